This is an optimization exercise on Yosys and OpenROAD, whose aim is small area and a short achievable clock period, not a production implementation. Where RTL was checked, it was by simulation tests only, not by an equivalence proof against the original. The runs stand in the order in which they began. Some may have run side by side, so a run need not build on the results above it, and the first need not be the original design. Not every run is shown, and edits may drop behaviour that the tests do not exercise. The RTL of runs 3 to 5, 15 to 19, 25, 35 and 36 was laid out without a check of its function. Power figures rest on the tool's default switching activity, not on a simulated workload.

$ cat design/flow/constraint.sdc
create_clock -name core_clock -period 10.0 [get_ports {clk}]
set_input_delay 2.0000 -clock core_clock [delete_from_list [all_inputs] [get_ports {clk}]]
set_output_delay 2.0000 -clock core_clock [all_outputs]
set_load 0.01 [all_outputs]
$ cat design/flow/config.mk
export PLATFORM = sky130hd
export DESIGN_NAME = qd256
export DESIGN_NICKNAME = qd256
export VERILOG_FILES = /design/flow/design.v
export SDC_FILE = /design/flow/constraint.sdc
export NUM_CORES = 4
export LEC_CHECK = 0
export CAP_MARGIN = 20
export CORE_MARGIN = 2
export CORE_UTILIZATION = 40
export SLEW_MARGIN = 20
$ cat design/flow/run.sh
#!/bin/bash
# synth_recipe.tcl (not shown) runs the flow's synth.tcl, then flattens the netlist and writes it again
# the make line also repeats each setting of config.mk as NAME=value (left out here)
make -C /OpenROAD-flow-scripts/flow DESIGN_CONFIG=/design/flow/config.mk WORK_HOME=/design/flow/orfs CLKGATE_MAP_FILE= SYNTH_SCRIPT=/design/flow/synth_recipe.tcl finish
$ cat design/flow/design.v
module qd256 (
    input  wire       clk,
    input  wire       rst,
    input  wire       cmd_valid,
    input  wire [2:0] cmd_op,
    input  wire [7:0] cmd_a,
    input  wire [7:0] cmd_b,
    output reg        res_valid,
    output reg  [7:0] res,
    output wire       err
);
    localparam [2:0] OP_NOP = 3'b000;
    localparam [2:0] OP_MUL = 3'b001;
    localparam [2:0] OP_INV = 3'b010;
    localparam [2:0] OP_CLR = 3'b011;
    localparam [2:0] OP_ENC = 3'b100;
    localparam [2:0] OP_DEC = 3'b101;
    reg [7:0] acc;
    reg       err_q;
    function [7:0] gmul;
        input [7:0] x;
        input [7:0] y;
        reg [6:0] k;
        begin
            if (x[7] == 1'b0)
                k = x[6:0] + y[6:0];
            else
                k = x[6:0] + 7'd63 * y[6:0];
            gmul = {x[7] ^ y[7], k};
        end
    endfunction
    function [7:0] ginv;
        input [7:0] x;
        reg [6:0] nk;
        begin
            nk = 7'd0 - x[6:0];
            if (x[7] == 1'b0)
                ginv = {1'b0, nk};
            else
                ginv = {1'b1, 7'd63 * nk};
        end
    endfunction
    wire [7:0] inv_in  = (cmd_op == OP_INV) ? cmd_a : acc;
    wire [7:0] inv_out = ginv(inv_in);
    wire [7:0] mul_l   = (cmd_op == OP_MUL) ? cmd_a :
                         (cmd_op == OP_ENC) ? acc : inv_out;
    wire [7:0] mul_out = gmul(mul_l, cmd_b);
    wire [7:0] out     = (cmd_op == OP_INV) ? inv_out : mul_out;
    wire       emits   = (cmd_op == OP_MUL) || (cmd_op == OP_INV) ||
                         (cmd_op == OP_ENC) || (cmd_op == OP_DEC);
    wire       illegal = (cmd_op == 3'b110) || (cmd_op == 3'b111);
    always @(posedge clk) begin
        if (rst) begin
            acc       <= 8'h00;
            err_q     <= 1'b0;
            res_valid <= 1'b0;
        end else begin
            res_valid <= cmd_valid && emits;
            if (cmd_valid) begin
                case (cmd_op)
                    OP_CLR: acc <= 8'h00;
                    OP_ENC: acc <= mul_out;
                    OP_DEC: acc <= cmd_b;
                    default: ;
                endcase
                if (illegal)
                    err_q <= 1'b1;
            end
        end
    end
    always @(posedge clk) begin
        if (!rst && cmd_valid && emits)
            res <= out;
    end
    assign err = err_q;
endmodule
==> impl_metrics.yaml, run 1 <==
run_status:
  outcome: "no timing/DRC/antenna violations"
critical_path:
  critical_path.cell_chain: "clkdlybuf4s50_1 -> buf_4 -> nor3b_4 -> buf_4 -> mux2i_1 -> nor2_1 -> nor2_1 -> fa_1 -> ha_1 -> fa_1 -> inv_1 -> fa_1 -> xor2_1 -> o21ai_0 -> a221oi_1 -> o21ai_0 -> fa_1 -> ha_1 -> a21oi_1 -> xnor2_1 -> a21oi_1 -> o32ai_1 -> a221oi_2"
  cpMostUsedCell: "fa_1"
  slowest_delay_ns: 0.54
  slowest_stage: "fa_1"
  cp.required_ns: 10.08
  cp-end-kind: "register"
  cp.depth: 23
  reg2reg_depth: 21
  worstSetupPathType: "input pin to register"
  cp.arrival_ns: 8.81
  cp-start-kind: "input pin"
  crit_family: "adder cells"
  crit_buf_inv: 4
  critPathMaxFanout: 24
timing:
  setup_ws_ns: 1.27
  rsz0062_at_grt: "no"
  tns_ns: 0
  fin_crit_ns: 8.73
  setup-violations-final: 0
  relSlewSlack: 0.561
  slew_violations: 0
  max_freq_mhz: 115
  fin_skew_ns: 0.00139
  whs_ns: 0.468
  finalCritPeriodShare: 0.873
  tightest_slew_ns: 0.652
  hold_viol: 0
routing:
  viasPerCell: 5.76
  initialDrtViolationCount: 242
  drc_errors: 0
  routed_wl_um: 7420
  ant_nets: 0
  vias: 2524
  wl_per_cell_um: 16.9
  drt_pre_antenna_iters: 5
finish:
  final_cell_count_no_fill: 438
  fillers: 675
  drive_above_1_share: 0.0559
  area_growth_pct: 16.3
  final_nets: 424
  diodes: 0
clock_network:
  cts_resized: 0
  clock_path_buffers: 2
  cts_setup_buffers: 0
  holdBufCountCts: 0
  cts_tree: "built"
  htreeDepth: 1
  clk-insertion-delay-late_ns: 0.25
  clk_pin_slew_ns: 0.07
  clock-sinks: 18
  cts-root-buf: "clkbuf_8"
  cts_buffers: 3
place:
  dp_slack_ns: 1.03
  dp_hpwl_um: 6030
  place_congestion: 0.821
  io_buffers: 31
  dp.cells: 434
power:
  power_leakage_nw: 1.38
  ir_worst_vdd_mv: 0.0953
  power_mw: 0.464
  p_per_area_nw_per_um2: 145
synthesis:
  ys_types: 51
  synth_cells: 330
  synth-seq-area-share: 0.160
  synthArstFlopShare: 0
  synth.avg_cell_area_um2: 8.33
  synth-edff-count: 8
  synth_area_um2: 2750
  synth_seq_cells: 18
  synth_fp_nets: 395
  synthFlopType: "dfxtp_1"
  ys_warn_count: 1
grt:
  grt_pass1_wl_um: 12200
  track_usage: 0.207
  grt_max_degree: 26
  antenna_found_initial: 0
  grt_pass1_vias: 2457
  grt.overflow.total: 0
floorplanning:
  die_x_um: 86.9
  core_area_um2: 6720
  initial_utilization: 0.409
  die-area_um2: 7550
  num_io_pins: 32
  rows: 30
  fp.dieH_um: 86.9
hold_path:
  hp-class: "register to register"
  holdPathStages: 2
job:
  drv_cap: 0
-- power by group --
group / switching, mW / leakage [nW] / internal [mW] / total [mW]
sequential: 0.00328 / 0.155 / 0.0845 / 0.0878
clock: 0.0241 / 0.0288 / 0.0350 / 0.0590
combinational: 0.172 / 1.20 / 0.145 / 0.317
total: 0.199 / 1.38 / 0.264 / 0.464
-- state kept, by name, indices dropped and copies added (netlist names) --
name       count
acc            8
res_valid      1
err_q          1
res            8
-- cells by family after synthesis --
group,share of synthesized area
AOI/OAI and AO/OA,0.220
and+or+nand+nor,0.151
adders and majority gates,0.239
buffers and inverters,0.0555
xor gates and xnor gates,0.101
muxes,0.0737
DFF,0.160
-- Yosys cell counts, types with 5 or more instances --
master | instances | area share
a21oi_1 | 23 | 0.042
edfxtp_1 | 8 | 0.087
xnor2_1 | 21 | 0.067
fa_1 | 16 | 0.12
mux2_2 | 6 | 0.025
nor2b_1 | 5 | 0.011
inv_1 | 25 | 0.034
a22oi_1 | 8 | 0.022
nand2_1 | 34 | 0.046
a21o_1 | 8 | 0.022
xor2_1 | 8 | 0.025
ha_1 | 27 | 0.12
mux2i_1 | 12 | 0.044
clkbuf_1 | 8 | 0.011
dfxtp_1 | 10 | 0.073
o21ai_0 | 24 | 0.044
a221oi_1 | 7 | 0.022
nor2_1 | 31 | 0.042
-- path summary, 6_finish.rpt --
check	to	start	slack [ns]
worst max-delay path	res[6]	cmd_op[1]	1.27
worst min-delay path	err_q	err_q	0.47
worst max register to register	res[6]	acc[1]	3.83
worst min register to register	err_q	err_q	0.47
-- per-layer routing --
metal | vias to the layer above | wire, µm | GRT usage
met2 | 98 | 3440 | 0.348
li1 | 1233 | - | -
met1 | 1185 | 3460 | 0.292
met3 | 8 | 425 | 0.0237
met4 | 0 | 94 | 0.0298
met5 | - | 0 | 0
-- cell type report --
type / instances / area (µm²) / area share
multi-input combinational: 274 / 2160 / 0.674
sequential: 18 / 440 / 0.138
timing repair buffer: 36 / 348 / 0.109
tap: 80 / 100 / 0.0313
inverter: 26 / 97.6 / 0.0305
clock buffer: 4 / 55.1 / 0.0172
-- layout by cell type (no fill, tap or decap), types with 8 or more instances in the layout --
cell / count
mux2i_1: 12
a21oi_1: 23
clkdlybuf4s50_1: 31
xnor2_1: 21
nand2_1: 34
o21ai_0: 24
fa_1: 16
ha_1: 27
dfxtp_1: 10
a22oi_1: 8
inv_1: 25
edfxtp_1: 8
a21o_1: 8
xor2_1: 8
nor2_1: 31
-- through the flow --
step                instance area (µm²)  utilization
detailed placement                 3140        0.468
floorplan                          2750            -
global route                       3200        0.476
CTS                                3200        0.476
global placement                   3140        0.468
finish                             3200        0.476
-- tightest hold or removal path: cells and delay by family (launching register included) --
kind | cells | cell delay (ns)
compound gates | 1 | 0.04
flops | 1 | 0.33
simple gates | 1 | 0.06
==> inputs of run 2 (changes only) <==
==> design/flow/design.v (replaced) <==
module qd256 (
    input  wire       clk,
    input  wire       rst,
    input  wire       cmd_valid,
    input  wire [2:0] cmd_op,
    input  wire [7:0] cmd_a,
    input  wire [7:0] cmd_b,
    output reg        res_valid,
    output reg  [7:0] res,
    output wire       err
);
    reg [7:0] acc;
    reg       err_q;
    wire       use_acc = cmd_op[2];                  
    wire       inv     = ~(cmd_op[0] ^ cmd_op[2]);   
    wire       no_b    = cmd_op[1];                  
    wire [7:0] l    = use_acc ? acc : cmd_a;
    wire [7:0] r    = no_b ? 8'h00 : cmd_b;
    wire       jl   = l[7];
    wire       sub  = jl | inv;                      
    wire       cin  = jl;                            
    wire       nout = inv & ~jl;                     
    wire       flip = jl & (r[0] ^ (inv & l[0]));    
    wire [6:0] sum  = l[6:0] + (r[6:0] ^ {7{sub}}) + {6'd0, cin};
    wire [6:0] k    = sum ^ {7{nout}} ^ {flip, 6'd0};
    wire [7:0] out  = {jl ^ r[7], k};
    wire       emits = cmd_op[2] ? ~cmd_op[1] : (cmd_op[1] ^ cmd_op[0]);
    always @(posedge clk) begin
        if (rst) begin
            acc       <= 8'h00;
            err_q     <= 1'b0;
            res_valid <= 1'b0;
        end else begin
            res_valid <= cmd_valid & emits;
            if (cmd_valid) begin
                case (cmd_op)
                    3'b011: acc <= 8'h00;
                    3'b100: acc <= out;
                    3'b101: acc <= cmd_b;
                    default: ;
                endcase
                if (cmd_op[2] & cmd_op[1])
                    err_q <= 1'b1;
            end
        end
    end
    always @(posedge clk)
        res <= out;
    assign err = err_q;
endmodule
==> run 2 against run 1 <==
  * Setup slack gained 3.1 ns
  * Routed wire length shrank 58%
  * Non-clock buffer count shrank 5
  * Cell count shrank 52%
==> impl_metrics.yaml, run 2 <==
hold_path:
  whs_endpoint: "err_q"
  hp-class: "register to register"
  holdPathStages: 2
  hp-start: "err_q"
finish:
  drive_above_1_share: 0.0904
  layout_common_cells: "clkdlybuf4s50_1 (31), xnor2_1 (18), dfxtp_1 (18)"
  final_common_cell: "clkdlybuf4s50_1"
  largestRegisters: "acc: 8 flops, res: 8 flops"
  final_cell_count_no_fill: 210
  diodes: 0
  final_nets: 199
  area_growth_pct: 30.0
routing:
  viasPerCell: 5.29
  ant_nets: 0
  wl_per_cell_um: 14.8
  vias: 1111
  drc_errors: 0
  drt_pre_antenna_iters: 4
  initialDrtViolationCount: 56
  routed_wl_um: 3110
clock_network:
  cts_buffers: 3
  cts_setup_buffers: 0
  cts-root-buf: "clkbuf_4"
  clk_pin_slew_ns: 0.10
  htreeDepth: 1
  holdBufCountCts: 0
  clock_path_buffers: 2
  clk-insertion-delay-late_ns: 0.29
  clock-sinks: 18
  cts_resized: 0
  cts_tree: "built"
critical_path:
  cp-start-kind: "input pin"
  critical_path.cell_chain: "clkdlybuf4s50_1 -> mux2i_4 -> nand2_1 -> xnor2_1 -> fa_1 -> fa_1 -> a211oi_1 -> o21bai_1 -> a21oi_1 -> xor2_1 -> xnor2_1 -> o2bb2ai_1"
  reg2reg_depth: 11
  crit_buf_inv: 1
  critPathMaxFanout: 19
  cp-end-kind: "register"
  r2r_start: "acc[7]"
  cp.arrival_ns: 5.80
  slowest_delay_ns: 1.05
  slowest_stage: "clkdlybuf4s50_1"
  reg2reg_slack_ns: 7.02
  crit_family: "buffers and inverters"
  cp.required_ns: 10.23
  worstSetupPathType: "input pin to register"
  r2r-end: "acc[6]"
floorplanning:
  rows: 20
  num_io_pins: 32
  die_x_um: 60.2
  initial_utilization: 0.417
  core_area_um2: 3030
  fp.dieH_um: 60.2
  die-area_um2: 3620
synthesis:
  synth_cells: 135
  synth-adder-area-share: 0.111
  synthXorXnorAreaFrac: 0.146
  synth.avg_cell_area_um2: 9.35
  ys_warn_count: 1
  synth-seq-area-share: 0.285
  synth_top_area_share: 0.285
  ys_types: 41
  synth_mux_area_frac: 0.0882
  yosys.area_share.simple: 0.130
  synth_fp_nets: 167
  synth_common_cells: "dfxtp_1 (18), xnor2_1 (18), nand2_1 (12)"
  synthArstFlopShare: 0
  synth_seq_cells: 18
  synthFlopType: "dfxtp_1"
  synth-edff-count: 0
  synth_compound_area_frac: 0.203
  yosys.area.top_type: "dfxtp_1"
  synth_area_leaders: "dfxtp_1 (29%), xnor2_1 (12%), ha_1 (7.9%), mux2_2 (6.2%), nand2_1 (3.6%)"
  synth_area_um2: 1260
  synth_comb_area_leader: "compound AO/OA/AOI/OAI gates"
timing:
  relSlewSlack: 0.404
  finalCritPeriodShare: 0.558
  rsz0062_at_grt: "no"
  tightest_slew_ns: 0.891
  slew_violations: 0
  setup-violations-final: 0
  hold_viol: 0
  fin_skew_ns: 0.00179
  fin_crit_ns: 5.58
  max_freq_mhz: 179
  tns_ns: 0
grt:
  grt_pass1_wl_um: 5110
  track_usage: 0.190
  grt_pass1_vias: 1102
  grt_max_degree: 20
  antenna_found_initial: 0
  grt.overflow.total: 0
place:
  dp_hpwl_um: 2390
  dp.cells: 206
  place_congestion: 0.854
  io_buffers: 31
run_status:
  outcome: "no timing/DRC/antenna violations"
power:
  ir_worst_vdd_mv: 0.0703
  p_per_area_nw_per_um2: 150
  power_leakage_nw: 0.617
job:
  drv_cap: 0
[run 2: cell types whose count changed after synthesis, moves of 8 or more]
cell	delta
mux2i_1	-11
inv_1	-21
o21ai_0	-23
edfxtp_1	-8
dfxtp_1	+8
ha_1	-19
nand2_1	-22
nor2_1	-20
fa_1	-14
a21oi_1	-17
[run 2: metrics by stage]
stage               cell area, µm²  power (mW)  utilization  hold WS, ns  setup slack [ns]
finish                        1640       0.246        0.542        0.500              4.42
global placement              1610       0.202        0.530        0.470              4.22
global route                  1640       0.262        0.542        0.525              4.24
detailed placement            1610       0.202        0.530        0.480              4.11
floorplan                     1260       0.155            -        0.450              5.34
CTS                           1640       0.248        0.542        0.504              4.43
[run 2: layout make-up]
class	instances	area (µm²)
clock buffer	4	36.3
inverter	6	23.8
tap	44	55.1
multi-input combinational	107	856
timing repair buffer	31	310
fill	282	1390
sequential	18	360
[run 2: how the worst max path moves through the flow]
stage	startpoint	end	slack, ns	cells past startpoint
3_3_place_gp	cmd_op[2]	acc[6]	4.22	12
4_1_cts	cmd_op[2]	acc[6]	4.43	12
2_1_floorplan	cmd_op[2]	acc[6]	5.34	11
6_report	cmd_op[2]	acc[6]	4.42	12
3_5_place_dp	cmd_op[2]	acc[6]	4.11	12
5_1_grt	cmd_op[2]	acc[6]	4.24	12
[run 2: cell families after synthesis]
logic type      after synthesis
simple gates                 35
compound gates               32
xor+xnor                     21
flops                        18
buf+inv                      10
fa+ha+maj                    10
mux                           9
[run 2: report_power, final]
part           leakage [nW]  total, mW  internal, mW  switching (mW)
combinational         0.448      0.110        0.0600          0.0500
clock                0.0210     0.0455        0.0222          0.0233
sequential            0.149     0.0902        0.0863         0.00387
total                 0.617      0.246         0.168          0.0772
[run 2: metal layers]
metal / vias to the layer above / track usage / part of all wire
li1: 551 / - / -
met1: 511 / 0.251 / 0.45
met2: 39 / 0.300 / 0.46
met3: 10 / 0.0216 / 0.058
met4: 0 / 0.105 / 0.027
met5: - / 0 / 0
[run 2: tightest hold or removal path, delay by kind of cell, from the launching register on]
| family | cells | cell delay, ns |
|---|---|---|
| DFF | 1 | 0.35 |
| and+or+nand+nor | 1 | 0.07 |
| AOI/OAI and AO/OA | 1 | 0.05 |
==> inputs of run 3 (changes only) <==
--- a/design/flow/design.v
+++ b/design/flow/design.v
@@ -23,3 +23,12 @@
     wire       flip = jl & (r[0] ^ (inv & l[0]));    
-    wire [6:0] sum  = l[6:0] + (r[6:0] ^ {7{sub}}) + {6'd0, cin};
+    wire [6:0] ro   = r[6:0] ^ {7{sub}};
+    wire [7:0] c;
+    assign c[0] = cin;
+    genvar i;
+    generate
+        for (i = 0; i < 7; i = i + 1) begin : g_add
+            assign c[i+1] = (l[i] & ro[i]) | (c[i] & (l[i] | ro[i]));
+        end
+    endgenerate
+    wire [6:0] sum  = l[6:0] ^ ro ^ c[6:0];
     wire [6:0] k    = sum ^ {7{nout}} ^ {flip, 6'd0};
==> run 3 against run 2 <==
  * Still clean
  * Global-route usage fell by 0.37 points
  * Clock power decreased by 18%
  * Synthesized cell count down 13%
  * Cell count is 14% lower
  * Largest power group unchanged
  * Sequential power decreased by 1%
  * Maximum frequency is 6.5% lower
  * Clock skew grew 0.00056 ns
  * Highest routed layer unchanged
  * Register-to-register slack lost 0.94 ns
==> impl_metrics.yaml, run 3 <==
grt:
  antenna_found_initial: 0
  track_usage: 0.187
  grt_pass1_wl_um: 4710
  grt.overflow.total: 0
  grt_pass1_vias: 1000
  grt_max_degree: 21
synthesis:
  synth_comb_area_leader: "compound AO/OA/AOI/OAI gates"
  synth-seq-area-share: 0.313
  synth_area_um2: 1150
  synth_area_leaders: "dfxtp_1 (31%), xnor2_1 (11%), fa_1 (10%), a22oi_1 (4.6%), mux2_2 (3.9%)"
  synthArstFlopShare: 0
  synth_mux_area_frac: 0.0934
  synthXorXnorAreaFrac: 0.122
  synth-edff-count: 0
  ys_warn_count: 1
  synth_seq_cells: 18
  synth_cells: 118
  synth_top_area_share: 0.313
  synth.avg_cell_area_um2: 9.77
  synth_common_cells: "dfxtp_1 (18), xnor2_1 (14), nand2_1 (10)"
  yosys.area.top_type: "dfxtp_1"
  synthFlopType: "dfxtp_1"
  synth_compound_area_frac: 0.172
  yosys.area_share.simple: 0.114
  synth_fp_nets: 149
  synth_most_common_cell: "dfxtp_1"
  ys_types: 31
  synth-adder-area-share: 0.137
run_status:
  outcome: "no timing/DRC/antenna violations"
routing:
  wl_per_cell_um: 14.7
  drt_pre_antenna_iters: 4
  viasPerCell: 5.12
  initialDrtViolationCount: 29
  routed_wl_um: 2650
  drc_errors: 0
  ant_nets: 0
  vias: 922
timing:
  slew_violations: 0
  fin_crit_ns: 5.96
  fin_skew_ns: 0.00236
  tightest_slew_ns: 0.497
  setup-violations-final: 0
  rsz0062_at_grt: "no"
  relSlewSlack: 0.667
  hold_viol: 0
  tns_ns: 0
  max_freq_mhz: 168
  finalCritPeriodShare: 0.596
place:
  dp_hpwl_um: 1970
  dp.cells: 177
  io_buffers: 31
  place_congestion: 0.794
clock_network:
  clock_path_buffers: 2
  htreeDepth: 1
  clk-insertion-delay-late_ns: 0.29
  cts-root-buf: "clkbuf_4"
  cts_resized: 0
  holdBufCountCts: 0
  clk_pin_slew_ns: 0.11
  cts_tree: "built"
  clock-sinks: 18
  cts_buffers: 3
  cts_setup_buffers: 0
critical_path:
  critPathMaxFanout: 7
  cp-start-kind: "input pin"
  reg2reg_depth: 15
  cp.required_ns: 10.19
  worstSetupPathType: "input pin to register"
  r2r-end: "acc[5]"
  cp-end-kind: "register"
  reg2reg_slack_ns: 6.08
  r2r_start: "acc[7]"
  cp.arrival_ns: 6.16
finish:
  final_cell_count_no_fill: 180
  fillers: 245
  area_growth_pct: 30.8
  final_nets: 182
  regArea_um2: 360
  drive_above_1_share: 0.101
  multi_input_area_um2: 734
  final_common_cell: "clkdlybuf4s50_1"
  largestRegisters: "acc: 8 flops, res: 8 flops"
  diodes: 0
  layout_common_cells: "clkdlybuf4s50_1 (31), dfxtp_1 (18), xnor2_1 (14)"
hold_path:
  hp-class: "register to register"
  whs_endpoint: "acc[5]"
  hp-start: "acc[5]"
  holdPathStages: 2
floorplanning:
  initial_utilization: 0.418
  die-area_um2: 3330
  core_area_um2: 2760
  num_io_pins: 32
  die_x_um: 57.7
  fp.dieH_um: 57.7
  rows: 19
power:
  power_leakage_nw: 0.570
  ir_worst_vdd_mv: 0.100
  p_per_area_nw_per_um2: 145
job:
  drv_cap: 0
## run 3: changes by cell type in the layout (fill, tap and decap cells not counted), moves of 5 or more
cell     delta
nor2_1      -7
ha_1        -5
inv_1       +5
o21ai_0     +5
## run 3: area by class of cell
cell class	count	share of cell area
clock buffers	3	0.0149
flip-flops and latches	18	0.239
well taps	31	0.0257
repair buffers	32	0.211
multi-input cells	87	0.487
inverters	9	0.0224
## run 3: logic make-up after synthesis
| logic type | count (synthesis) |
|---|---|
| xor+xnor | 16 |
| mux | 9 |
| fa+ha+maj | 9 |
| simple gates | 26 |
| flops | 18 |
| compound gates | 27 |
| buf+inv | 13 |
## run 3: critical path: stages
cell and delay [ns]:
clkdlybuf4s50_1 0.67, inv_1 0.14, a31oi_2 0.48, xnor2_1 0.16, fa_1 0.40, fa_1 0.37
inv_1 0.08, fa_1 0.16, inv_1 0.05, fa_1 0.37, fa_1 0.36, inv_1 0.08
fa_1 0.42, xor2_1 0.19, a22oi_1 0.16, o21ai_1 0.07
## run 3: routing by layer
layer  GRT usage  part of all wire
met1       0.257              0.47
met4      0.0698            0.0064
met2       0.304              0.48
met5           0                 0
met3      0.0201             0.039
## run 3: power by group
part | total [mW] | switching, mW | internal (mW)
logic | 0.0928 | 0.0412 | 0.0517
clock network | 0.0371 | 0.0231 | 0.0140
registers | 0.0893 | 0.00361 | 0.0856
## run 3: how the worst max path moves through the flow
stage	startpoint	endpoint	cells after the start
3_3_place_gp	cmd_op[2]	acc[5]	17
4_1_cts	cmd_op[0]	acc[5]	16
5_1_grt	cmd_op[0]	acc[5]	16
3_5_place_dp	cmd_op[2]	acc[5]	17
2_1_floorplan	cmd_op[2]	acc[5]	15
6_report	cmd_op[0]	acc[5]	16
## run 3: metrics by stage
| step | hold WS, ns | util | instance area (µm²) | worst slack (ns) | power, mW |
|---|---|---|---|---|---|
| final | 0.455 | 0.547 | 1510 | 4.04 | 0.219 |
| after global routing | 0.501 | 0.547 | 1510 | 3.80 | 0.235 |
| after CTS | 0.458 | 0.547 | 1510 | 4.01 | 0.221 |
| after floorplan | 0.420 | - | 1150 | 4.59 | 0.141 |
| after detailed placement | 0.444 | 0.539 | 1490 | 3.70 | 0.184 |
| after global placement | 0.429 | 0.539 | 1490 | 3.82 | 0.183 |
==> inputs of run 4 (changes only) <==
--- a/design/flow/config.mk
+++ b/design/flow/config.mk
@@ -10,2 +10,3 @@
 export CORE_UTILIZATION = 40
+export SETUP_SLACK_MARGIN = 5
 export SLEW_MARGIN = 20
==> run 4 against run 3 <==
  * Global-route usage grew 0.68 points
  * Design area increased by 12%
  * Total power grew 7.0%
  * Combinational power up 15%
  * Setup slack gained 0.98 ns
  * Sequential share of layout area fell by 2.6 points
  * Clock power rose by 2%
  * Maximum frequency increased by 20%
  * Die area did not move
  * Synthesized area unchanged
  * Synthesized cell count is the same
  * Critical path type unchanged
==> impl_metrics.yaml, run 4 <==
routing:
  ant_nets: 0
  viasPerCell: 5.16
  drc_errors: 0
  wl_per_cell_um: 15.0
  routed_wl_um: 2830
  vias: 970
  initialDrtViolationCount: 36
  drt_pre_antenna_iters: 4
synthesis:
  synthArstFlopShare: 0
  synthFlopType: "dfxtp_1"
  synth_most_common_cell: "dfxtp_1"
  ys_types: 31
  synth_common_cells: "dfxtp_1 (18), xnor2_1 (14), nand2_1 (10)"
  synth_top_area_share: 0.313
  ys_warn_count: 1
  synth_area_leaders: "dfxtp_1 (31%), xnor2_1 (11%), fa_1 (10%), a22oi_1 (4.6%), mux2_2 (3.9%)"
  synth_fp_nets: 149
  synth-seq-area-share: 0.313
  synth_cells: 118
  synth.avg_cell_area_um2: 9.77
  synth_seq_cells: 18
  yosys.area.top_type: "dfxtp_1"
  synth_area_um2: 1150
  synth-edff-count: 0
timing:
  fin_skew_ns: 0.00151
  tightest_slew_ns: 0.440
  finalCritPeriodShare: 0.498
  relSlewSlack: 0.707
  tns_ns: 0
  hold_viol: 0
  slew_violations: 0
  rsz0062_at_grt: "yes"
  setup_ws_ns: 5.02
  max_freq_mhz: 201
  whs_ns: 0.457
  setup-violations-final: 0
  fin_crit_ns: 4.98
floorplanning:
  die-area_um2: 3330
  core_area_um2: 2760
  rows: 19
  num_io_pins: 32
  initial_utilization: 0.418
  die_x_um: 57.7
  fp.dieH_um: 57.7
place:
  io_buffers: 31
  dp_hpwl_um: 1920
  place_area_um2: 1540
  dp_slack_ns: 3.77
  dp.cells: 177
  place_congestion: 0.795
critical_path:
  crit_family: "adder cells"
  worstSetupPathType: "input pin to register"
  slowest_delay_ns: 0.44
  crit_buf_inv: 5
  cp.required_ns: 10.20
  critical_path.cell_chain: "buf_4 -> buf_12 -> nor3_4 -> a31oi_4 -> xnor2_2 -> fa_2 -> fa_2 -> inv_2 -> fa_2 -> inv_2 -> fa_2 -> fa_2 -> inv_2 -> fa_2 -> xor2_2 -> a22oi_1 -> o21ai_1"
  slowest_stage: "fa_2"
  critPathMaxFanout: 6
  reg2reg_slack_ns: 6.51
  cpMostUsedCell: "fa_2"
  cp-end-kind: "register"
  cp.arrival_ns: 5.18
  cp-start-kind: "input pin"
clock_network:
  cts_tree: "built"
  holdBufCountCts: 0
  cts_buffers: 3
  clk_pin_slew_ns: 0.11
  clock-sinks: 18
  clk-insertion-delay-late_ns: 0.30
  htreeDepth: 1
  clock_path_buffers: 2
  cts-root-buf: "clkbuf_4"
grt:
  grt_pass1_vias: 1030
  grt_max_degree: 11
  grt_pass1_wl_um: 4790
  antenna_found_initial: 0
  track_usage: 0.194
  grt.overflow.total: 0
finish:
  drive_above_1_share: 0.280
  largestRegisters: "acc: 8 flops, res: 8 flops"
  final_core_util: 0.614
  stdcell_area_um2: 1690
  area_growth_pct: 47.0
  final_nets: 190
  final_cell_count_no_fill: 188
  diodes: 0
  layout_common_cells: "clkdlybuf4s50_1 (25), dfxtp_1 (18), xnor2_1 (10), nand2_1 (10), buf_4 (8)"
  final_common_cell: "clkdlybuf4s50_1"
run_status:
  outcome: "no timing/DRC/antenna violations"
power:
  power_mw: 0.235
  ir_worst_vdd_mv: 0.159
  power_leakage_nw: 0.664
  p_per_area_nw_per_um2: 138
job:
  drv_cap: 0
hold_path:
  hp-class: "register to register"
run 4: changes by cell type in the layout (fill, tap and decap cells not counted), moves of 2 or more:
cell and change:
buf_12 +2, buf_4 +7, clkdlybuf4s50_1 -6, dlygate4sd2_1 +2
fa_1 -6, fa_2 +6, inv_1 -4, inv_2 +3
xnor2_1 -4, xnor2_2 +4
run 4: metal layers:
layer,part of all wire,track usage,up-vias
met3,0.034,0.0402,2
li1,-,-,480
met1,0.45,0.245,469
met5,0,0,-
met4,0.0081,0.0698,0
met2,0.50,0.326,19
run 4: cells by family (layout without fill, tap and decap cells):
kind of cell,after synthesis,in the layout,synth area share
XOR/XNOR,16,16,0.122
adder cells (fa/ha/maj),9,9,0.137
AO/OA/AOI/OAI,27,27,0.172
AND/OR/NAND/NOR,26,26,0.114
buffers and inverters,13,52,0.0499
flip-flops,18,18,0.313
multiplexers,9,9,0.0934
run 4: area by class of cell:
class | instances | area [µm²]
fillers | 245 | 1060
multi-input cells | 87 | 818
repair buffers | 40 | 417
clock buffers | 3 | 22.5
flip-flops and latches | 18 | 360
well taps | 31 | 38.8
inverters | 9 | 37.5
run 4: report_power, final:
group	internal [mW]	switching, mW
logic	0.0613	0.0458
clock network	0.0141	0.0239
registers	0.0857	0.00382
total	0.161	0.0736
run 4: tightest hold or removal path, cell delays in order, from the launching register on:
cell,delay [ns]
dfxtp_1,0.32
nand2_1,0.05
o21ai_1,0.05
run 4: final timing paths:
check | startpoint | end | depth (start not counted)
max | cmd_op[2] | acc[5] | 17
min | acc[5] | acc[5] | 2
max reg2reg | acc[7] | acc[5] | 15
min reg2reg | acc[5] | acc[5] | 2
run 4: timing repair:
| action | 4_1_cts | 5_1_grt |
|---|---|---|
| setup endpoints to repair | 7 | 2 |
| cloned | 1 | 0 |
| setup buffers | 6 | 1 |
| resized for setup | 23 | 9 |
| endpoints found under the hold margin | 0 | 0 |
| pin swaps | 8 | 9 |
==> inputs of run 5 (changes only) <==
==> design/flow/flow/run.sh (new file) <==
#!/bin/bash
# Own layout flow: the standard flow (standard synthesis unchanged) with
# smaller port buffers and a tighter internal setup target for repair_timing.
set -euo pipefail
cd "$(dirname "${BASH_SOURCE[0]}")/.."
KNOBS=$(cat flow/knobs.txt)
# shellcheck disable=SC2086
bash standard.sh $KNOBS \
  "BUFFER_PORTS_ARGS=-buffer_cell sky130_fd_sc_hd__buf_1" finish > make_finish.log 2>&1
==> design/flow/flow/knobs.txt (new file) <==
SETUP_SLACK_MARGIN=6.5
==> design/flow/standard.sh (new file) <==
#!/bin/bash
# synth_recipe.tcl (not shown) runs the flow's synth.tcl, then flattens the netlist and writes it again
# the make line also repeats each setting of config.mk as NAME=value (left out here)
make -C /OpenROAD-flow-scripts/flow DESIGN_CONFIG=/design/flow/config.mk WORK_HOME=/design/flow/orfs CLKGATE_MAP_FILE= SYNTH_SCRIPT=/design/flow/synth_recipe.tcl "${@:-finish}"
--- a/design/flow/config.mk
+++ b/design/flow/config.mk
@@ -10,3 +10,2 @@
 export CORE_UTILIZATION = 40
-export SETUP_SLACK_MARGIN = 5
 export SLEW_MARGIN = 20
removed: design/flow/run.sh
==> run 5 against run 4 <==
  * Maximum frequency decreased by 0.34%
  * Routed wire length decreased by 9.2%
  * Synthesized area unchanged
  * Clock skew increased by 0.0037 ns
  * Sequential share of layout area increased by 2.7 points
==> impl_metrics.yaml, run 5 <==
finish:
  final_core_util: 0.545
  drive_above_1_share: 0.255
  final_common_cell: "buf_1"
  final_nets: 189
  diodes: 0
  largestRegisters: "acc: 8 flops, res: 8 flops"
  layout_common_cells: "buf_1 (28), dfxtp_1 (18), xnor2_1 (12)"
  area_growth_pct: 30.5
synthesis:
  synth_top_area_share: 0.313
  synthFlopType: "dfxtp_1"
  ys_types: 31
  synth_cells: 118
  yosys.area.top_type: "dfxtp_1"
  synth-edff-count: 0
  synth_common_cells: "dfxtp_1 (18), xnor2_1 (14), nand2_1 (10)"
  synth.avg_cell_area_um2: 9.77
  synth_seq_cells: 18
  synth_most_common_cell: "dfxtp_1"
  ys_warn_count: 1
  synth_area_um2: 1150
  synthArstFlopShare: 0
  synth_area_leaders: "dfxtp_1 (31%), xnor2_1 (11%), fa_1 (10%), a22oi_1 (4.6%), mux2_2 (3.9%)"
  synth_fp_nets: 149
  synth-seq-area-share: 0.313
grt:
  grt_pass1_vias: 965
  grt_pass1_wl_um: 4390
  track_usage: 0.174
  grt_max_degree: 11
  antenna_found_initial: 0
  grt.overflow.total: 0
floorplanning:
  initial_utilization: 0.418
  core_area_um2: 2760
  rows: 19
  die-area_um2: 3330
  die_x_um: 57.7
  num_io_pins: 32
  fp.dieH_um: 57.7
routing:
  wl_per_cell_um: 13.6
  ant_nets: 0
  routed_wl_um: 2570
  initialDrtViolationCount: 25
  drc_errors: 0
  viasPerCell: 5.00
  vias: 940
  drt_pre_antenna_iters: 4
place:
  dp_hpwl_um: 1810
  io_buffers: 31
  place_congestion: 0.761
hold_path:
  hp-class: "register to register"
  hp-start: "acc[5]"
  holdPathStages: 2
  whs_endpoint: "acc[5]"
job:
  drv_cap: 0
timing:
  hold_viol: 0
  finalCritPeriodShare: 0.500
  rsz0062_at_grt: "yes"
  setup-violations-final: 0
  slew_violations: 0
  fin_crit_ns: 5.00
  max_freq_mhz: 200
  relSlewSlack: 0.709
  fin_skew_ns: 0.00521
  tns_ns: 0
  tightest_slew_ns: 0.436
critical_path:
  cp-end-kind: "register"
  r2r_start: "acc[7]"
  critPathMaxFanout: 6
  worstSetupPathType: "input pin to register"
  reg2reg_depth: 15
  cp.arrival_ns: 5.19
  cp.required_ns: 10.20
  reg2reg_slack_ns: 6.49
  cp-start-kind: "input pin"
  r2r-end: "acc[5]"
clock_network:
  cts_buffers: 3
  clock_path_buffers: 2
  clock-sinks: 18
  cts-root-buf: "clkbuf_4"
  htreeDepth: 1
  clk_pin_slew_ns: 0.11
  cts_tree: "built"
  holdBufCountCts: 0
  clk-insertion-delay-late_ns: 0.30
run_status:
  outcome: "no timing/DRC/antenna violations"
power:
  p_per_area_nw_per_um2: 148
  power_leakage_nw: 0.566
  ir_worst_vdd_mv: 0.112
run 5: cell types whose count changed in the layout (fill, tap and decap cells not counted), sizes merged:
cell | before | now
buf | 10 | 38
clkdlybuf4s15 | 1 | 0
clkdlybuf4s50 | 25 | 0
dlygate4sd2 | 2 | 0
run 5: area by class of cell:
| cell class | count | area, µm² |
|---|---|---|
| flip-flops and latches | 18 | 360 |
| inverters | 9 | 37.5 |
| well taps | 31 | 38.8 |
| clock buffers | 4 | 36.3 |
| fillers | 254 | 1250 |
| multi-input cells | 87 | 792 |
| repair buffers | 39 | 239 |
run 5: worst max path at each step:
stage,end,from,cells past startpoint,slack (ns)
floorplan,acc[5],cmd_op[2],16,4.80
global placement,acc[5],cmd_op[0],17,4.20
detailed placement,acc[5],cmd_op[0],17,4.13
CTS,acc[5],cmd_op[0],17,5.03
global route,acc[5],cmd_op[0],17,4.89
finish,acc[5],cmd_op[2],17,5.00
run 5: logic make-up after synthesis:
group | Yosys count | synth area share
AO/OA/AOI/OAI | 27 | 0.172
adder cells (fa/ha/maj) | 9 | 0.137
XOR/XNOR | 16 | 0.122
buffers and inverters | 13 | 0.0499
flip-flops | 18 | 0.313
multiplexers | 9 | 0.0934
AND/OR/NAND/NOR | 26 | 0.114
run 5: repair_timing:
| action | 4_1_cts | 5_1_grt |
|---|---|---|
| cloned | 1 | 0 |
| resized for setup | 15 | 0 |
| pin swaps | 10 | 4 |
| setup endpoints to repair | 14 | 11 |
| setup buffers | 6 | 0 |
run 5: per-stage QoR:
step	total power [mW]	setup slack [ns]	cell area [µm²]	instances	hold WS, ns
finish	0.223	5.00	1500	188	0.467
global route	0.238	4.89	1500	188	0.505
CTS	0.224	5.03	1500	188	0.467
detailed placement	0.167	4.13	1340	177	0.445
global placement	0.166	4.20	1340	177	0.430
floorplan	0.146	4.80	1220	118	0.420
run 5: where the power goes:
| part | internal [mW] | total, mW | switching [mW] | leakage [nW] |
|---|---|---|---|---|
| sequential | 0.0857 | 0.0898 | 0.00411 | 0.149 |
| combinational | 0.0409 | 0.0854 | 0.0445 | 0.397 |
| clock | 0.0222 | 0.0476 | 0.0254 | 0.0210 |
run 5: per-layer routing:
layer	part of all wire	GRT usage	routed length [µm]
met1	0.48	0.224	1220
met2	0.48	0.294	1230
met3	0.034	0.0313	87
met4	0.011	0.0598	28
met5	0	0	0
run 5: critical path: stages:
cell	delay, ns
buf_6	0.11
buf_12	0.13
nor3_4	0.18
a31oi_4	0.06
xnor2_2	0.16
fa_2	0.34
fa_2	0.34
inv_2	0.06
fa_2	0.18
inv_2	0.04
fa_2	0.33
fa_2	0.34
inv_2	0.06
fa_2	0.45
xor2_2	0.17
a22oi_1	0.16
o21ai_1	0.08
==> inputs of run 6 (changes only) <==
--- a/design/flow/design.v
+++ b/design/flow/design.v
@@ -19,16 +19,13 @@
     wire       jl   = l[7];
-    wire       sub  = jl | inv;                      
-    wire       cin  = jl;                            
-    wire       nout = inv & ~jl;                     
-    wire       flip = jl & (r[0] ^ (inv & l[0]));    
-    wire [6:0] ro   = r[6:0] ^ {7{sub}};
-    wire [7:0] c;
-    assign c[0] = cin;
-    genvar i;
-    generate
-        for (i = 0; i < 7; i = i + 1) begin : g_add
-            assign c[i+1] = (l[i] & ro[i]) | (c[i] & (l[i] | ro[i]));
-        end
-    endgenerate
-    wire [6:0] sum  = l[6:0] ^ ro ^ c[6:0];
+    wire       sub  = jl | inv;
+    wire       cin  = jl;
+    wire       nout = inv & ~jl;
+    wire       flip = jl & (r[0] ^ (inv & l[0]));
+    wire [6:0] ro = r[6:0] ^ {7{sub}};
+    wire [6:0] lo = l[6:0];
+    wire [7:0] g0 = {lo & ro, cin};
+    wire [7:0] p0 = {lo ^ ro, 1'b0};
+    wire [7:0] s8 = {lo, cin} + {ro, cin};
+    wire [6:0] cc = s8[7:1] ^ p0[7:1];
+    wire [6:0] sum = p0[7:1] ^ cc;
     wire [6:0] k    = sum ^ {7{nout}} ^ {flip, 6'd0};
==> design/flow/flow/knobs.txt (replaced) <==
SETUP_SLACK_MARGIN=7.2
==> run 6 against run 5 <==
  * Critical path depth fell by 5
  * Routed wire length rose by 36%
  * Setup slack improved by 1.2 ns
  * Total power rose by 18%
  * Non-clock buffer count rose by 9
  * Via count rose by 24%
  * Sequential share of layout area fell by 3.9 points
==> impl_metrics.yaml, run 6 <==
finish:
  largestRegisters: "acc: 8 flops, res: 8 flops"
  stdcell_area_um2: 1810
  multi_input_area_um2: 1030
  layout_common_cells: "buf_1 (20), dfxtp_1 (16), buf_4 (15)"
  fillers: 252
  regArea_um2: 363
  final_nets: 212
  final_common_cell: "buf_1"
  drive_above_1_share: 0.400
  area_growth_pct: 46.7
  diodes: 0
  final_cell_count_no_fill: 213
place:
  io_buffers: 31
  dp.cells: 191
  dp_hpwl_um: 2090
  place_congestion: 0.827
  place_area_um2: 1400
grt:
  gr-max-usage-layer: "met2"
  antenna_found_initial: 0
  met1_usage: 0.245
  met2_usage: 0.347
  grt_pass1_vias: 1107
  grt.overflow.total: 0
  track_usage: 0.198
  grt_max_degree: 12
  grt_pass1_wl_um: 5160
  use_met3: 0.0306
critical_path:
  worstSetupPathType: "input pin to register"
  cp.required_ns: 10.17
  cp-start-kind: "input pin"
  cp.arrival_ns: 3.92
  critPathMaxFanout: 5
  cp-end-kind: "register"
  reg2reg_slack_ns: 7.76
synthesis:
  synthArstFlopShare: 0
  ys_types: 36
  synth_common_cells: "dfxtp_1 (18), xnor2_1 (17), a21oi_1 (9), ha_1 (9)"
  synth_top_area_share: 0.293
  yosys.area.top_type: "dfxtp_1"
  synth_area_um2: 1230
  ys_warn_count: 1
  synth_fp_nets: 163
  synth-seq-area-share: 0.293
  synth.avg_cell_area_um2: 9.33
  synth_cells: 132
  synth_area_leaders: "dfxtp_1 (29%), xnor2_1 (12%), ha_1 (9.1%), mux2_2 (6.4%), a21oi_1 (3.7%)"
  synth_most_common_cell: "dfxtp_1"
  synth_seq_cells: 18
  synthFlopType: "dfxtp_1"
  synth-edff-count: 0
clock_network:
  clock-sinks: 18
  cts_tree: "built"
  htreeDepth: 1
  clk-insertion-delay-late_ns: 0.30
  holdBufCountCts: 0
  cts-root-buf: "clkbuf_4"
  clock_path_buffers: 2
  clk_pin_slew_ns: 0.11
  cts_buffers: 3
routing:
  wl_per_cell_um: 16.4
  drc_errors: 0
  viasPerCell: 5.48
  vias: 1167
  routed_wl_um: 3490
  initialDrtViolationCount: 62
  drt_pre_antenna_iters: 4
  ant_nets: 0
timing:
  rsz0062_at_grt: "yes"
  setup-violations-final: 0
  fin_crit_ns: 3.75
  relSlewSlack: 0.576
  tightest_slew_ns: 0.636
  max_freq_mhz: 267
  fin_skew_ns: 0.00614
  slew_violations: 0
  hold_viol: 0
  tns_ns: 0
  finalCritPeriodShare: 0.375
power:
  power_mw: 0.263
  power_leakage_nw: 0.744
  ir_worst_vdd_mv: 0.0764
  p_per_area_nw_per_um2: 146
hold_path:
  hp-class: "register to register"
run_status:
  outcome: "no timing/DRC/antenna violations"
floorplanning:
  num_io_pins: 32
  fp.dieH_um: 59.5
  initial_utilization: 0.413
  die-area_um2: 3540
  rows: 20
  die_x_um: 59.5
  core_area_um2: 2980
job:
  drv_cap: 0
run 6: cell count changes after synthesis, sizes merged, moves of 4 or more:
cell    change
a21oi       +5
a22oi       -5
a32oi       +4
fa          -6
ha          +6
nand2b      -4
nand3       +4
o21ai       -6
run 6: worst max-delay path, cell delays in order:
cell and delay, ns:
buf_16 0.10, mux2i_4 0.27, nand2_4 0.12, xnor2_2 0.22, ha_4 0.25, buf_4 0.13
a2bb2oi_2 0.16, o21ai_2 0.12, buf_4 0.15, a21oi_2 0.12, xor2_1 0.19, o22ai_1 0.09
run 6: timing repair:
| item | CTS | global route |
|---|---|---|
| pin swaps | 15 | 13 |
| gates cloned | 1 | 0 |
| setup buffers | 12 | 5 |
| endpoints found under the setup margin | 18 | 22 |
| gates resized for setup | 30 | 25 |
run 6: worst paths after layout:
check | startpoint | end | cells past startpoint
setup / recovery | cmd_op[2] | acc[5] | 12
hold / removal | err_q | err_q | 2
setup reg to reg | acc[7] | acc[5] | 11
hold reg to reg | err_q | err_q | 2
run 6: area by class of cell:
type,count,area share
Clock buffer,4,0.0201
Sequential cell,18,0.201
Inverter,7,0.0173
Tap cell,33,0.0229
Timing Repair Buffer,48,0.166
Multi-Input combinational cell,103,0.573
run 6: cell families after synthesis:
group	count (synthesis)	share of synthesized area
and+or+nand+nor	29	0.126
muxes	10	0.0884
xor gates and xnor gates	22	0.169
DFF	18	0.293
buffers and inverters	12	0.0427
AOI/OAI and AO/OA	32	0.190
adders and majority gates	9	0.0915
run 6: where the power goes:
| part | internal, mW | total [mW] | switching [mW] |
|---|---|---|---|
| sequential | 0.0856 | 0.0894 | 0.00380 |
| combinational | 0.0667 | 0.127 | 0.0606 |
| clock | 0.0222 | 0.0466 | 0.0244 |
run 6: layer usage:
metal / routed length (µm) / vias to the layer above
li1: - / 578
met1: 1550 / 561
met2: 1790 / 24
met3: 117 / 4
met4: 29 / 0
met5: 0 / -
run 6: stage by stage:
stage	utilization	hold slack [ns]	worst slack (ns)
6_report	0.607	0.472	6.25
5_1_grt	0.607	0.515	6.08
4_1_cts	0.553	0.493	6.30
3_5_place_dp	0.470	0.462	4.96
3_3_place_gp	0.470	0.457	5.05
2_1_floorplan	-	0.493	5.95
==> inputs of run 7 (changes only) <==
==> design/flow/flow/knobs.txt (replaced) <==
SETUP_SLACK_MARGIN=6.5
==> run 7 against run 6 <==
  * Still clean on timing, DRC and antenna
  * Sequential share of layout area increased by 2.2 points
  * Setup slack got worse by 0.077 ns
  * Utilization decreased by 6.4 points
  * Synthesized area unchanged
  * Critical path type unchanged
  * Largest cell class unchanged
==> impl_metrics.yaml, run 7 <==
run_status:
  outcome: "no timing/DRC/antenna violations"
timing:
  tightest_slew_ns: 0.869
  fin_skew_ns: 0.00113
  setup_ws_ns: 6.18
  setup-violations-final: 0
  tns_ns: 0
  whs_ns: 0.482
  fin_crit_ns: 3.82
  rsz0062_at_grt: "yes"
  max_freq_mhz: 261
  hold_viol: 0
  relSlewSlack: 0.417
  slew_violations: 0
  finalCritPeriodShare: 0.382
synthesis:
  yosys.area.top_type: "dfxtp_1"
  synth.avg_cell_area_um2: 9.33
  ys_warn_count: 1
  ys_types: 36
  synth-edff-count: 0
  synth_seq_cells: 18
  synth_most_common_cell: "dfxtp_1"
  synth-seq-area-share: 0.293
  synth_area_leaders: "dfxtp_1 (29%), xnor2_1 (12%), ha_1 (9.1%), mux2_2 (6.4%), a21oi_1 (3.7%)"
  synthArstFlopShare: 0
  synth_cells: 132
  synth_fp_nets: 163
  synth_area_um2: 1230
  synthFlopType: "dfxtp_1"
  synth_common_cells: "dfxtp_1 (18), xnor2_1 (17), a21oi_1 (9), ha_1 (9)"
  synth_top_area_share: 0.293
routing:
  ant_nets: 0
  initialDrtViolationCount: 78
  drt_pre_antenna_iters: 4
  drc_errors: 0
  routed_wl_um: 3180
  wl_per_cell_um: 15.5
  viasPerCell: 5.63
  vias: 1154
clock_network:
  cts-root-buf: "clkbuf_4"
  clock_path_buffers: 2
  clk_pin_slew_ns: 0.11
  cts_buffers: 3
  holdBufCountCts: 0
  clock-sinks: 18
  cts_tree: "built"
  htreeDepth: 1
  clk-insertion-delay-late_ns: 0.29
critical_path:
  worstSetupPathType: "input pin to register"
  critPathMaxFanout: 5
  cp.required_ns: 10.16
  cp-start-kind: "input pin"
  cp.arrival_ns: 3.99
  cp-end-kind: "register"
finish:
  stdcell_area_um2: 1620
  multi_input_area_um2: 952
  layout_common_cells: "buf_1 (30), dfxtp_1 (18), xnor2_1 (12)"
  largestRegisters: "acc: 8 flops, res: 8 flops"
  final_common_cell: "buf_1"
  fillers: 266
  diodes: 0
  drive_above_1_share: 0.250
  area_growth_pct: 31.2
  regArea_um2: 360
  final_nets: 205
grt:
  grt_pass1_vias: 1087
  grt.overflow.total: 0
  grt_max_degree: 12
  track_usage: 0.190
  antenna_found_initial: 0
  grt_pass1_wl_um: 4980
floorplanning:
  initial_utilization: 0.413
  num_io_pins: 32
  die-area_um2: 3540
  rows: 20
  die_x_um: 59.5
  core_area_um2: 2980
  fp.dieH_um: 59.5
power:
  ir_worst_vdd_mv: 0.0805
  power_leakage_nw: 0.666
  p_per_area_nw_per_um2: 146
place:
  io_buffers: 31
  place_area_um2: 1400
  dp_hpwl_um: 2120
  dp_slack_ns: 5.46
  place_congestion: 0.818
hold_path:
  hp-class: "register to register"
job:
  drv_cap: 0
run 7: cell count changes in the layout (fill, tap and decap cells not counted), sizes merged:
cell	before	now
buf	41	42
clkbuf	11	3
o21ai	3	2
run 7: repair_timing:
item	in CTS	in global routing
cloned	0	0
endpoints found under the setup margin	12	10
pin swaps	5	0
gates resized for setup	11	9
setup buffers	9	1
run 7: layout make-up:
class,count,area share
Clock buffer,3,0.0139
Sequential cell,18,0.223
Tap cell,33,0.0256
Multi-Input combinational cell,102,0.589
Inverter,7,0.0170
Timing Repair Buffer,42,0.131
run 7: worst max-delay path, cell delays in order:
cell and delay, ns:
buf_1 0.09, buf_6 0.13, mux2i_4 0.26, nand2_4 0.12, xnor2_1 0.15, ha_1 0.34, buf_4 0.16, a2bb2oi_4 0.15
o21ai_2 0.09, a21oi_1 0.18, xor2_1 0.20, o22ai_1 0.11
run 7: power breakdown:
group | leakage, nW | switching, mW | internal [mW] | total (mW)
clock network | 0.0138 | 0.0236 | 0.0140 | 0.0376
logic | 0.504 | 0.0557 | 0.0545 | 0.110
registers | 0.148 | 0.00328 | 0.0854 | 0.0887
run 7: worst paths after layout:
path                                 from  endpoint  slack [ns]  cells past startpoint
worst max-delay path            cmd_op[2]    acc[5]        6.18                     12
worst min-delay path                err_q     err_q        0.48                      2
worst max register to register     acc[7]    acc[5]        7.79                     10
worst min register to register      err_q     err_q        0.48                      2
run 7: logic make-up (layout without fill, tap and decap cells):
family	after synthesis	after routing	share of synthesized area
AO/OA/AOI/OAI	32	32	0.190
AND/OR/NAND/NOR	29	29	0.126
XOR/XNOR	22	22	0.169
flip-flops	18	18	0.293
buffers and inverters	12	52	0.0427
multiplexers	10	10	0.0884
adder cells (fa/ha/maj)	9	9	0.0915
run 7: stage by stage:
stage	util	instances	power (mW)
detailed placement	0.469	192	0.175
finish	0.542	205	0.236
global placement	0.469	192	0.174
floorplan	-	132	0.154
global route	0.542	205	0.252
CTS	0.518	204	0.227
run 7: routing by layer:
layer | global-route usage | part of all wire | vias up
met5 | 0 | 0 | -
met4 | 0.0714 | 0.017 | 0
met3 | 0.0197 | 0.086 | 6
met2 | 0.308 | 0.49 | 47
met1 | 0.257 | 0.41 | 541
li1 | - | - | 560
==> inputs of run 8 (changes only) <==
==> design/flow/flow/knobs.txt (replaced) <==
SETUP_SLACK_MARGIN=5.5
==> run 8 against run 7 <==
  * Still clean
  * Synthesized area did not move
  * Clock skew rose by 0.0013 ns
  * First-iteration DRC count down 53%
  * Utilization fell by 6.6 points
  * Critical endpoint is now acc[6]
  * Largest cell class unchanged
  * Largest power group is now sequential cells
==> impl_metrics.yaml, run 8 <==
critical_path:
  cp.required_ns: 10.23
  cp.arrival_ns: 4.50
  cp-start-kind: "input pin"
  worstSetupPathType: "input pin to register"
  critPathMaxFanout: 18
  cp-end-kind: "register"
finish:
  final_common_cell: "buf_1"
  drive_above_1_share: 0.111
  final_nets: 194
  area_growth_pct: 15.1
  layout_common_cells: "buf_1 (30), dfxtp_1 (18), xnor2_1 (17)"
  diodes: 0
  stdcell_area_um2: 1420
  largestRegisters: "acc: 8 flops, res: 8 flops"
synthesis:
  synth-seq-area-share: 0.293
  synth-edff-count: 0
  yosys.area.top_type: "dfxtp_1"
  synth_cells: 132
  synth_fp_nets: 163
  synth_area_um2: 1230
  synth.avg_cell_area_um2: 9.33
  synthArstFlopShare: 0
  ys_types: 36
  synthFlopType: "dfxtp_1"
  synth_top_area_share: 0.293
  synth_common_cells: "dfxtp_1 (18), xnor2_1 (17), a21oi_1 (9), ha_1 (9)"
  synth_area_leaders: "dfxtp_1 (29%), xnor2_1 (12%), ha_1 (9.1%), mux2_2 (6.4%), a21oi_1 (3.7%)"
  synth_seq_cells: 18
  synth_most_common_cell: "dfxtp_1"
  ys_warn_count: 1
timing:
  fin_crit_ns: 4.27
  fin_skew_ns: 0.00245
  max_freq_mhz: 234
  finalCritPeriodShare: 0.427
  hold_viol: 0
  tns_ns: 0
  tightest_slew_ns: 0.835
  slew_violations: 0
  rsz0062_at_grt: "no"
  relSlewSlack: 0.439
  setup-violations-final: 0
power:
  p_clk_frac: 0.210
  p_sw_mw: 0.0737
  combPwrFrac: 0.385
  power_leakage_nw: 0.565
  p_sw_frac: 0.337
  p_int_mw: 0.145
  ir_worst_vdd_mv: 0.0585
  p_per_area_nw_per_um2: 154
  power_frac_seq: 0.406
hold_path:
  hp-class: "register to register"
routing:
  drt_pre_antenna_iters: 5
  routed_wl_um: 2890
  wl_per_cell_um: 14.8
  ant_nets: 0
  vias: 1111
  initialDrtViolationCount: 37
  drc_errors: 0
  viasPerCell: 5.70
place:
  place_congestion: 0.845
  place_area_um2: 1360
  dp_hpwl_um: 2110
  io_buffers: 31
clock_network:
  clk_pin_slew_ns: 0.11
  cts-root-buf: "clkbuf_4"
  cts_tree: "built"
  clock-sinks: 18
  cts_setup_buffers: 0
  clock_path_buffers: 2
  htreeDepth: 1
  clk-insertion-delay-late_ns: 0.30
  cts_buffers: 3
floorplanning:
  initial_utilization: 0.413
  die_x_um: 59.5
  rows: 20
  fp.dieH_um: 59.5
  die-area_um2: 3540
  num_io_pins: 32
  core_area_um2: 2980
grt:
  grt_pass1_wl_um: 4770
  grt_max_degree: 19
  antenna_found_initial: 0
  track_usage: 0.182
  grt.overflow.total: 0
  grt_pass1_vias: 1087
job:
  drv_cap: 0
run_status:
  outcome: "no timing/DRC/antenna violations"
==> run 8: final timing paths <==
path	cells after the start	slack (ns)	start	to
worst max-delay path	11	5.73	cmd_op[2]	acc[6]
worst min-delay path	2	0.49	err_q	err_q
worst max register to register	10	7.43	acc[7]	acc[6]
worst min register to register	2	0.49	err_q	err_q
==> run 8: through the flow <==
| step | util | setup WS, ns | hold slack [ns] | instances | total power, mW |
|---|---|---|---|---|---|
| finish | 0.476 | 5.73 | 0.494 | 195 | 0.218 |
| global route | 0.476 | 5.52 | 0.531 | 195 | 0.236 |
| CTS | 0.472 | 5.58 | 0.507 | 195 | 0.220 |
| detailed placement | 0.458 | 4.67 | 0.478 | 191 | 0.173 |
| global placement | 0.458 | 4.78 | 0.454 | 191 | 0.171 |
| floorplan | - | 5.54 | 0.493 | 132 | 0.151 |
==> run 8: layout make-up <==
class,instances,area [µm²]
clock buffers,4,36.3
fillers,305,1560
well taps,33,41.3
multi-input cells,102,833
repair buffers,31,120
flip-flops and latches,18,360
inverters,7,26.3
==> run 8: logic make-up (layout without fill, tap and decap cells) <==
group | Yosys count | after routing | share of synthesized area
AOI/OAI and AO/OA | 32 | 32 | 0.190
xor gates and xnor gates | 22 | 22 | 0.169
adders and majority gates | 9 | 9 | 0.0915
buffers and inverters | 12 | 42 | 0.0427
DFF | 18 | 18 | 0.293
muxes | 10 | 10 | 0.0884
and+or+nand+nor | 29 | 29 | 0.126
==> run 8: layer usage <==
metal  GRT usage  routed length [µm]  share of wire
met1       0.230                1260           0.44
met2       0.298                1370           0.47
met3      0.0197                 173          0.060
met4       0.104                  87          0.030
met5           0                   0              0
==> run 8: what timing repair did <==
item / in CTS / in global routing
hold buffers: 0 / 0
gates resized for setup: 6 / 2
setup endpoints to repair: 9 / 5
==> run 8: critical path, stage by stage <==
cell and delay (ns):
buf_4 0.24, mux2i_4 0.36, nand2_2 0.18, xnor2_1 0.22
ha_1 0.30, a21o_1 0.17, a2bb2oi_1 0.19, o21ai_1 0.13
a31oi_1 0.23, xor3_1 0.36, o22ai_1 0.11
==> run 8: power groups by stage <==
stage | clock network, mW | logic [mW] | registers [mW]
after global placement | 0 | 0.0810 | 0.0901
after floorplan | 0 | 0.0533 | 0.0977
after CTS | 0.0476 | 0.0833 | 0.0887
after global routing | 0.0511 | 0.0940 | 0.0907
after detailed placement | 0 | 0.0825 | 0.0904
final | 0.0458 | 0.0840 | 0.0886
==> inputs of run 9 (changes only) <==
==> design/flow/flow/knobs.txt (replaced) <==
SETUP_SLACK_MARGIN=5.0
==> run 9 against run 8 <==
  * Still clean on timing, DRC and antenna
  * Design area fell by 0.53%
  * Synthesized area did not move
  * Register-to-register slack got worse by 0.19 ns
  * Non-clock buffer count did not move
  * Routed wire length fell by 0.14%
  * Combinational power fell by 0.7%
  * Via count fell by 0.72%
  * Die area did not move
  * Largest cell class unchanged
  * Largest power group unchanged
==> impl_metrics.yaml, run 9 <==
run_status:
  outcome: "no timing/DRC/antenna violations"
finish:
  stdcell_area_um2: 1410
  fillers: 307
  drive_above_1_share: 0.105
  final_nets: 194
  largestRegisters: "acc: 8 flops, res: 8 flops"
  area_growth_pct: 14.5
  final_core_util: 0.474
  final_common_cell: "buf_1"
  diodes: 0
  layout_common_cells: "buf_1 (30), dfxtp_1 (18), xnor2_1 (17)"
  final_cell_count_no_fill: 195
routing:
  wl_per_cell_um: 14.8
  drc_errors: 0
  ant_nets: 0
  initialDrtViolationCount: 41
  vias: 1103
  viasPerCell: 5.66
  drt_pre_antenna_iters: 5
  routed_wl_um: 2880
timing:
  relSlewSlack: 0.437
  finalCritPeriodShare: 0.470
  rsz0062_at_grt: "no"
  fin_crit_ns: 4.70
  slew_violations: 0
  hold_viol: 0
  tns_ns: 0
  fin_skew_ns: 0.00162
  tightest_slew_ns: 0.839
  max_freq_mhz: 213
  setup-violations-final: 0
synthesis:
  synth_area_leaders: "dfxtp_1 (29%), xnor2_1 (12%), ha_1 (9.1%), mux2_2 (6.4%), a21oi_1 (3.7%)"
  ys_warn_count: 1
  synth.avg_cell_area_um2: 9.33
  synth_common_cells: "dfxtp_1 (18), xnor2_1 (17), a21oi_1 (9), ha_1 (9)"
  synth_cells: 132
  synthFlopType: "dfxtp_1"
  synthArstFlopShare: 0
  yosys.area.top_type: "dfxtp_1"
  ys_types: 36
  synth-seq-area-share: 0.293
  synth-edff-count: 0
  synth_seq_cells: 18
  synth_top_area_share: 0.293
  synth_area_um2: 1230
  synth_most_common_cell: "dfxtp_1"
  synth_fp_nets: 163
critical_path:
  cp.required_ns: 10.23
  r2r_start: "acc[7]"
  slowest_delay_ns: 0.47
  reg2reg_slack_ns: 7.24
  r2r-end: "acc[6]"
  slowest_stage: "clkdlybuf4s15_2"
  worstSetupPathType: "input pin to register"
  reg2reg_depth: 10
  critPathMaxFanout: 18
  critical_path.cell_chain: "clkdlybuf4s15_2 -> mux2i_2 -> nand2_1 -> xnor2_1 -> ha_1 -> a21o_1 -> a2bb2oi_1 -> o21ai_1 -> a31oi_1 -> xor3_1 -> o22ai_1"
  cp.arrival_ns: 4.93
  cp-end-kind: "register"
  cp-start-kind: "input pin"
floorplanning:
  rows: 20
  fp.dieH_um: 59.5
  num_io_pins: 32
  die-area_um2: 3540
  initial_utilization: 0.413
  die_x_um: 59.5
  core_area_um2: 2980
hold_path:
  hp-class: "register to register"
  hp-start: "err_q"
  holdPathStages: 2
  whs_endpoint: "err_q"
place:
  dp_hpwl_um: 2110
  place_congestion: 0.845
  place_area_um2: 1360
  io_buffers: 31
  dp.cells: 191
clock_network:
  clock_path_buffers: 2
  holdBufCountCts: 0
  clk_pin_slew_ns: 0.11
  htreeDepth: 1
  clk-insertion-delay-late_ns: 0.29
  clock-sinks: 18
  cts_tree: "built"
  cts-root-buf: "clkbuf_4"
  cts_buffers: 3
power:
  ir_worst_vdd_mv: 0.0585
  p_per_area_nw_per_um2: 154
  power_leakage_nw: 0.564
grt:
  grt_pass1_wl_um: 4740
  grt_pass1_vias: 1077
  track_usage: 0.181
  antenna_found_initial: 0
  grt.overflow.total: 0
  grt_max_degree: 19
job:
  drv_cap: 0
run 9: cell counts after synthesis:
No cell type changed its count.
run 9: layout make-up:
| class | count | area (µm²) | area share |
|---|---|---|---|
| Inverter | 7 | 26.3 | 0.0186 |
| Multi-Input combinational cell | 102 | 822 | 0.583 |
| Timing Repair Buffer | 31 | 124 | 0.0878 |
| Sequential cell | 18 | 360 | 0.256 |
| Clock buffer | 4 | 36.3 | 0.0257 |
| Tap cell | 33 | 41.3 | 0.0293 |
run 9: per-layer routing:
layer,GRT usage,vias to the layer above,wire length (µm)
li1,-,539,-
met1,0.226,520,1270
met2,0.301,38,1390
met3,0.0197,6,162
met4,0.0942,0,56
met5,0,-,0
run 9: critical path: cells and delay by family:
family / cells / cell delay [ns]
buf+inv: 1 / 0.47
mux: 1 / 0.41
simple gates: 1 / 0.29
compound gates: 5 / 0.83
fa+ha+maj: 1 / 0.34
xor+xnor: 2 / 0.58
run 9: timing repair:
action	in CTS	in global routing
cloned	0	0
resized for setup	2	1
setup endpoints to repair	1	4
pin swaps	0	0
setup buffers	0	0
run 9: cells by family (layout without fill, tap and decap cells):
family,Yosys count,count (layout),synth area share
mux,10,10,0.0884
xor+xnor,22,22,0.169
simple gates,29,29,0.126
compound gates,32,32,0.190
flops,18,18,0.293
buf+inv,12,42,0.0427
fa+ha+maj,9,9,0.0915
run 9: power breakdown:
group / switching [mW] / leakage, nW / internal (mW) / total (mW)
registers: 0.00325 / 0.148 / 0.0854 / 0.0886
clock network: 0.0235 / 0.0210 / 0.0222 / 0.0457
logic: 0.0466 / 0.395 / 0.0368 / 0.0834
total: 0.0733 / 0.564 / 0.144 / 0.218
run 9: worst max path at each step:
stage | startpoint | to | slack, ns | depth (start not counted)
global placement | cmd_op[2] | acc[6] | 4.78 | 11
floorplan | cmd_op[2] | acc[6] | 5.54 | 12
global route | cmd_op[2] | acc[6] | 5.06 | 11
CTS | cmd_op[2] | acc[6] | 5.21 | 11
detailed placement | cmd_op[2] | acc[6] | 4.67 | 11
finish | cmd_op[2] | acc[6] | 5.30 | 11
run 9: stage by stage:
| stage | setup WS [ns] | power, mW | hold WS (ns) |
|---|---|---|---|
| global placement | 4.78 | 0.171 | 0.454 |
| finish | 5.30 | 0.218 | 0.493 |
| global route | 5.06 | 0.235 | 0.531 |
| detailed placement | 4.67 | 0.173 | 0.478 |
| floorplan | 5.54 | 0.151 | 0.493 |
| CTS | 5.21 | 0.219 | 0.507 |
==> inputs of run 10 (changes only) <==
==> design/flow/flow/run.sh (replaced) <==
#!/bin/bash
# Own layout flow: the standard flow (standard synthesis unchanged) with
# plain buf_1 port buffers, an internal setup target for repair_timing
# (flow/knobs.txt) and, after CTS, a downsizing pass that keeps that target.
set -euo pipefail
cd "$(dirname "${BASH_SOURCE[0]}")/.."
KNOBS=$(cat flow/knobs.txt)
for h in flow/*.hook.tcl; do
  [ -e "$h" ] || continue
  v=$(basename "$h" .hook.tcl)
  export "${v}_TCL=$PWD/$h"
done
# shellcheck disable=SC2086
bash standard.sh $KNOBS \
  "BUFFER_PORTS_ARGS=-buffer_cell sky130_fd_sc_hd__buf_1" finish > make_finish.log 2>&1
==> design/flow/flow/POST_CTS.hook.tcl (new file) <==
# Downsize cells that are faster than the internal setup target needs.
puts "hook: recover area after CTS"
estimate_parasitics -placement
repair_timing -recover_power 100 -setup_margin $::env(SETUP_SLACK_MARGIN) -verbose
detailed_placement
==> design/flow/flow/knobs.txt (replaced) <==
SETUP_SLACK_MARGIN=5.5
==> run 10 against run 9 <==
  * Still clean
  * Total power up 0.60%
  * Routed wire length increased by 1.6%
  * Worst hold slack lost 0.00083 ns
  * Register-to-register slack improved by 0.26 ns
  * Flip-flop and latch count unchanged
  * Global-route usage increased by 0.090 points
==> impl_metrics.yaml, run 10 <==
critical_path:
  cp.required_ns: 10.23
  critPathMaxFanout: 18
  r2r_start: "acc[7]"
  reg2reg_depth: 10
  cp-end-kind: "register"
  cp.arrival_ns: 4.48
  crit_start: "cmd_op[2]"
  cp-start-kind: "input pin"
  worstSetupPathType: "input pin to register"
synthesis:
  synth_most_common_cell: "dfxtp_1"
  synth-edff-count: 0
  synth_area_leaders: "dfxtp_1 (29%), xnor2_1 (12%), ha_1 (9.1%), mux2_2 (6.4%), a21oi_1 (3.7%)"
  synth_cells: 132
  synthArstFlopShare: 0
  ys_types: 36
  synth_common_cells: "dfxtp_1 (18), xnor2_1 (17), a21oi_1 (9), ha_1 (9)"
  yosys.area.top_type: "dfxtp_1"
  synth_seq_cells: 18
  synth_top_area_share: 0.293
  ys_warn_count: 1
  synth.avg_cell_area_um2: 9.33
  synth_fp_nets: 163
  synthFlopType: "dfxtp_1"
  synth-seq-area-share: 0.293
  synth_area_um2: 1230
floorplanning:
  num_io_pins: 32
  rows: 20
  die-area_um2: 3540
  die_x_um: 59.5
  fp.dieH_um: 59.5
  initial_utilization: 0.413
  core_area_um2: 2980
routing:
  drc_errors: 0
  viasPerCell: 5.61
  initialDrtViolationCount: 34
  drt_pre_antenna_iters: 4
  wl_per_cell_um: 14.9
  routed_wl_um: 2930
  ant_nets: 0
  vias: 1106
job:
  drv_cap: 0
timing:
  rsz0062_at_grt: "no"
  max_freq_mhz: 235
  fin_crit_ns: 4.25
  tightest_slew_ns: 0.841
  hold_viol: 0
  setup-violations-final: 0
  slew_violations: 0
  fin_skew_ns: 0.00327
  tns_ns: 0
  whs_ns: 0.492
  setup_ws_ns: 5.75
  relSlewSlack: 0.435
  finalCritPeriodShare: 0.425
grt:
  grt.overflow.total: 0
  grt_max_degree: 19
  grt_pass1_wl_um: 4770
  grt_pass1_vias: 1088
  antenna_found_initial: 0
  track_usage: 0.181
clock_network:
  clk_pin_slew_ns: 0.11
  clock_path_buffers: 2
  clk-insertion-delay-late_ns: 0.30
  holdBufCountCts: 0
  clock-sinks: 18
  cts_tree: "built"
  htreeDepth: 1
  cts-root-buf: "clkbuf_4"
  cts_buffers: 3
hold_path:
  hp-class: "register to register"
  hp-start: "err_q"
  holdPathStages: 2
place:
  place_area_um2: 1360
  place_congestion: 0.845
  dp_hpwl_um: 2110
  io_buffers: 31
  dp_slack_ns: 4.67
  dp.cells: 191
finish:
  stdcell_area_um2: 1430
  final_common_cell: "buf_1"
  layout_common_cells: "buf_1 (28), dfxtp_1 (18), xnor2_1 (17)"
  final_nets: 196
  final_cell_count_no_fill: 197
  area_growth_pct: 16.4
  largestRegisters: "acc: 8 flops, res: 8 flops"
  drive_above_1_share: 0.122
  diodes: 0
power:
  power_leakage_nw: 0.573
  p_per_area_nw_per_um2: 153
  ir_worst_vdd_mv: 0.0585
run_status:
  outcome: "no timing/DRC/antenna violations"
==> run 10: cell counts after synthesis <==
No cell type changed its count.
==> run 10: final timing paths <==
| check | to | slack, ns |
|---|---|---|
| min reg2reg | err_q | 0.49 |
| max | acc[6] | 5.75 |
| min | err_q | 0.49 |
| max reg2reg | acc[6] | 7.50 |
==> run 10: where the power goes <==
part / total, mW / switching (mW) / internal [mW]
combinational: 0.0848 / 0.0471 / 0.0377
clock: 0.0456 / 0.0234 / 0.0222
sequential: 0.0886 / 0.00326 / 0.0854
total: 0.219 / 0.0737 / 0.145
==> run 10: layout make-up <==
type / count / area (µm²)
Fill cell: 305 / 1550
Tap cell: 33 / 41.3
Sequential cell: 18 / 360
Multi-Input combinational cell: 102 / 833
Timing Repair Buffer: 33 / 135
Clock buffer: 4 / 36.3
Inverter: 7 / 26.3
==> run 10: kinds of logic (layout without fill, tap and decap cells) <==
logic type,Yosys count,count (layout),share of synthesized area
AOI/OAI and AO/OA,32,32,0.190
and+or+nand+nor,29,29,0.126
xor gates and xnor gates,22,22,0.169
DFF,18,18,0.293
buffers and inverters,12,44,0.0427
muxes,10,10,0.0884
adders and majority gates,9,9,0.0915
==> run 10: metrics by stage <==
stage,total power [mW],util
2_1_floorplan,0.151,-
3_3_place_gp,0.171,0.458
3_5_place_dp,0.173,0.458
4_1_cts,0.220,0.472
5_1_grt,0.237,0.481
6_report,0.219,0.481
==> run 10: routing by layer <==
layer	wire, µm	up-vias	track usage
met5	0	-	0
met4	68	0	0.104
met3	150	9	0.0197
met2	1400	40	0.298
met1	1320	516	0.228
li1	-	541	-
==> run 10: what timing repair did <==
item | 4_1_cts | 5_1_grt
endpoints found under the hold margin | 0 | 0
endpoints found under the setup margin | 9 | 11
setup buffers | 0 | 2
gates resized for setup | 6 | 9
cloned | 0 | 0
==> run 10: critical path: stages <==
cell and delay [ns]:
clkbuf_4 0.28, mux2i_4 0.32, nand2_2 0.16, xnor2_1 0.22
ha_1 0.30, a21o_1 0.17, a2bb2oi_1 0.19, o21ai_1 0.13
a31oi_1 0.23, xor3_1 0.36, o22ai_1 0.11
==> inputs of run 11 (changes only) <==
==> design/flow/flow/PRE_FLOORPLAN.hook.tcl (new file) <==
# Re-map the synthesized logic for area (registers are left as they are);
# repair_timing later in the flow sizes the critical paths back up.
puts "hook: restructure for area"
if { [env_var_exists_and_non_empty DONT_USE_CELLS] } {
  set_dont_use $::env(DONT_USE_CELLS)
}
report_design_area
file mkdir $::env(OBJECTS_DIR)/rmp
restructure -target area -liberty_file [lindex $::env(LIB_FILES) 0] \
  -tielo_port sky130_fd_sc_hd__conb_1/LO -tiehi_port sky130_fd_sc_hd__conb_1/HI \
  -work_dir $::env(OBJECTS_DIR)/rmp -abc_logfile $::env(LOG_DIR)/rmp_abc.log
report_design_area
==> design/flow/flow/knobs.txt (replaced) <==
SETUP_SLACK_MARGIN=6.0
removed: design/flow/flow/POST_CTS.hook.tcl
==> run 11 against run 10 <==
  * Critical path type unchanged
  * Critical path depth is 5 higher
  * Clock power shrank about 20%
  * Utilization grew 13 points
  * Synthesized cell count rose by 3.0%
  * Synthesized area fell by 18%
  * Largest cell class unchanged
==> impl_metrics.yaml, run 11 <==
critical_path:
  slowest_delay_ns: 0.22
  critPathMaxFanout: 7
  slowest_stage: "o22a_1"
  cp.arrival_ns: 4.23
  reg2reg_depth: 14
  r2r-end: "acc[5]"
  cp-start-kind: "input pin"
  critical_path.cell_chain: "buf_16 -> clkinv_16 -> o22ai_4 -> nand2_4 -> inv_8 -> a22oi_2 -> o22a_1 -> o22a_1 -> o22a_1 -> o22a_1 -> o22a_1 -> o2bb2ai_2 -> nor2_1 -> a21oi_1 -> a222oi_1 -> nor2_1"
  cp-end-kind: "register"
  r2r_start: "acc[7]"
  reg2reg_slack_ns: 7.40
  worstSetupPathType: "input pin to register"
  cpMostUsedCell: "o22a_1"
  cp.required_ns: 10.17
place:
  place_area_um2: 1240
  io_buffers: 31
  dp_hpwl_um: 2180
  place_congestion: 0.870
synthesis:
  synth.avg_cell_area_um2: 7.46
  synth_cells: 136
  ys_warn_count: 1
  synth_fp_nets: 158
  synth_area_um2: 1010
clock_network:
  cts_buffers: 3
  clk-insertion-delay-late_ns: 0.29
  htreeDepth: 1
  cts_tree: "built"
  clk_pin_slew_ns: 0.11
  clock_path_buffers: 2
  clock-sinks: 18
  cts-root-buf: "clkbuf_4"
grt:
  track_usage: 0.232
  grt_pass1_vias: 1081
  grt_pass1_wl_um: 4820
  grt.overflow.total: 0
  grt_max_degree: 14
  antenna_found_initial: 0
finish:
  diodes: 0
  multi_input_area_um2: 699
  area_growth_pct: 46.0
  largestRegisters: "acc: 8 flops, res: 8 flops"
  regArea_um2: 360
  drive_above_1_share: 0.215
  layout_common_cells: "buf_1 (28), dfxtp_1 (18), nand2_1 (17)"
  final_nets: 210
  fillers: 232
  stdcell_area_um2: 1480
  final_common_cell: "buf_1"
hold_path:
  holdPathStages: 2
  hp-start: "err_q"
  hp-class: "register to register"
  whs_endpoint: "err_q"
floorplanning:
  rows: 18
  core_area_um2: 2430
  fp.dieH_um: 54.4
  initial_utilization: 0.417
  die_x_um: 54.4
  die-area_um2: 2960
  num_io_pins: 32
timing:
  rsz0062_at_grt: "yes"
  tightest_slew_ns: 0.553
  fin_crit_ns: 4.06
  tns_ns: 0
  setup-violations-final: 0
  hold_viol: 0
  slew_violations: 0
  max_freq_mhz: 246
  fin_skew_ns: 0.00872
  relSlewSlack: 0.631
  finalCritPeriodShare: 0.406
routing:
  wl_per_cell_um: 14.6
  vias: 1211
  ant_nets: 0
  drc_errors: 0
  routed_wl_um: 3160
  drt_pre_antenna_iters: 4
  viasPerCell: 5.61
  initialDrtViolationCount: 50
run_status:
  outcome: "no timing/DRC/antenna violations"
power:
  power_leakage_nw: 0.546
  ir_worst_vdd_mv: 0.0888
  p_per_area_nw_per_um2: 137
job:
  drv_cap: 0
[run 11: timing repair]
action | CTS | global route
pin swaps | 9 | 4
hold buffers | 0 | 0
setup buffers | 12 | 4
setup endpoints to repair | 11 | 3
gates resized for setup | 19 | 7
[run 11: final cells by class]
| type | count | area share |
|---|---|---|
| Sequential cell | 18 | 0.243 |
| Inverter | 14 | 0.0625 |
| Timing Repair Buffer | 47 | 0.182 |
| Clock buffer | 3 | 0.0152 |
| Tap cell | 30 | 0.0253 |
| Multi-Input combinational cell | 104 | 0.472 |
[run 11: power breakdown]
part / total, mW / internal (mW) / switching, mW
Sequential: 0.0841 / 0.0814 / 0.00264
Clock: 0.0367 / 0.0140 / 0.0227
Combinational: 0.0818 / 0.0361 / 0.0457
Total: 0.203 / 0.131 / 0.0710
[run 11: worst max path at each step]
stage / endpoint / cells after the start / slack (ns) / startpoint
2_1_floorplan: acc[5] / 15 / 5.90 / cmd_op[2]
3_3_place_gp: acc[5] / 16 / 4.93 / cmd_op[2]
3_5_place_dp: acc[5] / 16 / 4.81 / cmd_op[2]
4_1_cts: acc[5] / 17 / 6.00 / cmd_op[0]
5_1_grt: acc[5] / 16 / 5.83 / cmd_op[2]
6_report: acc[5] / 16 / 5.94 / cmd_op[2]
[run 11: per-layer routing]
layer	wire [µm]	track usage	up-vias
li1	-	-	613
met1	1370	0.291	546
met2	1470	0.396	46
met3	257	0.0355	6
met4	61	0.0875	0
met5	0	0	-
[run 11: critical path: cells and delay by family]
kind / cells / cell delay (ns)
buffers and inverters: 3 / 0.29
AO/OA/AOI/OAI: 10 / 1.63
AND/OR/NAND/NOR: 3 / 0.30
[run 11: metrics by stage]
stage | instances | util | worst slack (ns) | power (mW) | hold WS (ns)
final | 216 | 0.609 | 5.94 | 0.203 | 0.482
after global routing | 216 | 0.609 | 5.83 | 0.215 | 0.536
after global placement | 197 | 0.511 | 4.93 | 0.150 | 0.452
after detailed placement | 197 | 0.511 | 4.81 | 0.150 | 0.461
after floorplan | 136 | - | 5.90 | 0.131 | 0.454
after CTS | 212 | 0.585 | 6.00 | 0.198 | 0.486
==> inputs of run 12 (changes only) <==
==> design/flow/flow/knobs.txt (replaced) <==
SETUP_SLACK_MARGIN=5.0
==> run 12 against run 11 <==
  * Still clean on timing, DRC and antenna
  * Maximum frequency down 14%
  * Sequential power about the same
  * Cell count down 7.4%
  * Sequential share of layout area up 5.8 points
  * Clock-buffer cell count unchanged
  * Worst hold slack worse by 0.0047 ns
  * Global-route usage down 2.9 points
  * Critical path type unchanged
  * Largest power group unchanged
==> impl_metrics.yaml, run 12 <==
run_status:
  outcome: "no timing/DRC/antenna violations"
grt:
  met1_usage: 0.248
  track_usage: 0.203
  use_met3: 0.0355
  antenna_found_initial: 0
  grt.overflow.total: 0
  grt_pass1_vias: 964
  gr-max-usage-layer: "met2"
  grt_pass1_wl_um: 4260
  grt_max_degree: 14
  met2_usage: 0.351
timing:
  setup-violations-final: 0
  rsz0062_at_grt: "no"
  tns_ns: 0
  fin_crit_ns: 4.74
  max_freq_mhz: 211
  slew_violations: 0
  relSlewSlack: 0.685
  finalCritPeriodShare: 0.474
  hold_viol: 0
  tightest_slew_ns: 0.472
  fin_skew_ns: 0.00922
critical_path:
  crit_buf_inv: 3
  critical_path.cell_chain: "buf_2 -> inv_4 -> nor2_1 -> a21oi_1 -> nand2_1 -> clkinv_1 -> o22ai_1 -> o21ai_0 -> o22a_1 -> o22a_1 -> o22a_1 -> o22a_1 -> o2bb2ai_1 -> nor2_1 -> a21oi_1 -> a222oi_1 -> nor2_1"
  cp.required_ns: 10.17
  crit_start: "cmd_op[2]"
  cp.arrival_ns: 4.91
  reg2reg_depth: 14
  cp-end-kind: "register"
  cp-start-kind: "input pin"
  r2r_start: "acc[7]"
  reg2reg_slack_ns: 7.00
  cpMostUsedCell: "o22a_1"
  slowest_delay_ns: 0.26
  slowest_stage: "o22ai_1"
  endpoint: "acc[5]"
  critPathMaxFanout: 13
  crit_family: "compound AO/OA/AOI/OAI gates"
  worstSetupPathType: "input pin to register"
  r2r-end: "acc[5]"
  cp.depth: 17
floorplanning:
  die_x_um: 54.4
  die-area_um2: 2960
  initial_utilization: 0.417
  rows: 18
  core_area_um2: 2430
  num_io_pins: 32
  fp.dieH_um: 54.4
routing:
  wl_per_cell_um: 13.4
  ant_nets: 0
  drc_errors: 0
  drt_pre_antenna_iters: 4
  vias: 1128
  routed_wl_um: 2690
  initialDrtViolationCount: 25
  viasPerCell: 5.64
power:
  ir_worst_vdd_mv: 0.0857
  power_leakage_nw: 0.413
  p_per_area_nw_per_um2: 152
finish:
  multi_input_area_um2: 602
  final_core_util: 0.491
  drive_above_1_share: 0.0353
  area_growth_pct: 17.8
  fillers: 258
  regArea_um2: 360
  final_nets: 194
  diodes: 0
  final_common_cell: "buf_1"
  layout_common_cells: "buf_1 (30), dfxtp_1 (18), nand2_1 (18)"
  largestRegisters: "acc: 8 flops, res: 8 flops"
clock_network:
  cts-root-buf: "clkbuf_4"
  cts_setup_buffers: 0
  clock_path_buffers: 2
  cts_tree: "built"
  cts_buffers: 3
  clk_pin_slew_ns: 0.11
  htreeDepth: 1
  clock-sinks: 18
  clk-insertion-delay-late_ns: 0.30
synthesis:
  synth_fp_nets: 158
  synth_cells: 136
  ys_warn_count: 1
  synth_area_um2: 1010
  synth.avg_cell_area_um2: 7.46
place:
  io_buffers: 31
  dp_hpwl_um: 2070
  place_congestion: 0.899
hold_path:
  hp-class: "register to register"
job:
  drv_cap: 0
run 12: through the flow:
| step | instance area [µm²] | setup WS (ns) | cells | power [mW] | hold WS, ns |
|---|---|---|---|---|---|
| global placement | 1170 | 4.54 | 197 | 0.146 | 0.450 |
| CTS | 1190 | 5.16 | 200 | 0.184 | 0.486 |
| detailed placement | 1170 | 4.37 | 197 | 0.146 | 0.460 |
| finish | 1190 | 5.26 | 200 | 0.182 | 0.477 |
| floorplan | 1010 | 5.42 | 136 | 0.128 | 0.454 |
| global route | 1190 | 5.01 | 200 | 0.196 | 0.528 |
run 12: final cells by class:
cell class,instances,share of cell area
clock buffers,3,0.0188
inverters,14,0.0461
multi-input cells,104,0.504
flip-flops and latches,18,0.302
well taps,30,0.0314
repair buffers,31,0.0984
run 12: report_power, final:
group          leakage, nW  internal [mW]  switching, mW
combinational        0.250         0.0232         0.0376
clock               0.0138         0.0140         0.0231
sequential           0.149         0.0815        0.00284
run 12: routing by layer:
layer	share of wire	up-vias	wire length, µm
met3	0.057	2	153
met2	0.48	31	1290
li1	-	585	-
met5	0	-	0
met4	0.0056	0	15
met1	0.46	510	1230
run 12: what timing repair did:
item | in CTS | in global routing
resized for setup | 2 | 2
gates cloned | 0 | 0
endpoints found under the setup margin | 4 | 2
hold buffers | 0 | 0
run 12: how the worst min path moves through the flow:
stage | startpoint | end | slack, ns | cells after the start
2_1_floorplan | acc[2] | acc[2] | 0.45 | 2
3_3_place_gp | err_q | err_q | 0.45 | 2
3_5_place_dp | err_q | err_q | 0.46 | 2
4_1_cts | err_q | err_q | 0.49 | 2
5_1_grt | acc[2] | acc[2] | 0.53 | 2
6_report | err_q | err_q | 0.48 | 2
run 12: worst register-to-register path, stage by stage, from the launching register on:
cell and delay, ns:
dfxtp_1 0.38, o22ai_1 0.15, nand2_1 0.17, clkinv_1 0.22, o22ai_1 0.26, o21ai_0 0.18, o22a_1 0.25, o22a_1 0.22
o22a_1 0.19, o22a_1 0.22, o2bb2ai_1 0.15, nor2_1 0.10, a21oi_1 0.07, a222oi_1 0.24, nor2_1 0.07
==> inputs of run 13 (changes only) <==
==> design/flow/flow/knobs.txt (replaced) <==
SETUP_SLACK_MARGIN=4.5
==> run 13 against run 12 <==
  * Sequential power barely moved
  * Non-clock buffer count stayed put
  * Utilization rose by 0.051 points
  * Clock power increased by 1%
  * Maximum frequency decreased by 5.1%
  * Flip-flop and latch count stayed put
  * Critical path depth did not move
  * Routed wire length grew 0.63%
  * Critical path type unchanged
  * Critical endpoint unchanged
  * Largest power group unchanged
==> impl_metrics.yaml, run 13 <==
critical_path:
  worstSetupPathType: "input pin to register"
  reg2reg_slack_ns: 7.00
  reg2reg_depth: 14
  cp.arrival_ns: 5.17
  cp-start-kind: "input pin"
  critical_path.cell_chain: "clkbuf_2 -> clkinvlp_4 -> nor2_1 -> a21oi_1 -> nand2_1 -> clkinv_1 -> o22ai_1 -> o21ai_0 -> o22a_1 -> o22a_1 -> o22a_1 -> o22a_1 -> o2bb2ai_1 -> nor2_1 -> a21oi_1 -> a222oi_1 -> nor2_1"
  critPathMaxFanout: 13
  r2r_start: "acc[7]"
  cp.required_ns: 10.17
  cp-end-kind: "register"
  slowest_stage: "clkinvlp_4"
  cpMostUsedCell: "o22a_1"
  crit_family: "compound AO/OA/AOI/OAI gates"
  r2r-end: "acc[5]"
  slowest_delay_ns: 0.31
  crit_buf_inv: 3
finish:
  stdcell_area_um2: 1200
  final_common_cell: "buf_1"
  regArea_um2: 360
  final_nets: 194
  area_growth_pct: 17.9
  final_core_util: 0.492
  layout_common_cells: "buf_1 (30), dfxtp_1 (18), nand2_1 (18)"
  multi_input_area_um2: 602
  drive_above_1_share: 0.0294
  largestRegisters: "acc: 8 flops, res: 8 flops"
  diodes: 0
  fillers: 257
clock_network:
  cts-root-buf: "clkbuf_4"
  htreeDepth: 1
  clock-sinks: 18
  holdBufCountCts: 0
  clock_path_buffers: 2
  clk-insertion-delay-late_ns: 0.30
  cts_tree: "built"
  cts_resized: 0
  cts_setup_buffers: 0
  cts_buffers: 3
  clk_pin_slew_ns: 0.11
synthesis:
  synth_fp_nets: 158
  synth.avg_cell_area_um2: 7.46
  ys_warn_count: 1
  synth_area_um2: 1010
  synth_cells: 136
timing:
  fin_skew_ns: 0.00906
  slew_violations: 0
  rsz0062_at_grt: "no"
  max_freq_mhz: 200
  setup_ws_ns: 5.01
  setup-violations-final: 0
  fin_crit_ns: 4.99
  relSlewSlack: 0.682
  finalCritPeriodShare: 0.499
  hold_viol: 0
  tightest_slew_ns: 0.477
  tns_ns: 0
place:
  io_buffers: 31
  place_area_um2: 1170
  dp_hpwl_um: 2070
  dp_slack_ns: 4.37
  place_congestion: 0.899
power:
  ir_worst_vdd_mv: 0.0859
  power_frac_seq: 0.462
  p_int_mw: 0.119
  p_per_area_nw_per_um2: 153
  combPwrFrac: 0.333
  p_sw_mw: 0.0640
  p_sw_frac: 0.350
  power_leakage_nw: 0.406
  p_clk_frac: 0.205
grt:
  grt_max_degree: 14
  grt.overflow.total: 0
  grt_pass1_wl_um: 4260
  antenna_found_initial: 0
  grt_pass1_vias: 964
  track_usage: 0.203
floorplanning:
  num_io_pins: 32
  fp.dieH_um: 54.4
  initial_utilization: 0.417
  die-area_um2: 2960
  rows: 18
  core_area_um2: 2430
  die_x_um: 54.4
routing:
  wl_per_cell_um: 13.5
  viasPerCell: 5.65
  drc_errors: 0
  ant_nets: 0
  routed_wl_um: 2700
  initialDrtViolationCount: 25
  drt_pre_antenna_iters: 4
  vias: 1129
hold_path:
  hp-class: "register to register"
  hp-start: "err_q"
  holdPathStages: 2
  whs_endpoint: "err_q"
job:
  drv_cap: 0
run_status:
  outcome: "no timing/DRC/antenna violations"
[run 13: final cells by class]
type / count / share of cell area
tap: 30 / 0.0314
clock buffer: 3 / 0.0188
inverter: 14 / 0.0471
sequential: 18 / 0.301
timing repair buffer: 31 / 0.0983
multi-input combinational: 104 / 0.503
[run 13: worst min-delay path, delay by kind of cell, from the launching register on]
family | cells | cell delay (ns)
and+or+nand+nor | 1 | 0.07
DFF | 1 | 0.34
AOI/OAI and AO/OA | 1 | 0.04
[run 13: power by group through the flow]
| stage | clock (mW) | combinational (mW) | sequential, mW |
|---|---|---|---|
| 3_5_place_dp | 0 | 0.0603 | 0.0859 |
| 4_1_cts | 0.0391 | 0.0606 | 0.0844 |
| 2_1_floorplan | 0 | 0.0372 | 0.0905 |
| 6_report | 0.0375 | 0.0609 | 0.0843 |
| 3_3_place_gp | 0 | 0.0601 | 0.0858 |
| 5_1_grt | 0.0421 | 0.0683 | 0.0855 |
[run 13: stage by stage]
step                power [mW]  cells  hold WS (ns)
CTS                      0.184    200         0.486
detailed placement       0.146    197         0.460
floorplan                0.128    136         0.454
global route             0.196    200         0.528
global placement         0.146    197         0.450
finish                   0.183    200         0.477
[run 13: how the worst max path moves through the flow]
stage,startpoint,to,slack (ns),depth (start not counted)
6_report,cmd_op[2],acc[5],5.01,17
5_1_grt,cmd_op[2],acc[5],4.73,16
4_1_cts,cmd_op[2],acc[5],4.70,16
3_5_place_dp,cmd_op[2],acc[5],4.37,16
3_3_place_gp,cmd_op[2],acc[5],4.54,16
2_1_floorplan,cmd_op[2],acc[5],5.42,16
[run 13: per-layer routing]
metal,GRT usage,vias to the layer above,wire [µm]
met5,0,-,0
met4,0.0792,0,15
met3,0.0355,2,187
met2,0.351,35,1280
met1,0.248,507,1220
li1,-,585,-
==> inputs of run 14 (changes only) <==
==> design/flow/flow/knobs.txt (replaced) <==
SETUP_SLACK_MARGIN=6.5
==> run 14 against run 13 <==
  * Register-to-register slack better by 0.44 ns
  * Largest power group unchanged
  * Global-route usage is 3.3 points higher
  * Non-clock buffer count is 17 higher
  * Synthesized area stayed put
  * Sequential power hardly changed
  * Combinational power is 33% higher
  * Setup slack better by 0.94 ns
  * Sequential share of layout area is 6.0 points lower
  * Utilization is 12 points higher
==> impl_metrics.yaml, run 14 <==
routing:
  viasPerCell: 5.64
  ant_nets: 0
  initialDrtViolationCount: 51
  drt_pre_antenna_iters: 4
  drc_errors: 0
  vias: 1223
  routed_wl_um: 3200
  wl_per_cell_um: 14.7
finish:
  final_common_cell: "buf_1"
  area_growth_pct: 47.5
  final_nets: 211
  drive_above_1_share: 0.219
  final_core_util: 0.615
  diodes: 0
  largestRegisters: "acc: 8 flops, res: 8 flops"
  layout_common_cells: "buf_1 (28), dfxtp_1 (18), buf_4 (17)"
clock_network:
  cts_tree: "built"
  clock_path_buffers: 2
  clock-sinks: 18
  cts-root-buf: "clkbuf_4"
  holdBufCountCts: 0
  cts_buffers: 3
  clk_pin_slew_ns: 0.10
  htreeDepth: 1
  clk-insertion-delay-late_ns: 0.29
place:
  io_buffers: 31
  place_congestion: 0.847
  dp_hpwl_um: 2230
grt:
  grt_pass1_vias: 1136
  grt_pass1_wl_um: 4950
  track_usage: 0.236
  antenna_found_initial: 0
  grt_max_degree: 11
  grt.overflow.total: 0
floorplanning:
  core_area_um2: 2430
  fp.dieH_um: 54.4
  initial_utilization: 0.417
  die-area_um2: 2960
  die_x_um: 54.4
  num_io_pins: 32
  rows: 18
synthesis:
  synth_cells: 136
  ys_warn_count: 1
  synth_area_um2: 1010
  synth.avg_cell_area_um2: 7.46
  synth_fp_nets: 158
critical_path:
  crit_start: "cmd_op[2]"
  critPathMaxFanout: 7
  reg2reg_slack_ns: 7.44
  reg2reg_depth: 14
  worstSetupPathType: "input pin to register"
  r2r_start: "acc[7]"
  cp.arrival_ns: 4.26
  cp.required_ns: 10.21
  cp-end-kind: "register"
  cp-start-kind: "input pin"
timing:
  finalCritPeriodShare: 0.405
  setup-violations-final: 0
  tightest_slew_ns: 0.560
  tns_ns: 0
  fin_skew_ns: 0.00158
  rsz0062_at_grt: "yes"
  max_freq_mhz: 247
  fin_crit_ns: 4.05
  relSlewSlack: 0.626
  hold_viol: 0
  slew_violations: 0
power:
  ir_worst_vdd_mv: 0.105
  power_leakage_nw: 0.552
  p_per_area_nw_per_um2: 134
  power_mw: 0.201
hold_path:
  hp-class: "register to register"
  holdPathStages: 2
  hp-start: "err_q"
run_status:
  outcome: "no timing/DRC/antenna violations"
job:
  drv_cap: 0
[run 14: cell count changes in the layout (fill, tap and decap cells not counted), sizes merged]
cell      previous run  this run
clkbuf               4         3
clkinv              13        14
buf                 30        48
clkinvlp             1         0
[run 14: layout make-up]
cell class | count | area (µm²)
well taps | 30 | 37.5
repair buffers | 48 | 280
clock buffers | 3 | 22.5
fillers | 230 | 936
inverters | 14 | 98.8
multi-input cells | 104 | 697
flip-flops and latches | 18 | 360
[run 14: stage by stage]
step           cell area [µm²]  hold slack [ns]  cells  setup slack (ns)
2_1_floorplan             1090            0.454    136              5.90
3_3_place_gp              1250            0.452    197              4.93
5_1_grt                   1500            0.536    217              5.80
3_5_place_dp              1250            0.462    197              4.80
6_report                  1500            0.485    217              5.95
4_1_cts                   1460            0.486    215              6.00
[run 14: worst paths after layout]
kind            end
max reg2reg  acc[4]
min           err_q
max          acc[4]
min reg2reg   err_q
[run 14: routing by layer]
metal  global-route usage  wire (µm)  vias up
met5                    0          0        -
met4               0.0708         43        0
met3               0.0383        230        6
li1                     -          -      612
met2                0.414       1520       42
met1                0.293       1410      563
[run 14: critical path: stages]
cell and delay [ns]:
buf_16 0.13, clkinv_16 0.06, nor2_4 0.04, a21oi_4 0.15, nand2_4 0.10, clkinv_4 0.09
a22oi_2 0.07, o22a_1 0.18, o22a_1 0.20, o22a_1 0.18, o22a_1 0.20, buf_4 0.14
xnor2_1 0.20, nand2_1 0.07, o21ai_0 0.14, a21oi_1 0.11, a211oi_1 0.18
[run 14: timing repair]
action,4_1_cts,5_1_grt
setup endpoints to repair,12,10
endpoints found under the hold margin,0,0
pin swaps,11,5
resized for setup,21,4
setup buffers,15,2
[run 14: power breakdown]
part	switching (mW)	leakage [nW]	total (mW)	internal [mW]
Clock	0.0214	0.0138	0.0354	0.0140
Sequential	0.00280	0.149	0.0842	0.0814
Combinational	0.0456	0.389	0.0811	0.0356
Total	0.0698	0.552	0.201	0.131
==> inputs of run 15 (changes only) <==
--- a/design/flow/design.v
+++ b/design/flow/design.v
@@ -27,4 +27,8 @@
     wire [7:0] p0 = {lo ^ ro, 1'b0};
-    wire [7:0] s8 = {lo, cin} + {ro, cin};
-    wire [6:0] cc = s8[7:1] ^ p0[7:1];
+    wire [7:0] g1 = g0 | (p0 & {g0[6:0], 1'b0});
+    wire [7:0] p1 = p0 & {p0[6:0], 1'b0};
+    wire [7:0] g2 = g1 | (p1 & {g1[5:0], 2'b0});
+    wire [7:0] p2 = p1 & {p1[5:0], 2'b0};
+    wire [7:0] g3 = g2 | (p2 & {g2[3:0], 4'b0});
+    wire [6:0] cc = g3[6:0];
     wire [6:0] sum = p0[7:1] ^ cc;
==> design/flow/flow/knobs.txt (replaced) <==
SETUP_SLACK_MARGIN=5.5
==> run 15 against run 14 <==
  * The run now fails in floorplan
  * Synthesized cell count increased by 12%
  * Synthesized area increased by 6.5%
==> impl_metrics.yaml, run 15 <==
synthesis:
  ys_warn_count: 1
  synth_cells: 152
  synth_area_um2: 1080
  synth.avg_cell_area_um2: 7.11
floorplanning:
  rows: 18
  initial_utilization: 0.429
  fp.dieH_um: 56.0
  die_x_um: 56.0
run_status:
  error_line: "[ERROR EST-0104] inconsistent parasitics state"
  outcome: "did not finish"
  haltStage: "floorplan"
==> inputs of run 16 (changes only) <==
--- a/design/flow/design.v
+++ b/design/flow/design.v
@@ -19,16 +19,32 @@
     wire       jl   = l[7];
-    wire       sub  = jl | inv;
-    wire       cin  = jl;
-    wire       nout = inv & ~jl;
+    wire       negr = jl;
+    wire       negl = inv & ~jl;
+    wire       cin  = negr | negl;
+    wire       nout = 1'b0;
     wire       flip = jl & (r[0] ^ (inv & l[0]));
-    wire [6:0] ro = r[6:0] ^ {7{sub}};
-    wire [6:0] lo = l[6:0];
+    wire [6:0] ro = r[6:0] ^ {7{negr}};
+    wire [6:0] lo = l[6:0] ^ {7{negl}};
     wire [7:0] g0 = {lo & ro, cin};
     wire [7:0] p0 = {lo ^ ro, 1'b0};
-    wire [7:0] g1 = g0 | (p0 & {g0[6:0], 1'b0});
-    wire [7:0] p1 = p0 & {p0[6:0], 1'b0};
-    wire [7:0] g2 = g1 | (p1 & {g1[5:0], 2'b0});
-    wire [7:0] p2 = p1 & {p1[5:0], 2'b0};
-    wire [7:0] g3 = g2 | (p2 & {g2[3:0], 4'b0});
-    wire [6:0] cc = g3[6:0];
+    wire [7:0] G1, P1, G2, P2, G3;
+    assign G1[0]=g0[0]; assign P1[0]=p0[0];
+    assign G1[1]=g0[1]|(p0[1]&g0[0]); assign P1[1]=p0[1]&p0[0];
+    assign G1[2]=g0[2]; assign P1[2]=p0[2];
+    assign G1[3]=g0[3]|(p0[3]&g0[2]); assign P1[3]=p0[3]&p0[2];
+    assign G1[4]=g0[4]; assign P1[4]=p0[4];
+    assign G1[5]=g0[5]|(p0[5]&g0[4]); assign P1[5]=p0[5]&p0[4];
+    assign G1[6]=g0[6]; assign P1[6]=p0[6];
+    assign G1[7]=g0[7]|(p0[7]&g0[6]); assign P1[7]=p0[7]&p0[6];
+    assign G2[1:0]=G1[1:0]; assign P2[1:0]=P1[1:0];
+    assign G2[2]=G1[2]|(P1[2]&G1[1]); assign P2[2]=P1[2]&P1[1];
+    assign G2[3]=G1[3]|(P1[3]&G1[1]); assign P2[3]=P1[3]&P1[1];
+    assign G2[5:4]=G1[5:4]; assign P2[5:4]=P1[5:4];
+    assign G2[6]=G1[6]|(P1[6]&G1[5]); assign P2[6]=P1[6]&P1[5];
+    assign G2[7]=G1[7]|(P1[7]&G1[5]); assign P2[7]=P1[7]&P1[5];
+    assign G3[3:0]=G2[3:0];
+    assign G3[4]=G2[4]|(P2[4]&G2[3]);
+    assign G3[5]=G2[5]|(P2[5]&G2[3]);
+    assign G3[6]=G2[6]|(P2[6]&G2[3]);
+    assign G3[7]=G2[7]|(P2[7]&G2[3]);
+    wire [6:0] cc = G3[6:0];
     wire [6:0] sum = p0[7:1] ^ cc;
==> run 16 against run 15 <==
  * The run now finishes clean
  * Synthesized area fell by 2.7%
  * Synthesized cell count fell by 13%
==> impl_metrics.yaml, run 16 <==
place:
  dp_slack_ns: 4.46
  place_congestion: 0.812
  dp_hpwl_um: 2050
  io_buffers: 31
timing:
  max_freq_mhz: 237
  tns_ns: 0
  setup-violations-final: 0
  fin_skew_ns: 0.00406
  rsz0062_at_grt: "no"
  tightest_slew_ns: 0.725
  hold_viol: 0
  setup_ws_ns: 5.78
  slew_violations: 0
  fin_crit_ns: 4.22
  finalCritPeriodShare: 0.422
  relSlewSlack: 0.515
synthesis:
  synth.avg_cell_area_um2: 7.91
  synth_fp_nets: 155
  ys_warn_count: 1
  synth_area_um2: 1050
  synth_cells: 133
finish:
  final_core_util: 0.547
  drive_above_1_share: 0.164
  final_nets: 195
  area_growth_pct: 28.9
  largestRegisters: "acc: 8 flops, res: 8 flops"
  layout_common_cells: "buf_1 (28), dfxtp_1 (18), nor2_1 (17)"
  final_common_cell: "buf_1"
  diodes: 0
floorplanning:
  num_io_pins: 32
  rows: 18
  die_x_um: 55.3
  core_area_um2: 2480
  die-area_um2: 3060
  fp.dieH_um: 55.3
  initial_utilization: 0.425
job:
  drv_cap: 0
hold_path:
  hp-start: "err_q"
  holdPathStages: 2
  hp-class: "register to register"
critical_path:
  slowest_delay_ns: 0.23
  cp-start-kind: "input pin"
  slowest_stage: "o21a_1"
  cp.required_ns: 10.22
  cp.arrival_ns: 4.44
  critPathMaxFanout: 12
  cp-end-kind: "register"
  crit_buf_inv: 6
  r2r_start: "acc[7]"
  crit_start: "cmd_op[2]"
  critical_path.cell_chain: "clkbuf_4 -> clkinv_4 -> nor2_4 -> nor2_2 -> clkinv_2 -> a21oi_1 -> a31oi_2 -> nor2_1 -> o21ai_2 -> clkinv_1 -> o21ai_2 -> clkinv_1 -> o21ai_2 -> o22ai_1 -> o21a_1 -> a2bb2oi_2 -> clkinv_1 -> o22ai_1"
  reg2reg_depth: 15
  worstSetupPathType: "input pin to register"
  crit_family: "compound AO/OA/AOI/OAI gates"
  cp.depth: 18
grt:
  grt_max_degree: 20
  grt.overflow.total: 0
  antenna_found_initial: 0
  track_usage: 0.193
  grt_pass1_vias: 1050
  grt_pass1_wl_um: 4730
clock_network:
  cts_tree: "built"
  cts-root-buf: "clkbuf_4"
  clock_path_buffers: 2
  cts_buffers: 3
  htreeDepth: 1
  clk_pin_slew_ns: 0.10
  clk-insertion-delay-late_ns: 0.29
  clock-sinks: 18
routing:
  drt_pre_antenna_iters: 4
  initialDrtViolationCount: 27
  vias: 1154
  viasPerCell: 5.74
  routed_wl_um: 2910
  wl_per_cell_um: 14.5
  drc_errors: 0
  ant_nets: 0
power:
  power_leakage_nw: 0.476
  ir_worst_vdd_mv: 0.0835
  p_per_area_nw_per_um2: 145
run_status:
  outcome: "no timing/DRC/antenna violations"
==> run 16: area by class of cell <==
cell class | count | area, µm²
repair buffers | 35 | 153
flip-flops and latches | 18 | 360
fillers | 260 | 1120
clock buffers | 3 | 22.5
multi-input cells | 103 | 723
inverters | 12 | 60.1
well taps | 30 | 37.5
==> run 16: worst reg2reg max path, delay by kind of cell, from the launching register on <==
kind                   cells  cell delay (ns)
AOI/OAI and AO/OA          8             1.38
buffers and inverters      4             0.41
DFF                        1             0.43
and+or+nand+nor            3             0.34
==> run 16: metal layers <==
metal  vias up  wire (µm)  global-route usage  part of all wire
met4         0         18              0.0627            0.0062
met2        28       1380               0.311              0.47
li1        603          -                   -                 -
met3         2        131              0.0234             0.045
met5         -          0                   0                 0
met1       521       1380               0.266              0.48
==> run 16: final timing paths <==
path	slack [ns]	to
worst max register to register	7.38	acc[6]
worst min register to register	0.49	err_q
worst min-delay path	0.49	err_q
worst max-delay path	5.78	acc[6]
==> run 16: through the flow <==
stage                     total power [mW]  instances  cell area (µm²)  hold WS [ns]
after floorplan                      0.134        133             1070         0.451
after global placement               0.153        194             1220         0.446
after detailed placement             0.153        194             1220         0.471
after CTS                            0.193        200             1290         0.494
after global routing                 0.212        201             1360         0.552
final                                0.197        201             1360         0.489
==> run 16: repair_timing <==
item	in CTS	in global routing
setup buffers	3	1
hold buffers	0	0
gates resized for setup	10	13
setup endpoints to repair	8	5
pin swaps	1	1
==> run 16: report_power, final <==
group | internal, mW | total, mW | switching (mW)
Clock | 0.0140 | 0.0358 | 0.0219
Combinational | 0.0329 | 0.0773 | 0.0444
Sequential | 0.0815 | 0.0840 | 0.00253
Total | 0.128 | 0.197 | 0.0688
==> inputs of run 17 (changes only) <==
--- a/design/flow/design.v
+++ b/design/flow/design.v
@@ -19,32 +19,16 @@
     wire       jl   = l[7];
-    wire       negr = jl;
-    wire       negl = inv & ~jl;
-    wire       cin  = negr | negl;
-    wire       nout = 1'b0;
+    wire       sub  = jl | inv;
+    wire       cin  = jl;
+    wire       nout = inv & ~jl;
     wire       flip = jl & (r[0] ^ (inv & l[0]));
-    wire [6:0] ro = r[6:0] ^ {7{negr}};
-    wire [6:0] lo = l[6:0] ^ {7{negl}};
+    wire [6:0] ro = r[6:0] ^ {7{sub}};
+    wire [6:0] lo = l[6:0];
     wire [7:0] g0 = {lo & ro, cin};
     wire [7:0] p0 = {lo ^ ro, 1'b0};
-    wire [7:0] G1, P1, G2, P2, G3;
-    assign G1[0]=g0[0]; assign P1[0]=p0[0];
-    assign G1[1]=g0[1]|(p0[1]&g0[0]); assign P1[1]=p0[1]&p0[0];
-    assign G1[2]=g0[2]; assign P1[2]=p0[2];
-    assign G1[3]=g0[3]|(p0[3]&g0[2]); assign P1[3]=p0[3]&p0[2];
-    assign G1[4]=g0[4]; assign P1[4]=p0[4];
-    assign G1[5]=g0[5]|(p0[5]&g0[4]); assign P1[5]=p0[5]&p0[4];
-    assign G1[6]=g0[6]; assign P1[6]=p0[6];
-    assign G1[7]=g0[7]|(p0[7]&g0[6]); assign P1[7]=p0[7]&p0[6];
-    assign G2[1:0]=G1[1:0]; assign P2[1:0]=P1[1:0];
-    assign G2[2]=G1[2]|(P1[2]&G1[1]); assign P2[2]=P1[2]&P1[1];
-    assign G2[3]=G1[3]|(P1[3]&G1[1]); assign P2[3]=P1[3]&P1[1];
-    assign G2[5:4]=G1[5:4]; assign P2[5:4]=P1[5:4];
-    assign G2[6]=G1[6]|(P1[6]&G1[5]); assign P2[6]=P1[6]&P1[5];
-    assign G2[7]=G1[7]|(P1[7]&G1[5]); assign P2[7]=P1[7]&P1[5];
-    assign G3[3:0]=G2[3:0];
-    assign G3[4]=G2[4]|(P2[4]&G2[3]);
-    assign G3[5]=G2[5]|(P2[5]&G2[3]);
-    assign G3[6]=G2[6]|(P2[6]&G2[3]);
-    assign G3[7]=G2[7]|(P2[7]&G2[3]);
-    wire [6:0] cc = G3[6:0];
+    wire [7:0] g1 = g0 | (p0 & {g0[6:0], 1'b0});
+    wire [7:0] p1 = p0 & {p0[6:0], 1'b0};
+    wire [7:0] g2 = g1 | (p1 & {g1[5:0], 2'b0});
+    wire [7:0] p2 = p1 & {p1[5:0], 2'b0};
+    wire [7:0] g3 = g2 | (p2 & {g2[3:0], 4'b0});
+    wire [6:0] cc = g3[6:0];
     wire [6:0] sum = p0[7:1] ^ cc;
==> design/flow/flow/knobs.txt (replaced) <==
SETUP_SLACK_MARGIN=6.0
==> run 17 against run 16 <==
  * The run now fails in floorplan
  * Synthesized area increased by 2.7%
  * Synthesized cell count increased by 14%
==> impl_metrics.yaml, run 17 <==
floorplanning:
  fp.dieH_um: 56.0
  die_x_um: 56.0
  rows: 18
  initial_utilization: 0.429
synthesis:
  ys_warn_count: 1
  synth_cells: 152
  synth.avg_cell_area_um2: 7.11
  synth_area_um2: 1080
run_status:
  outcome: "did not finish"
  error_line: "[ERROR EST-0104] inconsistent parasitics state"
  haltStage: "floorplan"
==> inputs of run 18 (changes only) <==
--- a/design/flow/design.v
+++ b/design/flow/design.v
@@ -19,16 +19,32 @@
     wire       jl   = l[7];
-    wire       sub  = jl | inv;
-    wire       cin  = jl;
-    wire       nout = inv & ~jl;
+    wire       negr = jl;
+    wire       negl = inv & ~jl;
+    wire       cin  = negr | negl;
+    wire       nout = 1'b0;
     wire       flip = jl & (r[0] ^ (inv & l[0]));
-    wire [6:0] ro = r[6:0] ^ {7{sub}};
-    wire [6:0] lo = l[6:0];
+    wire [6:0] ro = r[6:0] ^ {7{negr}};
+    wire [6:0] lo = l[6:0] ^ {7{negl}};
     wire [7:0] g0 = {lo & ro, cin};
     wire [7:0] p0 = {lo ^ ro, 1'b0};
-    wire [7:0] g1 = g0 | (p0 & {g0[6:0], 1'b0});
-    wire [7:0] p1 = p0 & {p0[6:0], 1'b0};
-    wire [7:0] g2 = g1 | (p1 & {g1[5:0], 2'b0});
-    wire [7:0] p2 = p1 & {p1[5:0], 2'b0};
-    wire [7:0] g3 = g2 | (p2 & {g2[3:0], 4'b0});
-    wire [6:0] cc = g3[6:0];
+    wire [7:0] G1, P1, G2, P2, G3;
+    assign G1[0]=g0[0]; assign P1[0]=p0[0];
+    assign G1[1]=g0[1]|(p0[1]&g0[0]); assign P1[1]=p0[1]&p0[0];
+    assign G1[2]=g0[2]; assign P1[2]=p0[2];
+    assign G1[3]=g0[3]|(p0[3]&g0[2]); assign P1[3]=p0[3]&p0[2];
+    assign G1[4]=g0[4]; assign P1[4]=p0[4];
+    assign G1[5]=g0[5]|(p0[5]&g0[4]); assign P1[5]=p0[5]&p0[4];
+    assign G1[6]=g0[6]; assign P1[6]=p0[6];
+    assign G1[7]=g0[7]|(p0[7]&g0[6]); assign P1[7]=p0[7]&p0[6];
+    assign G2[1:0]=G1[1:0]; assign P2[1:0]=P1[1:0];
+    assign G2[2]=G1[2]|(P1[2]&G1[1]); assign P2[2]=P1[2]&P1[1];
+    assign G2[3]=G1[3]|(P1[3]&G1[1]); assign P2[3]=P1[3]&P1[1];
+    assign G2[5:4]=G1[5:4]; assign P2[5:4]=P1[5:4];
+    assign G2[6]=G1[6]|(P1[6]&G1[5]); assign P2[6]=P1[6]&P1[5];
+    assign G2[7]=G1[7]|(P1[7]&G1[5]); assign P2[7]=P1[7]&P1[5];
+    assign G3[3:0]=G2[3:0];
+    assign G3[4]=G2[4]|(P2[4]&G2[3]);
+    assign G3[5]=G2[5]|(P2[5]&G2[3]);
+    assign G3[6]=G2[6]|(P2[6]&G2[3]);
+    assign G3[7]=G2[7]|(P2[7]&G2[3]);
+    wire [6:0] cc = G3[6:0];
     wire [6:0] sum = p0[7:1] ^ cc;
==> run 18 against run 17 <==
  * The run now finishes clean
  * Synthesized cell count decreased by 13%
  * Synthesized area decreased by 2.7%
==> impl_metrics.yaml, run 18 <==
run_status:
  outcome: "no timing/DRC/antenna violations"
timing:
  rsz0062_at_grt: "no"
  fin_crit_ns: 3.89
  fin_skew_ns: 0.0102
  tightest_slew_ns: 0.847
  max_freq_mhz: 257
  hold_viol: 0
  slew_violations: 0
  setup-violations-final: 0
  finalCritPeriodShare: 0.389
  relSlewSlack: 0.434
  tns_ns: 0
clock_network:
  clock-sinks: 18
  htreeDepth: 1
  clock_path_buffers: 2
  cts_tree: "built"
  cts_buffers: 3
  clk_pin_slew_ns: 0.11
  cts-root-buf: "clkbuf_4"
  clk-insertion-delay-late_ns: 0.30
grt:
  track_usage: 0.208
  grt_pass1_vias: 1086
  grt_pass1_wl_um: 5060
  met2_usage: 0.325
  grt_max_degree: 16
  met1_usage: 0.292
  antenna_found_initial: 0
  use_met3: 0.0281
  gr-max-usage-layer: "met2"
  grt.overflow.total: 0
power:
  p_per_area_nw_per_um2: 142
  p_int_mw: 0.144
  p_sw_mw: 0.0768
  power_leakage_nw: 0.562
  combPwrFrac: 0.408
  power_frac_seq: 0.382
  ir_worst_vdd_mv: 0.0889
  p_sw_frac: 0.349
  p_clk_frac: 0.210
finish:
  diodes: 0
  final_common_cell: "buf_1"
  fillers: 229
  final_nets: 202
  final_core_util: 0.624
  largestRegisters: "acc: 8 flops, res: 8 flops"
  regArea_um2: 360
  area_growth_pct: 47.0
  multi_input_area_um2: 786
  layout_common_cells: "buf_1 (28), dfxtp_1 (18), nor2_1 (15)"
  drive_above_1_share: 0.246
synthesis:
  synth_area_um2: 1050
  synth.avg_cell_area_um2: 7.91
  synth_cells: 133
  ys_warn_count: 1
  synth_fp_nets: 155
floorplanning:
  core_area_um2: 2480
  rows: 18
  die_x_um: 55.3
  die-area_um2: 3060
  num_io_pins: 32
  initial_utilization: 0.425
  fp.dieH_um: 55.3
routing:
  vias: 1234
  wl_per_cell_um: 15.7
  initialDrtViolationCount: 35
  viasPerCell: 5.90
  routed_wl_um: 3280
  drc_errors: 0
  drt_pre_antenna_iters: 4
  ant_nets: 0
place:
  place_congestion: 0.826
  dp_hpwl_um: 2130
  io_buffers: 31
critical_path:
  r2r-end: "acc[6]"
  cp.arrival_ns: 4.07
  cp-end-kind: "register"
  worstSetupPathType: "input pin to register"
  cp.required_ns: 10.18
  critPathMaxFanout: 7
  r2r_start: "acc[7]"
  cp-start-kind: "input pin"
  reg2reg_slack_ns: 7.54
  reg2reg_depth: 15
hold_path:
  hp-start: "err_q"
  hp-class: "register to register"
  whs_endpoint: "err_q"
  holdPathStages: 2
job:
  drv_cap: 0
run 18: final cells by class:
type                       count  share of cell area
timing repair buffer          42               0.152
inverter                      12              0.0591
sequential                    18               0.233
multi-input combinational    103               0.508
tap                           30              0.0243
clock buffer                   4              0.0235
run 18: through the flow:
| stage | power [mW] | instance area (µm²) | setup slack (ns) | instances | hold slack, ns |
|---|---|---|---|---|---|
| 6_report | 0.220 | 1550 | 6.11 | 209 | 0.487 |
| 5_1_grt | 0.233 | 1550 | 5.96 | 209 | 0.534 |
| 4_1_cts | 0.214 | 1460 | 6.01 | 204 | 0.492 |
| 3_5_place_dp | 0.160 | 1300 | 4.81 | 194 | 0.461 |
| 3_3_place_gp | 0.159 | 1300 | 4.90 | 194 | 0.456 |
| 2_1_floorplan | 0.140 | 1150 | 5.86 | 133 | 0.451 |
run 18: layer usage:
metal  up-vias  part of all wire
met5         -                 0
met1       586              0.46
li1        612                 -
met3         4             0.042
met4         0             0.011
met2        32              0.49
run 18: how the worst max path moves through the flow:
stage / from / end / slack [ns] / depth (start not counted)
floorplan: cmd_op[2] / acc[6] / 5.86 / 16
global placement: cmd_op[2] / acc[6] / 4.90 / 16
detailed placement: cmd_op[2] / acc[6] / 4.81 / 16
CTS: cmd_op[2] / acc[6] / 6.01 / 17
global route: cmd_op[2] / acc[4] / 5.96 / 17
finish: cmd_op[2] / acc[6] / 6.11 / 18
run 18: power groups by stage:
stage | clock network [mW] | registers [mW] | logic, mW
5_1_grt | 0.0502 | 0.0852 | 0.0974
4_1_cts | 0.0482 | 0.0841 | 0.0814
3_5_place_dp | 0 | 0.0857 | 0.0741
2_1_floorplan | 0 | 0.0907 | 0.0488
6_report | 0.0463 | 0.0841 | 0.0899
3_3_place_gp | 0 | 0.0859 | 0.0736
run 18: repair_timing:
action | 4_1_cts | 5_1_grt
pin swaps | 4 | 10
hold buffers | 0 | 0
setup endpoints to repair | 11 | 5
setup buffers | 6 | 5
resized for setup | 21 | 12
endpoints found under the hold margin | 0 | 0
run 18: critical path, cell delays in order:
cell and delay, ns:
buf_16 0.12, clkinv_16 0.06, nor2_4 0.17, nor2_4 0.07
clkinv_4 0.07, a21oi_1 0.05, a31oi_2 0.23, nor2_2 0.09
o21ai_2 0.19, inv_2 0.06, o21ai_4 0.16, inv_2 0.06
o21ai_4 0.16, o22ai_2 0.10, o21a_1 0.22, a2bb2oi_2 0.15
inv_2 0.05, o22ai_1 0.05
==> inputs of run 19 (changes only) <==
--- a/design/flow/design.v
+++ b/design/flow/design.v
@@ -19,9 +19,8 @@
     wire       jl   = l[7];
-    wire       negr = jl;
-    wire       negl = inv & ~jl;
-    wire       cin  = negr | negl;
-    wire       nout = 1'b0;
+    wire       sub  = jl | inv;
+    wire       cin  = jl;
+    wire       nout = inv & ~jl;
     wire       flip = jl & (r[0] ^ (inv & l[0]));
-    wire [6:0] ro = r[6:0] ^ {7{negr}};
-    wire [6:0] lo = l[6:0] ^ {7{negl}};
+    wire [6:0] ro = r[6:0] ^ {7{sub}};
+    wire [6:0] lo = l[6:0];
     wire [7:0] g0 = {lo & ro, cin};
@@ -53,2 +52,7 @@
     wire       emits = cmd_op[2] ? ~cmd_op[1] : (cmd_op[1] ^ cmd_op[0]);
+    wire       v_enc = cmd_valid & (cmd_op == 3'b100);
+    wire       v_dec = cmd_valid & (cmd_op == 3'b101);
+    wire       v_clr = cmd_valid & (cmd_op == 3'b011);
+    wire       hold  = ~(v_enc | v_dec | v_clr);
+    wire [7:0] acc_d = ({8{v_enc}} & out) | ({8{v_dec}} & cmd_b) | ({8{hold}} & acc);
     always @(posedge clk) begin
@@ -60,12 +64,5 @@
             res_valid <= cmd_valid & emits;
-            if (cmd_valid) begin
-                case (cmd_op)
-                    3'b011: acc <= 8'h00;
-                    3'b100: acc <= out;
-                    3'b101: acc <= cmd_b;
-                    default: ;
-                endcase
-                if (cmd_op[2] & cmd_op[1])
-                    err_q <= 1'b1;
-            end
+            acc       <= acc_d;
+            if (cmd_valid & cmd_op[2] & cmd_op[1])
+                err_q <= 1'b1;
         end
==> design/flow/flow/run.sh (replaced) <==
#!/bin/bash
# Own layout flow: the standard synthesis unchanged, then the logic
# between the registers re-mapped for area by OpenROAD's restructure (ABC),
# then the standard layout with plain buf_1 port buffers and an internal
# setup target for repair_timing (flow/knobs.txt).
set -euo pipefail
cd "$(dirname "${BASH_SOURCE[0]}")/.."
KNOBS=$(cat flow/knobs.txt)
RES=$PWD/orfs/results/$FLOW_PLATFORM/qd256/base
bash standard.sh synth > make_synth.log 2>&1
mkdir -p rmp_work
RES=$RES LIB=$FLOW_HOME/platforms/$FLOW_PLATFORM/lib/sky130_fd_sc_hd__tt_025C_1v80.lib \
  openroad -no_init -exit flow/rmp.tcl > openroad_rmp.log 2>&1
# shellcheck disable=SC2086
bash standard.sh $KNOBS \
  "BUFFER_PORTS_ARGS=-buffer_cell sky130_fd_sc_hd__buf_1" finish > make_finish.log 2>&1
==> design/flow/flow/knobs.txt (replaced) <==
SETUP_SLACK_MARGIN=5.5
==> design/flow/flow/rmp.tcl (new file) <==
# Re-map the synthesized logic for area; registers and ports are untouched.
read_liberty $::env(LIB)
read_db $::env(RES)/1_synth.odb
read_sdc $::env(RES)/1_synth.sdc
set_dont_use {sky130_fd_sc_hd__probe_p_8 sky130_fd_sc_hd__probec_p_8 sky130_fd_sc_hd__lpflow_*}
report_design_area
restructure -target area -liberty_file $::env(LIB) \
  -tielo_port sky130_fd_sc_hd__conb_1/LO -tiehi_port sky130_fd_sc_hd__conb_1/HI \
  -work_dir rmp_work -abc_logfile rmp_work/abc.log
report_design_area
write_db $::env(RES)/1_synth.odb
removed: design/flow/flow/PRE_FLOORPLAN.hook.tcl
==> run 19 against run 18 <==
  * Sequential share of layout area grew 2.2 points
  * Die area shrank 6.3%
  * Setup slack lost 0.44 ns
  * Critical endpoint is now acc[6]
==> impl_metrics.yaml, run 19 <==
grt:
  grt_max_degree: 16
  grt_pass1_vias: 1014
  grt.overflow.total: 0
  grt_pass1_wl_um: 4570
  track_usage: 0.218
  antenna_found_initial: 0
floorplanning:
  initial_utilization: 0.431
  die_x_um: 53.5
  core_area_um2: 2280
  num_io_pins: 32
  die-area_um2: 2860
  rows: 17
  fp.dieH_um: 53.5
critical_path:
  critPathMaxFanout: 4
  cp.arrival_ns: 4.55
  r2r-end: "acc[6]"
  cp-end-kind: "register"
  worstSetupPathType: "input pin to register"
  reg2reg_slack_ns: 7.19
  cp-start-kind: "input pin"
  r2r_start: "acc[7]"
  cp.required_ns: 10.21
  reg2reg_depth: 18
routing:
  drt_pre_antenna_iters: 5
  ant_nets: 0
  wl_per_cell_um: 14.2
  drc_errors: 0
  initialDrtViolationCount: 75
  routed_wl_um: 2960
  viasPerCell: 5.65
  vias: 1180
synthesis:
  synth_area_um2: 981
  ys_warn_count: 1
  synth_cells: 129
  synth.avg_cell_area_um2: 7.60
  synth_fp_nets: 151
finish:
  largestRegisters: "acc: 8 flops, res: 8 flops"
  final_nets: 204
  area_growth_pct: 43.9
  layout_common_cells: "buf_1 (30), dfxtp_1 (18), nor2_1 (18)"
  final_common_cell: "buf_1"
  drive_above_1_share: 0.215
  diodes: 0
timing:
  hold_viol: 0
  tns_ns: 0
  fin_skew_ns: 0.00144
  tightest_slew_ns: 0.631
  slew_violations: 0
  relSlewSlack: 0.579
  setup-violations-final: 0
  finalCritPeriodShare: 0.434
  setup_ws_ns: 5.66
  rsz0062_at_grt: "no"
  fin_crit_ns: 4.34
  max_freq_mhz: 231
clock_network:
  cts-root-buf: "clkbuf_4"
  clock-sinks: 18
  clk-insertion-delay-late_ns: 0.29
  cts_buffers: 3
  clk_pin_slew_ns: 0.11
  cts_tree: "built"
  holdBufCountCts: 0
  clock_path_buffers: 2
  htreeDepth: 1
power:
  ir_worst_vdd_mv: 0.0812
  power_mw: 0.211
  p_per_area_nw_per_um2: 150
  power_leakage_nw: 0.527
job:
  drv_cap: 0
hold_path:
  hp-class: "register to register"
  hp-start: "err_q"
  whs_endpoint: "err_q"
  holdPathStages: 2
place:
  dp_slack_ns: 4.37
  io_buffers: 31
  place_congestion: 0.846
  dp_hpwl_um: 1940
run_status:
  outcome: "no timing/DRC/antenna violations"
-- run 19: repair_timing --
item / in CTS / in global routing
cloned: 0 / 0
gates resized for setup: 7 / 15
endpoints found under the setup margin: 8 / 3
setup buffers: 6 / 8
pin swaps: 6 / 8
-- run 19: worst max-delay path by stage --
stage | from | endpoint | depth (start not counted)
finish | cmd_a[7] | acc[6] | 19
global route | cmd_a[7] | acc[6] | 19
CTS | cmd_op[2] | acc[6] | 20
detailed placement | cmd_op[2] | acc[6] | 19
global placement | cmd_op[2] | acc[6] | 19
floorplan | cmd_op[2] | acc[6] | 18
-- run 19: stage by stage --
step / util / instances / hold WS [ns] / area, µm²
finish: 0.620 / 209 / 0.484 / 1410
global route: 0.620 / 209 / 0.524 / 1410
CTS: 0.570 / 201 / 0.489 / 1300
detailed placement: 0.524 / 191 / 0.463 / 1190
global placement: 0.524 / 191 / 0.449 / 1190
floorplan: - / 129 / 0.481 / 1020
-- run 19: layout make-up --
class | instances | area (µm²)
clock buffers | 4 | 36.3
fillers | 217 | 865
inverters | 12 | 61.3
multi-input cells | 99 | 654
flip-flops and latches | 18 | 360
well taps | 28 | 35.0
repair buffers | 48 | 264
-- run 19: power breakdown --
group	switching (mW)	leakage, nW	internal [mW]	total [mW]
clock	0.0239	0.0210	0.0222	0.0461
combinational	0.0456	0.357	0.0348	0.0804
sequential	0.00294	0.149	0.0819	0.0849
total	0.0724	0.527	0.139	0.211
-- run 19: critical path: stages --
cell      delay [ns]
buf_1           0.12
o22ai_4         0.24
inv_4           0.06
nor3_4          0.24
buf_6           0.14
a21oi_1         0.04
a31oi_2         0.21
nand2_1         0.11
o21ai_2         0.10
o22ai_2         0.10
o21ai_2         0.18
nor2_1          0.07
nor2_2          0.17
o22ai_2         0.10
xnor2_2         0.18
nor2_1          0.08
a21oi_2         0.12
clkinv_1        0.09
o32ai_2         0.20
-- run 19: per-layer routing --
metal  track usage  vias to the layer above  share of wire
met5             0                        -              0
met4        0.0684                        0         0.0047
met3        0.0311                        2          0.056
met2         0.325                       34           0.47
met1         0.320                      545           0.46
li1              -                      599              -
==> inputs of run 20 (changes only) <==
==> design/flow/design.v (replaced) <==
module qd256 (
    input  wire       clk,
    input  wire       rst,
    input  wire       cmd_valid,
    input  wire [2:0] cmd_op,
    input  wire [7:0] cmd_a,
    input  wire [7:0] cmd_b,
    output reg        res_valid,
    output reg  [7:0] res,
    output wire       err
);
    reg [7:0] acc;
    reg       err_q;
    wire       use_acc = cmd_op[2];                  
    wire       inv     = ~(cmd_op[0] ^ cmd_op[2]);   
    wire       no_b    = cmd_op[1];                  
    wire [7:0] l    = use_acc ? acc : cmd_a;
    wire [7:0] r    = no_b ? 8'h00 : cmd_b;
    wire       jl   = l[7];
    wire       sub  = jl | inv;
    wire       cin  = jl;
    wire       nout = inv & ~jl;
    wire       flip = jl & (r[0] ^ (inv & l[0]));
    wire [6:0] ro = r[6:0] ^ {7{sub}};
    wire [6:0] lo = l[6:0];
    wire [7:0] g0 = {lo & ro, cin};
    wire [7:0] p0 = {lo ^ ro, 1'b0};
    wire [7:0] s8 = {lo, cin} + {ro, cin};
    wire [6:0] cc = s8[7:1] ^ p0[7:1];
    wire [6:0] sum = p0[7:1] ^ cc;
    wire [6:0] k    = sum ^ {7{nout}} ^ {flip, 6'd0};
    wire [7:0] out  = {jl ^ r[7], k};
    wire       emits = cmd_op[2] ? ~cmd_op[1] : (cmd_op[1] ^ cmd_op[0]);
    always @(posedge clk) begin
        if (rst) begin
            acc       <= 8'h00;
            err_q     <= 1'b0;
            res_valid <= 1'b0;
        end else begin
            res_valid <= cmd_valid & emits;
            if (cmd_valid) begin
                case (cmd_op)
                    3'b011: acc <= 8'h00;
                    3'b100: acc <= out;
                    3'b101: acc <= cmd_b;
                    default: ;
                endcase
                if (cmd_op[2] & cmd_op[1])
                    err_q <= 1'b1;
            end
        end
    end
    always @(posedge clk)
        res <= out;
    assign err = err_q;
endmodule
--- a/design/flow/flow/run.sh
+++ b/design/flow/flow/run.sh
@@ -11,3 +11,5 @@
 mkdir -p rmp_work
-RES=$RES LIB=$FLOW_HOME/platforms/$FLOW_PLATFORM/lib/sky130_fd_sc_hd__tt_025C_1v80.lib \
+LIB=$FLOW_HOME/platforms/$FLOW_PLATFORM/lib/sky130_fd_sc_hd__tt_025C_1v80.lib
+python3 flow/libfilter.py "$LIB" rmp_work/rmp.lib 'sky130_fd_sc_hd__probe*' 'sky130_fd_sc_hd__lpflow_*'
+RES=$RES LIB=$LIB RMP_LIB=$PWD/rmp_work/rmp.lib \
   openroad -no_init -exit flow/rmp.tcl > openroad_rmp.log 2>&1
==> design/flow/flow/knobs.txt (replaced) <==
SETUP_SLACK_MARGIN=5.5 CORE_UTILIZATION=60
==> design/flow/flow/libfilter.py (new file) <==
# Write a copy of a liberty file without the cells that match the given
# glob patterns (the platform's don't-use list), for restructure's ABC run.
import fnmatch, re, sys
src, dst = sys.argv[1], sys.argv[2]
pats = sys.argv[3:]
text = open(src).read()
out = []
i = 0
cell_re = re.compile(r'\n\s*cell\s*\(\s*"?([A-Za-z0-9_]+)"?\s*\)\s*\{')
while True:
    m = cell_re.search(text, i)
    if not m:
        out.append(text[i:])
        break
    name = m.group(1)
    # find the matching closing brace of this cell group
    depth = 0
    j = m.end() - 1
    while True:
        c = text[j]
        if c == '{':
            depth += 1
        elif c == '}':
            depth -= 1
            if depth == 0:
                break
        j += 1
    if any(fnmatch.fnmatchcase(name, p) for p in pats):
        out.append(text[i:m.start()])
    else:
        out.append(text[i:j + 1])
    i = j + 1
open(dst, 'w').write(''.join(out))
==> design/flow/flow/rmp.tcl (replaced) <==
# Re-map the synthesized logic for area; registers and ports are untouched.
# ABC maps to a copy of the library without the platform's don't-use cells.
read_liberty $::env(LIB)
read_db $::env(RES)/1_synth.odb
read_sdc $::env(RES)/1_synth.sdc
report_design_area
restructure -target area -liberty_file $::env(RMP_LIB) \
  -tielo_port sky130_fd_sc_hd__conb_1/LO -tiehi_port sky130_fd_sc_hd__conb_1/HI \
  -work_dir rmp_work -abc_logfile rmp_work/abc.log
report_design_area
foreach inst [[ord::get_db_block] getInsts] {
  set m [[$inst getMaster] getName]
  if { [string match "*lpflow*" $m] || [string match "*probe*" $m] } {
    error "restructure used don't-use cell $m"
  }
}
write_db $::env(RES)/1_synth.odb
==> run 20 against run 19 <==
  * Still clean
  * Via count rose by 10%
  * Combinational power fell by 9.1%
  * Setup slack got worse by 0.14 ns
  * Synthesized area rose by 3.4%
  * Routed wire length rose by 16%
  * First-iteration DRC count rose by 32%
  * Non-clock buffer count fell by 8
  * Synthesized cell count rose by 5.4%
  * Design area fell by 5.9%
  * Global-route usage rose by 9.0 points
==> impl_metrics.yaml, run 20 <==
run_status:
  outcome: "no timing/DRC/antenna violations"
critical_path:
  slowest_stage: "o2bb2ai_1"
  reg2reg_depth: 15
  critPathMaxFanout: 13
  cp.required_ns: 10.18
  r2r-end: "acc[5]"
  cp.depth: 17
  cp.arrival_ns: 4.65
  crit_family: "compound AO/OA/AOI/OAI gates"
  cp-end-kind: "register"
  cpMostUsedCell: "o22a_1"
  cp-start-kind: "input pin"
  worstSetupPathType: "input pin to register"
  reg2reg_slack_ns: 7.20
  critical_path.cell_chain: "buf_4 -> inv_8 -> nor2_2 -> a21oi_4 -> nand2_4 -> inv_6 -> buf_4 -> o2bb2ai_1 -> o21ai_0 -> o22a_1 -> o22a_1 -> o22a_1 -> o2bb2ai_1 -> nor2_1 -> a21oi_1 -> a222oi_1 -> nor2_1"
  slowest_delay_ns: 0.27
  r2r_start: "acc[7]"
  crit_buf_inv: 4
timing:
  slew_violations: 0
  rsz0062_at_grt: "no"
  finalCritPeriodShare: 0.447
  max_freq_mhz: 223
  setup-violations-final: 0
  tns_ns: 0
  hold_viol: 0
  tightest_slew_ns: 0.514
  fin_crit_ns: 4.47
  setup_ws_ns: 5.53
  whs_ns: 0.490
  fin_skew_ns: 0.00409
  relSlewSlack: 0.657
floorplanning:
  die_x_um: 45.1
  die-area_um2: 2040
  num_io_pins: 32
  initial_utilization: 0.658
  fp.dieH_um: 45.1
  rows: 14
  core_area_um2: 1540
place:
  io_buffers: 31
  dp_hpwl_um: 2040
  place_congestion: 0.841
  dp_slack_ns: 4.66
routing:
  wl_per_cell_um: 17.5
  viasPerCell: 6.63
  ant_nets: 0
  initialDrtViolationCount: 99
  drc_errors: 0
  vias: 1300
  drt_pre_antenna_iters: 6
  routed_wl_um: 3420
clock_network:
  clk_pin_slew_ns: 0.11
  htreeDepth: 1
  cts_tree: "built"
  cts_buffers: 3
  cts-root-buf: "clkbuf_4"
  clock_path_buffers: 2
  clk-insertion-delay-late_ns: 0.30
  clock-sinks: 18
grt:
  track_usage: 0.307
  grt_pass1_wl_um: 4520
  grt.overflow.total: 0
  grt_pass1_vias: 1068
  grt_max_degree: 14
  antenna_found_initial: 0
power:
  power_leakage_nw: 0.484
  p_per_area_nw_per_um2: 154
  ir_worst_vdd_mv: 0.122
finish:
  layout_common_cells: "buf_1 (28), dfxtp_1 (18), nand2_1 (17)"
  area_growth_pct: 30.8
  fillers: 81
  largestRegisters: "acc: 8 flops, res: 8 flops"
  diodes: 0
  final_common_cell: "buf_1"
  drive_above_1_share: 0.139
  final_nets: 203
synthesis:
  synth_area_um2: 1010
  synth_fp_nets: 158
  synth.avg_cell_area_um2: 7.46
  synth_cells: 136
  ys_warn_count: 1
hold_path:
  holdPathStages: 2
  whs_endpoint: "err_q"
  hp-start: "err_q"
  hp-class: "register to register"
job:
  drv_cap: 0
## run 20: per-layer routing
layer / track usage / share of wire
met5: 0 / 0
met4: 0.0882 / 0.031
met3: 0.0640 / 0.14
met2: 0.529 / 0.46
met1: 0.385 / 0.37
## run 20: how the worst max path moves through the flow
stage | from | endpoint
floorplan | cmd_op[0] | acc[5]
global placement | cmd_op[2] | acc[5]
detailed placement | cmd_op[2] | acc[5]
CTS | cmd_op[2] | acc[5]
global route | cmd_op[2] | acc[5]
finish | cmd_op[2] | acc[5]
## run 20: per-stage QoR
step | total power, mW | utilization | cells | instance area (µm²)
floorplan | 0.128 | - | 136 | 1020
global placement | 0.145 | 0.748 | 183 | 1150
detailed placement | 0.146 | 0.748 | 183 | 1150
CTS | 0.194 | 0.803 | 190 | 1240
global route | 0.214 | 0.861 | 196 | 1330
finish | 0.204 | 0.861 | 196 | 1330
## run 20: worst register-to-register path: stages (launching register included)
cell	delay [ns]
dfxtp_1	0.38
o22ai_4	0.24
nand2_4	0.14
inv_6	0.12
o22ai_4	0.09
nand2_1	0.11
o21ai_1	0.12
o22a_1	0.24
o22a_1	0.23
o22a_1	0.20
o22a_1	0.22
o2bb2ai_1	0.15
nor2_1	0.09
a21oi_1	0.06
a222oi_1	0.22
nor2_1	0.08
## run 20: cell type report
class | instances | area, µm² | share of cell area
Multi-Input combinational cell | 104 | 651 | 0.490
Sequential cell | 18 | 360 | 0.271
Timing Repair Buffer | 40 | 190 | 0.143
Inverter | 14 | 70.1 | 0.0528
Clock buffer | 4 | 36.3 | 0.0273
Tap cell | 16 | 20.0 | 0.0151
## run 20: power breakdown
group	leakage [nW]	internal (mW)	switching [mW]	total, mW
Clock	0.0210	0.0222	0.0245	0.0467
Combinational	0.314	0.0281	0.0450	0.0731
Sequential	0.149	0.0814	0.00268	0.0841
## run 20: timing repair
item,in CTS,in global routing
gates resized for setup,8,12
setup buffers,3,6
hold buffers,0,0
pin swaps,0,2
cloned,0,0
endpoints found under the setup margin,7,4
==> inputs of run 21 (changes only) <==
==> design/flow/flow/knobs.txt (replaced) <==
SETUP_SLACK_MARGIN=5.0
--- a/design/flow/config.mk
+++ b/design/flow/config.mk
@@ -8,4 +8,4 @@
 export CAP_MARGIN = 20
-export CORE_MARGIN = 2
-export CORE_UTILIZATION = 40
+export CORE_AREA = 2 2 61 61
+export DIE_AREA = 0 0 63 63
 export SLEW_MARGIN = 20
==> run 21 against run 20 <==
  * Routed wire length shrank 15%
  * First-iteration DRC count rose by 16%
  * Total power shrank 4.6%
  * Critical path type unchanged
  * Sequential share of layout area grew 1.4 points
  * Worst hold slack lost 0.00062 ns
  * Clock skew hardly changed
  * Still clean
  * Cell count is 13% higher
  * Clock-buffer cell count unchanged
  * Setup slack got worse by 0.21 ns
  * Flip-flop and latch count is the same
  * Utilization is 48 points lower
  * Combinational power is 14% lower
==> impl_metrics.yaml, run 21 <==
place:
  dp_slack_ns: 4.37
  place_congestion: 0.867
  dp.cells: 213
  io_buffers: 31
  dp_hpwl_um: 2120
grt:
  track_usage: 0.154
  met1_usage: 0.201
  grt_pass1_wl_um: 4770
  antenna_found_initial: 0
  grt.overflow.total: 0
  gr-max-usage-layer: "met2"
  use_met3: 0.0342
  met2_usage: 0.229
  grt_pass1_vias: 1029
  grt_max_degree: 14
timing:
  tightest_slew_ns: 0.484
  setup_ws_ns: 5.31
  hold_viol: 0
  slew_violations: 0
  relSlewSlack: 0.677
  setup-violations-final: 0
  rsz0062_at_grt: "no"
  max_freq_mhz: 213
  fin_skew_ns: 0.00436
  finalCritPeriodShare: 0.469
  fin_crit_ns: 4.69
  tns_ns: 0
routing:
  drt_pre_antenna_iters: 5
  viasPerCell: 5.28
  wl_per_cell_um: 13.2
  ant_nets: 0
  initialDrtViolationCount: 115
  routed_wl_um: 2910
  drc_errors: 0
  vias: 1167
clock_network:
  cts-root-buf: "clkbuf_4"
  clock-sinks: 18
  clock_path_buffers: 2
  clk_pin_slew_ns: 0.11
  htreeDepth: 1
  cts_tree: "built"
  cts_buffers: 3
  clk-insertion-delay-late_ns: 0.31
floorplanning:
  die_x_um: 63
  core_area_um2: 3340
  num_io_pins: 32
  die-area_um2: 3970
  initial_utilization: 0.304
  rows: 21
  fp.dieH_um: 63
finish:
  final_cell_count_no_fill: 221
  drive_above_1_share: 0.0686
  multi_input_area_um2: 602
  final_core_util: 0.378
  regArea_um2: 360
  largestRegisters: "acc: 8 flops, res: 8 flops"
  layout_common_cells: "buf_1 (30), dfxtp_1 (18), nand2_1 (18)"
  diodes: 0
  final_common_cell: "buf_1"
  area_growth_pct: 24.4
  fillers: 386
  final_nets: 198
power:
  power_mw: 0.195
  p_per_area_nw_per_um2: 154
  power_leakage_nw: 0.439
  ir_worst_vdd_mv: 0.0577
critical_path:
  critical_path.cell_chain: "buf_1 -> clkinvlp_4 -> buf_4 -> a21oi_1 -> nand2_1 -> inv_2 -> o22ai_1 -> nand2_1 -> o21ai_0 -> o22a_1 -> o22a_1 -> o22a_1 -> o22a_1 -> o22ai_1 -> xnor2_1 -> a222oi_1 -> nor2_1"
  critPathMaxFanout: 8
  cp.arrival_ns: 4.87
  cp-start-kind: "input pin"
  worstSetupPathType: "input pin to register"
  slowest_delay_ns: 0.25
  slowest_stage: "a222oi_1"
  cpMostUsedCell: "o22a_1"
  cp-end-kind: "register"
  cp.required_ns: 10.18
job:
  drv_cap: 0
hold_path:
  hp-class: "register to register"
synthesis:
  synth_fp_nets: 158
  ys_warn_count: 1
  synth_cells: 136
  synth_area_um2: 1010
  synth.avg_cell_area_um2: 7.46
run_status:
  outcome: "no timing/DRC/antenna violations"
run 21: what timing repair did:
action                                  4_1_cts  5_1_grt
pin swaps                                     0        0
hold buffers                                  0        0
endpoints found under the setup margin        4        2
setup buffers                                 0        4
gates resized for setup                       2        3
run 21: through the flow:
| stage | instance area [µm²] | hold WS [ns] |
|---|---|---|
| global route | 1260 | 0.514 |
| floorplan | 1010 | 0.454 |
| CTS | 1230 | 0.493 |
| global placement | 1190 | 0.457 |
| detailed placement | 1190 | 0.466 |
| finish | 1260 | 0.489 |
run 21: routing by layer:
| metal | wire, µm | vias up |
|---|---|---|
| met5 | 0 | - |
| met4 | 86 | 0 |
| met2 | 1330 | 51 |
| li1 | - | 597 |
| met3 | 172 | 11 |
| met1 | 1320 | 508 |
run 21: cell type report:
class	instances	share of cell area
inverters	14	0.0466
clock buffers	4	0.0287
flip-flops and latches	18	0.285
multi-input cells	104	0.477
well taps	46	0.0456
repair buffers	35	0.117
run 21: worst max-delay path: cells and delay by family:
family	cells	cell delay (ns)
AOI/OAI and AO/OA	9	1.70
xor gates and xnor gates	1	0.12
buffers and inverters	4	0.75
and+or+nand+nor	3	0.32
run 21: final timing paths:
check            to       from  slack, ns  cells after the start
max          acc[6]  cmd_op[0]       5.31                     17
min           err_q      err_q       0.49                      2
max reg2reg  acc[6]     acc[7]       7.06                     14
min reg2reg   err_q      err_q       0.49                      2
run 21: where the power goes:
part | switching, mW | internal, mW
Clock | 0.0251 | 0.0222
Sequential | 0.00284 | 0.0815
Combinational | 0.0388 | 0.0242
==> inputs of run 22 (changes only) <==
==> design/flow/flow/knobs.txt (replaced) <==
SETUP_SLACK_MARGIN=6.5
==> run 22 against run 21 <==
  * Still clean
  * Total power increased by 11%
  * Clock skew fell by 0.00090 ns
  * Synthesized area is the same
  * Global-route usage increased by 1.7 points
  * Critical path depth is 1 higher
  * Worst hold slack got worse by 0.0088 ns
  * Non-clock buffer count increased by 18
  * Flip-flop and latch count unchanged
  * Setup slack gained 0.62 ns
  * Critical endpoint is now acc[4]
==> impl_metrics.yaml, run 22 <==
timing:
  fin_crit_ns: 4.07
  finalCritPeriodShare: 0.407
  relSlewSlack: 0.630
  slew_violations: 0
  fin_skew_ns: 0.00346
  setup-violations-final: 0
  setup_ws_ns: 5.93
  rsz0062_at_grt: "yes"
  tns_ns: 0
  max_freq_mhz: 246
  tightest_slew_ns: 0.555
  hold_viol: 0
finish:
  final_common_cell: "buf_1"
  multi_input_area_um2: 724
  regArea_um2: 360
  area_growth_pct: 55.2
  drive_above_1_share: 0.271
  fillers: 351
  stdcell_area_um2: 1580
  diodes: 0
  largestRegisters: "acc: 8 flops, res: 8 flops"
  final_nets: 216
  layout_common_cells: "buf_1 (28), buf_4 (21), dfxtp_1 (18)"
critical_path:
  crit_family: "compound AO/OA/AOI/OAI gates"
  cp.required_ns: 10.21
  worstSetupPathType: "input pin to register"
  cp.arrival_ns: 4.28
  cpMostUsedCell: "o22a_1"
  cp-end-kind: "register"
  critical_path.cell_chain: "buf_16 -> clkinv_16 -> nor2_4 -> a21oi_4 -> nand2_4 -> inv_8 -> a22oi_2 -> o22a_1 -> o22a_1 -> o22a_1 -> o22a_1 -> buf_4 -> buf_6 -> xnor2_2 -> nand2_1 -> o21ai_2 -> a21oi_2 -> a211oi_2"
  critPathMaxFanout: 7
  slowest_stage: "o22a_1"
  slowest_delay_ns: 0.19
  crit_buf_inv: 5
  cp-start-kind: "input pin"
run_status:
  outcome: "no timing/DRC/antenna violations"
synthesis:
  synth_cells: 136
  ys_warn_count: 1
  synth_fp_nets: 158
  synth.avg_cell_area_um2: 7.46
  synth_area_um2: 1010
routing:
  initialDrtViolationCount: 131
  drt_pre_antenna_iters: 4
  wl_met2_um: 1820
  wl_per_cell_um: 15.1
  met3_length_um: 188
  vias: 1238
  routed.top_layer: "met4"
  wl_met1_um: 1510
  viasPerCell: 5.20
  routed_wl_um: 3600
  drc_errors: 0
  ant_nets: 0
place:
  place_area_um2: 1270
  dp_hpwl_um: 2310
  dp_slack_ns: 4.81
  place_congestion: 0.863
  io_buffers: 31
clock_network:
  cts_buffers: 3
  htreeDepth: 1
  cts-root-buf: "clkbuf_4"
  clk_pin_slew_ns: 0.10
  cts_tree: "built"
  clk-insertion-delay-late_ns: 0.29
  clock_path_buffers: 2
  clock-sinks: 18
floorplanning:
  rows: 21
  core_area_um2: 3340
  die_x_um: 63
  initial_utilization: 0.304
  fp.dieH_um: 63
  num_io_pins: 32
  die-area_um2: 3970
power:
  p_per_area_nw_per_um2: 137
  ir_worst_vdd_mv: 0.0331
  power_leakage_nw: 0.588
  power_mw: 0.216
grt:
  grt_max_degree: 11
  grt.overflow.total: 0
  antenna_found_initial: 0
  grt_pass1_wl_um: 5330
  grt_pass1_vias: 1172
  track_usage: 0.171
hold_path:
  hp-class: "register to register"
job:
  drv_cap: 0
==> run 22: final timing paths <==
path,startpoint,cells after the start,slack (ns),endpoint
max,cmd_op[2],18,5.93,acc[4]
min,err_q,2,0.48,err_q
max reg2reg,acc[7],15,7.40,acc[4]
min reg2reg,err_q,2,0.48,err_q
==> run 22: per-stage QoR <==
stage	util	std cells	hold WS [ns]
floorplan	-	136	0.454
global placement	0.380	213	0.453
detailed placement	0.380	213	0.464
CTS	0.444	230	0.488
global route	0.472	238	0.498
finish	0.472	238	0.480
==> run 22: repair_timing <==
action                                  CTS  global route
endpoints found under the setup margin   12            11
pin swaps                                12            11
setup buffers                            14             8
hold buffers                              0             0
gates resized for setup                  24             8
==> run 22: metal layers <==
layer  track usage  vias to the layer above
li1              -                      631
met1         0.199                      554
met2         0.310                       45
met3        0.0216                        8
met4        0.0778                        0
met5             0                        -
==> run 22: worst reg2reg max path: stages, from the launching register on <==
cell	delay (ns)
dfxtp_1	0.38
o22ai_4	0.23
nand2_4	0.13
inv_8	0.10
a22oi_2	0.08
o22a_1	0.19
o22a_1	0.19
o22a_1	0.18
o22a_1	0.18
buf_4	0.14
buf_6	0.11
xnor2_2	0.17
nand2_1	0.09
o21ai_2	0.11
a21oi_2	0.09
a211oi_2	0.16
==> run 22: report_power, final <==
part | switching [mW] | leakage [nW] | internal [mW]
registers | 0.00294 | 0.149 | 0.0815
logic | 0.0513 | 0.425 | 0.0431
clock network | 0.0232 | 0.0138 | 0.0140
total | 0.0775 | 0.588 | 0.139
==> run 22: cell type report <==
cell class / count / share of cell area
tap: 46 / 0.0365
clock buffer: 3 / 0.0143
inverter: 14 / 0.0588
timing repair buffer: 53 / 0.202
multi-input combinational: 104 / 0.460
sequential: 18 / 0.229
==> inputs of run 23 (changes only) <==
==> design/flow/flow/knobs.txt (replaced) <==
SETUP_SLACK_MARGIN=6.0
==> run 23 against run 22 <==
  * Still clean on timing, DRC and antenna
  * Worst hold slack got worse by 0.0016 ns
  * Utilization decreased by 2.8 points
  * Combinational power decreased by 14%
  * Critical endpoint is now acc[5]
==> impl_metrics.yaml, run 23 <==
place:
  io_buffers: 31
  place_congestion: 0.854
  place_area_um2: 1260
  dp_hpwl_um: 2250
synthesis:
  synth_area_um2: 1010
  ys_warn_count: 1
  synth_cells: 136
  synth_fp_nets: 158
  synth.avg_cell_area_um2: 7.46
power:
  p_per_area_nw_per_um2: 136
  power_leakage_nw: 0.535
  p_sw_frac: 0.349
  p_clk_frac: 0.177
  power_frac_seq: 0.420
  ir_worst_vdd_mv: 0.0373
  combPwrFrac: 0.404
  p_int_mw: 0.131
  p_sw_mw: 0.0701
critical_path:
  r2r_start: "acc[7]"
  cp-end-kind: "register"
  reg2reg_depth: 14
  reg2reg_slack_ns: 7.40
  worstSetupPathType: "input pin to register"
  cp-start-kind: "input pin"
  critPathMaxFanout: 7
  r2r-end: "acc[5]"
  cp.arrival_ns: 4.21
  cp.required_ns: 10.15
clock_network:
  holdBufCountCts: 0
  clk-insertion-delay-late_ns: 0.29
  cts_buffers: 3
  clk_pin_slew_ns: 0.11
  clock_path_buffers: 2
  cts-root-buf: "clkbuf_4"
  clock-sinks: 18
  htreeDepth: 1
  cts_tree: "built"
hold_path:
  hp-class: "register to register"
  hp-start: "err_q"
  holdPathStages: 2
  whs_endpoint: "err_q"
timing:
  relSlewSlack: 0.637
  finalCritPeriodShare: 0.406
  fin_crit_ns: 4.06
  setup-violations-final: 0
  slew_violations: 0
  fin_skew_ns: 0.0130
  tightest_slew_ns: 0.545
  tns_ns: 0
  hold_viol: 0
  rsz0062_at_grt: "yes"
  whs_ns: 0.479
  max_freq_mhz: 246
floorplanning:
  num_io_pins: 32
  fp.dieH_um: 63
  initial_utilization: 0.304
  die-area_um2: 3970
  core_area_um2: 3340
  die_x_um: 63
  rows: 21
finish:
  area_growth_pct: 45.9
  largestRegisters: "acc: 8 flops, res: 8 flops"
  stdcell_area_um2: 1480
  final_common_cell: "buf_1"
  layout_common_cells: "buf_1 (28), dfxtp_1 (18), nand2_1 (16), nor2_1 (16)"
  fillers: 354
  drive_above_1_share: 0.208
  final_core_util: 0.444
  diodes: 0
  final_nets: 207
routing:
  ant_nets: 0
  routed_wl_um: 3110
  drt_pre_antenna_iters: 5
  initialDrtViolationCount: 65
  drc_errors: 0
  wl_per_cell_um: 13.6
  vias: 1197
  viasPerCell: 5.23
grt:
  antenna_found_initial: 0
  grt_pass1_vias: 1189
  track_usage: 0.167
  grt_pass1_wl_um: 5260
  grt.overflow.total: 0
  grt_max_degree: 14
job:
  drv_cap: 0
run_status:
  outcome: "no timing/DRC/antenna violations"
[run 23: layout make-up]
| cell class | instances | area (µm²) | share of cell area |
|---|---|---|---|
| repair buffers | 44 | 246 | 0.167 |
| well taps | 46 | 57.6 | 0.0389 |
| flip-flops and latches | 18 | 360 | 0.243 |
| inverters | 14 | 92.6 | 0.0626 |
| clock buffers | 3 | 22.5 | 0.0152 |
| multi-input cells | 104 | 701 | 0.473 |
[run 23: metrics by stage]
stage | setup WS (ns) | power (mW) | instances
final | 5.94 | 0.201 | 229
after global routing | 5.81 | 0.215 | 229
after CTS | 5.97 | 0.197 | 226
after detailed placement | 4.77 | 0.151 | 213
after global placement | 4.92 | 0.150 | 213
after floorplan | 5.90 | 0.131 | 136
[run 23: worst max path at each step]
stage                   start  depth (start not counted)  slack (ns)      to
finish              cmd_op[2]                         17        5.94  acc[5]
global route        cmd_op[2]                         16        5.81  acc[5]
CTS                 cmd_op[0]                         17        5.97  acc[5]
detailed placement  cmd_op[2]                         15        4.77  acc[5]
global placement    cmd_op[2]                         15        4.92  acc[5]
floorplan           cmd_op[2]                         15        5.90  acc[5]
[run 23: routing by layer]
metal	global-route usage	part of all wire	vias to the layer above
li1	-	-	609
met1	0.190	0.40	538
met2	0.290	0.52	42
met3	0.0324	0.059	8
met4	0.0889	0.026	0
met5	0	0	-
[run 23: what timing repair did]
item	4_1_cts	5_1_grt
gates resized for setup	18	9
setup buffers	10	3
pin swaps	8	7
endpoints found under the setup margin	11	4
endpoints found under the hold margin	0	0
[run 23: power by group through the flow]
stage               registers [mW]  logic (mW)  clock network, mW
floorplan                   0.0906      0.0403                  0
global placement            0.0859      0.0644                  0
detailed placement          0.0858      0.0653                  0
CTS                         0.0842      0.0748             0.0378
global route                0.0856      0.0891             0.0407
finish                      0.0843      0.0811             0.0355
[run 23: critical path, stage by stage]
cell	delay (ns)
buf_16	0.13
clkinv_16	0.06
nor2_4	0.04
a21oi_4	0.14
nand2_4	0.11
inv_8	0.10
a22oi_2	0.07
o22a_1	0.19
o22a_1	0.21
o22a_1	0.18
o22a_1	0.19
o22a_2	0.23
o2bb2ai_2	0.14
nor2_1	0.09
a21oi_1	0.06
a222oi_1	0.21
nor2_1	0.07
==> inputs of run 24 (changes only) <==
==> design/flow/flow/knobs.txt (replaced) <==
SETUP_SLACK_MARGIN=5.5 TNS_END_PERCENT=10
==> run 24 against run 23 <==
  * Critical endpoint unchanged
  * Sequential share of layout area rose by 2.4 points
  * Synthesized cell count did not move
  * Sequential power barely moved
  * Register-to-register slack got worse by 0.16 ns
  * Die area did not move
  * Worst hold slack barely moved
  * Highest routed layer unchanged
  * Clock skew fell by 0.0061 ns
  * Non-clock buffer count fell by 7
  * Cell count fell by 3.1%
  * Largest power group unchanged
  * Still clean on timing, DRC and antenna
  * Synthesized area did not move
==> impl_metrics.yaml, run 24 <==
run_status:
  outcome: "no timing/DRC/antenna violations"
power:
  p_clk_frac: 0.186
  p_sw_frac: 0.350
  combPwrFrac: 0.370
  p_per_area_nw_per_um2: 141
  p_sw_mw: 0.0663
  power_leakage_nw: 0.468
  p_int_mw: 0.123
  ir_worst_vdd_mv: 0.0899
  power_frac_seq: 0.444
clock_network:
  cts_tree: "built"
  clk_pin_slew_ns: 0.10
  holdBufCountCts: 0
  htreeDepth: 1
  clk-insertion-delay-late_ns: 0.29
  cts-root-buf: "clkbuf_4"
  clock-sinks: 18
  cts_buffers: 3
  clock_path_buffers: 2
finish:
  diodes: 0
  final_nets: 200
  layout_common_cells: "buf_1 (28), dfxtp_1 (18), nand2_1 (17)"
  drive_above_1_share: 0.131
  largestRegisters: "acc: 8 flops, res: 8 flops"
  area_growth_pct: 32.6
  final_common_cell: "buf_1"
floorplanning:
  die-area_um2: 3970
  initial_utilization: 0.304
  core_area_um2: 3340
  die_x_um: 63
  fp.dieH_um: 63
  num_io_pins: 32
  rows: 21
timing:
  fin_skew_ns: 0.00689
  rsz0062_at_grt: "no"
  setup_ws_ns: 5.63
  slew_violations: 0
  whs_ns: 0.479
  hold_viol: 0
  finalCritPeriodShare: 0.437
  tightest_slew_ns: 0.543
  max_freq_mhz: 229
  setup-violations-final: 0
  relSlewSlack: 0.638
  tns_ns: 0
  fin_crit_ns: 4.37
critical_path:
  crit_start: "cmd_op[0]"
  cp-start-kind: "input pin"
  cp.required_ns: 10.16
  critPathMaxFanout: 5
  cp-end-kind: "register"
  crit_family: "compound AO/OA/AOI/OAI gates"
  cp.depth: 17
  critical_path.cell_chain: "buf_2 -> clkinv_2 -> buf_4 -> a21oi_4 -> nand2_4 -> inv_6 -> a22oi_1 -> o22a_1 -> o22a_1 -> o22a_1 -> o22a_1 -> o22a_1 -> o2bb2ai_2 -> nor2_1 -> a21oi_1 -> a222oi_1 -> nor2_1"
  endpoint: "acc[5]"
  slowest_delay_ns: 0.25
  cpMostUsedCell: "o22a_1"
  crit_buf_inv: 4
  slowest_stage: "o22a_1"
  reg2reg_depth: 14
  r2r-end: "acc[5]"
  cp.arrival_ns: 4.53
  worstSetupPathType: "input pin to register"
  r2r_start: "acc[7]"
  reg2reg_slack_ns: 7.24
grt:
  grt_max_degree: 14
  grt_pass1_vias: 1065
  grt_pass1_wl_um: 4910
  track_usage: 0.158
  grt.overflow.total: 0
  antenna_found_initial: 0
place:
  place_congestion: 0.855
  io_buffers: 31
  dp_hpwl_um: 2180
  dp_slack_ns: 4.61
synthesis:
  synth_fp_nets: 158
  synth_area_um2: 1010
  synth_cells: 136
  synth.avg_cell_area_um2: 7.46
  ys_warn_count: 1
hold_path:
  hp-class: "register to register"
  holdPathStages: 2
routing:
  initialDrtViolationCount: 86
  drc_errors: 0
  viasPerCell: 5.27
  vias: 1170
  drt_pre_antenna_iters: 4
  wl_per_cell_um: 13.4
  ant_nets: 0
  routed_wl_um: 2980
job:
  drv_cap: 0
==> run 24: final cells by class <==
cell class              instances  area (µm²)
clock buffers                   3        22.5
fillers                       362        1990
inverters                      14        70.1
multi-input cells             104         663
flip-flops and latches         18         360
well taps                      46        57.6
repair buffers                 37         171
==> run 24: worst min-delay path by stage <==
stage | startpoint | end | slack, ns
after floorplan | acc[2] | acc[2] | 0.45
after global placement | err_q | err_q | 0.46
after detailed placement | err_q | err_q | 0.47
after CTS | err_q | err_q | 0.49
after global routing | acc[2] | acc[2] | 0.53
final | err_q | err_q | 0.48
==> run 24: timing repair <==
item | CTS | global route
gates cloned | 0 | 0
setup endpoints to repair | 7 | 4
setup buffers | 3 | 3
pin swaps | 0 | 1
hold endpoints to repair | 0 | 0
gates resized for setup | 8 | 15
==> run 24: tightest hold or removal path: stages (launching register included) <==
cell and delay, ns:
dfxtp_1 0.34, a21oi_1 0.04, nor2_1 0.07
==> run 24: power groups by stage <==
stage | clock [mW] | sequential (mW) | combinational [mW]
final | 0.0353 | 0.0843 | 0.0702
after global routing | 0.0397 | 0.0851 | 0.0774
after CTS | 0.0370 | 0.0845 | 0.0631
after detailed placement | 0 | 0.0861 | 0.0607
after global placement | 0 | 0.0859 | 0.0611
after floorplan | 0 | 0.0905 | 0.0373
==> run 24: through the flow <==
step | instances | power, mW | utilization | area, µm²
6_report | 222 | 0.190 | 0.403 | 1350
5_1_grt | 222 | 0.202 | 0.403 | 1350
4_1_cts | 219 | 0.185 | 0.378 | 1260
3_5_place_dp | 213 | 0.147 | 0.357 | 1190
3_3_place_gp | 213 | 0.147 | 0.357 | 1190
2_1_floorplan | 136 | 0.128 | - | 1020
==> run 24: routing by layer <==
metal,wire (µm),part of all wire,global-route usage
met1,1370,0.46,0.212
met2,1330,0.45,0.239
met5,0,0,0
met3,213,0.071,0.0523
met4,71,0.024,0.0472
==> inputs of run 25 (changes only) <==
--- a/design/flow/design.v
+++ b/design/flow/design.v
@@ -27,4 +27,7 @@
     wire [7:0] p0 = {lo ^ ro, 1'b0};
-    wire [7:0] s8 = {lo, cin} + {ro, cin};
-    wire [6:0] cc = s8[7:1] ^ p0[7:1];
+    wire [4:0] sl  = {1'b0, lo[3:0]} + {1'b0, ro[3:0]} + {4'd0, cin};
+    wire [2:0] sh0 = lo[6:4] + ro[6:4];
+    wire [2:0] sh1 = lo[6:4] + ro[6:4] + 3'd1;
+    wire [6:0] s7  = {sl[4] ? sh1 : sh0, sl[3:0]};
+    wire [6:0] cc  = s7 ^ p0[7:1];
     wire [6:0] sum = p0[7:1] ^ cc;
@@ -33,2 +36,7 @@
     wire       emits = cmd_op[2] ? ~cmd_op[1] : (cmd_op[1] ^ cmd_op[0]);
+    wire       v_enc = cmd_valid & (cmd_op == 3'b100);
+    wire       v_dec = cmd_valid & (cmd_op == 3'b101);
+    wire       v_clr = cmd_valid & (cmd_op == 3'b011);
+    wire       hold  = ~(v_enc | v_dec | v_clr);
+    wire [7:0] acc_d = ({8{v_enc}} & out) | ({8{v_dec}} & cmd_b) | ({8{hold}} & acc);
     always @(posedge clk) begin
@@ -40,12 +48,5 @@
             res_valid <= cmd_valid & emits;
-            if (cmd_valid) begin
-                case (cmd_op)
-                    3'b011: acc <= 8'h00;
-                    3'b100: acc <= out;
-                    3'b101: acc <= cmd_b;
-                    default: ;
-                endcase
-                if (cmd_op[2] & cmd_op[1])
-                    err_q <= 1'b1;
-            end
+            acc       <= acc_d;
+            if (cmd_valid & cmd_op[2] & cmd_op[1])
+                err_q <= 1'b1;
         end
==> design/flow/flow/knobs.txt (replaced) <==
SETUP_SLACK_MARGIN=5.5
==> run 25 against run 24 <==
  * Still clean
  * Flip-flop and latch count is the same
  * Cell count shrank 1.8%
  * First-iteration DRC count grew 40%
  * Via count grew 3.6%
  * Non-clock buffer count grew 5
  * Maximum frequency grew 0.54%
  * Worst hold slack gained 0.0030 ns
  * Total power grew 2.8%
  * Routed wire length grew 4.5%
  * Global-route usage shrank 0.77 points
  * Clock-buffer cell count is the same
  * Clock skew shrank 0.0041 ns
==> impl_metrics.yaml, run 25 <==
timing:
  slew_violations: 0
  hold_viol: 0
  finalCritPeriodShare: 0.434
  fin_skew_ns: 0.00280
  rsz0062_at_grt: "no"
  setup_ws_ns: 5.66
  tightest_slew_ns: 0.988
  setup-violations-final: 0
  whs_ns: 0.482
  relSlewSlack: 0.335
  tns_ns: 0
  max_freq_mhz: 230
  fin_crit_ns: 4.34
hold_path:
  whs_endpoint: "err_q"
  holdPathStages: 2
  hp-class: "register to register"
  hp-start: "err_q"
synthesis:
  synth.avg_cell_area_um2: 7.62
  synth_area_um2: 967
  synth_cells: 127
  ys_warn_count: 1
  synth_fp_nets: 149
routing:
  drt_pre_antenna_iters: 4
  initialDrtViolationCount: 120
  vias: 1212
  wl_per_cell_um: 14.3
  ant_nets: 0
  routed_wl_um: 3110
  drc_errors: 0
  viasPerCell: 5.56
grt:
  grt_max_degree: 19
  grt.overflow.total: 0
  track_usage: 0.150
  grt_pass1_wl_um: 4730
  antenna_found_initial: 0
  grt_pass1_vias: 1053
critical_path:
  slowest_delay_ns: 0.27
  critical_path.cell_chain: "buf_2 -> clkinv_2 -> o22ai_4 -> nor2b_4 -> buf_4 -> a31oi_2 -> nor2_1 -> a21oi_2 -> a21oi_2 -> o22a_1 -> or2_4 -> nor2_4 -> o2bb2ai_2 -> o21ai_1 -> a222oi_1 -> nor2_1"
  cp.arrival_ns: 4.52
  cp.required_ns: 10.17
  cp-start-kind: "input pin"
  crit_family: "compound AO/OA/AOI/OAI gates"
  r2r_start: "acc[7]"
  crit_buf_inv: 3
  worstSetupPathType: "input pin to register"
  critPathMaxFanout: 5
  cp-end-kind: "register"
  slowest_stage: "or2_4"
  r2r-end: "acc[6]"
  reg2reg_depth: 14
  crit_start: "cmd_op[0]"
  reg2reg_slack_ns: 7.27
clock_network:
  clk_pin_slew_ns: 0.11
  cts_tree: "built"
  cts-root-buf: "clkbuf_4"
  clock-sinks: 18
  cts_buffers: 3
  clock_path_buffers: 2
  htreeDepth: 1
  clk-insertion-delay-late_ns: 0.29
place:
  place_congestion: 0.883
  dp.cells: 206
  place_area_um2: 1180
  dp_slack_ns: 4.39
  dp_hpwl_um: 2040
  io_buffers: 31
power:
  ir_worst_vdd_mv: 0.0423
  p_per_area_nw_per_um2: 141
  power_leakage_nw: 0.500
floorplanning:
  rows: 21
  initial_utilization: 0.290
  fp.dieH_um: 63
  die_x_um: 63
  die-area_um2: 3970
  core_area_um2: 3340
  num_io_pins: 32
finish:
  final_nets: 196
  final_common_cell: "buf_1"
  largestRegisters: "acc: 8 flops, res: 8 flops"
  final_cell_count_no_fill: 218
  stdcell_area_um2: 1390
  layout_common_cells: "buf_1 (29), nor2_1 (19), dfxtp_1 (18)"
  diodes: 0
  area_growth_pct: 43.3
  drive_above_1_share: 0.209
job:
  drv_cap: 0
run_status:
  outcome: "no timing/DRC/antenna violations"
==> run 25: what timing repair did <==
action	4_1_cts	5_1_grt
setup buffers	1	8
setup endpoints to repair	8	6
gates resized for setup	10	21
pin swaps	0	6
hold buffers	0	0
==> run 25: area by class of cell <==
type | count | area (µm²)
fillers | 344 | 1950
multi-input cells | 102 | 688
flip-flops and latches | 18 | 360
repair buffers | 42 | 215
well taps | 46 | 57.6
inverters | 7 | 42.5
clock buffers | 3 | 22.5
==> run 25: worst max-delay path by stage <==
stage	endpoint	slack (ns)	cells after the start
2_1_floorplan	acc[6]	5.56	15
3_3_place_gp	acc[6]	4.55	16
3_5_place_dp	acc[6]	4.39	16
4_1_cts	acc[6]	5.52	16
5_1_grt	acc[6]	5.48	16
6_report	acc[6]	5.66	16
==> run 25: report_power, final <==
group          internal, mW  switching, mW  total, mW
Combinational        0.0302         0.0444     0.0746
Clock                0.0140         0.0229     0.0369
Sequential           0.0807        0.00274     0.0834
==> run 25: worst min-delay path: cells and delay by family (launching register included) <==
| kind | cells | cell delay (ns) |
|---|---|---|
| flops | 1 | 0.34 |
| compound gates | 1 | 0.04 |
| simple gates | 1 | 0.07 |
==> run 25: routing by layer <==
metal / part of all wire / wire length, µm / vias to the layer above / track usage
met5: 0 / 0 / - / 0
met4: 0.018 / 55 / 0 / 0.0583
met3: 0.066 / 205 / 8 / 0.0252
met2: 0.49 / 1520 / 54 / 0.251
met1: 0.43 / 1340 / 561 / 0.192
li1: - / - / 589 / -
==> run 25: per-stage QoR <==
stage                      util  power, mW
after CTS                 0.375      0.184
after global routing      0.415      0.209
final                     0.415      0.195
after floorplan               -      0.125
after global placement    0.355      0.143
after detailed placement  0.355      0.144
==> inputs of run 26 (changes only) <==
--- a/design/flow/design.v
+++ b/design/flow/design.v
@@ -27,7 +27,4 @@
     wire [7:0] p0 = {lo ^ ro, 1'b0};
-    wire [4:0] sl  = {1'b0, lo[3:0]} + {1'b0, ro[3:0]} + {4'd0, cin};
-    wire [2:0] sh0 = lo[6:4] + ro[6:4];
-    wire [2:0] sh1 = lo[6:4] + ro[6:4] + 3'd1;
-    wire [6:0] s7  = {sl[4] ? sh1 : sh0, sl[3:0]};
-    wire [6:0] cc  = s7 ^ p0[7:1];
+    wire [7:0] s8 = {lo, cin} + {ro, cin};
+    wire [6:0] cc = s8[7:1] ^ p0[7:1];
     wire [6:0] sum = p0[7:1] ^ cc;
@@ -36,7 +33,2 @@
     wire       emits = cmd_op[2] ? ~cmd_op[1] : (cmd_op[1] ^ cmd_op[0]);
-    wire       v_enc = cmd_valid & (cmd_op == 3'b100);
-    wire       v_dec = cmd_valid & (cmd_op == 3'b101);
-    wire       v_clr = cmd_valid & (cmd_op == 3'b011);
-    wire       hold  = ~(v_enc | v_dec | v_clr);
-    wire [7:0] acc_d = ({8{v_enc}} & out) | ({8{v_dec}} & cmd_b) | ({8{hold}} & acc);
     always @(posedge clk) begin
@@ -48,5 +40,12 @@
             res_valid <= cmd_valid & emits;
-            acc       <= acc_d;
-            if (cmd_valid & cmd_op[2] & cmd_op[1])
-                err_q <= 1'b1;
+            if (cmd_valid) begin
+                case (cmd_op)
+                    3'b011: acc <= 8'h00;
+                    3'b100: acc <= out;
+                    3'b101: acc <= cmd_b;
+                    default: ;
+                endcase
+                if (cmd_op[2] & cmd_op[1])
+                    err_q <= 1'b1;
+            end
         end
==> run 26 against run 25 <==
  * Worst hold slack worse by 0.0030 ns
  * First-iteration DRC count down 28%
  * Clock skew up 0.0041 ns
  * Non-clock buffer count down 5
  * Setup slack worse by 0.023 ns
  * Utilization down 1.2 points
  * Die area unchanged
  * Maximum frequency down 0.54%
  * Critical path depth up 1
  * Design area down 3.0%
  * Register-to-register slack worse by 0.03 ns
  * Critical path type unchanged
  * Highest routed layer unchanged
==> impl_metrics.yaml, run 26 <==
job:
  drv_cap: 0
synthesis:
  synth_area_um2: 1010
  synth_fp_nets: 158
  synth.avg_cell_area_um2: 7.46
  ys_warn_count: 1
  synth_cells: 136
timing:
  slew_violations: 0
  max_freq_mhz: 229
  rsz0062_at_grt: "no"
  tightest_slew_ns: 0.543
  tns_ns: 0
  fin_skew_ns: 0.00689
  finalCritPeriodShare: 0.437
  fin_crit_ns: 4.37
  relSlewSlack: 0.638
  setup-violations-final: 0
  hold_viol: 0
floorplanning:
  core_area_um2: 3340
  initial_utilization: 0.304
  rows: 21
  fp.dieH_um: 63
  num_io_pins: 32
  die_x_um: 63
  die-area_um2: 3970
critical_path:
  worstSetupPathType: "input pin to register"
  crit_buf_inv: 4
  r2r-end: "acc[5]"
  crit_start: "cmd_op[0]"
  cp-end-kind: "register"
  critical_path.cell_chain: "buf_2 -> clkinv_2 -> buf_4 -> a21oi_4 -> nand2_4 -> inv_6 -> a22oi_1 -> o22a_1 -> o22a_1 -> o22a_1 -> o22a_1 -> o22a_1 -> o2bb2ai_2 -> nor2_1 -> a21oi_1 -> a222oi_1 -> nor2_1"
  slowest_delay_ns: 0.25
  cp.arrival_ns: 4.53
  cpMostUsedCell: "o22a_1"
  endpoint: "acc[5]"
  reg2reg_depth: 14
  reg2reg_slack_ns: 7.24
  cp-start-kind: "input pin"
  critPathMaxFanout: 5
  r2r_start: "acc[7]"
  crit_family: "compound AO/OA/AOI/OAI gates"
  slowest_stage: "o22a_1"
  cp.depth: 17
  cp.required_ns: 10.16
clock_network:
  clk-insertion-delay-late_ns: 0.29
  clock-sinks: 18
  cts_buffers: 3
  clock_path_buffers: 2
  cts_tree: "built"
  holdBufCountCts: 0
  clk_pin_slew_ns: 0.10
  htreeDepth: 1
  cts-root-buf: "clkbuf_4"
grt:
  grt_pass1_vias: 1065
  grt.overflow.total: 0
  track_usage: 0.158
  grt_pass1_wl_um: 4910
  antenna_found_initial: 0
  grt_max_degree: 14
power:
  p_per_area_nw_per_um2: 141
  power_frac_seq: 0.444
  combPwrFrac: 0.370
  p_clk_frac: 0.186
  ir_worst_vdd_mv: 0.0899
  p_int_mw: 0.123
  power_mw: 0.190
  p_sw_frac: 0.350
  p_sw_mw: 0.0663
  power_leakage_nw: 0.468
routing:
  ant_nets: 0
  drt_pre_antenna_iters: 4
  routed_wl_um: 2980
  viasPerCell: 5.27
  wl_per_cell_um: 13.4
  vias: 1170
  initialDrtViolationCount: 86
  drc_errors: 0
finish:
  largestRegisters: "acc: 8 flops, res: 8 flops"
  drive_above_1_share: 0.131
  final_nets: 200
  diodes: 0
  final_common_cell: "buf_1"
  layout_common_cells: "buf_1 (28), dfxtp_1 (18), nand2_1 (17)"
  fillers: 362
  area_growth_pct: 32.6
hold_path:
  hp-class: "register to register"
run_status:
  outcome: "no timing/DRC/antenna violations"
place:
  io_buffers: 31
  place_congestion: 0.855
  dp_hpwl_um: 2180
run 26: repair_timing:
item,in CTS,in global routing
gates cloned,0,0
endpoints found under the hold margin,0,0
setup endpoints to repair,7,4
setup buffers,3,3
resized for setup,8,15
pin swaps,0,1
run 26: layer usage:
metal  GRT usage  wire length [µm]  share of wire  up-vias
met5           0                 0              0        -
met4      0.0472                71          0.024        0
met3      0.0523               213          0.071        9
met2       0.239              1330           0.45       51
met1       0.212              1370           0.46      507
li1            -                 -              -      603
run 26: worst min path at each step:
| stage | start | cells past startpoint | end | slack [ns] |
|---|---|---|---|---|
| floorplan | acc[2] | 2 | acc[2] | 0.45 |
| global placement | err_q | 2 | err_q | 0.46 |
| detailed placement | err_q | 2 | err_q | 0.47 |
| CTS | err_q | 2 | err_q | 0.49 |
| global route | acc[2] | 2 | acc[2] | 0.53 |
| finish | err_q | 2 | err_q | 0.48 |
run 26: worst min-delay path, stage by stage (launching register included):
cell and delay (ns):
dfxtp_1 0.34, a21oi_1 0.04, nor2_1 0.07
run 26: cell type report:
class	instances	area, µm²	share of cell area
Tap cell	46	57.6	0.0428
Clock buffer	3	22.5	0.0167
Timing Repair Buffer	37	171	0.127
Multi-Input combinational cell	104	663	0.493
Sequential cell	18	360	0.268
Inverter	14	70.1	0.0521
run 26: metrics by stage:
step / instance area (µm²) / hold WS (ns) / utilization / std cells / worst slack, ns
6_report: 1350 / 0.479 / 0.403 / 222 / 5.63
5_1_grt: 1350 / 0.534 / 0.403 / 222 / 5.50
4_1_cts: 1260 / 0.490 / 0.378 / 219 / 5.53
3_5_place_dp: 1190 / 0.466 / 0.357 / 213 / 4.61
3_3_place_gp: 1190 / 0.456 / 0.357 / 213 / 4.67
2_1_floorplan: 1020 / 0.454 / - / 136 / 5.54
run 26: power by group through the flow:
stage / Sequential, mW / Clock (mW) / Combinational (mW)
5_1_grt: 0.0851 / 0.0397 / 0.0774
4_1_cts: 0.0845 / 0.0370 / 0.0631
3_3_place_gp: 0.0859 / 0 / 0.0611
6_report: 0.0843 / 0.0353 / 0.0702
2_1_floorplan: 0.0905 / 0 / 0.0373
3_5_place_dp: 0.0861 / 0 / 0.0607
==> inputs of run 27 (changes only) <==
==> design/flow/flow/knobs.txt (replaced) <==
SETUP_SLACK_MARGIN=5.5 PLACE_DENSITY=0.7
==> run 27 against run 26 <==
  * Total power shrank 0.74%
  * Cell count down 1.4%
  * Largest cell class unchanged
  * Sequential power is essentially flat
  * Worst hold slack improved by 0.0063 ns
  * Clock-buffer cell count unchanged
  * Sequential share of layout area rose by 1.1 points
  * Largest power group unchanged
  * First-iteration DRC count shrank 1.2%
  * Clock skew shrank 0.0038 ns
  * Global-route usage is 0.18 points higher
  * Die area unchanged
  * Synthesized cell count stayed put
  * Combinational power shrank 4.3%
==> impl_metrics.yaml, run 27 <==
run_status:
  outcome: "no timing/DRC/antenna violations"
routing:
  wl_per_cell_um: 14.6
  drt_pre_antenna_iters: 6
  viasPerCell: 5.50
  vias: 1205
  drc_errors: 0
  ant_nets: 0
  routed_wl_um: 3190
  initialDrtViolationCount: 85
finish:
  drive_above_1_share: 0.0983
  area_growth_pct: 27.3
  regArea_um2: 360
  fillers: 390
  final_nets: 197
  diodes: 0
  largestRegisters: "acc: 8 flops, res: 8 flops"
  layout_common_cells: "buf_1 (29), dfxtp_1 (18), nand2_1 (17)"
  final_common_cell: "buf_1"
  stdcell_area_um2: 1290
  multi_input_area_um2: 643
place:
  place_area_um2: 1190
  dp_hpwl_um: 2270
  io_buffers: 31
  place_congestion: 0.894
floorplanning:
  rows: 21
  core_area_um2: 3340
  die_x_um: 63
  die-area_um2: 3970
  initial_utilization: 0.304
  num_io_pins: 32
  fp.dieH_um: 63
power:
  power_leakage_nw: 0.449
  power_mw: 0.188
  p_per_area_nw_per_um2: 146
  ir_worst_vdd_mv: 0.0454
timing:
  whs_ns: 0.485
  rsz0062_at_grt: "no"
  max_freq_mhz: 230
  relSlewSlack: 0.653
  fin_crit_ns: 4.34
  slew_violations: 0
  tightest_slew_ns: 0.520
  setup-violations-final: 0
  tns_ns: 0
  finalCritPeriodShare: 0.434
  fin_skew_ns: 0.00305
  hold_viol: 0
synthesis:
  synth_cells: 136
  ys_warn_count: 1
  synth_fp_nets: 158
  synth_area_um2: 1010
  synth.avg_cell_area_um2: 7.46
critical_path:
  slowest_stage: "a222oi_1"
  cp-end-kind: "register"
  worstSetupPathType: "input pin to register"
  reg2reg_slack_ns: 7.28
  crit_family: "compound AO/OA/AOI/OAI gates"
  cp-start-kind: "input pin"
  critical_path.cell_chain: "clkbuf_2 -> clkinv_2 -> buf_4 -> a21oi_4 -> nand2_4 -> inv_4 -> a22oi_1 -> o22a_1 -> o22a_1 -> o22a_1 -> o22a_1 -> o22a_1 -> o2bb2ai_1 -> nor2_1 -> a21oi_1 -> a222oi_1 -> nor2_1"
  critPathMaxFanout: 8
  cpMostUsedCell: "o22a_1"
  cp.required_ns: 10.17
  r2r-end: "acc[5]"
  crit_start: "cmd_op[0]"
  slowest_delay_ns: 0.24
  crit_buf_inv: 4
  reg2reg_depth: 14
  cp.arrival_ns: 4.52
  r2r_start: "acc[7]"
clock_network:
  cts_tree: "built"
  clk_pin_slew_ns: 0.10
  htreeDepth: 1
  clk-insertion-delay-late_ns: 0.29
  clock_path_buffers: 2
  clock-sinks: 18
  cts_buffers: 3
  cts-root-buf: "clkbuf_4"
grt:
  antenna_found_initial: 0
  grt_pass1_wl_um: 5040
  grt_max_degree: 14
  grt_pass1_vias: 1128
  grt.overflow.total: 0
  track_usage: 0.160
hold_path:
  hp-start: "err_q"
  whs_endpoint: "err_q"
  holdPathStages: 2
  hp-class: "register to register"
job:
  drv_cap: 0
run 27: cell type report:
type,instances,share of cell area
timing repair buffer,34,0.111
tap,46,0.0446
inverter,14,0.0494
multi-input combinational,104,0.498
clock buffer,3,0.0174
sequential,18,0.279
run 27: what timing repair did:
action	CTS	global route
pin swaps	0	1
setup endpoints to repair	7	4
gates resized for setup	7	10
setup buffers	3	0
hold buffers	0	0
run 27: how the worst max path moves through the flow:
stage / endpoint / slack [ns] / cells after the start
after detailed placement: acc[5] / 4.73 / 17
after CTS: acc[5] / 5.52 / 18
after floorplan: acc[5] / 5.54 / 16
final: acc[5] / 5.66 / 17
after global routing: acc[5] / 5.48 / 17
after global placement: acc[5] / 4.81 / 16
run 27: metrics by stage:
step	util	setup WS [ns]	cells
6_report	0.387	5.66	219
5_1_grt	0.387	5.48	219
4_1_cts	0.378	5.52	219
3_5_place_dp	0.357	4.73	213
3_3_place_gp	0.357	4.81	213
2_1_floorplan	-	5.54	136
run 27: worst register-to-register path, delay by kind of cell (launching register included):
family / cells / cell delay [ns]
flip-flops: 1 / 0.37
AND/OR/NAND/NOR: 3 / 0.27
buffers and inverters: 1 / 0.12
AO/OA/AOI/OAI: 10 / 1.84
run 27: layer usage:
layer	vias to the layer above	wire [µm]	share of wire	GRT usage
li1	596	-	-	-
met1	555	1390	0.44	0.208
met2	48	1590	0.50	0.254
met3	6	174	0.055	0.0306
met4	0	34	0.011	0.0722
met5	-	0	0	0
run 27: power breakdown:
group | switching, mW | internal, mW | total (mW)
clock | 0.0225 | 0.0140 | 0.0365
sequential | 0.00304 | 0.0815 | 0.0845
combinational | 0.0417 | 0.0255 | 0.0672
==> inputs of run 28 (changes only) <==
--- a/design/flow/design.v
+++ b/design/flow/design.v
@@ -33,2 +33,7 @@
     wire       emits = cmd_op[2] ? ~cmd_op[1] : (cmd_op[1] ^ cmd_op[0]);
+    wire       v_enc = cmd_valid & (cmd_op == 3'b100);
+    wire       v_dec = cmd_valid & (cmd_op == 3'b101);
+    wire       v_clr = cmd_valid & (cmd_op == 3'b011);
+    wire       hold  = ~(v_enc | v_dec | v_clr);
+    wire [7:0] acc_d = ({8{v_enc}} & out) | ({8{v_dec}} & cmd_b) | ({8{hold}} & acc);
     always @(posedge clk) begin
@@ -40,12 +45,5 @@
             res_valid <= cmd_valid & emits;
-            if (cmd_valid) begin
-                case (cmd_op)
-                    3'b011: acc <= 8'h00;
-                    3'b100: acc <= out;
-                    3'b101: acc <= cmd_b;
-                    default: ;
-                endcase
-                if (cmd_op[2] & cmd_op[1])
-                    err_q <= 1'b1;
-            end
+            acc       <= acc_d;
+            if (cmd_valid & cmd_op[2] & cmd_op[1])
+                err_q <= 1'b1;
         end
==> design/flow/flow/knobs.txt (replaced) <==
SETUP_SLACK_MARGIN=6.0
--- a/design/flow/config.mk
+++ b/design/flow/config.mk
@@ -7,2 +7,3 @@
 export LEC_CHECK = 0
+export ABC_AREA = 1
 export CAP_MARGIN = 20
==> run 28 against run 27 <==
  * Die area unchanged
  * Register-to-register slack better by 0.18 ns
  * Routed wire length up 8.5%
  * Combinational power up 31%
  * Clock power up 28%
  * Clock skew up 0.0024 ns
  * Synthesized area down 3.8%
  * Flip-flop and latch count unchanged
  * Total power up 17%
  * Cell count up 5.5%
  * Critical path type unchanged
  * Critical endpoint is now acc[6]
==> impl_metrics.yaml, run 28 <==
run_status:
  outcome: "no timing/DRC/antenna violations"
job:
  drv_cap: 0
finish:
  largestRegisters: "acc: 8 flops, res: 8 flops"
  final_core_util: 0.455
  stdcell_area_um2: 1520
  diodes: 0
  drive_above_1_share: 0.265
  area_growth_pct: 55.6
  final_common_cell: "buf_1"
  final_nets: 208
  final_cell_count_no_fill: 231
  layout_common_cells: "buf_1 (28), buf_4 (19), dfxtp_1 (18), nor2_1 (18), a21oi_1 (11)"
place:
  io_buffers: 31
  dp.cells: 209
  place_area_um2: 1230
  dp_slack_ns: 4.62
  dp_hpwl_um: 2130
  place_congestion: 0.864
routing:
  wl_per_cell_um: 15.0
  drc_errors: 0
  viasPerCell: 5.58
  vias: 1290
  ant_nets: 0
  drt_pre_antenna_iters: 5
  initialDrtViolationCount: 160
  routed_wl_um: 3460
timing:
  rsz0062_at_grt: "yes"
  max_freq_mhz: 244
  tns_ns: 0
  tightest_slew_ns: 0.895
  setup_ws_ns: 5.90
  hold_viol: 0
  finalCritPeriodShare: 0.410
  fin_crit_ns: 4.10
  setup-violations-final: 0
  relSlewSlack: 0.400
  whs_ns: 0.488
  fin_skew_ns: 0.00547
  slew_violations: 0
power:
  power_leakage_nw: 0.558
  power_frac_seq: 0.386
  p_sw_frac: 0.359
  p_sw_mw: 0.0789
  power_mw: 0.220
  p_per_area_nw_per_um2: 145
  p_clk_frac: 0.213
  p_int_mw: 0.141
  combPwrFrac: 0.401
  ir_worst_vdd_mv: 0.0472
synthesis:
  ys_warn_count: 1
  synth_area_um2: 976
  synth_cells: 130
  synth_fp_nets: 152
  synth.avg_cell_area_um2: 7.51
critical_path:
  critical_path.cell_chain: "buf_16 -> clkinv_16 -> o22ai_4 -> inv_4 -> nor2_4 -> buf_6 -> a31oi_4 -> nor2_2 -> o21ai_2 -> o21ai_1 -> nand2_2 -> a211oi_2 -> nor3_2 -> xnor2_1 -> a21oi_1 -> a222oi_1 -> nor2_1"
  cp-end-kind: "register"
  cp.arrival_ns: 4.29
  cp.required_ns: 10.18
  critPathMaxFanout: 7
  cp-start-kind: "input pin"
  worstSetupPathType: "input pin to register"
  reg2reg_depth: 15
  slowest_delay_ns: 0.25
  slowest_stage: "a222oi_1"
clock_network:
  cts_tree: "built"
  cts-root-buf: "clkbuf_4"
  clk_pin_slew_ns: 0.11
  cts_buffers: 3
  htreeDepth: 1
  holdBufCountCts: 0
  clk-insertion-delay-late_ns: 0.30
  clock-sinks: 18
  clock_path_buffers: 2
grt:
  grt.overflow.total: 0
  use_met3: 0.0288
  track_usage: 0.165
  gr-max-usage-layer: "met2"
  met1_usage: 0.206
  grt_pass1_vias: 1135
  met2_usage: 0.285
  grt_max_degree: 17
  grt_pass1_wl_um: 5170
  antenna_found_initial: 0
hold_path:
  hp-class: "register to register"
  holdPathStages: 2
floorplanning:
  fp.dieH_um: 63
  rows: 21
  die_x_um: 63
  initial_utilization: 0.292
  die-area_um2: 3970
  num_io_pins: 32
  core_area_um2: 3340
[run 28: changes by cell type in the layout (fill, tap and decap cells not counted), moves of 3 or more]
cell | before | now
a222oi_1 | 4 | 9
o22a_1 | 6 | 0
nand2_1 | 17 | 8
o21ai_0 | 10 | 7
buf_4 | 4 | 19
a31oi_1 | 0 | 5
[run 28: what timing repair did]
action,4_1_cts,5_1_grt
resized for setup,20,19
setup buffers,12,6
cloned,0,0
hold endpoints to repair,0,0
pin swaps,12,17
setup endpoints to repair,12,6
[run 28: final timing paths]
check	end	startpoint	slack, ns
min	err_q	err_q	0.49
min reg2reg	err_q	err_q	0.49
max	acc[6]	cmd_op[2]	5.90
max reg2reg	acc[6]	acc[7]	7.46
[run 28: cell type report]
class / instances / area (µm²)
Sequential cell: 18 / 360
Fill cell: 351 / 1820
Multi-Input combinational cell: 98 / 668
Inverter: 14 / 93.8
Tap cell: 46 / 57.6
Timing Repair Buffer: 51 / 303
Clock buffer: 4 / 36.3
[run 28: per-layer routing]
layer,wire (µm),up-vias
met5,0,-
met4,97,0
met3,281,9
met2,1690,65
met1,1400,605
li1,-,611
[run 28: worst max-delay path, delay by kind of cell]
| kind | cells | cell delay [ns] |
|---|---|---|
| AO/OA/AOI/OAI | 7 | 1.09 |
| XOR/XNOR | 1 | 0.19 |
| buffers and inverters | 4 | 0.42 |
| AND/OR/NAND/NOR | 5 | 0.59 |
[run 28: power by group through the flow]
stage          clock network (mW)  logic (mW)  registers, mW
2_1_floorplan                   0      0.0410         0.0911
3_3_place_gp                    0      0.0654         0.0863
3_5_place_dp                    0      0.0666         0.0865
4_1_cts                    0.0488      0.0754         0.0848
5_1_grt                    0.0528      0.0958         0.0860
6_report                   0.0468      0.0880         0.0848
==> inputs of run 29 (changes only) <==
==> design/flow/flow/knobs.txt (replaced) <==
SETUP_SLACK_MARGIN=5.5
==> run 29 against run 28 <==
  * Die area stayed put
  * Clock-buffer cell count stayed put
  * Clock power is 2% lower
  * Synthesized area stayed put
  * Via count is 12% lower
  * First-iteration DRC count is 56% lower
  * Register-to-register slack worse by 0.14 ns
  * Setup slack worse by 0.18 ns
  * Critical path depth is 1 higher
  * Critical path type unchanged
==> impl_metrics.yaml, run 29 <==
run_status:
  outcome: "no timing/DRC/antenna violations"
grt:
  track_usage: 0.139
  grt_max_degree: 17
  antenna_found_initial: 0
  grt_pass1_wl_um: 4370
  grt.overflow.total: 0
  grt_pass1_vias: 987
clock_network:
  cts_tree: "built"
  htreeDepth: 1
  cts_buffers: 3
  clk-insertion-delay-late_ns: 0.30
  clk_pin_slew_ns: 0.11
  cts-root-buf: "clkbuf_4"
  clock_path_buffers: 2
  clock-sinks: 18
power:
  power_mw: 0.197
  p_int_mw: 0.129
  ir_worst_vdd_mv: 0.0686
  combPwrFrac: 0.337
  p_sw_frac: 0.345
  p_per_area_nw_per_um2: 156
  p_sw_mw: 0.0680
  p_clk_frac: 0.232
  power_frac_seq: 0.431
  power_leakage_nw: 0.445
routing:
  ant_nets: 0
  wl_per_cell_um: 13.2
  vias: 1134
  drt_pre_antenna_iters: 5
  routed_wl_um: 2830
  drc_errors: 0
  initialDrtViolationCount: 71
  viasPerCell: 5.27
finish:
  drive_above_1_share: 0.107
  final_nets: 192
  fillers: 359
  final_cell_count_no_fill: 215
  layout_common_cells: "buf_1 (30), nor2_1 (21), dfxtp_1 (18)"
  final_core_util: 0.380
  area_growth_pct: 29.9
  final_common_cell: "buf_1"
  stdcell_area_um2: 1270
  largestRegisters: "acc: 8 flops, res: 8 flops"
  diodes: 0
critical_path:
  crit_family: "compound AO/OA/AOI/OAI gates"
  crit_buf_inv: 3
  cp-start-kind: "input pin"
  reg2reg_depth: 16
  worstSetupPathType: "input pin to register"
  critPathMaxFanout: 13
  slowest_stage: "nor3_1"
  r2r-end: "acc[6]"
  cpMostUsedCell: "nor2_1"
  reg2reg_slack_ns: 7.32
  cp-end-kind: "register"
  endpoint: "acc[6]"
  slowest_delay_ns: 0.26
  cp.arrival_ns: 4.46
  critical_path.cell_chain: "buf_4 -> inv_8 -> o22ai_4 -> clkinv_2 -> nor2_4 -> a21oi_1 -> a31oi_1 -> nor2_1 -> o21ai_1 -> o21ai_0 -> nand2_1 -> a211oi_1 -> nor3_1 -> xnor2_1 -> nor2_1 -> a21oi_1 -> a222oi_1 -> nor2_1"
  crit_start: "cmd_op[2]"
  cp.depth: 18
  r2r_start: "acc[7]"
  cp.required_ns: 10.18
timing:
  setup-violations-final: 0
  tns_ns: 0
  slew_violations: 0
  relSlewSlack: 0.351
  whs_ns: 0.488
  fin_skew_ns: 0.00836
  setup_ws_ns: 5.72
  fin_crit_ns: 4.28
  max_freq_mhz: 234
  rsz0062_at_grt: "no"
  finalCritPeriodShare: 0.428
  tightest_slew_ns: 0.965
  hold_viol: 0
floorplanning:
  initial_utilization: 0.292
  num_io_pins: 32
  core_area_um2: 3340
  rows: 21
  die-area_um2: 3970
  die_x_um: 63
  fp.dieH_um: 63
place:
  dp_slack_ns: 4.58
  place_congestion: 0.869
  place_area_um2: 1190
  dp.cells: 209
  io_buffers: 31
  dp_hpwl_um: 2090
synthesis:
  synth.avg_cell_area_um2: 7.51
  synth_area_um2: 976
  synth_cells: 130
  ys_warn_count: 1
  synth_fp_nets: 152
job:
  drv_cap: 0
hold_path:
  hp-class: "register to register"
run 29: tightest hold or removal path: stages, from the launching register on:
cell	delay (ns)
dfxtp_1	0.35
a21oi_1	0.04
nor2_1	0.07
run 29: final cells by class:
type	instances	area (µm²)	area share
clock buffer	4	36.3	0.0286
sequential	18	360	0.284
timing repair buffer	35	150	0.118
tap	46	57.6	0.0454
inverter	14	63.8	0.0503
multi-input combinational	98	599	0.473
run 29: repair_timing:
item / in CTS / in global routing
hold buffers: 0 / 0
setup endpoints to repair: 9 / 3
pin swaps: 1 / 2
gates resized for setup: 5 / 7
setup buffers: 2 / 0
gates cloned: 0 / 0
run 29: worst min path at each step:
| stage | from | endpoint | cells after the start |
|---|---|---|---|
| final | err_q | err_q | 2 |
| after global routing | err_q | err_q | 2 |
| after CTS | err_q | err_q | 2 |
| after detailed placement | err_q | err_q | 2 |
| after global placement | err_q | err_q | 2 |
| after floorplan | acc[0] | acc[0] | 2 |
run 29: metal layers:
layer  share of wire  wire length [µm]  track usage
met1            0.47              1320        0.198
met3           0.095               270       0.0306
met5               0                 0            0
met4               0                 0       0.0500
met2            0.44              1240        0.203
run 29: power by group through the flow:
stage | Clock [mW] | Sequential [mW] | Combinational (mW)
after detailed placement | 0 | 0.0864 | 0.0632
after global placement | 0 | 0.0864 | 0.0627
final | 0.0458 | 0.0849 | 0.0665
after floorplan | 0 | 0.0911 | 0.0393
after global routing | 0.0510 | 0.0860 | 0.0737
after CTS | 0.0472 | 0.0850 | 0.0650
==> inputs of run 30 (changes only) <==
==> design/flow/flow/knobs.txt (replaced) <==
SETUP_SLACK_MARGIN=5.5 PLACE_DENSITY=0.7
==> run 30 against run 29 <==
  * Maximum frequency up 1.6%
  * Cell count up 0.93%
  * Highest routed layer is now met4
  * Non-clock buffer count up 3
  * Sequential power about the same
  * Clock power down about 20%
  * Synthesized area unchanged
  * Critical path depth down 1
  * Utilization up 0.19 points
  * Combinational power up 2%
  * First-iteration DRC count up 35%
  * Worst hold slack worse by 0.0032 ns
==> impl_metrics.yaml, run 30 <==
floorplanning:
  initial_utilization: 0.292
  core_area_um2: 3340
  die_x_um: 63
  die-area_um2: 3970
  num_io_pins: 32
  fp.dieH_um: 63
  rows: 21
power:
  p_per_area_nw_per_um2: 149
  power_frac_seq: 0.448
  p_sw_mw: 0.0676
  p_clk_frac: 0.194
  power_mw: 0.189
  p_sw_frac: 0.357
  ir_worst_vdd_mv: 0.0655
  power_leakage_nw: 0.450
  combPwrFrac: 0.358
  p_int_mw: 0.122
critical_path:
  r2r_start: "acc[7]"
  reg2reg_slack_ns: 7.41
  cp.required_ns: 10.17
  critPathMaxFanout: 13
  cp.arrival_ns: 4.39
  cp-start-kind: "input pin"
  reg2reg_depth: 15
  critical_path.cell_chain: "buf_4 -> inv_8 -> o22ai_2 -> inv_2 -> nor2_4 -> a21oi_1 -> a31oi_1 -> nor2_1 -> o21ai_1 -> o21ai_0 -> nand2_1 -> a211oi_1 -> nor3_1 -> xnor2_1 -> a21oi_1 -> a222oi_1 -> nor2_1"
  slowest_delay_ns: 0.25
  worstSetupPathType: "input pin to register"
  slowest_stage: "a222oi_1"
  cp-end-kind: "register"
  r2r-end: "acc[6]"
finish:
  drive_above_1_share: 0.117
  final_nets: 195
  largestRegisters: "acc: 8 flops, res: 8 flops"
  layout_common_cells: "buf_1 (30), nor2_1 (21), dfxtp_1 (18)"
  final_core_util: 0.382
  final_common_cell: "buf_1"
  diodes: 0
  fillers: 383
  area_growth_pct: 30.5
timing:
  finalCritPeriodShare: 0.421
  setup-violations-final: 0
  slew_violations: 0
  whs_ns: 0.485
  max_freq_mhz: 237
  rsz0062_at_grt: "no"
  relSlewSlack: 0.472
  tightest_slew_ns: 0.789
  fin_crit_ns: 4.21
  fin_skew_ns: 0.00175
  hold_viol: 0
  tns_ns: 0
clock_network:
  cts_buffers: 3
  clock-sinks: 18
  cts_tree: "built"
  clock_path_buffers: 2
  htreeDepth: 1
  clk-insertion-delay-late_ns: 0.29
  holdBufCountCts: 0
  cts-root-buf: "clkbuf_4"
  clk_pin_slew_ns: 0.11
synthesis:
  synth_area_um2: 976
  synth_cells: 130
  ys_warn_count: 1
  synth_fp_nets: 152
  synth.avg_cell_area_um2: 7.51
routing:
  vias: 1137
  viasPerCell: 5.24
  routed_wl_um: 2800
  drc_errors: 0
  drt_pre_antenna_iters: 5
  wl_per_cell_um: 12.9
  ant_nets: 0
  initialDrtViolationCount: 96
grt:
  antenna_found_initial: 0
  grt_max_degree: 17
  grt.overflow.total: 0
  grt_pass1_wl_um: 4440
  grt_pass1_vias: 1004
  track_usage: 0.138
place:
  io_buffers: 31
  dp_hpwl_um: 1980
  place_congestion: 0.832
hold_path:
  holdPathStages: 2
  hp-start: "err_q"
  whs_endpoint: "err_q"
  hp-class: "register to register"
job:
  drv_cap: 0
run_status:
  outcome: "no timing/DRC/antenna violations"
-- run 30: through the flow --
step	setup WS [ns]	std cells	area (µm²)
detailed placement	4.58	209	1190
global route	5.50	217	1270
CTS	5.55	214	1230
finish	5.79	217	1270
floorplan	5.63	130	997
global placement	4.64	209	1190
-- run 30: worst max path at each step --
| stage | startpoint | endpoint | depth (start not counted) |
|---|---|---|---|
| 2_1_floorplan | cmd_op[2] | acc[6] | 17 |
| 3_3_place_gp | cmd_op[2] | acc[6] | 18 |
| 3_5_place_dp | cmd_op[2] | acc[6] | 18 |
| 4_1_cts | cmd_op[1] | acc[6] | 15 |
| 5_1_grt | cmd_op[1] | acc[6] | 16 |
| 6_report | cmd_op[2] | acc[6] | 17 |
-- run 30: what timing repair did --
action	in CTS	in global routing
resized for setup	3	8
setup endpoints to repair	9	6
endpoints found under the hold margin	0	0
setup buffers	2	3
pin swaps	1	1
-- run 30: layout make-up --
type                    count  area, µm²  area share
clock buffers               3       22.5      0.0177
inverters                  14       63.8      0.0501
flip-flops and latches     18        360       0.283
repair buffers             38        173       0.136
multi-input cells          98        597       0.469
well taps                  46       57.6      0.0452
-- run 30: per-layer routing --
layer | GRT usage | vias up | wire length (µm)
met5 | 0 | - | 0
met4 | 0.0472 | 0 | 19
met3 | 0.0378 | 2 | 279
li1 | - | 585 | -
met2 | 0.223 | 58 | 1280
met1 | 0.176 | 492 | 1220
-- run 30: power by group through the flow --
stage | Clock [mW] | Combinational [mW] | Sequential (mW)
global route | 0.0419 | 0.0755 | 0.0862
finish | 0.0368 | 0.0677 | 0.0848
CTS | 0.0382 | 0.0647 | 0.0848
floorplan | 0 | 0.0393 | 0.0911
detailed placement | 0 | 0.0630 | 0.0863
global placement | 0 | 0.0624 | 0.0866
-- run 30: critical path: cells and delay by family --
| family | cells | cell delay, ns |
|---|---|---|
| AO/OA/AOI/OAI | 8 | 1.20 |
| AND/OR/NAND/NOR | 5 | 0.60 |
| buffers and inverters | 3 | 0.37 |
| XOR/XNOR | 1 | 0.17 |
==> inputs of run 31 (changes only) <==
==> design/flow/flow/knobs.txt (replaced) <==
SETUP_SLACK_MARGIN=5.7 PLACE_DENSITY=0.7
==> run 31 against run 30 <==
  * Critical endpoint unchanged
  * Global-route usage increased by 0.15 points
  * Still clean
  * Design area increased by 3.0%
  * Clock-buffer cell count increased by 1
  * Sequential power about the same
  * Critical path depth increased by 1
  * Largest power group unchanged
  * Flip-flop and latch count unchanged
  * Critical path type unchanged
  * Sequential share of layout area decreased by 0.84 points
  * Cell count decreased by 0.46%
==> impl_metrics.yaml, run 31 <==
hold_path:
  holdPathStages: 2
  whs_endpoint: "err_q"
  hp-start: "err_q"
  hp-class: "register to register"
power:
  p_sw_frac: 0.348
  power_frac_seq: 0.422
  p_sw_mw: 0.0698
  power_leakage_nw: 0.466
  p_int_mw: 0.131
  power_mw: 0.201
  ir_worst_vdd_mv: 0.0617
  combPwrFrac: 0.350
  p_per_area_nw_per_um2: 153
  p_clk_frac: 0.228
clock_network:
  cts_tree: "built"
  clk-insertion-delay-late_ns: 0.30
  htreeDepth: 1
  clk_pin_slew_ns: 0.11
  holdBufCountCts: 0
  cts-root-buf: "clkbuf_4"
  cts_buffers: 3
  clock-sinks: 18
  clock_path_buffers: 2
timing:
  max_freq_mhz: 242
  rsz0062_at_grt: "no"
  slew_violations: 0
  setup-violations-final: 0
  hold_viol: 0
  relSlewSlack: 0.455
  fin_skew_ns: 0.00603
  fin_crit_ns: 4.13
  tns_ns: 0
  tightest_slew_ns: 0.814
  finalCritPeriodShare: 0.413
critical_path:
  cp.depth: 18
  reg2reg_depth: 16
  cpMostUsedCell: "nor2_1"
  cp-start-kind: "input pin"
  cp.arrival_ns: 4.31
  cp.required_ns: 10.18
  critPathMaxFanout: 13
  r2r_start: "acc[7]"
  crit_family: "compound AO/OA/AOI/OAI gates"
  worstSetupPathType: "input pin to register"
  cp-end-kind: "register"
  r2r-end: "acc[6]"
  slowest_delay_ns: 0.25
  reg2reg_slack_ns: 7.48
  slowest_stage: "a222oi_1"
  critical_path.cell_chain: "buf_8 -> inv_8 -> o22ai_4 -> inv_4 -> nor2_4 -> a21oi_1 -> a31oi_2 -> nor2_1 -> o21ai_2 -> o21ai_0 -> nand2_1 -> a211oi_1 -> nor3_1 -> xnor2_1 -> nor2_1 -> a21oi_1 -> a222oi_1 -> nor2_1"
  crit_buf_inv: 3
synthesis:
  synth_fp_nets: 152
  ys_warn_count: 1
  synth_cells: 130
  synth_area_um2: 976
  synth.avg_cell_area_um2: 7.51
place:
  place_congestion: 0.825
  dp_hpwl_um: 1940
  io_buffers: 31
  place_area_um2: 1190
  dp.cells: 209
floorplanning:
  die-area_um2: 3970
  num_io_pins: 32
  initial_utilization: 0.292
  rows: 21
  die_x_um: 63
  core_area_um2: 3340
  fp.dieH_um: 63
routing:
  drt_pre_antenna_iters: 4
  wl_per_cell_um: 13.0
  routed_wl_um: 2810
  drc_errors: 0
  initialDrtViolationCount: 56
  vias: 1109
  ant_nets: 0
  viasPerCell: 5.13
finish:
  diodes: 0
  final_nets: 193
  largestRegisters: "acc: 8 flops, res: 8 flops"
  final_cell_count_no_fill: 216
  fillers: 350
  layout_common_cells: "buf_1 (28), nor2_1 (20), dfxtp_1 (18)"
  drive_above_1_share: 0.147
  final_common_cell: "buf_1"
  area_growth_pct: 34.5
  stdcell_area_um2: 1310
grt:
  track_usage: 0.140
  grt_pass1_vias: 958
  antenna_found_initial: 0
  grt_max_degree: 17
  grt_pass1_wl_um: 4350
  grt.overflow.total: 0
run_status:
  outcome: "no timing/DRC/antenna violations"
job:
  drv_cap: 0
[run 31: cell type report]
cell class,count,area [µm²],area share
Timing Repair Buffer,36,168,0.128
Multi-Input combinational cell,98,623,0.475
Inverter,14,67.6,0.0515
Clock buffer,4,36.3,0.0276
Tap cell,46,57.6,0.0439
Sequential cell,18,360,0.275
[run 31: stage by stage]
stage / setup WS (ns) / hold slack [ns] / util
after floorplan: 5.73 / 0.466 / -
after global placement: 4.77 / 0.450 / 0.356
after detailed placement: 4.71 / 0.461 / 0.356
after CTS: 5.74 / 0.488 / 0.374
after global routing: 5.65 / 0.542 / 0.393
final: 5.87 / 0.482 / 0.393
[run 31: worst reg2reg max path: cells and delay by family (launching register included)]
family          cells  cell delay (ns)
compound gates      8             1.14
simple gates        6             0.73
buf+inv             1             0.07
flops               1             0.35
xor+xnor            1             0.12
[run 31: per-layer routing]
metal  global-route usage  share of wire  up-vias  wire, µm
li1                     -              -      584         -
met1                0.175           0.45      494      1250
met2                0.223           0.49       27      1370
met3               0.0342          0.050        4       140
met4               0.0667          0.014        0        39
met5                    0              0        -         0
[run 31: worst max-delay path by stage]
stage | startpoint | end | slack (ns)
detailed placement | cmd_op[2] | acc[4] | 4.71
CTS | cmd_op[2] | acc[6] | 5.74
finish | cmd_op[2] | acc[6] | 5.87
floorplan | cmd_op[2] | acc[6] | 5.73
global placement | cmd_op[2] | acc[6] | 4.77
global route | cmd_op[2] | acc[6] | 5.65
[run 31: power groups by stage]
| stage | clock network, mW | registers (mW) | logic, mW |
|---|---|---|---|
| after global placement | 0 | 0.0867 | 0.0626 |
| after global routing | 0.0509 | 0.0859 | 0.0788 |
| final | 0.0457 | 0.0847 | 0.0702 |
| after detailed placement | 0 | 0.0865 | 0.0630 |
| after CTS | 0.0478 | 0.0848 | 0.0649 |
| after floorplan | 0 | 0.0911 | 0.0395 |
[run 31: repair_timing]
action	CTS	global route
pin swaps	1	4
setup buffers	2	1
setup endpoints to repair	10	5
resized for setup	5	16
hold endpoints to repair	0	0
==> inputs of run 32 (changes only) <==
--- a/design/flow/flow/run.sh
+++ b/design/flow/flow/run.sh
@@ -4,3 +4,3 @@
 # then the standard layout with plain buf_1 port buffers and an internal
-# setup target for repair_timing (flow/knobs.txt).
+# setup target for repair_timing (flow/knobs.txt); CTS adds no dummy load cells.
 set -euo pipefail
@@ -17,2 +17,4 @@
 bash standard.sh $KNOBS \
-  "BUFFER_PORTS_ARGS=-buffer_cell sky130_fd_sc_hd__buf_1" finish > make_finish.log 2>&1
+  "BUFFER_PORTS_ARGS=-buffer_cell sky130_fd_sc_hd__buf_1" \
+  "CTS_ARGS=-sink_clustering_enable -repair_clock_nets -dont_use_dummy_load" \
+  finish > make_finish.log 2>&1
==> design/flow/flow/knobs.txt (replaced) <==
SETUP_SLACK_MARGIN=5.5 PLACE_DENSITY=0.8
==> run 32 against run 31 <==
  * Cell count stayed put
  * Register-to-register slack is essentially flat
  * Die area did not move
  * Critical path depth is the same
  * Still clean on timing, DRC and antenna
  * Routed wire length grew 0.18%
==> impl_metrics.yaml, run 32 <==
routing:
  routed_wl_um: 2810
  wl_per_cell_um: 13.0
  ant_nets: 0
  drt_pre_antenna_iters: 7
  drc_errors: 0
  vias: 1159
  initialDrtViolationCount: 73
  viasPerCell: 5.37
finish:
  final_cell_count_no_fill: 216
  diodes: 0
  fillers: 367
  final_common_cell: "buf_1"
  final_nets: 194
  layout_common_cells: "buf_1 (30), nor2_1 (21), dfxtp_1 (18)"
  final_core_util: 0.383
  drive_above_1_share: 0.118
  area_growth_pct: 31.0
  largestRegisters: "acc: 8 flops, res: 8 flops"
critical_path:
  worstSetupPathType: "input pin to register"
  slowest_delay_ns: 0.25
  critical_path.cell_chain: "clkbuf_4 -> clkinv_4 -> o22ai_4 -> inv_4 -> nor2_4 -> buf_4 -> a31oi_2 -> nor2_1 -> o21ai_1 -> o21ai_0 -> nand2_1 -> a211oi_1 -> nor3_1 -> xnor2_1 -> nor2_1 -> a21oi_1 -> a222oi_1 -> nor2_1"
  cp-end-kind: "register"
  cp.arrival_ns: 4.44
  crit_family: "compound AO/OA/AOI/OAI gates"
  r2r_start: "acc[7]"
  critPathMaxFanout: 13
  cp-start-kind: "input pin"
  reg2reg_depth: 16
  cp.required_ns: 10.18
  crit_buf_inv: 4
  cpMostUsedCell: "nor2_1"
  r2r-end: "acc[6]"
  slowest_stage: "o22ai_4"
  reg2reg_slack_ns: 7.49
clock_network:
  clk_pin_slew_ns: 0.10
  cts_tree: "built"
  cts-root-buf: "clkbuf_4"
  clk-insertion-delay-late_ns: 0.29
  htreeDepth: 1
  clock-sinks: 18
  cts_buffers: 3
  clock_path_buffers: 2
synthesis:
  synth_area_um2: 976
  synth_fp_nets: 152
  synth_cells: 130
  ys_warn_count: 1
  synth.avg_cell_area_um2: 7.51
timing:
  setup_ws_ns: 5.74
  finalCritPeriodShare: 0.426
  setup-violations-final: 0
  fin_skew_ns: 0.000775
  hold_viol: 0
  relSlewSlack: 0.416
  max_freq_mhz: 234
  tns_ns: 0
  rsz0062_at_grt: "no"
  fin_crit_ns: 4.26
  slew_violations: 0
  tightest_slew_ns: 0.872
power:
  power_frac_seq: 0.451
  combPwrFrac: 0.359
  p_clk_frac: 0.190
  power_leakage_nw: 0.445
  p_sw_mw: 0.0671
  p_per_area_nw_per_um2: 148
  power_mw: 0.189
  p_int_mw: 0.121
  ir_worst_vdd_mv: 0.0753
  p_sw_frac: 0.356
floorplanning:
  die_x_um: 63
  fp.dieH_um: 63
  initial_utilization: 0.292
  num_io_pins: 32
  rows: 21
  core_area_um2: 3340
  die-area_um2: 3970
place:
  io_buffers: 31
  place_congestion: 0.864
  dp.cells: 209
  dp_hpwl_um: 1990
  dp_slack_ns: 4.64
hold_path:
  whs_endpoint: "err_q"
  holdPathStages: 2
  hp-class: "register to register"
  hp-start: "err_q"
grt:
  grt_pass1_vias: 1011
  track_usage: 0.140
  grt_max_degree: 17
  grt.overflow.total: 0
  antenna_found_initial: 0
  grt_pass1_wl_um: 4500
run_status:
  outcome: "no timing/DRC/antenna violations"
job:
  drv_cap: 0
run 32: cell types whose count changed in the layout (fill, tap and decap cells not counted), sizes merged:
cell      delta
buf          +2
clkinv       +2
clkbuf       -2
inv          -3
clkinvlp     +1
run 32: metrics by stage:
| stage | hold slack (ns) | area (µm²) |
|---|---|---|
| 2_1_floorplan | 0.466 | 997 |
| 3_3_place_gp | 0.455 | 1190 |
| 3_5_place_dp | 0.462 | 1190 |
| 4_1_cts | 0.485 | 1220 |
| 5_1_grt | 0.557 | 1280 |
| 6_report | 0.481 | 1280 |
run 32: worst max path at each step:
stage | start | to | slack [ns] | depth (start not counted)
2_1_floorplan | cmd_op[2] | acc[6] | 5.63 | 17
3_3_place_gp | cmd_op[2] | acc[6] | 4.69 | 18
3_5_place_dp | cmd_op[2] | acc[6] | 4.64 | 18
4_1_cts | cmd_op[2] | acc[6] | 5.55 | 18
5_1_grt | cmd_op[2] | acc[6] | 5.53 | 18
6_report | cmd_op[2] | acc[6] | 5.74 | 18
run 32: final cells by class:
class | count | area, µm² | share of cell area
Clock buffer | 3 | 22.5 | 0.0176
Inverter | 14 | 63.8 | 0.0499
Sequential cell | 18 | 360 | 0.282
Tap cell | 46 | 57.6 | 0.0450
Timing Repair Buffer | 37 | 165 | 0.129
Multi-Input combinational cell | 98 | 609 | 0.477
run 32: repair_timing:
action                     in CTS  in global routing
gates resized for setup         3                  9
setup endpoints to repair       9                  6
hold buffers                    0                  0
setup buffers                   1                  3
pin swaps                       1                  0
run 32: power by group through the flow:
stage	Sequential [mW]	Combinational (mW)	Clock, mW
6_report	0.0851	0.0677	0.0359
5_1_grt	0.0857	0.0750	0.0427
4_1_cts	0.0850	0.0640	0.0381
3_5_place_dp	0.0864	0.0629	0
3_3_place_gp	0.0867	0.0621	0
2_1_floorplan	0.0911	0.0393	0
run 32: tightest hold or removal path, cell delays in order (launching register included):
cell and delay (ns):
dfxtp_1 0.34, a21oi_1 0.04, nor2_1 0.07
run 32: layer usage:
metal	up-vias	GRT usage	routed length, µm
met5	-	0	0
met4	0	0.0667	35
met3	4	0.0216	181
met2	44	0.218	1300
met1	530	0.188	1290
li1	581	-	-
==> inputs of run 33 (changes only) <==
==> design/flow/flow/knobs.txt (replaced) <==
SETUP_SLACK_MARGIN=5.5 PLACE_DENSITY=0.7
==> run 33 against run 32 <==
  * Still clean on timing, DRC and antenna
  * Global-route usage is 0.19 points lower
  * Die area did not move
  * Synthesized cell count stayed put
  * Critical endpoint unchanged
  * Highest routed layer unchanged
==> impl_metrics.yaml, run 33 <==
routing:
  drt_pre_antenna_iters: 5
  viasPerCell: 5.24
  initialDrtViolationCount: 96
  vias: 1137
  drc_errors: 0
  wl_per_cell_um: 12.9
  ant_nets: 0
  routed_wl_um: 2800
floorplanning:
  initial_utilization: 0.292
  core_area_um2: 3340
  num_io_pins: 32
  fp.dieH_um: 63
  rows: 21
  die_x_um: 63
  die-area_um2: 3970
critical_path:
  reg2reg_depth: 15
  crit_start: "cmd_op[2]"
  cp.arrival_ns: 4.39
  r2r_start: "acc[7]"
  critical_path.cell_chain: "buf_4 -> inv_8 -> o22ai_2 -> inv_2 -> nor2_4 -> a21oi_1 -> a31oi_1 -> nor2_1 -> o21ai_1 -> o21ai_0 -> nand2_1 -> a211oi_1 -> nor3_1 -> xnor2_1 -> a21oi_1 -> a222oi_1 -> nor2_1"
  cp-start-kind: "input pin"
  crit_family: "compound AO/OA/AOI/OAI gates"
  slowest_stage: "a222oi_1"
  worstSetupPathType: "input pin to register"
  r2r-end: "acc[6]"
  cp.required_ns: 10.17
  cp-end-kind: "register"
  critPathMaxFanout: 13
  endpoint: "acc[6]"
  crit_buf_inv: 3
  reg2reg_slack_ns: 7.41
  cp.depth: 17
  slowest_delay_ns: 0.25
clock_network:
  cts-root-buf: "clkbuf_4"
  htreeDepth: 1
  cts_tree: "built"
  clock_path_buffers: 2
  cts_buffers: 3
  clock-sinks: 18
  clk_pin_slew_ns: 0.11
  holdBufCountCts: 0
  clk-insertion-delay-late_ns: 0.29
timing:
  relSlewSlack: 0.472
  setup-violations-final: 0
  fin_crit_ns: 4.21
  finalCritPeriodShare: 0.421
  slew_violations: 0
  max_freq_mhz: 237
  hold_viol: 0
  whs_ns: 0.485
  rsz0062_at_grt: "no"
  tightest_slew_ns: 0.789
  fin_skew_ns: 0.00175
  tns_ns: 0
finish:
  final_common_cell: "buf_1"
  multi_input_area_um2: 597
  drive_above_1_share: 0.117
  layout_common_cells: "buf_1 (30), nor2_1 (21), dfxtp_1 (18)"
  diodes: 0
  final_nets: 195
  area_growth_pct: 30.5
  final_cell_count_no_fill: 217
  stdcell_area_um2: 1270
  regArea_um2: 360
  fillers: 383
  largestRegisters: "acc: 8 flops, res: 8 flops"
place:
  dp.cells: 209
  io_buffers: 31
  place_congestion: 0.832
  place_area_um2: 1190
  dp_hpwl_um: 1980
grt:
  grt_max_degree: 17
  antenna_found_initial: 0
  track_usage: 0.138
  grt_pass1_vias: 1004
  grt_pass1_wl_um: 4440
  grt.overflow.total: 0
synthesis:
  ys_warn_count: 1
  synth_cells: 130
  synth.avg_cell_area_um2: 7.51
  synth_fp_nets: 152
  synth_area_um2: 976
run_status:
  outcome: "no timing/DRC/antenna violations"
power:
  ir_worst_vdd_mv: 0.0655
  p_per_area_nw_per_um2: 149
  power_leakage_nw: 0.450
job:
  drv_cap: 0
hold_path:
  hp-class: "register to register"
[run 33: how the worst min path moves through the flow]
stage	depth (start not counted)	endpoint	startpoint	slack (ns)
after floorplan	2	acc[0]	acc[0]	0.47
after global placement	2	err_q	err_q	0.45
after detailed placement	2	err_q	err_q	0.46
after CTS	2	err_q	err_q	0.49
after global routing	2	err_q	err_q	0.53
final	2	err_q	err_q	0.49
[run 33: timing repair]
item,in CTS,in global routing
gates resized for setup,3,8
setup buffers,2,3
setup endpoints to repair,9,6
pin swaps,1,1
[run 33: worst min-delay path, delay by kind of cell, from the launching register on]
kind / cells / cell delay, ns
DFF: 1 / 0.35
and+or+nand+nor: 1 / 0.07
AOI/OAI and AO/OA: 1 / 0.04
[run 33: final cells by class]
type / count / share of cell area
clock buffers: 3 / 0.0177
inverters: 14 / 0.0501
multi-input cells: 98 / 0.469
flip-flops and latches: 18 / 0.283
well taps: 46 / 0.0452
repair buffers: 38 / 0.136
[run 33: where the power goes]
group / internal (mW) / switching (mW)
clock network: 0.0140 / 0.0228
registers: 0.0819 / 0.00286
logic: 0.0257 / 0.0419
[run 33: metal layers]
metal,part of all wire,global-route usage,vias up
met5,0,0,-
met4,0.0068,0.0472,0
met3,0.10,0.0378,2
met2,0.46,0.223,58
met1,0.44,0.176,492
li1,-,-,585
[run 33: metrics by stage]
step | utilization | power [mW] | setup WS, ns
3_5_place_dp | 0.355 | 0.149 | 4.58
5_1_grt | 0.382 | 0.204 | 5.50
6_report | 0.382 | 0.189 | 5.79
2_1_floorplan | - | 0.130 | 5.63
4_1_cts | 0.369 | 0.188 | 5.55
3_3_place_gp | 0.355 | 0.149 | 4.64
==> inputs of run 34 (changes only) <==
--- a/design/flow/flow/run.sh
+++ b/design/flow/flow/run.sh
@@ -18,3 +18,3 @@
   "BUFFER_PORTS_ARGS=-buffer_cell sky130_fd_sc_hd__buf_1" \
-  "CTS_ARGS=-sink_clustering_enable -repair_clock_nets -dont_use_dummy_load" \
+  "CTS_ARGS=-sink_clustering_enable -repair_clock_nets -dont_use_dummy_load -sink_clustering_size 20 -sink_clustering_max_diameter 100" \
   finish > make_finish.log 2>&1
==> run 34 against run 33 <==
  * Sequential share of layout area stayed put
  * First-iteration DRC count stayed put
  * Worst hold slack stayed put
  * Setup slack stayed put
  * Still clean
  * Global-route usage stayed put
  * Highest routed layer unchanged
  * Routed wire length stayed put
  * Critical path depth stayed put
  * Maximum frequency stayed put
  * Combinational power hardly changed
  * Clock power hardly changed
  * Flip-flop and latch count stayed put
  * Utilization stayed put
==> impl_metrics.yaml, run 34 <==
run_status:
  outcome: "no timing/DRC/antenna violations"
floorplanning:
  num_io_pins: 32
  fp.dieH_um: 63
  core_area_um2: 3340
  initial_utilization: 0.292
  die-area_um2: 3970
  die_x_um: 63
  rows: 21
critical_path:
  cp.required_ns: 10.17
  crit_family: "compound AO/OA/AOI/OAI gates"
  crit_start: "cmd_op[2]"
  critical_path.cell_chain: "buf_4 -> inv_8 -> o22ai_2 -> inv_2 -> nor2_4 -> a21oi_1 -> a31oi_1 -> nor2_1 -> o21ai_1 -> o21ai_0 -> nand2_1 -> a211oi_1 -> nor3_1 -> xnor2_1 -> a21oi_1 -> a222oi_1 -> nor2_1"
  r2r-end: "acc[6]"
  cp.arrival_ns: 4.39
  reg2reg_slack_ns: 7.41
  endpoint: "acc[6]"
  reg2reg_depth: 15
  cp.depth: 17
  r2r_start: "acc[7]"
  cp-end-kind: "register"
  cp-start-kind: "input pin"
  crit_buf_inv: 3
  slowest_delay_ns: 0.25
  critPathMaxFanout: 13
  worstSetupPathType: "input pin to register"
  slowest_stage: "a222oi_1"
grt:
  grt_max_degree: 17
  grt_pass1_vias: 1004
  grt.overflow.total: 0
  antenna_found_initial: 0
  grt_pass1_wl_um: 4440
  track_usage: 0.138
finish:
  layout_common_cells: "buf_1 (30), nor2_1 (21), dfxtp_1 (18)"
  final_cell_count_no_fill: 217
  largestRegisters: "acc: 8 flops, res: 8 flops"
  diodes: 0
  area_growth_pct: 30.5
  final_nets: 195
  fillers: 383
  multi_input_area_um2: 597
  drive_above_1_share: 0.117
  final_common_cell: "buf_1"
  regArea_um2: 360
routing:
  drc_errors: 0
  viasPerCell: 5.24
  initialDrtViolationCount: 96
  wl_per_cell_um: 12.9
  routed_wl_um: 2800
  drt_pre_antenna_iters: 5
  ant_nets: 0
  vias: 1137
timing:
  fin_skew_ns: 0.00175
  slew_violations: 0
  relSlewSlack: 0.472
  tns_ns: 0
  finalCritPeriodShare: 0.421
  hold_viol: 0
  fin_crit_ns: 4.21
  max_freq_mhz: 237
  tightest_slew_ns: 0.789
  setup-violations-final: 0
  rsz0062_at_grt: "no"
synthesis:
  ys_warn_count: 1
  synth_area_um2: 976
  synth_fp_nets: 152
  synth.avg_cell_area_um2: 7.51
  synth_cells: 130
place:
  place_congestion: 0.832
  io_buffers: 31
  dp_hpwl_um: 1980
  dp.cells: 209
clock_network:
  clk_pin_slew_ns: 0.11
  clock_path_buffers: 2
  cts-root-buf: "clkbuf_4"
  htreeDepth: 1
  holdBufCountCts: 0
  cts_tree: "built"
  clk-insertion-delay-late_ns: 0.29
  cts_buffers: 3
  clock-sinks: 18
job:
  drv_cap: 0
power:
  power_mw: 0.189
  ir_worst_vdd_mv: 0.0655
  p_per_area_nw_per_um2: 149
  power_leakage_nw: 0.450
hold_path:
  hp-class: "register to register"
  hp-start: "err_q"
-- run 34: cell counts in the layout (fill, tap and decap cells not counted) --
No cell type changed its count.
-- run 34: final cells by class --
type,count,share of cell area
inverter,14,0.0501
timing repair buffer,38,0.136
sequential,18,0.283
tap,46,0.0452
clock buffer,3,0.0177
multi-input combinational,98,0.469
-- run 34: timing repair --
item                       CTS  global route
resized for setup            3             8
pin swaps                    1             1
setup buffers                2             3
setup endpoints to repair    9             6
-- run 34: how the worst min path moves through the flow --
stage | endpoint | slack, ns | cells after the start
finish | err_q | 0.49 | 2
global route | err_q | 0.53 | 2
CTS | err_q | 0.49 | 2
detailed placement | err_q | 0.46 | 2
global placement | err_q | 0.45 | 2
floorplan | acc[0] | 0.47 | 2
-- run 34: stage by stage --
stage	util	setup slack (ns)	hold slack [ns]	instance area (µm²)
final	0.382	5.79	0.485	1270
after global routing	0.382	5.50	0.530	1270
after CTS	0.369	5.55	0.490	1230
after detailed placement	0.355	4.58	0.461	1190
after global placement	0.355	4.64	0.450	1190
after floorplan	-	5.63	0.466	997
-- run 34: worst min-delay path, delay by kind of cell, from the launching register on --
kind	cells	cell delay (ns)
flip-flops	1	0.35
AND/OR/NAND/NOR	1	0.07
AO/OA/AOI/OAI	1	0.04
-- run 34: power breakdown --
part           switching (mW)  internal, mW  leakage [nW]
clock                  0.0228        0.0140        0.0138
combinational          0.0419        0.0257         0.288
sequential            0.00286        0.0819         0.149
total                  0.0676         0.122         0.450
-- run 34: metal layers --
metal,GRT usage,share of wire,up-vias
met4,0.0472,0.0068,0
li1,-,-,585
met1,0.176,0.44,492
met3,0.0378,0.10,2
met5,0,0,-
met2,0.223,0.46,58
==> inputs of run 35 (changes only) <==
--- a/design/flow/design.v
+++ b/design/flow/design.v
@@ -19,14 +19,9 @@
     wire       jl   = l[7];
-    wire       sub  = jl | inv;
-    wire       cin  = jl;
-    wire       nout = inv & ~jl;
-    wire       flip = jl & (r[0] ^ (inv & l[0]));
-    wire [6:0] ro = r[6:0] ^ {7{sub}};
-    wire [6:0] lo = l[6:0];
-    wire [7:0] g0 = {lo & ro, cin};
-    wire [7:0] p0 = {lo ^ ro, 1'b0};
-    wire [7:0] s8 = {lo, cin} + {ro, cin};
-    wire [6:0] cc = s8[7:1] ^ p0[7:1];
-    wire [6:0] sum = p0[7:1] ^ cc;
-    wire [6:0] k    = sum ^ {7{nout}} ^ {flip, 6'd0};
+    wire       sub  = jl | inv;                      
+    wire       cin  = jl;                            
+    wire       nout = inv & ~jl;                     
+    wire       flip = jl & (r[0] ^ (inv & l[0]));    
+    wire [6:0] ro   = r[6:0] ^ {7{sub}};
+    wire [7:0] s8   = {l[6:0], cin} + {ro, cin};
+    wire [6:0] k    = s8[7:1] ^ {7{nout}} ^ {flip, 6'd0};
     wire [7:0] out  = {jl ^ r[7], k};
--- a/design/flow/flow/run.sh
+++ b/design/flow/flow/run.sh
@@ -18,3 +18,3 @@
   "BUFFER_PORTS_ARGS=-buffer_cell sky130_fd_sc_hd__buf_1" \
-  "CTS_ARGS=-sink_clustering_enable -repair_clock_nets -dont_use_dummy_load -sink_clustering_size 20 -sink_clustering_max_diameter 100" \
+  "CTS_ARGS=-sink_clustering_enable -repair_clock_nets -dont_use_dummy_load" \
   finish > make_finish.log 2>&1
==> run 35 against run 34 <==
  * Utilization rose by 0.30 points
  * Sequential power barely moved
  * Synthesized area fell by 3.2%
  * Combinational power rose by 3.1%
  * Synthesized cell count fell by 8.5%
  * Worst hold slack got worse by 0.011 ns
  * Die area did not move
  * Clock skew rose by 0.014 ns
  * Non-clock buffer count did not move
==> impl_metrics.yaml, run 35 <==
run_status:
  outcome: "no timing/DRC/antenna violations"
critical_path:
  r2r-end: "acc[6]"
  reg2reg_slack_ns: 7.36
  cp-start-kind: "input pin"
  cp-end-kind: "register"
  worstSetupPathType: "input pin to register"
  r2r_start: "acc[7]"
  critPathMaxFanout: 14
  cp.required_ns: 10.18
  reg2reg_depth: 14
  crit_start: "cmd_op[2]"
  cp.arrival_ns: 4.53
  endpoint: "acc[6]"
finish:
  diodes: 0
  final_cell_count_no_fill: 206
  layout_common_cells: "buf_1 (30), dfxtp_1 (18), nor2_1 (17)"
  drive_above_1_share: 0.163
  final_common_cell: "buf_1"
  area_growth_pct: 35.9
  final_nets: 184
  largestRegisters: "acc: 8 flops, res: 8 flops"
floorplanning:
  num_io_pins: 32
  die_x_um: 63
  fp.dieH_um: 63
  initial_utilization: 0.283
  core_area_um2: 3340
  die-area_um2: 3970
  rows: 21
synthesis:
  ys_warn_count: 1
  synth.avg_cell_area_um2: 7.94
  synth_area_um2: 945
  synth_cells: 119
  synth_fp_nets: 141
timing:
  hold_viol: 0
  tns_ns: 0
  tightest_slew_ns: 0.955
  fin_crit_ns: 4.35
  fin_skew_ns: 0.0162
  slew_violations: 0
  rsz0062_at_grt: "no"
  finalCritPeriodShare: 0.435
  relSlewSlack: 0.358
  max_freq_mhz: 230
  whs_ns: 0.474
  setup-violations-final: 0
clock_network:
  clk-insertion-delay-late_ns: 0.29
  cts-root-buf: "clkbuf_4"
  cts_buffers: 3
  clock_path_buffers: 2
  htreeDepth: 1
  clock-sinks: 18
  cts_tree: "built"
  clk_pin_slew_ns: 0.11
routing:
  viasPerCell: 5.44
  vias: 1121
  drt_pre_antenna_iters: 4
  routed_wl_um: 2860
  ant_nets: 0
  drc_errors: 0
  initialDrtViolationCount: 170
  wl_per_cell_um: 13.9
place:
  dp.cells: 197
  dp_hpwl_um: 1920
  place_congestion: 0.841
  io_buffers: 31
power:
  p_sw_mw: 0.0662
  combPwrFrac: 0.367
  power_leakage_nw: 0.435
  p_int_mw: 0.124
  ir_worst_vdd_mv: 0.0459
  p_clk_frac: 0.188
  p_per_area_nw_per_um2: 148
  p_sw_frac: 0.348
  power_frac_seq: 0.445
grt:
  track_usage: 0.137
  grt.overflow.total: 0
  antenna_found_initial: 0
  grt_max_degree: 18
  grt_pass1_wl_um: 4370
  grt_pass1_vias: 987
job:
  drv_cap: 0
hold_path:
  hp-class: "register to register"
[run 35: layout make-up]
cell class              instances  area (µm²)
inverters                       9        42.5
well taps                      46        57.6
repair buffers                 38         173
fillers                       388        2050
clock buffers                   3        22.5
multi-input cells              92         628
flip-flops and latches         18         360
[run 35: worst max-delay path, cell delays in order]
cell and delay (ns):
buf_4 0.18, clkinv_4 0.15, o22a_4 0.30, nor2_4 0.17, o21ai_0 0.11, a21oi_1 0.22
o22ai_2 0.13, nor2_1 0.15, o31ai_2 0.11, o22ai_2 0.14, clkinv_1 0.11, o22ai_2 0.19
o21ai_2 0.09, a2bb2oi_1 0.15, a222oi_1 0.27, nor2_1 0.06
[run 35: metrics by stage]
stage	power [mW]	worst slack [ns]	util	instance area [µm²]
after CTS	0.186	5.50	0.362	1210
final	0.190	5.65	0.385	1280
after global placement	0.147	4.80	0.345	1150
after detailed placement	0.147	4.63	0.345	1150
after floorplan	0.129	5.61	-	962
after global routing	0.204	5.47	0.385	1280
[run 35: worst min path at each step]
| stage | from | end | slack, ns | cells after the start |
|---|---|---|---|---|
| floorplan | acc[0] | acc[0] | 0.47 | 2 |
| global placement | err_q | err_q | 0.45 | 1 |
| detailed placement | err_q | err_q | 0.45 | 1 |
| CTS | err_q | err_q | 0.48 | 1 |
| global route | err_q | err_q | 0.53 | 1 |
| finish | err_q | err_q | 0.47 | 1 |
[run 35: per-layer routing]
metal  GRT usage  share of wire  vias to the layer above
met1       0.186           0.43                      511
met4      0.0639          0.012                        0
met3      0.0378          0.064                        6
met5           0              0                        -
met2       0.199           0.49                       37
li1            -              -                      567
[run 35: power by group through the flow]
stage                     Sequential, mW  Combinational (mW)  Clock [mW]
after floorplan                   0.0909              0.0377           0
after global placement            0.0867              0.0600           0
after detailed placement          0.0864              0.0606           0
after CTS                         0.0849              0.0633      0.0378
after global routing              0.0857              0.0770      0.0412
final                             0.0847              0.0698      0.0359
[run 35: repair_timing]
action | 4_1_cts | 5_1_grt
setup buffers | 3 | 3
gates cloned | 0 | 0
pin swaps | 1 | 2
hold buffers | 0 | 0
gates resized for setup | 4 | 12
endpoints found under the setup margin | 6 | 2
==> inputs of run 36 (changes only) <==
--- a/design/flow/design.v
+++ b/design/flow/design.v
@@ -19,9 +19,14 @@
     wire       jl   = l[7];
-    wire       sub  = jl | inv;                      
-    wire       cin  = jl;                            
-    wire       nout = inv & ~jl;                     
-    wire       flip = jl & (r[0] ^ (inv & l[0]));    
-    wire [6:0] ro   = r[6:0] ^ {7{sub}};
-    wire [7:0] s8   = {l[6:0], cin} + {ro, cin};
-    wire [6:0] k    = s8[7:1] ^ {7{nout}} ^ {flip, 6'd0};
+    wire       sub  = cmd_op[2] ? (acc[7] | cmd_op[0]) : (cmd_a[7] | cmd_op[1]);
+    wire       cin  = jl;
+    wire       nout = inv & ~jl;
+    wire       flip = jl & (r[0] ^ (inv & l[0]));
+    wire [6:0] ro = r[6:0] ^ {7{sub}};
+    wire [6:0] lo = l[6:0];
+    wire [7:0] g0 = {lo & ro, cin};
+    wire [7:0] p0 = {lo ^ ro, 1'b0};
+    wire [7:0] s8 = {lo, cin} + {ro, cin};
+    wire [6:0] cc = s8[7:1] ^ p0[7:1];
+    wire [6:0] sum = p0[7:1] ^ cc;
+    wire [6:0] k    = sum ^ {7{nout}} ^ {flip, 6'd0};
     wire [7:0] out  = {jl ^ r[7], k};
==> run 36 against run 35 <==
  * Still clean on timing, DRC and antenna
  * Die area stayed put
  * Clock power is 4% higher
  * First-iteration DRC count is 64% lower
  * Total power increased by 3.5%
  * Clock skew shrank 0.0087 ns
  * Flip-flop and latch count unchanged
  * Routed wire length is 7.8% higher
  * Via count rose by 7.8%
  * Synthesized area is 8.7% higher
  * Setup slack worse by 0.025 ns
  * Cell count rose by 9.7%
  * Combinational power increased by 6.6%
  * Critical endpoint is now acc[4]
  * Largest power group unchanged
==> impl_metrics.yaml, run 36 <==
power:
  p_sw_frac: 0.365
  p_int_mw: 0.125
  combPwrFrac: 0.378
  power_frac_seq: 0.433
  p_clk_frac: 0.189
  ir_worst_vdd_mv: 0.0505
  p_per_area_nw_per_um2: 146
  p_sw_mw: 0.0719
  power_mw: 0.197
  power_leakage_nw: 0.476
floorplanning:
  fp.dieH_um: 63
  die_x_um: 63
  initial_utilization: 0.308
  rows: 21
  core_area_um2: 3340
  num_io_pins: 32
  die-area_um2: 3970
timing:
  relSlewSlack: 0.349
  fin_crit_ns: 4.38
  max_freq_mhz: 228
  finalCritPeriodShare: 0.438
  hold_viol: 0
  setup-violations-final: 0
  rsz0062_at_grt: "no"
  fin_skew_ns: 0.00745
  tightest_slew_ns: 0.968
  slew_violations: 0
  tns_ns: 0
clock_network:
  cts-root-buf: "clkbuf_4"
  cts_tree: "built"
  clock_path_buffers: 2
  clk_pin_slew_ns: 0.11
  htreeDepth: 1
  cts_buffers: 3
  clock-sinks: 18
  clk-insertion-delay-late_ns: 0.29
critical_path:
  crit_start: "cmd_op[2]"
  worstSetupPathType: "input pin to register"
  reg2reg_depth: 14
  cp.arrival_ns: 4.55
  crit_buf_inv: 3
  slowest_delay_ns: 0.36
  slowest_stage: "o32a_1"
  r2r-end: "acc[4]"
  cp.required_ns: 10.17
  r2r_start: "acc[7]"
  cpMostUsedCell: "nor2_1"
  crit_family: "compound AO/OA/AOI/OAI gates"
  reg2reg_slack_ns: 7.29
  cp-start-kind: "input pin"
  cp-end-kind: "register"
  critPathMaxFanout: 13
  critical_path.cell_chain: "clkbuf_4 -> clkinv_4 -> nor2_2 -> a22oi_2 -> clkinv_2 -> a21oi_2 -> a31oi_2 -> and2_0 -> or2_1 -> o32a_1 -> nor2_1 -> nor2_1 -> xnor2_1 -> a21oi_1 -> a222oi_1 -> nor2_1"
  cp.depth: 16
synthesis:
  synth_fp_nets: 161
  synth_cells: 139
  ys_warn_count: 1
  synth.avg_cell_area_um2: 7.39
  synth_area_um2: 1030
finish:
  layout_common_cells: "buf_1 (29), nor2_1 (27), dfxtp_1 (18)"
  area_growth_pct: 31.2
  largestRegisters: "acc: 8 flops, res: 8 flops"
  final_nets: 204
  fillers: 359
  diodes: 0
  final_common_cell: "buf_1"
  multi_input_area_um2: 684
  drive_above_1_share: 0.156
  final_cell_count_no_fill: 226
  stdcell_area_um2: 1350
  regArea_um2: 360
  final_core_util: 0.404
routing:
  ant_nets: 0
  drc_errors: 0
  vias: 1208
  routed_wl_um: 3080
  initialDrtViolationCount: 62
  drt_pre_antenna_iters: 4
  viasPerCell: 5.35
  wl_per_cell_um: 13.6
place:
  dp.cells: 216
  dp_hpwl_um: 2100
  place_area_um2: 1220
  io_buffers: 31
  place_congestion: 0.844
grt:
  use_met3: 0.0252
  antenna_found_initial: 0
  track_usage: 0.150
  gr-max-usage-layer: "met2"
  grt.overflow.total: 0
  grt_max_degree: 19
  met1_usage: 0.188
  met2_usage: 0.246
  grt_pass1_wl_um: 4720
  grt_pass1_vias: 1070
hold_path:
  hp-start: "err_q"
  whs_endpoint: "err_q"
  hp-class: "register to register"
  holdPathStages: 1
run_status:
  outcome: "no timing/DRC/antenna violations"
job:
  drv_cap: 0
## run 36: cell count changes in the layout (fill, tap and decap cells not counted), sizes merged, moves of 3 or more
cell   before  now
o22ai      13    9
nor2       18   28
nand2       7   10
buf        38   35
o21ai       7   11
inv         0    3
## run 36: worst register-to-register path: cells and delay by family, from the launching register on
kind | cells | cell delay, ns
simple gates | 6 | 0.75
compound gates | 6 | 1.12
xor+xnor | 1 | 0.18
buf+inv | 1 | 0.17
flops | 1 | 0.36
## run 36: power groups by stage
stage | clock network, mW | registers, mW | logic (mW)
6_report | 0.0373 | 0.0852 | 0.0744
5_1_grt | 0.0427 | 0.0860 | 0.0820
4_1_cts | 0.0383 | 0.0853 | 0.0694
3_5_place_dp | 0 | 0.0869 | 0.0660
3_3_place_gp | 0 | 0.0869 | 0.0658
2_1_floorplan | 0 | 0.0916 | 0.0414
## run 36: how the worst max path moves through the flow
stage | slack, ns | to
finish | 5.62 | acc[4]
global route | 5.49 | acc[5]
CTS | 5.52 | acc[6]
detailed placement | 4.56 | acc[5]
global placement | 4.60 | acc[5]
floorplan | 5.51 | acc[6]
## run 36: layer usage
metal,part of all wire,vias up
met2,0.48,51
met5,0,-
met1,0.42,540
met3,0.087,4
li1,-,613
met4,0.013,0
## run 36: layout make-up
type / instances / area share
Timing Repair inverter: 1 / 0.00279
Tap cell: 46 / 0.0427
Clock buffer: 3 / 0.0167
Sequential cell: 18 / 0.267
Inverter: 11 / 0.0409
Timing Repair Buffer: 37 / 0.122
Multi-Input combinational cell: 110 / 0.508
## run 36: through the flow
stage | setup WS, ns | hold WS [ns]
5_1_grt | 5.49 | 0.536
6_report | 5.62 | 0.485
4_1_cts | 5.52 | 0.491
3_3_place_gp | 4.60 | 0.451
3_5_place_dp | 4.56 | 0.462
2_1_floorplan | 5.51 | 0.488
## run 36: timing repair
item / CTS / global route
resized for setup: 8 / 17
pin swaps: 1 / 3
setup endpoints to repair: 10 / 5
hold buffers: 0 / 0
cloned: 1 / 0
setup buffers: 4 / 1
==> inputs of run 37 (changes only) <==
==> design/flow/design.v (replaced) <==
module qd256 (
    input  wire       clk,
    input  wire       rst,
    input  wire       cmd_valid,
    input  wire [2:0] cmd_op,
    input  wire [7:0] cmd_a,
    input  wire [7:0] cmd_b,
    output reg        res_valid,
    output reg  [7:0] res,
    output wire       err
);
    reg [7:0] acc;
    reg       acc_in_res;
    reg       err_q;
    wire [7:0] acc_v = acc_in_res ? res : acc;
    wire       use_acc = cmd_op[2];                  
    wire       inv     = ~(cmd_op[0] ^ cmd_op[2]);   
    wire       no_b    = cmd_op[1];                  
    wire [7:0] l    = use_acc ? acc_v : cmd_a;
    wire [7:0] r    = no_b ? 8'h00 : cmd_b;
    wire       jl   = l[7];
    wire       sub  = jl | inv;                      
    wire       cin  = jl;                            
    wire       nout = inv & ~jl;                     
    wire       flip = jl & (r[0] ^ (inv & l[0]));    
    wire [6:0] ro   = r[6:0] ^ {7{sub}};
    wire [7:0] s8   = {l[6:0], cin} + {ro, cin};
    wire [6:0] k    = s8[7:1] ^ {7{nout}} ^ {flip, 6'd0};
    wire [7:0] out  = {jl ^ r[7], k};
    wire       emits = cmd_op[2] ? ~cmd_op[1] : (cmd_op[1] ^ cmd_op[0]);
    wire       v_enc = cmd_valid & (cmd_op == 3'b100);
    wire       v_dec = cmd_valid & (cmd_op == 3'b101);
    wire       v_clr = cmd_valid & (cmd_op == 3'b011);
    always @(posedge clk) begin
        if (rst) begin
            acc        <= 8'h00;
            acc_in_res <= 1'b0;
            err_q      <= 1'b0;
            res_valid  <= 1'b0;
        end else begin
            res_valid  <= cmd_valid & emits;
            acc        <= v_clr ? 8'h00 : v_dec ? cmd_b : acc_v;
            acc_in_res <= v_enc;
            if (cmd_valid & cmd_op[2] & cmd_op[1])
                err_q <= 1'b1;
        end
    end
    always @(posedge clk)
        res <= out;
    assign err = err_q;
endmodule
==> run 37 against run 36 <==
  * Register-to-register slack got worse by 0.49 ns
  * First-iteration DRC count fell by 21%
  * Via count fell by 6.5%
  * Global-route usage barely moved
  * Largest cell class unchanged
  * Total power fell by 0.28%
  * Clock skew rose by 0.0075 ns
  * Cell count fell by 4.4%
  * Flip-flop and latch count rose by 1
  * Synthesized cell count fell by 2.9%
  * Critical endpoint is now res[6]
  * Synthesized area rose by 5.5%
==> impl_metrics.yaml, run 37 <==
finish:
  largestRegisters: "acc: 8 flops, res: 8 flops"
  final_common_cell: "buf_1"
  final_nets: 194
  layout_common_cells: "buf_1 (30), dfxtp_1 (19), clkinv_1 (18)"
  drive_above_1_share: 0.0412
  area_growth_pct: 19.6
  diodes: 0
clock_network:
  cts_buffers: 3
  clk-insertion-delay-late_ns: 0.30
  clock_path_buffers: 2
  clock-sinks: 19
  clk_pin_slew_ns: 0.12
  cts_tree: "built"
  cts-root-buf: "clkbuf_4"
  cts_setup_buffers: 0
  htreeDepth: 1
critical_path:
  worstSetupPathType: "input pin to register"
  cp.arrival_ns: 4.37
  cp-end-kind: "register"
  critPathMaxFanout: 13
  cp.required_ns: 10.18
  cp-start-kind: "input pin"
power:
  ir_worst_vdd_mv: 0.0586
  p_clk_frac: 0.195
  p_int_mw: 0.128
  power_leakage_nw: 0.440
  p_sw_frac: 0.351
  power_frac_seq: 0.469
  combPwrFrac: 0.336
  p_sw_mw: 0.0688
  p_per_area_nw_per_um2: 151
timing:
  tns_ns: 0
  slew_violations: 0
  finalCritPeriodShare: 0.419
  fin_crit_ns: 4.19
  setup_ws_ns: 5.81
  hold_viol: 0
  relSlewSlack: 0.457
  setup-violations-final: 0
  tightest_slew_ns: 0.804
  fin_skew_ns: 0.0150
  rsz0062_at_grt: "no"
  max_freq_mhz: 239
place:
  dp_hpwl_um: 2220
  place_congestion: 0.848
  io_buffers: 31
  dp_slack_ns: 5.00
grt:
  grt_max_degree: 14
  grt_pass1_vias: 1014
  track_usage: 0.150
  grt_pass1_wl_um: 4750
  grt.overflow.total: 0
  antenna_found_initial: 0
routing:
  routed_wl_um: 2940
  viasPerCell: 5.23
  drt_pre_antenna_iters: 4
  wl_per_cell_um: 13.6
  initialDrtViolationCount: 49
  vias: 1130
  ant_nets: 0
  drc_errors: 0
synthesis:
  synth.avg_cell_area_um2: 8.03
  ys_warn_count: 1
  synth_fp_nets: 157
  synth_area_um2: 1080
  synth_cells: 135
floorplanning:
  fp.dieH_um: 63
  initial_utilization: 0.325
  num_io_pins: 32
  rows: 21
  die-area_um2: 3970
  core_area_um2: 3340
  die_x_um: 63
job:
  drv_cap: 0
run_status:
  outcome: "no timing/DRC/antenna violations"
hold_path:
  hp-class: "register to register"
==> run 37: cell types whose count changed in the layout (fill, tap and decap cells not counted), moves of 3 or more <==
cell,change
nor2_1,-12
clkinv_1,+11
o22a_1,+11
a222oi_1,-7
o221a_1,+7
a21oi_1,-5
buf_4,-4
nand2_1,-3
o21ai_0,+3
==> run 37: worst max-delay path: stages <==
cell and delay, ns:
buf_2 0.24, clkinv_2 0.25, o22ai_2 0.29, nand2_1 0.15
clkinv_1 0.14, a21oi_1 0.05, a31oi_1 0.27, nor2_1 0.11
a21oi_1 0.20, clkinv_1 0.13, nor2_1 0.15, a222oi_1 0.08
a21boi_0 0.16, o2bb2ai_1 0.14
==> run 37: power groups by stage <==
stage	Combinational (mW)	Sequential (mW)	Clock, mW
floorplan	0.0408	0.0975	0
global placement	0.0647	0.0947	0
detailed placement	0.0649	0.0943	0
CTS	0.0655	0.0925	0.0379
global route	0.0740	0.0935	0.0423
finish	0.0659	0.0922	0.0382
==> run 37: per-layer routing <==
metal / up-vias / GRT usage / part of all wire
met5: - / 0 / 0
met4: 0 / 0.0500 / 0.012
met3: 4 / 0.0306 / 0.070
met2: 40 / 0.233 / 0.44
met1: 493 / 0.207 / 0.48
li1: 593 / - / -
==> run 37: worst paths after layout <==
path	start	endpoint	slack, ns	cells after the start
worst max-delay path	cmd_op[2]	res[6]	5.81	14
worst min-delay path	err_q	err_q	0.49	2
worst max register to register	acc_in_res	res[6]	6.80	14
worst min register to register	err_q	err_q	0.49	2
==> run 37: area by class of cell <==
class,instances,area [µm²]
timing repair buffer,32,125
inverter,19,72.6
clock buffer,3,22.5
fill,374,2040
sequential,19,380
tap,46,57.6
multi-input combinational,97,638
==> run 37: timing repair <==
action / CTS / global route
setup endpoints to repair: 3 / 1
endpoints found under the hold margin: 0 / 0
pin swaps: 0 / 0
gates resized for setup: 2 / 1
hold buffers: 0 / 0
==> run 37: per-stage QoR <==
step	cells	util	power [mW]	instance area [µm²]	hold slack, ns
global placement	213	0.379	0.159	1260	0.462
detailed placement	213	0.379	0.159	1260	0.467
floorplan	135	-	0.138	1080	0.505
global route	216	0.388	0.210	1300	0.566
finish	216	0.388	0.196	1300	0.492
CTS	216	0.387	0.196	1290	0.495
==> inputs of run 38 (changes only) <==
==> design/flow/flow/knobs.txt (replaced) <==
SETUP_SLACK_MARGIN=6.6 PLACE_DENSITY=0.7
==> run 38 against run 37 <==
  * Via count increased by 15%
  * Worst hold slack better by 0.00056 ns
  * Flip-flop and latch count did not move
  * Highest routed layer is now met3
  * Maximum frequency up 19%
  * Non-clock buffer count rose by 22
  * Register-to-register slack improved by 0.29 ns
  * Combinational power grew 61%
  * Cell count rose by 10%
  * Global-route usage increased by 2.3 points
==> impl_metrics.yaml, run 38 <==
critical_path:
  cp.required_ns: 10.18
  cp-end-kind: "register"
  cpMostUsedCell: "nand2_1"
  slowest_stage: "o21a_1"
  slowest_delay_ns: 0.23
  cp-start-kind: "input pin"
  cp.arrival_ns: 3.72
  critPathMaxFanout: 6
  worstSetupPathType: "input pin to register"
  critical_path.cell_chain: "buf_16 -> clkinv_16 -> o22ai_4 -> nand2_4 -> nand2_1 -> o21ai_0 -> nor2_1 -> clkinv_1 -> nand2_1 -> o21a_1 -> o22ai_2 -> xnor2_2"
finish:
  diodes: 0
  largestRegisters: "acc: 8 flops, res: 8 flops"
  fillers: 294
  final_nets: 216
  final_common_cell: "buf_1"
  multi_input_area_um2: 830
  final_core_util: 0.528
  regArea_um2: 380
  final_cell_count_no_fill: 238
  drive_above_1_share: 0.333
  layout_common_cells: "buf_1 (28), buf_4 (20), dfxtp_1 (19)"
  stdcell_area_um2: 1760
  area_growth_pct: 62.5
timing:
  setup_ws_ns: 6.47
  fin_skew_ns: 0.00347
  max_freq_mhz: 283
  setup-violations-final: 0
  relSlewSlack: 0.394
  slew_violations: 0
  fin_crit_ns: 3.53
  tns_ns: 0
  tightest_slew_ns: 0.897
  finalCritPeriodShare: 0.353
  rsz0062_at_grt: "yes"
  hold_viol: 0
grt:
  grt_max_degree: 13
  track_usage: 0.173
  grt.overflow.total: 0
  grt_pass1_wl_um: 5420
  grt_pass1_vias: 1149
  antenna_found_initial: 0
routing:
  drc_errors: 0
  drt_pre_antenna_iters: 4
  vias: 1302
  wl_per_cell_um: 15.5
  ant_nets: 0
  initialDrtViolationCount: 88
  viasPerCell: 5.47
  routed_wl_um: 3680
place:
  dp_slack_ns: 5.27
  place_area_um2: 1370
  place_congestion: 0.930
  dp.cells: 213
  dp_hpwl_um: 2310
  io_buffers: 31
floorplanning:
  num_io_pins: 32
  die-area_um2: 3970
  rows: 21
  fp.dieH_um: 63
  die_x_um: 63
  core_area_um2: 3340
  initial_utilization: 0.325
run_status:
  outcome: "no timing/DRC/antenna violations"
clock_network:
  clock-sinks: 19
  clock_path_buffers: 2
  cts_buffers: 3
  clk-insertion-delay-late_ns: 0.29
  cts-root-buf: "clkbuf_4"
  clk_pin_slew_ns: 0.10
  holdBufCountCts: 0
  cts_tree: "built"
  htreeDepth: 1
hold_path:
  hp-class: "register to register"
synthesis:
  ys_warn_count: 1
  synth.avg_cell_area_um2: 8.03
  synth_fp_nets: 157
  synth_area_um2: 1080
  synth_cells: 135
power:
  p_per_area_nw_per_um2: 133
  ir_worst_vdd_mv: 0.0464
  power_leakage_nw: 0.645
job:
  drv_cap: 0
[run 38: cell types whose count changed in the layout (fill, tap and decap cells not counted), sizes merged]
cell	before	now
clkinv	19	14
inv	0	3
buf	32	54
clkinvlp	0	2
[run 38: layout make-up]
type / count / share of cell area
clock buffer: 3 / 0.0128
inverter: 19 / 0.0697
multi-input combinational: 97 / 0.471
sequential: 19 / 0.216
tap: 46 / 0.0327
timing repair buffer: 54 / 0.198
[run 38: worst paths after layout]
kind,cells after the start,end,slack [ns],start
max,12,res[5],6.47,cmd_op[2]
min,2,err_q,0.49,err_q
max reg2reg,12,res[5],7.09,acc_in_res
min reg2reg,2,err_q,0.49,err_q
[run 38: metal layers]
metal / share of wire / global-route usage
met4: 0 / 0.0944
met2: 0.52 / 0.283
met1: 0.43 / 0.220
met5: 0 / 0
met3: 0.053 / 0.0216
[run 38: critical path: cells and delay by family]
family          cells  cell delay (ns)
compound gates      4             0.63
xor+xnor            1             0.16
buf+inv             3             0.30
simple gates        4             0.63
[run 38: per-stage QoR]
stage,power [mW],hold slack (ns)
floorplan,0.144,0.505
global placement,0.166,0.460
detailed placement,0.166,0.471
CTS,0.217,0.495
global route,0.249,0.574
finish,0.235,0.493
[run 38: power breakdown]
part	leakage [nW]	internal, mW	switching [mW]
logic	0.474	0.0495	0.0561
clock network	0.0138	0.0140	0.0227
registers	0.157	0.0866	0.00557
total	0.645	0.150	0.0844
[run 38: repair_timing]
item	CTS	global route
endpoints found under the setup margin	15	6
gates resized for setup	33	21
pin swaps	11	10
setup buffers	13	9
==> inputs of run 39 (changes only) <==
==> design/flow/flow/knobs.txt (replaced) <==
SETUP_SLACK_MARGIN=6.0 PLACE_DENSITY=0.7
==> run 39 against run 38 <==
  * Register-to-register slack lost 0.20 ns
  * Flip-flop and latch count unchanged
  * Maximum frequency decreased by 7.7%
  * Setup slack got worse by 0.30 ns
  * Synthesized area unchanged
  * Clock-buffer cell count unchanged
  * Critical endpoint is now res[6]
  * Die area unchanged
  * Non-clock buffer count decreased by 22
  * Largest cell class unchanged
  * First-iteration DRC count shrank 43%
==> impl_metrics.yaml, run 39 <==
run_status:
  outcome: "no timing/DRC/antenna violations"
grt:
  grt_pass1_wl_um: 4820
  grt_max_degree: 14
  grt.overflow.total: 0
  grt_pass1_vias: 1024
  antenna_found_initial: 0
  track_usage: 0.152
routing:
  initialDrtViolationCount: 50
  vias: 1152
  wl_per_cell_um: 14.0
  ant_nets: 0
  routed_wl_um: 3020
  drt_pre_antenna_iters: 4
  viasPerCell: 5.33
  drc_errors: 0
critical_path:
  slowest_stage: "o22ai_2"
  slowest_delay_ns: 0.25
  worstSetupPathType: "input pin to register"
  cp.arrival_ns: 4.01
  cp-start-kind: "input pin"
  cp-end-kind: "register"
  critical_path.cell_chain: "clkbuf_2 -> clkinv_1 -> o22ai_2 -> nand2_2 -> inv_2 -> a21oi_1 -> a31oi_2 -> nor2_1 -> a21oi_2 -> clkinv_1 -> nor2_1 -> a222oi_1 -> a21boi_0 -> o2bb2ai_1"
  critPathMaxFanout: 6
  cp.required_ns: 10.18
power:
  p_sw_mw: 0.0706
  p_clk_frac: 0.191
  ir_worst_vdd_mv: 0.0581
  p_per_area_nw_per_um2: 149
  p_sw_frac: 0.354
  combPwrFrac: 0.347
  p_int_mw: 0.129
  power_mw: 0.200
  power_leakage_nw: 0.456
  power_frac_seq: 0.462
timing:
  setup-violations-final: 0
  hold_viol: 0
  whs_ns: 0.491
  relSlewSlack: 0.468
  rsz0062_at_grt: "no"
  fin_skew_ns: 0.0181
  tns_ns: 0
  tightest_slew_ns: 0.787
  max_freq_mhz: 261
  setup_ws_ns: 6.17
  finalCritPeriodShare: 0.383
  slew_violations: 0
  fin_crit_ns: 3.83
finish:
  fillers: 369
  largestRegisters: "acc: 8 flops, res: 8 flops"
  final_common_cell: "buf_1"
  drive_above_1_share: 0.0882
  diodes: 0
  layout_common_cells: "buf_1 (28), dfxtp_1 (19), clkinv_1 (17)"
  final_core_util: 0.402
  final_nets: 194
  final_cell_count_no_fill: 216
  stdcell_area_um2: 1340
  area_growth_pct: 23.7
clock_network:
  cts-root-buf: "clkbuf_4"
  clk-insertion-delay-late_ns: 0.30
  clk_pin_slew_ns: 0.12
  cts_buffers: 3
  clock-sinks: 19
  cts_setup_buffers: 0
  cts_tree: "built"
  htreeDepth: 1
  clock_path_buffers: 2
floorplanning:
  num_io_pins: 32
  die-area_um2: 3970
  rows: 21
  die_x_um: 63
  initial_utilization: 0.325
  fp.dieH_um: 63
  core_area_um2: 3340
synthesis:
  synth_fp_nets: 157
  synth_area_um2: 1080
  synth_cells: 135
  synth.avg_cell_area_um2: 8.03
  ys_warn_count: 1
hold_path:
  hp-class: "register to register"
job:
  drv_cap: 0
place:
  place_area_um2: 1260
  io_buffers: 31
  dp.cells: 213
  dp_slack_ns: 5.00
  dp_hpwl_um: 2220
  place_congestion: 0.848
## run 39: cell count changes in the layout (fill, tap and decap cells not counted), moves of 4 or more
cell,previous run,this run
o21ai_0,6,10
o21ai_1,4,0
nor2_1,11,15
buf_4,20,2
buf_6,4,0
clkinv_1,10,17
## run 39: path summary, 6_finish.rpt
path,start,endpoint,slack [ns],cells after the start
worst min register to register,err_q,err_q,0.49,2
worst min-delay path,err_q,err_q,0.49,2
worst max register to register,acc_in_res,res[6],6.89,14
worst max-delay path,cmd_op[0],res[6],6.17,14
## run 39: what timing repair did
action | CTS | global route
gates resized for setup | 7 | 8
hold endpoints to repair | 0 | 0
endpoints found under the setup margin | 6 | 3
hold buffers | 0 | 0
## run 39: critical path: cells and delay by family
kind | cells | cell delay (ns)
compound gates | 7 | 1.11
buf+inv | 4 | 0.50
simple gates | 3 | 0.39
## run 39: metal layers
metal,wire (µm),track usage
met3,240,0.0306
met5,0,0
met1,1400,0.210
met2,1360,0.237
met4,15,0.0444
## run 39: cell type report
class / instances / area (µm²) / area share
multi-input combinational: 97 / 671 / 0.500
sequential: 19 / 380 / 0.284
timing repair buffer: 32 / 130 / 0.0971
inverter: 19 / 78.8 / 0.0588
tap: 46 / 57.6 / 0.0430
clock buffer: 3 / 22.5 / 0.0168
## run 39: power groups by stage
| stage | Sequential [mW] | Clock, mW | Combinational (mW) |
|---|---|---|---|
| 3_5_place_dp | 0.0943 | 0 | 0.0649 |
| 2_1_floorplan | 0.0975 | 0 | 0.0408 |
| 4_1_cts | 0.0925 | 0.0379 | 0.0665 |
| 3_3_place_gp | 0.0947 | 0 | 0.0647 |
| 5_1_grt | 0.0935 | 0.0423 | 0.0773 |
| 6_report | 0.0922 | 0.0382 | 0.0692 |
==> inputs of run 40 (changes only) <==
==> design/flow/flow/knobs.txt (replaced) <==
SETUP_SLACK_MARGIN=6.3 PLACE_DENSITY=0.7
==> run 40 against run 39 <==
  * Design area is 5.5% higher
  * Critical path depth fell by 1
  * Worst hold slack got worse by 0.0042 ns
  * Via count is 0.69% higher
  * Clock power down 1%
  * Combinational power is 7.2% higher
  * Sequential share of layout area decreased by 1.5 points
  * Maximum frequency grew 5.7%
  * Synthesized area stayed put
  * Routed wire length decreased by 0.63%
==> impl_metrics.yaml, run 40 <==
routing:
  ant_nets: 0
  viasPerCell: 5.32
  wl_per_cell_um: 13.8
  vias: 1160
  routed_wl_um: 3000
  drc_errors: 0
  initialDrtViolationCount: 82
  drt_pre_antenna_iters: 4
floorplanning:
  core_area_um2: 3340
  die_x_um: 63
  fp.dieH_um: 63
  initial_utilization: 0.325
  die-area_um2: 3970
  rows: 21
  num_io_pins: 32
critical_path:
  critPathMaxFanout: 13
  crit_family: "compound AO/OA/AOI/OAI gates"
  cp-end-kind: "register"
  cpMostUsedCell: "o21ai_0"
  slowest_delay_ns: 0.29
  cp.depth: 13
  crit_buf_inv: 3
  critical_path.cell_chain: "buf_8 -> clkinv_8 -> o22ai_4 -> nand2_2 -> inv_2 -> o21ai_0 -> o21ai_0 -> and2_1 -> nor2_1 -> o31ai_2 -> o21a_1 -> o22ai_1 -> xnor2_1"
  cp.required_ns: 10.20
  worstSetupPathType: "input pin to register"
  cp.arrival_ns: 3.82
  reg2reg_depth: 13
  cp-start-kind: "input pin"
  slowest_stage: "o31ai_2"
grt:
  grt_pass1_wl_um: 4810
  grt_pass1_vias: 1034
  track_usage: 0.154
  antenna_found_initial: 0
  grt.overflow.total: 0
  grt_max_degree: 14
timing:
  slew_violations: 0
  max_freq_mhz: 276
  tns_ns: 0
  relSlewSlack: 0.491
  tightest_slew_ns: 0.754
  finalCritPeriodShare: 0.362
  setup_ws_ns: 6.38
  fin_crit_ns: 3.62
  setup-violations-final: 0
  rsz0062_at_grt: "no"
  hold_viol: 0
  fin_skew_ns: 0.00177
finish:
  layout_common_cells: "buf_1 (28), dfxtp_1 (19), clkinv_1 (14), nor2_1 (14), o22a_1 (12)"
  area_growth_pct: 30.5
  final_nets: 196
  drive_above_1_share: 0.145
  diodes: 0
  final_common_cell: "buf_1"
  largestRegisters: "acc: 8 flops, res: 8 flops"
  final_core_util: 0.424
power:
  ir_worst_vdd_mv: 0.0565
  power_mw: 0.205
  p_per_area_nw_per_um2: 145
  power_leakage_nw: 0.482
place:
  dp_hpwl_um: 2210
  place_congestion: 0.821
  io_buffers: 31
  dp_slack_ns: 5.25
clock_network:
  clock_path_buffers: 2
  clk_pin_slew_ns: 0.11
  holdBufCountCts: 0
  clk-insertion-delay-late_ns: 0.29
  htreeDepth: 1
  cts_buffers: 3
  clock-sinks: 19
  cts_tree: "built"
  cts-root-buf: "clkbuf_4"
job:
  drv_cap: 0
synthesis:
  synth_fp_nets: 157
  synth.avg_cell_area_um2: 8.03
  synth_cells: 135
  ys_warn_count: 1
  synth_area_um2: 1080
hold_path:
  hp-class: "register to register"
  holdPathStages: 2
run_status:
  outcome: "no timing/DRC/antenna violations"
run 40: power breakdown:
part | switching (mW) | internal, mW
Clock | 0.0237 | 0.0140
Sequential | 0.00639 | 0.0866
Combinational | 0.0430 | 0.0313
run 40: layout make-up:
type                    instances  area (µm²)
inverters                      19        90.1
well taps                      46        57.6
multi-input cells              97         708
flip-flops and latches         19         380
repair buffers                 34         155
fillers                       360        1920
clock buffers                   3        22.5
run 40: stage by stage:
step / instances / hold slack [ns] / instance area, µm²
after floorplan: 135 / 0.505 / 1110
after global placement: 212 / 0.459 / 1280
after detailed placement: 212 / 0.469 / 1280
after CTS: 216 / 0.494 / 1340
after global routing: 218 / 0.563 / 1410
final: 218 / 0.487 / 1410
run 40: repair_timing:
action | 4_1_cts | 5_1_grt
setup buffers | 1 | 2
resized for setup | 9 | 17
pin swaps | 1 | 4
endpoints found under the hold margin | 0 | 0
endpoints found under the setup margin | 14 | 12
run 40: path summary, 6_finish.rpt:
path / from / end / slack, ns
hold reg to reg: err_q / err_q / 0.49
setup / recovery: cmd_op[2] / res[5] / 6.38
setup reg to reg: acc_in_res / res[5] / 7.03
hold / removal: err_q / err_q / 0.49
run 40: per-layer routing:
layer | GRT usage | part of all wire | up-vias
li1 | - | - | 600
met1 | 0.216 | 0.49 | 523
met2 | 0.235 | 0.45 | 35
met3 | 0.0342 | 0.057 | 2
met4 | 0.0417 | 0.0090 | 0
met5 | 0 | 0 | -
run 40: tightest hold or removal path: cells and delay by family (launching register included):
family | cells | cell delay (ns)
DFF | 1 | 0.34
AOI/OAI and AO/OA | 1 | 0.04
and+or+nand+nor | 1 | 0.07
==> inputs of run 41 (changes only) <==
==> design/flow/flow/knobs.txt (replaced) <==
SETUP_SLACK_MARGIN=6.3 PLACE_DENSITY=0.8
==> run 41 against run 40 <==
  * Maximum frequency is 1.6% lower
  * Largest cell class unchanged
  * Highest routed layer unchanged
  * Synthesized area stayed put
  * Sequential power is 0.9% lower
  * Still clean on timing, DRC and antenna
  * Global-route usage is 0.34 points higher
  * Setup slack worse by 0.058 ns
  * Total power is 1.2% higher
  * Critical endpoint is now res[6]
  * Critical path depth is 1 lower
==> impl_metrics.yaml, run 41 <==
clock_network:
  cts_tree: "built"
  htreeDepth: 1
  holdBufCountCts: 0
  clk_pin_slew_ns: 0.11
  cts_buffers: 3
  cts-root-buf: "clkbuf_4"
  clk-insertion-delay-late_ns: 0.29
  clock-sinks: 19
  clock_path_buffers: 2
grt:
  grt_max_degree: 14
  grt_pass1_wl_um: 4990
  track_usage: 0.157
  grt_pass1_vias: 1088
  grt.overflow.total: 0
  antenna_found_initial: 0
timing:
  max_freq_mhz: 272
  relSlewSlack: 0.490
  setup_ws_ns: 6.32
  finalCritPeriodShare: 0.368
  tightest_slew_ns: 0.755
  rsz0062_at_grt: "yes"
  setup-violations-final: 0
  slew_violations: 0
  hold_viol: 0
  tns_ns: 0
  fin_skew_ns: 0.00650
  fin_crit_ns: 3.68
power:
  p_clk_frac: 0.177
  p_per_area_nw_per_um2: 143
  power_frac_seq: 0.445
  p_sw_mw: 0.0734
  p_int_mw: 0.134
  power_leakage_nw: 0.497
  p_sw_frac: 0.354
  ir_worst_vdd_mv: 0.0535
  combPwrFrac: 0.379
  power_mw: 0.207
hold_path:
  hp-class: "register to register"
  hp-start: "err_q"
floorplanning:
  initial_utilization: 0.325
  core_area_um2: 3340
  die-area_um2: 3970
  rows: 21
  fp.dieH_um: 63
  die_x_um: 63
  num_io_pins: 32
routing:
  vias: 1218
  drt_pre_antenna_iters: 4
  routed_wl_um: 3200
  drc_errors: 0
  ant_nets: 0
  viasPerCell: 5.51
  initialDrtViolationCount: 78
  wl_per_cell_um: 14.5
finish:
  layout_common_cells: "buf_1 (28), dfxtp_1 (19), clkinv_1 (14)"
  final_common_cell: "buf_1"
  drive_above_1_share: 0.166
  final_nets: 199
  multi_input_area_um2: 714
  diodes: 0
  final_core_util: 0.436
  area_growth_pct: 34.2
  regArea_um2: 380
  fillers: 332
  largestRegisters: "acc: 8 flops, res: 8 flops"
  final_cell_count_no_fill: 221
critical_path:
  cp-end-kind: "register"
  cp-start-kind: "input pin"
  slowest_delay_ns: 0.28
  cp.required_ns: 10.19
  critPathMaxFanout: 5
  crit_family: "compound AO/OA/AOI/OAI gates"
  r2r_start: "acc_in_res"
  slowest_stage: "a31oi_1"
  worstSetupPathType: "input pin to register"
  crit_start: "cmd_op[0]"
  critical_path.cell_chain: "clkbuf_4 -> inv_4 -> o22ai_4 -> nand2_4 -> a31oi_1 -> nor2_1 -> a21oi_1 -> clkinv_1 -> nor2_2 -> a222oi_1 -> a21boi_2 -> o2bb2ai_1"
  cp.arrival_ns: 3.87
  crit_buf_inv: 3
place:
  io_buffers: 31
  dp_slack_ns: 5.25
  place_congestion: 0.889
  dp_hpwl_um: 2300
  dp.cells: 212
synthesis:
  synth_cells: 135
  synth_area_um2: 1080
  synth.avg_cell_area_um2: 8.03
  synth_fp_nets: 157
  ys_warn_count: 1
run_status:
  outcome: "no timing/DRC/antenna violations"
job:
  drv_cap: 0
run 41: repair_timing:
action | in CTS | in global routing
setup buffers | 1 | 5
pin swaps | 0 | 7
endpoints found under the setup margin | 14 | 11
gates resized for setup | 12 | 20
run 41: path summary, 6_finish.rpt:
kind / end / slack, ns / cells past startpoint
setup reg to reg: res[6] / 6.89 / 12
setup / recovery: res[6] / 6.32 / 12
hold reg to reg: err_q / 0.49 / 2
hold / removal: err_q / 0.49 / 2
run 41: worst reg2reg max path, delay by kind of cell (launching register included):
kind / cells / cell delay (ns)
buffers and inverters: 2 / 0.57
AO/OA/AOI/OAI: 7 / 1.56
flip-flops: 1 / 0.57
AND/OR/NAND/NOR: 3 / 0.32
run 41: final cells by class:
type / instances / area share
multi-input combinational: 97 / 0.491
timing repair buffer: 37 / 0.127
clock buffer: 3 / 0.0155
sequential: 19 / 0.262
inverter: 19 / 0.0645
tap: 46 / 0.0396
run 41: per-layer routing:
layer | routed length, µm | global-route usage | vias up | share of wire
li1 | - | - | 601 | -
met1 | 1430 | 0.211 | 564 | 0.45
met2 | 1550 | 0.246 | 49 | 0.48
met3 | 197 | 0.0288 | 4 | 0.062
met4 | 22 | 0.0667 | 0 | 0.0069
met5 | 0 | 0 | - | 0
run 41: stage by stage:
step	hold WS (ns)	instance area, µm²
4_1_cts	0.490	1360
3_3_place_gp	0.460	1280
2_1_floorplan	0.505	1110
5_1_grt	0.567	1450
6_report	0.487	1450
3_5_place_dp	0.466	1280
run 41: power by group through the flow:
stage / Combinational, mW / Clock, mW / Sequential [mW]
after global routing: 0.0859 / 0.0408 / 0.0942
after floorplan: 0.0423 / 0 / 0.0975
final: 0.0785 / 0.0367 / 0.0922
after detailed placement: 0.0665 / 0 / 0.0944
after CTS: 0.0698 / 0.0380 / 0.0926
after global placement: 0.0660 / 0 / 0.0946
==> inputs of run 42 (changes only) <==
==> design/flow/flow/knobs.txt (replaced) <==
SETUP_SLACK_MARGIN=6.15 PLACE_DENSITY=0.7
==> run 42 against run 41 <==
  * Clock power barely moved
  * Total power decreased by 2.0%
  * First-iteration DRC count fell by 41%
  * Critical path depth is 2 higher
  * Global-route usage shrank 0.96 points
  * Maximum frequency decreased by 1.5%
  * Combinational power down 6.2%
  * Flip-flop and latch count unchanged
  * Sequential share of layout area is 1.1 points higher
  * Synthesized area stayed put
  * Sequential power up 0.4%
  * Clock skew up 0.018 ns
  * Largest power group unchanged
==> impl_metrics.yaml, run 42 <==
timing:
  relSlewSlack: 0.435
  tightest_slew_ns: 0.836
  fin_skew_ns: 0.0244
  fin_crit_ns: 3.74
  setup-violations-final: 0
  hold_viol: 0
  rsz0062_at_grt: "yes"
  slew_violations: 0
  setup_ws_ns: 6.26
  max_freq_mhz: 267
  tns_ns: 0
  finalCritPeriodShare: 0.374
critical_path:
  r2r_start: "acc_in_res"
  cp.arrival_ns: 3.91
  cp.required_ns: 10.17
  reg2reg_depth: 14
  reg2reg_slack_ns: 6.98
  cp-start-kind: "input pin"
  cp-end-kind: "register"
  crit_start: "cmd_op[2]"
  r2r-end: "res[6]"
  critPathMaxFanout: 13
  endpoint: "res[6]"
  worstSetupPathType: "input pin to register"
finish:
  layout_common_cells: "buf_1 (28), dfxtp_1 (19), clkinv_1 (14), nor2_1 (14), o22a_1 (12)"
  fillers: 353
  largestRegisters: "acc: 8 flops, res: 8 flops"
  final_common_cell: "buf_1"
  drive_above_1_share: 0.140
  diodes: 0
  final_cell_count_no_fill: 217
  multi_input_area_um2: 701
  area_growth_pct: 28.6
  final_nets: 195
  regArea_um2: 380
power:
  p_sw_mw: 0.0722
  ir_worst_vdd_mv: 0.0617
  power_mw: 0.203
  p_int_mw: 0.131
  combPwrFrac: 0.362
  power_leakage_nw: 0.469
  power_frac_seq: 0.456
  p_clk_frac: 0.182
  p_per_area_nw_per_um2: 146
  p_sw_frac: 0.355
clock_network:
  cts_buffers: 3
  clk_pin_slew_ns: 0.12
  htreeDepth: 1
  cts-root-buf: "clkbuf_4"
  clock_path_buffers: 2
  cts_tree: "built"
  clk-insertion-delay-late_ns: 0.30
  clock-sinks: 19
  holdBufCountCts: 0
place:
  dp_hpwl_um: 2250
  dp_slack_ns: 5.20
  io_buffers: 31
  place_congestion: 0.850
  dp.cells: 213
synthesis:
  synth_area_um2: 1080
  synth_cells: 135
  ys_warn_count: 1
  synth.avg_cell_area_um2: 8.03
  synth_fp_nets: 157
floorplanning:
  initial_utilization: 0.325
  die-area_um2: 3970
  core_area_um2: 3340
  rows: 21
  fp.dieH_um: 63
  num_io_pins: 32
  die_x_um: 63
routing:
  wl_per_cell_um: 14.1
  viasPerCell: 5.30
  vias: 1150
  drc_errors: 0
  ant_nets: 0
  routed_wl_um: 3050
  initialDrtViolationCount: 46
  drt_pre_antenna_iters: 4
grt:
  grt_pass1_vias: 1030
  grt_pass1_wl_um: 4650
  antenna_found_initial: 0
  grt_max_degree: 14
  grt.overflow.total: 0
  track_usage: 0.148
job:
  drv_cap: 0
hold_path:
  hp-class: "register to register"
run_status:
  outcome: "no timing/DRC/antenna violations"
## run 42: worst min path at each step
stage / slack [ns] / end / cells after the start / startpoint
global placement: 0.46 / err_q / 2 / err_q
global route: 0.55 / err_q / 2 / err_q
CTS: 0.48 / err_q / 2 / err_q
floorplan: 0.50 / err_q / 2 / err_q
detailed placement: 0.45 / err_q / 2 / err_q
finish: 0.48 / err_q / 2 / err_q
## run 42: critical path: stages
cell and delay (ns):
buf_6 0.17, clkinv_8 0.11, o22ai_4 0.22, nand2_4 0.11, clkinvlp_4 0.12, a21oi_1 0.06
a31oi_2 0.25, nor2_1 0.12, a21oi_2 0.17, inv_2 0.07, nor2_2 0.14, a222oi_1 0.08
a21boi_2 0.17, o2bb2ai_1 0.13
## run 42: timing repair
action                     4_1_cts  5_1_grt
pin swaps                        0        1
setup buffers                    1        0
gates cloned                     0        0
setup endpoints to repair        6        3
gates resized for setup         10       15
## run 42: stage by stage
step	hold WS (ns)	cell area (µm²)	utilization
2_1_floorplan	0.505	1090	-
3_3_place_gp	0.459	1270	0.381
3_5_place_dp	0.453	1270	0.381
4_1_cts	0.483	1340	0.403
5_1_grt	0.546	1390	0.418
6_report	0.479	1390	0.418
## run 42: power by group through the flow
stage               clock, mW  sequential, mW  combinational, mW
floorplan                   0          0.0975             0.0411
global placement            0          0.0949             0.0649
detailed placement          0          0.0947             0.0653
CTS                    0.0386          0.0930             0.0683
global route           0.0431          0.0937             0.0810
finish                 0.0370          0.0926             0.0736
## run 42: cell type report
type	instances	area share
well taps	46	0.0413
inverters	19	0.0655
repair buffers	33	0.101
clock buffers	3	0.0162
multi-input cells	97	0.503
flip-flops and latches	19	0.273
## run 42: routing by layer
layer  GRT usage  wire [µm]  part of all wire  vias up
met5           0          0                 0        -
met4      0.0528         42             0.014        0
met3      0.0180        234             0.077        4
met2       0.250       1470              0.48       45
met1       0.191       1300              0.43      507
li1            -          -                 -      594
==> inputs of run 43 (changes only) <==
==> design/flow/flow/knobs.txt (replaced) <==
SETUP_SLACK_MARGIN=6.3 PLACE_DENSITY=0.7 SETUP_MOVE_SEQUENCE=unbuffer,sizeup,swap
==> run 43 against run 42 <==
  * Still clean
  * Die area is the same
  * Sequential power is essentially flat
  * Design area grew 1.6%
==> impl_metrics.yaml, run 43 <==
run_status:
  outcome: "no timing/DRC/antenna violations"
floorplanning:
  initial_utilization: 0.325
  rows: 21
  die-area_um2: 3970
  core_area_um2: 3340
  fp.dieH_um: 63
  num_io_pins: 32
  die_x_um: 63
synthesis:
  synth_cells: 135
  synth.avg_cell_area_um2: 8.03
  ys_warn_count: 1
  synth_fp_nets: 157
  synth_area_um2: 1080
timing:
  slew_violations: 0
  tightest_slew_ns: 0.744
  hold_viol: 0
  tns_ns: 0
  fin_crit_ns: 3.60
  relSlewSlack: 0.497
  setup-violations-final: 0
  finalCritPeriodShare: 0.360
  fin_skew_ns: 0.00316
  max_freq_mhz: 278
  rsz0062_at_grt: "no"
place:
  dp.cells: 212
  place_congestion: 0.821
  io_buffers: 31
  dp_hpwl_um: 2210
  place_area_um2: 1280
clock_network:
  clk-insertion-delay-late_ns: 0.29
  cts_buffers: 3
  cts_tree: "built"
  htreeDepth: 1
  clock-sinks: 19
  clk_pin_slew_ns: 0.11
  cts_setup_buffers: 0
  cts-root-buf: "clkbuf_4"
  clock_path_buffers: 2
routing:
  viasPerCell: 5.42
  vias: 1165
  drc_errors: 0
  wl_per_cell_um: 13.8
  initialDrtViolationCount: 68
  routed_wl_um: 2960
  drt_pre_antenna_iters: 4
  ant_nets: 0
grt:
  track_usage: 0.155
  grt_pass1_vias: 1047
  grt.overflow.total: 0
  grt_max_degree: 14
  antenna_found_initial: 0
  grt_pass1_wl_um: 4840
job:
  drv_cap: 0
critical_path:
  cp-start-kind: "input pin"
  slowest_stage: "o31ai_2"
  crit_buf_inv: 3
  critPathMaxFanout: 6
  reg2reg_depth: 13
  reg2reg_slack_ns: 7.02
  crit_start: "cmd_op[0]"
  slowest_delay_ns: 0.29
  r2r-end: "res[5]"
  crit_family: "compound AO/OA/AOI/OAI gates"
  cp-end-kind: "register"
  cp.arrival_ns: 3.80
  worstSetupPathType: "input pin to register"
  critical_path.cell_chain: "clkbuf_4 -> inv_4 -> o22ai_4 -> nand2_2 -> inv_2 -> o21ai_0 -> o21ai_1 -> and2_1 -> nor2_1 -> o31ai_2 -> o21a_1 -> o22ai_1 -> xnor2_1"
  r2r_start: "acc_in_res"
  cp.required_ns: 10.19
finish:
  drive_above_1_share: 0.142
  final_nets: 193
  final_core_util: 0.424
  diodes: 0
  largestRegisters: "acc: 8 flops, res: 8 flops"
  multi_input_area_um2: 722
  fillers: 358
  final_cell_count_no_fill: 215
  regArea_um2: 380
  layout_common_cells: "buf_1 (28), dfxtp_1 (19), clkinv_1 (14), nor2_1 (14), o22a_1 (12)"
  area_growth_pct: 30.7
  final_common_cell: "buf_1"
  stdcell_area_um2: 1420
hold_path:
  hp-start: "err_q"
  holdPathStages: 2
  hp-class: "register to register"
  whs_endpoint: "err_q"
power:
  power_leakage_nw: 0.477
  power_mw: 0.204
  ir_worst_vdd_mv: 0.0560
  p_per_area_nw_per_um2: 144
==> run 43: tightest hold or removal path, cell delays in order (launching register included) <==
cell	delay, ns
dfxtp_1	0.35
a31oi_1	0.05
nor2_1	0.08
==> run 43: stage by stage <==
| stage | hold slack (ns) | setup slack, ns |
|---|---|---|
| 3_3_place_gp | 0.459 | 5.37 |
| 4_1_cts | 0.494 | 6.33 |
| 5_1_grt | 0.576 | 6.30 |
| 2_1_floorplan | 0.505 | 6.23 |
| 6_report | 0.509 | 6.40 |
| 3_5_place_dp | 0.469 | 5.25 |
==> run 43: report_power, final <==
| part | switching, mW | internal (mW) | total (mW) |
|---|---|---|---|
| Sequential | 0.00629 | 0.0866 | 0.0929 |
| Clock | 0.0233 | 0.0140 | 0.0373 |
| Combinational | 0.0431 | 0.0310 | 0.0741 |
| Total | 0.0726 | 0.132 | 0.204 |
==> run 43: final cells by class <==
type                            instances  area share
Sequential cell                        19       0.269
Timing Repair Buffer                   31       0.102
Multi-Input combinational cell         97       0.510
Inverter                               19      0.0636
Clock buffer                            3      0.0159
Tap cell                               46      0.0406
==> run 43: layer usage <==
metal / track usage / part of all wire / vias to the layer above
met5: 0 / 0 / -
met1: 0.213 / 0.47 / 519
met3: 0.0396 / 0.079 / 4
met2: 0.230 / 0.43 / 47
li1: - / - / 595
met4: 0.0583 / 0.019 / 0
==> run 43: timing repair <==
item,in CTS,in global routing
pin swaps,0,5
hold buffers,0,0
setup endpoints to repair,14,13
gates resized for setup,12,23
==> run 43: how the worst max path moves through the flow <==
stage | endpoint | slack, ns | cells after the start
detailed placement | res[6] | 5.25 | 14
CTS | acc[0] | 6.33 | 5
floorplan | res[6] | 6.23 | 13
finish | res[5] | 6.40 | 13
global placement | res[6] | 5.37 | 14
global route | res[5] | 6.30 | 13
==> inputs of run 44 (changes only) <==
==> design/flow/flow/knobs.txt (replaced) <==
SETUP_SLACK_MARGIN=6.6 PLACE_DENSITY=0.7 SETUP_MOVE_SEQUENCE=unbuffer,sizeup,swap
==> run 44 against run 43 <==
  * Combinational power up 11%
  * Routed wire length grew 4.9%
  * Clock skew up 0.0017 ns
  * Critical path depth stayed put
  * Cell count rose by 0.47%
  * Synthesized area is the same
  * Sequential power down 0.9%
  * Clock-buffer cell count did not move
==> impl_metrics.yaml, run 44 <==
clock_network:
  clock-sinks: 19
  clk_pin_slew_ns: 0.10
  holdBufCountCts: 0
  clock_path_buffers: 2
  htreeDepth: 1
  cts_buffers: 3
  clk-insertion-delay-late_ns: 0.29
  cts-root-buf: "clkbuf_4"
  cts_setup_buffers: 0
  cts_tree: "built"
finish:
  final_nets: 194
  drive_above_1_share: 0.194
  final_common_cell: "buf_1"
  largestRegisters: "acc: 8 flops, res: 8 flops"
  regArea_um2: 380
  diodes: 0
  layout_common_cells: "buf_1 (28), dfxtp_1 (19), clkinv_1 (14)"
  area_growth_pct: 39.3
  multi_input_area_um2: 779
  final_cell_count_no_fill: 216
  fillers: 340
  final_core_util: 0.452
  stdcell_area_um2: 1510
grt:
  grt_pass1_vias: 1080
  grt.overflow.total: 0
  track_usage: 0.160
  grt_pass1_wl_um: 5020
  antenna_found_initial: 0
  grt_max_degree: 14
routing:
  drc_errors: 0
  routed_wl_um: 3100
  viasPerCell: 5.30
  initialDrtViolationCount: 53
  ant_nets: 0
  drt_pre_antenna_iters: 4
  vias: 1144
  wl_per_cell_um: 14.4
synthesis:
  synth.avg_cell_area_um2: 8.03
  synth_fp_nets: 157
  ys_warn_count: 1
  synth_area_um2: 1080
  synth_cells: 135
power:
  power_mw: 0.210
  p_per_area_nw_per_um2: 139
  ir_worst_vdd_mv: 0.0418
  power_leakage_nw: 0.498
place:
  io_buffers: 31
  dp_hpwl_um: 2310
  dp.cells: 213
  place_congestion: 0.930
  place_area_um2: 1370
  dp_slack_ns: 5.27
floorplanning:
  die-area_um2: 3970
  core_area_um2: 3340
  fp.dieH_um: 63
  die_x_um: 63
  initial_utilization: 0.325
  num_io_pins: 32
  rows: 21
timing:
  tns_ns: 0
  fin_crit_ns: 3.56
  relSlewSlack: 0.455
  tightest_slew_ns: 0.807
  setup_ws_ns: 6.44
  whs_ns: 0.492
  rsz0062_at_grt: "yes"
  setup-violations-final: 0
  finalCritPeriodShare: 0.356
  slew_violations: 0
  fin_skew_ns: 0.00488
  max_freq_mhz: 281
  hold_viol: 0
critical_path:
  cp-start-kind: "input pin"
  worstSetupPathType: "input pin to register"
  cp.required_ns: 10.21
  cp.arrival_ns: 3.77
  critPathMaxFanout: 13
  cp-end-kind: "register"
run_status:
  outcome: "no timing/DRC/antenna violations"
job:
  drv_cap: 0
hold_path:
  hp-class: "register to register"
run 44: area by class of cell:
cell class                 instances  area share
clock buffer                       3      0.0149
sequential                        19       0.252
multi-input combinational         97       0.517
inverter                          19      0.0755
tap                               46      0.0381
timing repair buffer              32       0.103
run 44: final timing paths:
path / slack, ns / startpoint / endpoint / depth (start not counted)
worst max-delay path: 6.44 / cmd_op[2] / res[5] / 13
worst max register to register: 7.10 / acc_in_res / res[5] / 13
worst min register to register: 0.49 / err_q / err_q / 2
worst min-delay path: 0.49 / err_q / err_q / 2
run 44: timing repair:
item,CTS,global route
endpoints found under the setup margin,15,6
gates resized for setup,24,13
pin swaps,6,7
cloned,0,0
run 44: critical path, cell delays in order:
cell       delay (ns)
buf_16           0.14
clkinv_16        0.08
o22ai_4          0.23
nand2_4          0.12
clkinv_4         0.09
o21ai_1          0.06
o21ai_1          0.11
and2_4           0.19
nor2_4           0.05
o31ai_4          0.19
o21a_1           0.19
o22ai_1          0.09
xnor2_1          0.22
run 44: layer usage:
layer / vias to the layer above / track usage / share of wire
li1: 598 / - / -
met1: 522 / 0.203 / 0.45
met2: 22 / 0.265 / 0.49
met3: 2 / 0.0180 / 0.042
met4: 0 / 0.0833 / 0.0087
met5: - / 0 / 0
run 44: where the power goes:
group | total [mW] | switching, mW | internal, mW | leakage, nW
registers | 0.0921 | 0.00547 | 0.0866 | 0.157
clock network | 0.0363 | 0.0223 | 0.0140 | 0.0138
logic | 0.0819 | 0.0476 | 0.0343 | 0.327

separate check: timing with driven ports:
The flow's constraints put no driver on any port. The routed layouts listed below were extracted and timed again, unchanged, in two steps.
Step 1 (the two cells are an assumption about what drives the block):
set clk [get_ports {clk}]
set_driving_cell -lib_cell sky130_fd_sc_hd__clkbuf_16 $clk
set_driving_cell -lib_cell sky130_fd_sc_hd__buf_2 [delete_from_list [all_inputs] $clk]
Step 2 moves the port delays by t, midway between the first and last clock arrival at a register: inputs arrive t later, outputs are due t later. That takes back most of the time a late clock gives input paths.
a / b / c = ideal ports / drivers / drivers and shift; a / b = the first two.
run | t (ns) | slack for setup (ns) | pins driven straight from the clock port
run 1 | 0.276 | 1.274 / 1.271 / 0.996 | 1
run 2 | 0.315 | 4.423 / 4.419 / 4.104 | 1
run 3 | 0.309 | 4.038 / 4.033 / 3.724 | 1
run 4 | 0.321 | 5.021 / 4.993 / 4.672 | 1
run 5 | 0.319 | 5.004 / 4.966 / 4.647 | 1
run 6 | 0.321 | 6.252 / 6.186 / 5.865 | 1
run 7 | 0.316 | 6.175 / 6.174 / 5.858 | 1
run 8 | 0.317 | 5.729 / 5.727 / 5.410 | 1
run 9 | 0.316 | 5.300 / 5.300 / 4.984 | 1
run 10 | 0.316 | 5.750 / 5.748 / 5.432 | 1
run 11 | 0.307 | 5.935 / 5.863 / 5.556 | 1
run 12 | 0.315 | 5.263 / 5.264 / 4.950 | 1
run 13 | 0.318 | 5.007 / 5.007 / 4.690 | 1
run 14 | 0.310 | 5.952 / 5.892 / 5.582 | 1
run 16 | 0.306 | 5.780 / 5.778 / 5.472 | 1
run 18 | 0.318 | 6.106 / 6.040 / 5.722 | 1
run 19 | 0.311 | 5.664 / 5.632 / 5.321 | 1
run 20 | 0.315 | 5.526 / 5.523 / 5.208 | 1
run 21 | 0.326 | 5.312 / 5.314 / 4.988 | 1
run 22 | 0.314 | 5.935 / 5.870 / 5.556 | 1
run 23 | 0.303 | 5.941 / 5.876 / 5.573 | 1
run 24 | 0.308 | 5.632 / 5.631 / 5.323 | 1
run 25 | 0.312 | 5.656 / 5.642 / 5.330 | 1
run 26 | 0.308 | 5.632 / 5.631 / 5.323 | 1
run 27 | 0.309 | 5.658 / 5.658 / 5.349 | 1
run 28 | 0.319 | 5.899 / 5.833 / 5.514 | 1
run 29 | 0.314 | 5.719 / 5.717 / 5.403 | 1
run 30 | 0.308 | 5.786 / 5.784 / 5.476 | 1
run 31 | 0.318 | 5.873 / 5.849 / 5.531 | 1
run 32 | 0.311 | 5.735 / 5.734 / 5.423 | 1
run 33 | 0.308 | 5.786 / 5.784 / 5.476 | 1
run 34 | 0.308 | 5.786 / 5.784 / 5.476 | 1
run 35 | 0.305 | 5.646 / 5.636 / 5.331 | 1
run 36 | 0.313 | 5.621 / 5.624 / 5.311 | 1
run 37 | 0.312 | 5.807 / 5.810 / 5.497 | 1
run 38 | 0.312 | 6.466 / 6.399 / 6.087 | 1
run 39 | 0.312 | 6.170 / 6.170 / 5.858 | 1
run 40 | 0.316 | 6.376 / 6.349 / 6.033 | 1
run 41 | 0.306 | 6.317 / 6.300 / 5.994 | 1
run 42 | 0.311 | 6.261 / 6.245 / 5.934 | 1
run 43 | 0.314 | 6.396 / 6.383 / 6.069 | 1
run 44 | 0.309 | 6.437 / 6.369 / 6.060 | 1
After both steps setup and hold are still met in every run listed. The setup slack of run 6, which loses most, moves by -0.066 ns with the drivers and by -0.387 ns with both steps.
